From an optimization exercise on the open Yosys and OpenROAD flow, aimed at small area, a short achievable clock period and few clock cycles; shortcuts taken in it are not production practice. The RTL was checked by simulation tests, not by an equivalence proof against the original design. Runs are listed by start time; runs that overlapped did not see each other's results, and the first one shown may already differ from the original design. Not every run is shown, and edits may drop behaviour that the tests do not exercise. Power and IR drop assume default switching activity.

===== config.mk =====
export PLATFORM = sky130hd
export DESIGN_NAME = sprite_atlas_decoder
export DESIGN_NICKNAME = sprite_atlas_decoder
export VERILOG_FILES = /design/flow/design.v
export SDC_FILE = /design/flow/constraint.sdc
export NUM_CORES = 4
export LEC_CHECK = 0
export CAP_MARGIN = 20
export CORE_MARGIN = 2
export CORE_UTILIZATION = 40
export SLEW_MARGIN = 20

===== constraint.sdc =====
create_clock -name core_clock -period 12.0 [get_ports {clk}]
set_input_delay 2.4000 -clock core_clock [delete_from_list [all_inputs] [get_ports {clk}]]
set_output_delay 2.4000 -clock core_clock [all_outputs]
set_load 0.01 [all_outputs]

===== design.v =====
module pack_color (
    input  wire [2:0]  r,
    input  wire [2:0]  g,
    input  wire [2:0]  b,
    output wire [15:0] color
);
    assign color = ((r | g | b) == 3'd0) ? 16'h0000
                  : (16'hE318 | {13'd0, g} | {8'd0, r, 5'd0} | {3'd0, b, 10'd0});
endmodule
module palette_color_table_lut (
    input  wire [15:0] index,      
    output reg  [15:0] color
);
    always @(*) begin
        case (index)
            16'd0:   color = 16'h0000;
            16'd1:   color = 16'hE338;
            16'd2:   color = 16'hE359;
            16'd3:   color = 16'hE379;
            16'd4:   color = 16'hE39A;
            16'd5:   color = 16'hE3BA;
            16'd6:   color = 16'hE3DB;
            16'd7:   color = 16'hE3FB;
            16'd8:   color = 16'hFF1C;
            16'd9:   color = 16'hFF3C;
            16'd10:  color = 16'hFF5D;
            16'd11:  color = 16'hFF7D;
            16'd12:  color = 16'hFF9E;
            16'd13:  color = 16'hFFBE;
            16'd14:  color = 16'hFFDF;
            16'd15:  color = 16'hFFFF;
            default: color = 16'h0000;
        endcase
    end
endmodule
module palette_override_mux (
    input  wire        clk,
    input  wire        rst_n,
    input  wire        set_en,
    input  wire [7:0]  set_from,
    input  wire [7:0]  set_to,
    input  wire        clr_en,
    input  wire [3:0]  raw,
    output wire [7:0]  resolved,
    output wire        hit,
    output wire [15:0] mask
);
    reg [15:0] ovr_v;
    reg [7:0]  ovr_to [0:15];
    integer k;
    always @(posedge clk) begin
        if (!rst_n || clr_en) begin
            ovr_v <= 16'd0;
            for (k = 0; k < 16; k = k + 1)
                ovr_to[k] <= 8'd0;
        end else if (set_en && set_from < 8'd16) begin
            ovr_v[set_from[3:0]]  <= 1'b1;
            ovr_to[set_from[3:0]] <= set_to;
        end
    end
    assign hit      = ovr_v[raw];
    assign resolved = hit ? ovr_to[raw] : {4'd0, raw};
    assign mask     = ovr_v;
endmodule
module atlas_store #(
    parameter CAP   = 256,
    parameter ABITS = 8
) (
    input  wire             clk,
    input  wire             rst_n,
    input  wire             wr_en,       
    input  wire [ABITS-1:0] wr_addr,
    input  wire [3:0]       wr_data,
    input  wire             commit,      
    input  wire [ABITS-1:0] rd_addr,     
    output wire [3:0]       rd_data
);
    reg [3:0] bank0 [0:CAP-1];
    reg [3:0] bank1 [0:CAP-1];
    reg       sel;                       
    always @(posedge clk) begin
        if (!rst_n)
            sel <= 1'b0;
        else if (commit)
            sel <= ~sel;
    end
    always @(posedge clk) begin
        if (wr_en && sel)
            bank0[wr_addr] <= wr_data;
    end
    always @(posedge clk) begin
        if (wr_en && !sel)
            bank1[wr_addr] <= wr_data;
    end
    assign rd_data = sel ? bank1[rd_addr] : bank0[rd_addr];
endmodule
module sprite_atlas_decoder (
    input  wire        clk,
    input  wire        rst_n,
    input  wire        cmd_valid,
    output wire        cmd_ready,
    input  wire [31:0] cmd_data,
    output wire        rsp_valid,
    input  wire        rsp_ready,
    output wire [31:0] rsp_data,
    output wire        fill_valid,
    input  wire        fill_ready,
    output wire [31:0] fill_x,
    output wire [31:0] fill_y,
    output wire [15:0] fill_w,
    output wire [15:0] fill_h,
    output wire [15:0] fill_c
);
    localparam CAP   = 256;      
    localparam ABITS = 8;
    localparam [7:0] ST_OK       = 8'd0;
    localparam [7:0] ST_LENGTH   = 8'd1;
    localparam [7:0] ST_HEX      = 8'd2;
    localparam [7:0] ST_RANGE    = 8'd3;
    localparam [7:0] ST_ILLEGAL  = 8'd4;
    localparam [7:0] ST_CAPACITY = 8'd5;
    localparam [3:0] S_W0    = 4'd0;    
    localparam [3:0] S_L1    = 4'd1;    
    localparam [3:0] S_L2    = 4'd2;    
    localparam [3:0] S_LW    = 4'd3;    
    localparam [3:0] S_LB    = 4'd4;    
    localparam [3:0] S_LCHK  = 4'd5;    
    localparam [3:0] S_D1    = 4'd6;    
    localparam [3:0] S_D2    = 4'd7;    
    localparam [3:0] S_DCHK  = 4'd8;    
    localparam [3:0] S_DDIV  = 4'd9;    
    localparam [3:0] S_DSET  = 4'd10;   
    localparam [3:0] S_DPIX  = 4'd11;   
    localparam [3:0] S_DEND  = 4'd12;   
    localparam [3:0] S_RSP   = 4'd13;   
    reg [3:0]  state;
    reg [15:0] zoom_r, dispw_r, disph_r;
    reg [15:0] bw_r, bh_r;
    reg [7:0]  status_r;
    reg [31:0] rsp_word;
    reg [31:0] w0_r;
    reg [15:0] ld_bw, ld_bh;
    reg [31:0] ld_left;      
    reg [31:0] ld_count;     
    reg        ld_bad;       
    reg [31:0] ld_word;
    reg [1:0]  ld_byte;
    reg [15:0] dr_x, dr_y;
    reg [31:0] dr_n;
    reg [31:0] dr_rem;
    reg [31:0] dr_row;
    reg [15:0] dr_z;
    reg [10:0] pix_i, pix_j;
    reg [10:0] pix_w, pix_h;
    reg [31:0] cx, cy, x0;
    reg [31:0] row_addr;
    reg        fill_v;
    reg [31:0] fill_x_r, fill_y_r;
    reg [15:0] fill_c_r;
    wire [31:0] w = cmd_data;
    wire is_pack   = (w & 32'hF8F8F8FF) == 32'h00000001;
    wire is_color  = (w & 32'hFF0000FF) == 32'h00000002;
    wire is_load   =  w                 == 32'h00000003;
    wire is_setovr = (w & 32'hFF0000FF) == 32'h00000004;
    wire is_clrovr =  w                 == 32'h00000005;
    wire is_draw   = (w & 32'hFC0000FF) == 32'h00000006;
    wire is_csrw   = (w & 32'h000000FF) == 32'h00000007;
    wire is_csrr   = (w & 32'hFFFF00FF) == 32'h00000008;
    wire [7:0] csr_num = w[15:8];
    assign cmd_ready = (state == S_W0) || (state == S_L1) || (state == S_L2) ||
                       (state == S_LW) || (state == S_D1) || (state == S_D2);
    wire cmd_fire = cmd_valid && cmd_ready;
    wire [15:0] pack_out;
    pack_color u_pack (
        .r(w[10:8]), .g(w[18:16]), .b(w[26:24]), .color(pack_out)
    );
    wire [15:0] ct_index;
    wire [15:0] ct_color;
    palette_color_table_lut u_ct (
        .index(ct_index), .color(ct_color)
    );
    wire [3:0]  raw;
    wire [7:0]  ovr_idx;
    wire        ovr_hit;
    wire [15:0] ovr_mask;
    wire        ovr_set = (state == S_W0) && cmd_fire && is_setovr;
    wire        ovr_clr = (state == S_W0) && cmd_fire && is_clrovr;
    palette_override_mux u_ovr (
        .clk(clk), .rst_n(rst_n),
        .set_en(ovr_set), .set_from(w[15:8]), .set_to(w[23:16]),
        .clr_en(ovr_clr),
        .raw(raw), .resolved(ovr_idx), .hit(ovr_hit), .mask(ovr_mask)
    );
    assign ct_index = (state == S_DPIX) ? {8'd0, ovr_idx} : w[23:8];
    wire [7:0]  ld_char = ld_word[8*ld_byte +: 8];
    wire        ch_ws   = (ld_char == 8'h09) || (ld_char == 8'h0A) || (ld_char == 8'h0B) ||
                          (ld_char == 8'h0C) || (ld_char == 8'h0D) || (ld_char == 8'h20);
    wire        ch_dig  = (ld_char >= 8'h30) && (ld_char <= 8'h39);
    wire        ch_uc   = (ld_char >= 8'h41) && (ld_char <= 8'h46);
    wire        ch_lc   = (ld_char >= 8'h61) && (ld_char <= 8'h66);
    wire        ch_hex  = ch_dig || ch_uc || ch_lc;
    wire [7:0]  ch_valx = ch_dig ? (ld_char - 8'h30) :
                          ch_uc  ? (ld_char - 8'h41 + 8'd10) :
                                   (ld_char - 8'h61 + 8'd10);
    wire        at_wr   = (state == S_LB) && ch_hex && (ld_count < CAP);
    wire [29:0] ld_cells = ld_bw[14:0] * ld_bh[14:0];
    wire [35:0] ld_need  = {ld_cells, 6'd0};
    wire        ld_neg   = ld_bw[15] || ld_bh[15];
    wire        ld_ok    = !ld_bad && !ld_neg && ({4'd0, ld_count} == ld_need) &&
                           (ld_count <= CAP);
    wire        at_commit = (state == S_LCHK) && ld_ok;
    wire [ABITS-1:0] at_raddr = row_addr[ABITS-1:0] + pix_i[ABITS-1:0];
    atlas_store #(.CAP(CAP), .ABITS(ABITS)) u_atlas (
        .clk(clk), .rst_n(rst_n),
        .wr_en(at_wr), .wr_addr(ld_count[ABITS-1:0]), .wr_data(ch_valx[3:0]),
        .commit(at_commit),
        .rd_addr(at_raddr), .rd_data(raw)
    );
    wire [7:0]  dr_wc    = w0_r[15:8];
    wire [7:0]  dr_hc    = w0_r[23:16];
    wire        dr_fx    = w0_r[24];
    wire        dr_fy    = w0_r[25];
    wire [29:0] grid     = bw_r[14:0] * bh_r[14:0];
    wire [31:0] dr_col   = dr_rem;
    wire [10:0] src_w    = {dr_wc, 3'd0};
    wire [10:0] src_h    = {dr_hc, 3'd0};
    wire        rect_bad = ({1'b0, dr_col} + {25'd0, dr_wc} > {17'd0, bw_r}) ||
                           ({1'b0, dr_row} + {25'd0, dr_hc} > {17'd0, bh_r});
    wire signed [31:0] xs  = {{16{dr_x[15]}}, dr_x};
    wire signed [31:0] ys  = {{16{dr_y[15]}}, dr_y};
    wire [31:0] wz       = src_w * dr_z;
    wire [31:0] hz       = (src_h - 11'd1) * dr_z;
    wire [31:0] start_addr = dr_row * {bw_r, 6'd0} + {dr_col, 3'd0};
    wire [31:0] row_step   = {13'd0, bw_r, 3'd0};
    wire        opaque     = ovr_hit || (raw != 4'd0);
    wire        fill_free  = !fill_v || fill_ready;
    wire        last_col   = (pix_i == pix_w - 11'd1);
    wire        last_row   = (pix_j == pix_h - 11'd1);
    always @(posedge clk) begin
        if (!rst_n) begin
            state    <= S_W0;
            zoom_r   <= 16'd5;
            dispw_r  <= 16'd240;
            disph_r  <= 16'd135;
            bw_r     <= 16'd0;
            bh_r     <= 16'd0;
            status_r <= ST_OK;
            rsp_word <= 32'd0;
            fill_v   <= 1'b0;
        end else begin
            if (fill_v && fill_ready)
                fill_v <= 1'b0;
            case (state)
            S_W0: if (cmd_fire) begin
                w0_r <= w;
                if (is_pack) begin
                    rsp_word <= {pack_out, 8'd0, ST_OK};
                    status_r <= ST_OK;
                    state    <= S_RSP;
                end else if (is_color) begin
                    rsp_word <= {ct_color, 8'd0, ST_OK};
                    status_r <= ST_OK;
                    state    <= S_RSP;
                end else if (is_load) begin
                    state    <= S_L1;
                end else if (is_setovr || is_clrovr) begin
                    rsp_word <= {16'd0, 8'd0, ST_OK};
                    status_r <= ST_OK;
                    state    <= S_RSP;
                end else if (is_draw) begin
                    state    <= S_D1;
                end else if (is_csrw) begin
                    if (csr_num == 8'd0) zoom_r  <= w[31:16];
                    if (csr_num == 8'd1) dispw_r <= w[31:16];
                    if (csr_num == 8'd2) disph_r <= w[31:16];
                    if (csr_num <= 8'd2) begin
                        rsp_word <= {16'd0, 8'd0, ST_OK};
                        status_r <= ST_OK;
                    end else begin
                        rsp_word <= {16'd0, 8'd0, ST_ILLEGAL};
                        status_r <= ST_ILLEGAL;
                    end
                    state <= S_RSP;
                end else if (is_csrr) begin
                    case (csr_num)
                    8'd0: rsp_word <= {zoom_r,           8'd0, ST_OK};
                    8'd1: rsp_word <= {dispw_r,          8'd0, ST_OK};
                    8'd2: rsp_word <= {disph_r,          8'd0, ST_OK};
                    8'd3: rsp_word <= {bw_r,             8'd0, ST_OK};
                    8'd4: rsp_word <= {bh_r,             8'd0, ST_OK};
                    8'd5: rsp_word <= {8'd0, status_r,   8'd0, ST_OK};
                    8'd6: rsp_word <= {ovr_mask,         8'd0, ST_OK};
                    default: rsp_word <= {16'd0, 8'd0, ST_ILLEGAL};
                    endcase
                    status_r <= (csr_num <= 8'd6) ? ST_OK : ST_ILLEGAL;
                    state    <= S_RSP;
                end else begin
                    rsp_word <= {16'd0, 8'd0, ST_ILLEGAL};
                    status_r <= ST_ILLEGAL;
                    state    <= S_RSP;
                end
            end
            S_L1: if (cmd_fire) begin
                ld_bw <= cmd_data[15:0];
                ld_bh <= cmd_data[31:16];
                state <= S_L2;
            end
            S_L2: if (cmd_fire) begin
                ld_left  <= cmd_data;
                ld_count <= 32'd0;
                ld_bad   <= 1'b0;
                state    <= (cmd_data == 32'd0) ? S_LCHK : S_LW;
            end
            S_LW: if (cmd_fire) begin
                ld_word <= cmd_data;
                ld_byte <= 2'd0;
                state   <= S_LB;
            end
            S_LB: begin
                if (ch_hex)
                    ld_count <= ld_count + 32'd1;
                else if (!ch_ws)
                    ld_bad <= 1'b1;
                ld_left <= ld_left - 32'd1;
                ld_byte <= ld_byte + 2'd1;
                if (ld_left == 32'd1)
                    state <= S_LCHK;
                else if (ld_byte == 2'd3)
                    state <= S_LW;
            end
            S_LCHK: begin
                if (ld_bad) begin
                    rsp_word <= {16'd0, 8'd0, ST_HEX};
                    status_r <= ST_HEX;
                end else if (ld_neg || ({4'd0, ld_count} != ld_need)) begin
                    rsp_word <= {16'd0, 8'd0, ST_LENGTH};
                    status_r <= ST_LENGTH;
                end else if (ld_count > CAP) begin
                    rsp_word <= {16'd0, 8'd0, ST_CAPACITY};
                    status_r <= ST_CAPACITY;
                end else begin
                    bw_r     <= ld_bw;
                    bh_r     <= ld_bh;
                    rsp_word <= {16'd0, 8'd0, ST_OK};
                    status_r <= ST_OK;
                end
                state <= S_RSP;
            end
            S_D1: if (cmd_fire) begin
                dr_x  <= cmd_data[15:0];
                dr_y  <= cmd_data[31:16];
                state <= S_D2;
            end
            S_D2: if (cmd_fire) begin
                dr_n  <= cmd_data;
                dr_z  <= zoom_r;
                state <= S_DCHK;
            end
            S_DCHK: begin
                if (bw_r == 16'd0 || dr_n >= {2'd0, grid}) begin
                    rsp_word <= {16'd0, 8'd0, ST_RANGE};
                    status_r <= ST_RANGE;
                    state    <= S_RSP;
                end else begin
                    dr_rem <= dr_n;
                    dr_row <= 32'd0;
                    state  <= S_DDIV;
                end
            end
            S_DDIV: begin
                if (dr_rem >= {16'd0, bw_r}) begin
                    dr_rem <= dr_rem - {16'd0, bw_r};
                    dr_row <= dr_row + 32'd1;
                end else begin
                    state <= S_DSET;
                end
            end
            S_DSET: begin
                if (rect_bad) begin
                    rsp_word <= {16'd0, 8'd0, ST_RANGE};
                    status_r <= ST_RANGE;
                    state    <= S_RSP;
                end else if (dr_wc == 8'd0 || dr_hc == 8'd0) begin
                    rsp_word <= {16'd0, 8'd0, ST_OK};
                    status_r <= ST_OK;
                    state    <= S_RSP;
                end else begin
                    pix_i    <= 11'd0;
                    pix_j    <= 11'd0;
                    pix_w    <= src_w;
                    pix_h    <= src_h;
                    row_addr <= start_addr;
                    if (dr_fx) begin
                        x0 <= xs + wz;
                        cx <= xs + wz;
                    end else begin
                        x0 <= xs;
                        cx <= xs;
                    end
                    cy    <= dr_fy ? (ys + hz) : ys;
                    state <= S_DPIX;
                end
            end
            S_DPIX: if (fill_free) begin
                if (opaque) begin
                    fill_v   <= 1'b1;
                    fill_x_r <= cx;
                    fill_y_r <= cy;
                    fill_c_r <= ct_color;
                end
                if (last_col) begin
                    pix_i    <= 11'd0;
                    cx       <= x0;
                    pix_j    <= pix_j + 11'd1;
                    row_addr <= row_addr + row_step;
                    cy       <= dr_fy ? (cy - {16'd0, dr_z}) : (cy + {16'd0, dr_z});
                    if (last_row)
                        state <= S_DEND;
                end else begin
                    pix_i <= pix_i + 11'd1;
                    cx    <= dr_fx ? (cx - {16'd0, dr_z}) : (cx + {16'd0, dr_z});
                end
            end
            S_DEND: if (!fill_v || fill_ready) begin
                rsp_word <= {16'd0, 8'd0, ST_OK};
                status_r <= ST_OK;
                state    <= S_RSP;
            end
            S_RSP: if (rsp_ready)
                state <= S_W0;
            default: state <= S_W0;
            endcase
        end
    end
    assign rsp_valid  = (state == S_RSP);
    assign rsp_data   = rsp_word;
    assign fill_valid = fill_v;
    assign fill_x     = fill_x_r;
    assign fill_y     = fill_y_r;
    assign fill_w     = dr_z;
    assign fill_h     = dr_z;
    assign fill_c     = fill_c_r;
endmodule

===== run.sh =====
#!/bin/bash
# synth_recipe.tcl (not shown) runs the flow's synth.tcl, then flattens the netlist and writes it again
# the make line also repeats each setting of config.mk as NAME=value (left out here)
make -C /OpenROAD-flow-scripts/flow DESIGN_CONFIG=/design/flow/config.mk WORK_HOME=/design/flow/orfs CLKGATE_MAP_FILE= SYNTH_SCRIPT=/design/flow/synth_recipe.tcl finish

==> out/results.txt, run 1 <==
Net Switching -> 8.05 mW
IO Count -> 184
leading cell type by number of instances after synthesis -> edfxtp_1
cell area after placement -> 157000 um2
WL per Instance -> 27.1 um
PwrDens -> 161 nW/um2
Tcrit/Tclk final -> 0.881
slew of the pin with the lowest slew margin -> 1160 ps
Critical Path Sink Type -> flip-flop
hold buffers post-CTS -> 0
core area -> 372000 um2
Post-Route Skew -> 98.5 ps
Hold Violations, Final -> 0
setup TNS -> 0 ps
vias -> 93900
top-area cell type share of the netlist area -> 0.537
Internal -> 18.7 mW
Flop pwr share -> 0.431
Die Y -> 616 um
vias per cell -> 5.73
wirelength, routed -> 444000 um
initial core utilization -> 0.402
die area -> 379000 um2
Final HPWL DP -> 295000 um
max_cap viols -> 0
DRC -> 0
GRT Util Overall -> 0.229
CTS sink count -> 2796
grt ovf -> 0
Clk pwr share -> 0.348
synth unique cells -> 111
fin util -> 0.448
max frequency -> 94.6 MHz
H-tree depth -> 5
starting DRC count in detailed routing -> 10800
Setup WS post-layout -> 1430 ps
Num CTS Buffers -> 303
clock-pin slew on the worst setup and hold paths -> 70 ps
Post-CTS Setup Bufs -> 0
Slew HR -> 0.228
synth top area cells -> edfxtp_1 54%, fa_1 8.9%, mux4_2 7.9%
CP startpoint kind -> flip-flop
CTS tree -> done
Min Clock Period, post-route -> 10570 ps
Synth Flop Type -> edfxtp_1
crit path DAT -> 11080 ps
synthesized flop and latch total -> 2796
status -> finished clean
cell count after synthesis -> 11100
initial antenna violation count -> 34
row count -> 224
synth warn -> 4
clock buffer depth -> 4
Fillers -> 33200
Pre-antenna DRT Iters -> 7
LEAKAGE -> 58.1 nW
endpoints failing setup -> 0
syn avg cell area -> 13.5 um2
post-CTS sizing -> 0
HP Class -> reg2reg
first-pass GRT wire length -> 647000 um
Final nets -> 12400
CP required -> 12500 ps
critical path's largest stage delay -> 770 ps
post-route cell area -> 167000 um2
Yosys top cell by area -> edfxtp_1
Post-Syn Area -> 150000 um2
layout cell share with drive strength beyond 1 -> 0.118
vias in the first global route -> 95100
pin count of the biggest net entering global routing -> 228
Detail Route Antenna Nets -> 0
RSZ-0062 raised after global routing -> false
flop2flop setup slack -> 1430 ps
logic gate share of total power -> 0.221
number of synthesized flops with an enable pin -> 2674
Clock Latency Late Sink -> 960 ps
WHS -> 449 ps
top cell types by occurrence after synthesis -> 2674 x edfxtp_1, 1014 x nor2_1, 888 x inv_1
fin. max-slew vios -> 0
path type of the worst setup path -> reg2reg
Die Width -> 616 um
ys async rst share -> 0
sw frac -> 0.301
GPL Wtd Cong -> 0.899
CP max-delay cell -> a211oi_2
CTS root buf -> clkbuf_16
Place WS -> 1580 ps
worst-path maximum fanout -> 64
Peak VDD IR -> 310 uV
Layout area overhead -> 11.4%
port buffer count -> 170
sequential share of the synthesized area -> 0.553
[logic make-up (layout without fill, tap and decap cells)]
| family | Yosys count | in the layout | synth area share |
|---|---|---|---|
| other | 1 | 28 | 0.0000251 |
| AOI/OAI and AO/OA | 1368 | 1368 | 0.0615 |
| adders and majority gates | 1187 | 1187 | 0.132 |
| buffers and inverters | 1526 | 1836 | 0.0422 |
| muxes | 711 | 711 | 0.0916 |
| and+or+nand+nor | 3092 | 3092 | 0.0964 |
| DFF | 2796 | 2796 | 0.553 |
| xor gates and xnor gates | 390 | 390 | 0.0228 |
[per-layer routing]
metal / wire length (um) / vias up / global-route usage
met3: 36100 / 883 / 0.0373
met4: 20300 / 2 / 0.0951
met1: 175000 / 48300 / 0.302
li1: - / 40300 / -
met5: 13 / - / 0
met2: 212000 / 4439 / 0.378
[cell type report]
| cell class | count | area, um2 | share of cell area |
|---|---|---|---|
| diodes | 15 | 37.5 | 0.000225 |
| clock buffers | 366 | 8020 | 0.0481 |
| clock inverters | 183 | 1810 | 0.0109 |
| inverters | 910 | 3420 | 0.0205 |
| multi-input cells | 6761 | 61000 | 0.366 |
| flip-flops and latches | 2796 | 82700 | 0.496 |
| well taps | 4972 | 6220 | 0.0373 |
| repair buffers | 377 | 3470 | 0.0208 |
[cells in the final DEF, fill, tap and decap left out, drive strengths merged, types with 27 or more instances in the layout]
master,n
a21o,93
o21ai,215
or4,27
ha,524
clkdlybuf4s50,166
fa,662
buf,211
dfxtp,122
nor3,124
xnor2,246
and3,53
a21oi,364
clkbuf,366
xor2,144
or3,53
mux4,524
nand3,173
a31oi,58
o31ai,30
nand2,883
a211oi,36
edfxtp,2674
nor2,1016
nor4,79
nand2b,57
o211ai,29
and2,435
mux2i,164
nand4,55
a22oi,162
inv,909
o21bai,46
nor2b,62
clkinv,148
o21a,45
[final timing paths]
kind,depth (start not counted),endpoint,startpoint
setup / recovery,34,dr_rem[22],bw_r[2]
hold / removal,0,fill_x_r[5],cx[5]
hold reg to reg,0,fill_x_r[5],cx[5]
setup reg to reg,34,dr_rem[22],bw_r[2]
[per-stage QoR]
step                cells  power, mW
floorplan           11100       16.0
global placement    15800       17.4
detailed placement  15800       17.6
CTS                 16400       26.9
global route        16400       27.9
finish              16400       26.8
[power groups by stage]
| stage | clock, mW | sequential, mW | combinational [mW] |
|---|---|---|---|
| floorplan | 0 | 11.9 | 4.11 |
| detailed placement | 0 | 11.8 | 5.82 |
| finish | 9.32 | 11.6 | 5.91 |
| global route | 9.80 | 11.6 | 6.52 |
| CTS | 9.44 | 11.5 | 5.88 |
| global placement | 0 | 11.7 | 5.70 |
[worst max-delay path, delay by kind of cell, from the launching register on]
kind	cells	cell delay (ps)
AO/OA/AOI/OAI	15	3740
XOR/XNOR	1	200
adder cells (fa/ha/maj)	8	2890
buffers and inverters	6	1520
flip-flops	1	710
AND/OR/NAND/NOR	4	1030
Testbench counts, summed over its fixed seeds: cycles 31,326.
==> run 2: changes to the inputs <==
==> design.v (replaced) <==
module pack_color (
    input  wire [2:0]  r,
    input  wire [2:0]  g,
    input  wire [2:0]  b,
    output wire [15:0] color
);
    assign color = ((r | g | b) == 3'd0) ? 16'h0000
                  : (16'hE318 | {13'd0, g} | {8'd0, r, 5'd0} | {3'd0, b, 10'd0});
endmodule
module palette_color_table_lut (
    input  wire [3:0]  index,
    output reg  [15:0] color
);
    always @(*) begin
        case (index)
            4'd0:  color = 16'h0000;
            4'd1:  color = 16'hE338;
            4'd2:  color = 16'hE359;
            4'd3:  color = 16'hE379;
            4'd4:  color = 16'hE39A;
            4'd5:  color = 16'hE3BA;
            4'd6:  color = 16'hE3DB;
            4'd7:  color = 16'hE3FB;
            4'd8:  color = 16'hFF1C;
            4'd9:  color = 16'hFF3C;
            4'd10: color = 16'hFF5D;
            4'd11: color = 16'hFF7D;
            4'd12: color = 16'hFF9E;
            4'd13: color = 16'hFFBE;
            4'd14: color = 16'hFFDF;
            default: color = 16'hFFFF;
        endcase
    end
endmodule
module palette_override_mux (
    input  wire        clk,
    input  wire        rst_n,
    input  wire        set_en,
    input  wire [7:0]  set_from,
    input  wire [7:0]  set_to,
    input  wire        clr_en,
    input  wire [15:0] raw,
    output wire [15:0] eff,
    output wire [3:0]  opq,
    output wire [15:0] mask
);
    reg [15:0] ovr_v;
    reg [63:0] ovr_to;
    always @(posedge clk) begin
        if (!rst_n || clr_en)
            ovr_v <= 16'd0;
        else if (set_en && set_from[7:4] == 4'd0)
            ovr_v[set_from[3:0]] <= 1'b1;
    end
    always @(posedge clk) begin
        if (set_en && set_from[7:4] == 4'd0)
            ovr_to[4*set_from[3:0] +: 4] <= (set_to[7:4] == 4'd0) ? set_to[3:0] : 4'd0;
    end
    genvar k;
    generate
        for (k = 0; k < 4; k = k + 1) begin : g_lk
            wire [3:0] r  = raw[4*k +: 4];
            wire       h  = ovr_v[r];
            assign opq[k]          = h | (r != 4'd0);
            assign eff[4*k +: 4]   = h ? ovr_to[4*r +: 4] : r;
        end
    endgenerate
    assign mask = ovr_v;
endmodule
module atlas_store (
    input  wire        clk,
    input  wire [3:0]  wr_en,       
    input  wire [3:0]  wr_hi,       
    input  wire [5:0]  crow,
    input  wire [5:0]  crow1,
    input  wire [15:0] wr_data,     
    input  wire        commit,      
    input  wire [5:0]  rd_quad,
    output wire [15:0] rd_data
);
    reg [1023:0] stg;
    reg [1023:0] atl;
    genvar b, r;
    generate
        for (b = 0; b < 4; b = b + 1) begin : g_bank
            wire [5:0] row = wr_hi[b] ? crow1 : crow;
            for (r = 0; r < 64; r = r + 1) begin : g_row
                always @(posedge clk)
                    if (wr_en[b] && row == r)
                        stg[16*r + 4*b +: 4] <= wr_data[4*b +: 4];
            end
        end
    endgenerate
    always @(posedge clk)
        if (commit)
            atl <= stg;
    wire [15:0] q [0:63];
    generate
        for (r = 0; r < 64; r = r + 1) begin : g_q
            assign q[r] = atl[16*r +: 16];
        end
    endgenerate
    assign rd_data = q[rd_quad];
endmodule
module sprite_atlas_decoder (
    input  wire        clk,
    input  wire        rst_n,
    input  wire        cmd_valid,
    output wire        cmd_ready,
    input  wire [31:0] cmd_data,
    output wire        rsp_valid,
    input  wire        rsp_ready,
    output wire [31:0] rsp_data,
    output wire        fill_valid,
    input  wire        fill_ready,
    output wire [31:0] fill_x,
    output wire [31:0] fill_y,
    output wire [15:0] fill_w,
    output wire [15:0] fill_h,
    output wire [15:0] fill_c
);
    localparam [2:0] ST_OK       = 3'd0;
    localparam [2:0] ST_LENGTH   = 3'd1;
    localparam [2:0] ST_HEX      = 3'd2;
    localparam [2:0] ST_RANGE    = 3'd3;
    localparam [2:0] ST_ILLEGAL  = 3'd4;
    localparam [2:0] ST_CAPACITY = 3'd5;
    localparam [3:0] E_IDLE = 4'd0;    
    localparam [3:0] E_L1   = 4'd1;    
    localparam [3:0] E_L2   = 4'd2;    
    localparam [3:0] E_LW   = 4'd3;    
    localparam [3:0] E_D1   = 4'd4;    
    localparam [3:0] E_D2   = 4'd5;    
    localparam [3:0] E_LCHK = 4'd8;    
    localparam [3:0] E_DRUN = 4'd9;    
    reg [3:0] st;
    reg [15:0] zoom_r, dispw_r, disph_r;
    reg [17:0] zoom3_r;                  
    reg [15:0] bw_r, bh_r;
    reg [2:0]  grid_r;                   
    reg [2:0]  status_r;
    reg        rsp_v, rsk_v;
    reg [18:0] rsp_d, rsk_d;             
    reg        push_rsp;
    reg [18:0] push_d;
    always @(posedge clk) begin
        if (!rst_n) begin
            rsp_v <= 1'b0;
            rsk_v <= 1'b0;
        end else if (rsp_v && !rsp_ready) begin
            if (push_rsp) begin
                rsk_v <= 1'b1;
                rsk_d <= push_d;
            end
        end else if (rsk_v) begin
            rsp_d <= rsk_d;
            rsk_v <= 1'b0;
        end else begin
            rsp_v <= push_rsp;
            if (push_rsp) rsp_d <= push_d;
        end
    end
    assign rsp_valid = rsp_v;
    assign rsp_data  = {rsp_d[18:3], 13'd0, rsp_d[2:0]};
    wire [31:0] w = cmd_data;
    assign cmd_ready = !st[3] && !rsk_v;
    wire cmd_fire = cmd_valid && cmd_ready;
    wire is_pack   = (w & 32'hF8F8F8FF) == 32'h00000001;
    wire is_color  = (w & 32'hFF0000FF) == 32'h00000002;
    wire is_load   =  w                 == 32'h00000003;
    wire is_setovr = (w & 32'hFF0000FF) == 32'h00000004;
    wire is_clrovr =  w                 == 32'h00000005;
    wire is_draw   = (w & 32'hFC0000FF) == 32'h00000006;
    wire is_csrw   = (w & 32'h000000FF) == 32'h00000007;
    wire is_csrr   = (w & 32'hFFFF00FF) == 32'h00000008;
    wire [7:0] csr_num = w[15:8];
    wire [15:0] pack_out;
    pack_color u_pack (.r(w[10:8]), .g(w[18:16]), .b(w[26:24]), .color(pack_out));
    wire [15:0] cmd_ct;
    palette_color_table_lut u_ct_cmd (.index(w[11:8]), .color(cmd_ct));
    wire [15:0] color_out = (w[23:12] == 12'd0) ? cmd_ct : 16'h0000;
    wire idle_fire = (st == E_IDLE) && cmd_fire;
    wire [15:0] nxt_raw;
    wire [15:0] ovr_eff;
    wire [3:0]  ovr_opq;
    wire [15:0] ovr_mask;
    palette_override_mux u_ovr (
        .clk(clk), .rst_n(rst_n),
        .set_en(idle_fire && is_setovr), .set_from(w[15:8]), .set_to(w[23:16]),
        .clr_en(idle_fire && is_clrovr),
        .raw(nxt_raw), .eff(ovr_eff), .opq(ovr_opq), .mask(ovr_mask)
    );
    reg [31:0] wreg;             
    reg        s0_v;
    reg [2:0]  s0_nb;            
    reg [15:0] ld_bw, ld_bh;
    reg [31:0] ld_left;          
    reg [31:0] ld_count;         
    reg        ld_bad;
    reg [1:0]  lo1;              
    reg [5:0]  crow, crow1;      
    reg [14:0] m_hi, m_lo;
    reg [3:0]  m_cnt;
    wire       m_done = (m_cnt == 4'd0);
    wire [15:0] m_sum = {1'b0, m_hi} + (m_lo[0] ? {1'b0, ld_bw[14:0]} : 16'd0);
    reg [3:0]  c_dig, c_bad;
    reg [15:0] c_val;
    integer k;
    always @(*) begin
        for (k = 0; k < 4; k = k + 1) begin : cls
            reg [7:0] ch;
            reg vld, isd, isa, isw;
            ch  = wreg[8*k +: 8];
            vld = (k < s0_nb);
            isd = (ch[7:4] == 4'h3) && (ch[3:0] <= 4'd9);
            isa = ((ch[7:4] == 4'h4) || (ch[7:4] == 4'h6)) && (ch[3:0] >= 4'd1) && (ch[3:0] <= 4'd6);
            isw = (ch == 8'h20) || ((ch[7:3] == 5'b00001) && (ch[2:0] != 3'd0) && (ch[2:0] <= 3'd5))
                  || (ch == 8'h09);
            c_dig[k] = vld && (isd || isa);
            c_bad[k] = vld && !(isd || isa || isw);
            c_val[4*k +: 4] = isd ? ch[3:0] : (ch[3:0] + 4'd9);
        end
    end
    wire [1:0] bk0 = lo1;
    wire [1:0] bk1 = lo1 + {1'b0, c_dig[0]};
    wire [1:0] bk2 = lo1 + {1'b0, c_dig[0]} + {1'b0, c_dig[1]};
    wire [1:0] bk3 = lo1 + {1'b0, c_dig[0]} + {1'b0, c_dig[1]} + {1'b0, c_dig[2]};
    wire [2:0] c_nd = {2'b0, c_dig[0]} + {2'b0, c_dig[1]} + {2'b0, c_dig[2]} + {2'b0, c_dig[3]};
    reg [3:0]  s1_we_n;
    reg [15:0] s1_d_n;
    integer b;
    always @(*) begin
        s1_we_n = 4'd0;
        s1_d_n  = 16'd0;
        for (b = 0; b < 4; b = b + 1) begin
            if (c_dig[0] && bk0 == b) begin s1_we_n[b] = 1'b1; s1_d_n[4*b +: 4] = c_val[3:0];   end
            if (c_dig[1] && bk1 == b) begin s1_we_n[b] = 1'b1; s1_d_n[4*b +: 4] = c_val[7:4];   end
            if (c_dig[2] && bk2 == b) begin s1_we_n[b] = 1'b1; s1_d_n[4*b +: 4] = c_val[11:8];  end
            if (c_dig[3] && bk3 == b) begin s1_we_n[b] = 1'b1; s1_d_n[4*b +: 4] = c_val[15:12]; end
        end
    end
    wire [3:0] s1_hi_n = {lo1 > 2'd3, lo1 > 2'd2, lo1 > 2'd1, lo1 > 2'd0};
    reg        s1_v;
    reg [3:0]  s1_we, s1_hi;
    reg [15:0] s1_d;
    reg [2:0]  s1_nd;
    reg        s1_bad;
    reg        commit_r;
    wire [31:0] cnt_next = ld_count + {29'd0, s1_nd};
    wire [29:0] m_prod   = {m_hi, m_lo};
    wire        ld_neg   = ld_bw[15] || ld_bh[15];
    wire        ld_eq    = (ld_count[5:0] == 6'd0) && (m_prod[29:26] == 4'd0) &&
                           (m_prod[25:0] == ld_count[31:6]);
    wire        ld_over  = (ld_count[31:9] != 23'd0) || (ld_count[8] && ld_count[7:0] != 8'd0);
    wire [2:0]  ld_status = ld_bad ? ST_HEX :
                            (ld_neg || !ld_eq) ? ST_LENGTH :
                            ld_over ? ST_CAPACITY : ST_OK;
    wire        ld_fin   = (st == E_LCHK) && !s0_v && !s1_v && m_done && !rsk_v;
    atlas_store u_atlas (
        .clk(clk),
        .wr_en(s1_v ? s1_we : 4'd0), .wr_hi(s1_hi), .crow(crow), .crow1(crow1),
        .wr_data(s1_d), .commit(commit_r),
        .rd_quad(qa), .rd_data(atl_q)
    );
    reg [7:0]  dr_wc, dr_hc;
    reg        dr_fx, dr_fy;
    reg [20:0] hz8m;             
    reg [22:0] x0;
    reg [21:0] y0;
    function [17:0] mulz;
        input [2:0] m;
        case (m)
            3'd1:    mulz = {2'b0, zoom_r};
            3'd2:    mulz = {1'b0, zoom_r, 1'b0};
            3'd3:    mulz = zoom3_r;
            default: mulz = {zoom_r, 2'b0};
        endcase
    endfunction
    wire [1:0] n2   = w[1:0];
    wire [2:0] bws  = bw_r[2:0];
    wire [2:0] bhs  = bh_r[2:0];
    reg  [1:0] d_col, d_row;
    always @(*) begin
        case (bws)
            3'd1:    begin d_col = 2'd0;           d_row = n2;            end
            3'd2:    begin d_col = {1'b0, n2[0]};  d_row = {1'b0, n2[1]}; end
            3'd3:    begin d_col = (n2 == 2'd3) ? 2'd0 : n2; d_row = (n2 == 2'd3) ? 2'd1 : 2'd0; end
            default: begin d_col = n2;             d_row = 2'd0;          end
        endcase
    end
    wire d_err = (grid_r == 3'd0) || (w[31:2] != 30'd0) || ({1'b0, n2} >= grid_r) ||
                 ({1'b0, dr_wc} + {7'd0, d_col} > {6'd0, bws}) ||
                 ({1'b0, dr_hc} + {7'd0, d_row} > {6'd0, bhs});
    wire d_empty = (dr_wc == 8'd0) || (dr_hc == 8'd0);
    wire [1:0] d_rb = n2 - d_col;
    wire [5:0] qa0  = {d_rb, 4'd0} + {3'd0, d_col, 1'b0};
    reg [5:0] qa;
    reg [2:0] fq;                
    reg [4:0] fj;                
    reg       f_more;
    wire [2:0] q_last = {dr_wc[1:0] - 2'd1, 1'b1};      
    wire [4:0] j_last = {dr_hc[1:0] - 2'd1, 3'b111};    
    wire [5:0] q_skip = {2'b0, bws, 1'b0} - {2'b0, dr_wc[2:0], 1'b0} + 6'd1;
    reg        nxt_v, nxt_rs, nxt_first;
    reg [15:0] nxt_q;
    reg [15:0] cur_eff;
    reg [3:0]  cur_rem;
    reg [22:0] cur_xb;
    reg [21:0] cur_y;
    reg        fv;
    reg [22:0] fx_r;
    reg [21:0] fy_r;
    reg [15:0] fc_r;
    wire adv = !fv || fill_ready;
    wire [3:0] pk_oh   = cur_rem & (~cur_rem + 4'd1);
    wire       pk_has  = (cur_rem != 4'd0);
    wire [3:0] rem_aft = cur_rem & ~pk_oh;
    wire       cur_take = (rem_aft == 4'd0);
    wire       nxt_free = !nxt_v || cur_take;
    wire [1:0] pk_k = pk_oh[1] ? 2'd1 : pk_oh[2] ? 2'd2 : pk_oh[3] ? 2'd3 : 2'd0;
    reg [17:0] pk_kz;
    always @(*) begin
        case (pk_k)
            2'd0: pk_kz = 18'd0;
            2'd1: pk_kz = {2'b0, zoom_r};
            2'd2: pk_kz = {1'b0, zoom_r, 1'b0};
            default: pk_kz = zoom3_r;
        endcase
    end
    wire [22:0] pk_x = cur_xb + ({5'd0, pk_kz} ^ {23{dr_fx}}) + {22'd0, dr_fx};
    wire [3:0]  pk_e = cur_eff[4*pk_k +: 4];
    wire [15:0] pk_c;
    palette_color_table_lut u_ct_pix (.index(pk_e), .color(pk_c));
    assign nxt_raw = nxt_q;
    wire [22:0] xb_step = cur_xb + ({5'd0, zoom_r, 2'd0} ^ {23{dr_fx}}) + {22'd0, dr_fx};
    wire [21:0] y_step  = cur_y  + ({6'd0, zoom_r} ^ {22{dr_fy}}) + {21'd0, dr_fy};
    wire d_busy = f_more || nxt_v || pk_has;
    wire d_fin  = (st == E_DRUN) && !d_busy && adv && !rsk_v;
    wire [15:0] atl_q;
    always @(posedge clk) begin
        if (!rst_n) begin
            fv      <= 1'b0;
            nxt_v   <= 1'b0;
            cur_rem <= 4'd0;
            f_more  <= 1'b0;
        end else begin
            if (adv) begin
                fv <= pk_has;
                if (pk_has) begin
                    fx_r <= pk_x;
                    fy_r <= cur_y;
                    fc_r <= pk_c;
                end
                if (cur_take) begin
                    if (nxt_v) begin
                        cur_rem <= ovr_opq;
                        cur_eff <= ovr_eff;
                        cur_xb  <= nxt_rs ? x0 : xb_step;
                        cur_y   <= nxt_first ? y0 : (nxt_rs ? y_step : cur_y);
                    end else begin
                        cur_rem <= 4'd0;
                    end
                end else begin
                    cur_rem <= rem_aft;
                end
                if (nxt_free) begin
                    nxt_v <= f_more;
                    if (f_more) begin
                        nxt_q     <= atl_q;
                        nxt_rs    <= (fq == 3'd0);
                        nxt_first <= (fq == 3'd0) && (fj == 5'd0);
                        if (fq == q_last) begin
                            fq <= 3'd0;
                            qa <= qa + q_skip;
                            fj <= fj + 5'd1;
                            if (fj == j_last) f_more <= 1'b0;
                        end else begin
                            fq <= fq + 3'd1;
                            qa <= qa + 6'd1;
                        end
                    end
                end
            end
            if ((st == E_D2) && cmd_fire && !d_err && !d_empty) begin
                f_more <= 1'b1;
                qa     <= qa0;
                fq     <= 3'd0;
                fj     <= 5'd0;
            end
        end
    end
    assign fill_valid = fv;
    assign fill_x = {{9{fx_r[22]}}, fx_r};
    assign fill_y = {{10{fy_r[21]}}, fy_r};
    assign fill_w = zoom_r;
    assign fill_h = zoom_r;
    assign fill_c = fc_r;
    always @(*) begin
        push_rsp = 1'b0;
        push_d   = {16'd0, ST_OK};
        if (idle_fire) begin
            push_rsp = !is_load && !is_draw;
            if (is_pack)       push_d = {pack_out, ST_OK};
            else if (is_color) push_d = {color_out, ST_OK};
            else if (is_setovr || is_clrovr) push_d = {16'd0, ST_OK};
            else if (is_csrw)  push_d = {16'd0, (csr_num <= 8'd2) ? ST_OK : ST_ILLEGAL};
            else if (is_csrr) begin
                case (csr_num)
                8'd0: push_d = {zoom_r,  ST_OK};
                8'd1: push_d = {dispw_r, ST_OK};
                8'd2: push_d = {disph_r, ST_OK};
                8'd3: push_d = {bw_r,    ST_OK};
                8'd4: push_d = {bh_r,    ST_OK};
                8'd5: push_d = {8'd0, 5'd0, status_r, ST_OK};
                8'd6: push_d = {ovr_mask, ST_OK};
                default: push_d = {16'd0, ST_ILLEGAL};
                endcase
            end else           push_d = {16'd0, ST_ILLEGAL};
        end else if ((st == E_D2) && cmd_fire) begin
            push_rsp = d_err || d_empty;
            push_d   = {16'd0, d_err ? ST_RANGE : ST_OK};
        end else if (ld_fin) begin
            push_rsp = 1'b1;
            push_d   = {16'd0, ld_status};
        end else if (d_fin) begin
            push_rsp = 1'b1;
            push_d   = {16'd0, ST_OK};
        end
    end
    always @(posedge clk) begin
        zoom3_r <= {2'b0, zoom_r} + {1'b0, zoom_r, 1'b0};
        if (!rst_n) begin
            st       <= E_IDLE;
            zoom_r   <= 16'd5;
            dispw_r  <= 16'd240;
            disph_r  <= 16'd135;
            bw_r     <= 16'd0;
            bh_r     <= 16'd0;
            grid_r   <= 3'd0;
            status_r <= ST_OK;
            s0_v     <= 1'b0;
            s1_v     <= 1'b0;
            commit_r <= 1'b0;
            m_cnt    <= 4'd0;
        end else begin
            if (push_rsp) status_r <= push_d[2:0];
            commit_r <= 1'b0;
            if (!m_done) begin
                m_hi  <= m_sum[15:1];
                m_lo  <= {m_sum[0], m_lo[14:1]};
                m_cnt <= m_cnt - 4'd1;
            end
            s0_v  <= 1'b0;
            s1_v  <= s0_v;
            if (s0_v) begin
                s1_we  <= s1_we_n;
                s1_hi  <= s1_hi_n;
                s1_d   <= s1_d_n;
                s1_nd  <= c_nd;
                s1_bad <= |c_bad;
                lo1    <= lo1 + c_nd[1:0];
            end
            if (s1_v) begin
                ld_count <= cnt_next;
                crow     <= cnt_next[7:2];
                crow1    <= cnt_next[7:2] + 6'd1;
                ld_bad   <= ld_bad | s1_bad;
            end
            case (st)
            E_IDLE: if (cmd_fire) begin
                if (is_load)
                    st <= E_L1;
                else if (is_draw) begin
                    dr_wc <= w[15:8];
                    dr_hc <= w[23:16];
                    dr_fx <= w[24];
                    dr_fy <= w[25];
                    st    <= E_D1;
                end else if (is_csrw) begin
                    if (csr_num == 8'd0) zoom_r  <= w[31:16];
                    if (csr_num == 8'd1) dispw_r <= w[31:16];
                    if (csr_num == 8'd2) disph_r <= w[31:16];
                end
            end
            E_L1: if (cmd_fire) begin
                ld_bw <= w[15:0];
                ld_bh <= w[31:16];
                m_hi  <= 15'd0;
                m_lo  <= w[30:16];
                m_cnt <= 4'd15;
                st    <= E_L2;
            end
            E_L2: if (cmd_fire) begin
                ld_left  <= w;
                ld_count <= 32'd0;
                crow     <= 6'd0;
                crow1    <= 6'd1;
                lo1      <= 2'd0;
                ld_bad   <= 1'b0;
                st       <= (w == 32'd0) ? E_LCHK : E_LW;
            end
            E_LW: if (cmd_fire) begin
                wreg    <= w;
                s0_v    <= 1'b1;
                s0_nb   <= (ld_left[31:3] == 29'd0 && ld_left[2:0] <= 3'd4) ? ld_left[2:0] : 3'd4;
                ld_left <= ld_left - 32'd4;
                if (ld_left[31:3] == 29'd0 && ld_left[2:0] <= 3'd4)
                    st <= E_LCHK;
            end
            E_LCHK: if (ld_fin) begin
                if (ld_status == ST_OK) begin
                    commit_r <= 1'b1;
                    bw_r     <= ld_bw;
                    bh_r     <= ld_bh;
                    grid_r   <= ld_count[8:6];
                end
                st <= E_IDLE;
            end
            E_D1: if (cmd_fire) begin
                wreg <= w;
                hz8m <= {mulz(dr_hc[2:0]), 3'd0} - {5'd0, zoom_r};
                st   <= E_D2;
            end
            E_D2: if (cmd_fire) begin
                x0 <= {{7{wreg[15]}}, wreg[15:0]} + (dr_fx ? {2'b0, mulz(dr_wc[2:0]), 3'd0} : 23'd0);
                y0 <= {{6{wreg[31]}}, wreg[31:16]} + (dr_fy ? {1'b0, hz8m} : 22'd0);
                st <= (d_err || d_empty) ? E_IDLE : E_DRUN;
            end
            E_DRUN: if (d_fin) st <= E_IDLE;
            default: st <= E_IDLE;
            endcase
        end
    end
endmodule
==> run 2 against run 1 <==
Against the previous run:
- still clean on timing, DRC and antenna
- flip-flop and latch count shrank 76
- clock skew is 6.6 ps lower
- global-route usage up 1.1 points
- via count fell by 27%
- largest power group unchanged
- clock power fell by 3.8%
- fmax is 68% higher
- synthesized cell count decreased by 34%
- final area fell by 24%
- routed wire length is 22% lower
==> out/results.txt, run 2 <==
first-pass GRT wire length -> 483000 um (-25%)
synth unique cells -> 99 (-11%)
Final nets -> 7878 (-36%)
post-CTS sizing -> 0 (unchanged)
Detail Route Antenna Nets -> 0 (unchanged)
starting DRC count in detailed routing -> 10300 (-5.3%)
top-area cell type share of the netlist area -> 0.699 (+0.163)
leading cell type by number of instances after synthesis -> edfxtp_1
Die Y -> 530 um (-14%)
CTS sink count -> 2720 (-2.7%)
Yosys top cell by area -> edfxtp_1
initial antenna violation count -> 14 (-59%)
sw frac -> 0.221 (-0.0793)
LEAKAGE -> 41.7 nW (-28%)
Num CTS Buffers -> 291 (-4.0%)
Fillers -> 23700 (-29%)
fin. max-slew vios -> 0 (unchanged)
logic gate share of total power -> 0.050 (-0.171)
Post-Syn Area -> 111000 um2 (-26%)
top cell types by occurrence after synthesis -> 2580 x edfxtp_1, 650 x nor2_1, 484 x nand2_1
row count -> 193 (-14%)
vias -> 68100 (-27%)
CTS tree -> done
wirelength, routed -> 345000 um (-22%)
sequential cell area -> 80300 um2 (-3.0%)
placed insts -> 11000 (-30%)
Net Switching -> 4.57 mW (-43%)
initial core utilization -> 0.401 (-0.000659)
Critical Path Sink Type -> flip-flop
endpoints failing setup -> 0 (unchanged)
GRT Util Overall -> 0.240 (+0.0109)
synth warn -> 4 (unchanged)
Clk pwr share -> 0.435 (+0.087)
crit path cell chain -> clkdlybuf4s50_1 > buf_4 > nor2_1 > nor4_1 > ha_1 > fa_1 > ha_1 > nor2b_1 > o21ai_0 > a32oi_1 > nor4_2 > nand4_1 > nor2_4 > a2bb2oi_4 > nor2b_1 > nor3_2 > buf_4
total chip power -> 20.6 mW (-23%)
commonest non-fill, non-tap cell in the layout -> edfxtp_1
number of synthesized flops with an enable pin -> 2580 (-3.5%)
critical path's largest stage delay -> 480 ps (-290 ps)
Tcrit/Tclk final -> 0.524 (-0.357)
Post-Route Skew -> 91.9 ps (-6.59 ps)
synth top area cells -> edfxtp_1 70%, dfxtp_1 2.5%, ha_1 2.5%
Pre-antenna DRT Iters -> 9 (+2)
HP Class -> reg2reg
area of the multi-input gates -> 28600 um2 (-53%)
Post-CTS Setup Bufs -> 0 (unchanged)
DRC -> 0 (unchanged)
slew of the pin with the lowest slew margin -> 1180 ps (+20.3 ps)
die area -> 281000 um2 (-26%)
Synth Flop Type -> edfxtp_1
synthesized flop and latch total -> 2720 (-2.7%)
Hold Violations, Final -> 0 (unchanged)
clock buffer depth -> 4 (unchanged)
vias per cell -> 5.91 (+3.0%)
setup TNS -> 0 ps (unchanged)
cell count after synthesis -> 7313 (-34%)
vias in the first global route -> 64500 (-32%)
grt ovf -> 0 (unchanged)
clock-pin slew on the worst setup and hold paths -> 60 ps (about the same)
H-tree depth -> 5 (unchanged)
Min Clock Period, post-route -> 6290 ps (-4280 ps)
Non-Filler Instances -> 11500 (-30%)
max frequency -> 159 MHz (+68%)
sequential share of the synthesized area -> 0.725 (+0.172)
Slew HR -> 0.209 (-0.0192)
port buffer count -> 170 (unchanged)
CP max-delay cell -> nor2_4
syn avg cell area -> 15.1 um2 (+12%)
crit path DAT -> 6860 ps (-4220 ps)
Final HPWL DP -> 232000 um (-21%)
Flop pwr share -> 0.515 (+0.084)
WL per Instance -> 29.9 um (+10%)
Place WS -> 4920 ps (+3340 ps)
CP required -> 12570 ps (+70 ps)
CTS root buf -> clkbuf_16
core area -> 276000 um2 (-26%)
worst-path maximum fanout -> 19 (-70%)
RSZ-0062 raised after global routing -> false
IO Count -> 184 (unchanged)
PwrDens -> 163 nW/um2 (+1.5%)
Setup WS post-layout -> 5710 ps (+4280 ps)
hold buffers post-CTS -> 0 (unchanged)
max_cap viols -> 0 (unchanged)
commonest cells after routing, fill and taps aside -> 2580 x edfxtp_1, 583 x nor2_1, 484 x nand2_1, 298 x clkbuf_16, 287 x a22oi_1
Internal -> 16.1 mW (-14%)
pin count of the biggest net entering global routing -> 183 (-20%)
Clock Latency Late Sink -> 880 ps (-80 ps)
Peak VDD IR -> 120 uV (-61%)
Die Width -> 530 um (-14%)
status -> finished clean
CP startpoint kind -> input pin
GPL Wtd Cong -> 0.940 (+4.5%)
ys async rst share -> 0 (unchanged)
Layout area overhead -> 14.2%
layout cell share with drive strength beyond 1 -> 0.108 (-0.0102)
path type of the worst setup path -> in2reg
## run 2: cell families (layout without fill, tap and decap cells)
kind of cell,after synthesis,after routing,share of synthesized area
DFF,2720,2720,0.725
buffers and inverters,525,1029,0.0203
other,1,19,0.0000338
AOI/OAI and AO/OA,1434,1434,0.0929
xor gates and xnor gates,315,315,0.0249
adders and majority gates,237,237,0.0276
muxes,220,220,0.0306
and+or+nand+nor,1861,1861,0.0791
## run 2: area by class of cell
cell class | instances | share of cell area
Clock inverter | 156 | 0.0127
Timing Repair Buffer | 350 | 0.0244
Sequential cell | 2720 | 0.634
Multi-Input combinational cell | 4080 | 0.226
Inverter | 162 | 0.00480
Clock buffer | 361 | 0.0611
Antenna cell | 6 | 0.000119
Tap cell | 3705 | 0.0366
## run 2: critical path: cells and delay by family
family / cells / cell delay (ps)
compound gates: 3 / 590
fa+ha+maj: 3 / 990
buf+inv: 3 / 930
simple gates: 8 / 1940
## run 2: worst paths after layout
check                     endpoint  slack, ps        startpoint  cells past startpoint
setup / recovery         rsp_d[18]       5710       cmd_data[0]                     17
hold / removal    u_atlas.atl[795]        380  u_atlas.stg[795]                      0
setup reg to reg         nxt_q[11]       6850             qa[4]                     10
hold reg to reg   u_atlas.atl[795]        380  u_atlas.stg[795]                      0
## run 2: per-layer routing
metal / routed length [um] / vias to the layer above / share of wire / global-route usage
li1: - / 29000 / - / -
met1: 139000 / 34600 / 0.40 / 0.334
met2: 158000 / 4005 / 0.46 / 0.378
met3: 35500 / 618 / 0.10 / 0.0478
met4: 12600 / 4 / 0.036 / 0.0795
met5: 23 / - / 0.000067 / 0
## run 2: power by group through the flow
stage	Sequential [mW]	Clock (mW)	Combinational, mW
global route	10.6	9.43	1.14
global placement	10.8	0	0.995
detailed placement	10.8	0	1.02
CTS	10.6	9.05	1.03
floorplan	10.7	0	0.730
finish	10.6	8.97	1.03
## run 2: metrics by stage
| stage | hold WS [ps] | utilization | area, um2 |
|---|---|---|---|
| global route | 395 | 0.459 | 127000 |
| global placement | 400 | 0.424 | 117000 |
| CTS | 384 | 0.458 | 127000 |
| finish | 382 | 0.459 | 127000 |
| detailed placement | 405 | 0.424 | 117000 |
| floorplan | 400 | - | 111000 |
Testbench counts for the RTL of run 2, summed over its fixed seeds: cycles 19,237.
==> run 3: changes to the inputs <==
--- a/design.v
+++ b/design.v
@@ -41,6 +41,7 @@
     input  wire        clr_en,
     input  wire [15:0] raw,
-    output wire [15:0] eff,
     output wire [3:0]  opq,
+    input  wire [3:0]  pix,
+    output wire [3:0]  eff,
     output wire [15:0] mask
 );
@@ -60,19 +61,15 @@
     generate
         for (k = 0; k < 4; k = k + 1) begin : g_lk
-            wire [3:0] r  = raw[4*k +: 4];
-            wire       h  = ovr_v[r];
-            assign opq[k]          = h | (r != 4'd0);
-            assign eff[4*k +: 4]   = h ? ovr_to[4*r +: 4] : r;
+            wire [3:0] r = raw[4*k +: 4];
+            assign opq[k] = ovr_v[r] | (r != 4'd0);
         end
     endgenerate
+    assign eff  = ovr_v[pix] ? ovr_to[4*pix +: 4] : pix;
     assign mask = ovr_v;
 endmodule
 module atlas_store (
     input  wire        clk,
-    input  wire [3:0]  wr_en,       
-    input  wire [3:0]  wr_hi,       
-    input  wire [5:0]  crow,
-    input  wire [5:0]  crow1,
-    input  wire [15:0] wr_data,     
+    input  wire        shift,       
+    input  wire [15:0] quad,
     input  wire        commit,      
     input  wire [5:0]  rd_quad,
@@ -81,19 +78,12 @@
     reg [1023:0] stg;
     reg [1023:0] atl;
-    genvar b, r;
-    generate
-        for (b = 0; b < 4; b = b + 1) begin : g_bank
-            wire [5:0] row = wr_hi[b] ? crow1 : crow;
-            for (r = 0; r < 64; r = r + 1) begin : g_row
-                always @(posedge clk)
-                    if (wr_en[b] && row == r)
-                        stg[16*r + 4*b +: 4] <= wr_data[4*b +: 4];
-            end
-        end
-    endgenerate
+    always @(posedge clk)
+        if (shift)
+            stg <= {quad, stg[1023:16]};
     always @(posedge clk)
         if (commit)
             atl <= stg;
     wire [15:0] q [0:63];
+    genvar r;
     generate
         for (r = 0; r < 64; r = r + 1) begin : g_q
@@ -163,7 +153,20 @@
     assign rsp_valid = rsp_v;
     assign rsp_data  = {rsp_d[18:3], 13'd0, rsp_d[2:0]};
-    wire [31:0] w = cmd_data;
-    assign cmd_ready = !st[3] && !rsk_v;
-    wire cmd_fire = cmd_valid && cmd_ready;
+    reg  [31:0] cw;
+    reg         cw_v;
+    wire        eng_take = !st[3] && !rsk_v;
+    wire        cmd_fire = cw_v && eng_take;       
+    assign cmd_ready = !cw_v || eng_take;
+    wire [31:0] w = cw;
+    always @(posedge clk) begin
+        if (!rst_n)
+            cw_v <= 1'b0;
+        else if (cmd_valid && cmd_ready)
+            cw_v <= 1'b1;
+        else if (cmd_fire)
+            cw_v <= 1'b0;
+        if (cmd_valid && cmd_ready)
+            cw <= cmd_data;
+    end
     wire is_pack   = (w & 32'hF8F8F8FF) == 32'h00000001;
     wire is_color  = (w & 32'hFF0000FF) == 32'h00000002;
@@ -182,6 +185,7 @@
     wire idle_fire = (st == E_IDLE) && cmd_fire;
     wire [15:0] nxt_raw;
-    wire [15:0] ovr_eff;
     wire [3:0]  ovr_opq;
+    wire [3:0]  pk_raw;
+    wire [3:0]  pk_e;
     wire [15:0] ovr_mask;
     palette_override_mux u_ovr (
@@ -189,9 +193,11 @@
         .set_en(idle_fire && is_setovr), .set_from(w[15:8]), .set_to(w[23:16]),
         .clr_en(idle_fire && is_clrovr),
-        .raw(nxt_raw), .eff(ovr_eff), .opq(ovr_opq), .mask(ovr_mask)
+        .raw(nxt_raw), .opq(ovr_opq), .pix(pk_raw), .eff(pk_e), .mask(ovr_mask)
     );
-    reg [31:0] wreg;             
-    reg        s0_v;
-    reg [2:0]  s0_nb;            
+    wire       s0_v;             
+    wire [2:0] s0_nb;            
+    wire       ld_lastw = (ld_left[31:3] == 29'd0) && (ld_left[2:0] <= 3'd4);
+    assign s0_v  = (st == E_LW) && cmd_fire;
+    assign s0_nb = ld_lastw ? ld_left[2:0] : 3'd4;
     reg [15:0] ld_bw, ld_bh;
     reg [31:0] ld_left;          
@@ -199,5 +205,5 @@
     reg        ld_bad;
     reg [1:0]  lo1;              
-    reg [5:0]  crow, crow1;      
+    reg [15:0] asm_q;            
     reg [14:0] m_hi, m_lo;
     reg [3:0]  m_cnt;
@@ -211,5 +217,5 @@
             reg [7:0] ch;
             reg vld, isd, isa, isw;
-            ch  = wreg[8*k +: 8];
+            ch  = w[8*k +: 8];
             vld = (k < s0_nb);
             isd = (ch[7:4] == 4'h3) && (ch[3:0] <= 4'd9);
@@ -240,7 +246,7 @@
         end
     end
-    wire [3:0] s1_hi_n = {lo1 > 2'd3, lo1 > 2'd2, lo1 > 2'd1, lo1 > 2'd0};
     reg        s1_v;
-    reg [3:0]  s1_we, s1_hi;
+    reg [3:0]  s1_we;
+    reg [1:0]  s1_lo;
     reg [15:0] s1_d;
     reg [2:0]  s1_nd;
@@ -248,4 +254,13 @@
     reg        commit_r;
     wire [31:0] cnt_next = ld_count + {29'd0, s1_nd};
+    reg         s1_qd;
+    wire [15:0] q_out;
+    genvar gb;
+    generate
+        for (gb = 0; gb < 4; gb = gb + 1) begin : g_qo
+            assign q_out[4*gb +: 4] = (gb < s1_lo) ? asm_q[4*gb +: 4] : s1_d[4*gb +: 4];
+        end
+    endgenerate
+    reg [5:0] aoff;              
     wire [29:0] m_prod   = {m_hi, m_lo};
     wire        ld_neg   = ld_bw[15] || ld_bh[15];
@@ -256,14 +271,16 @@
                             (ld_neg || !ld_eq) ? ST_LENGTH :
                             ld_over ? ST_CAPACITY : ST_OK;
-    wire        ld_fin   = (st == E_LCHK) && !s0_v && !s1_v && m_done && !rsk_v;
+    wire        ld_fin   = (st == E_LCHK) && !s1_v && m_done && !rsk_v;
     atlas_store u_atlas (
         .clk(clk),
-        .wr_en(s1_v ? s1_we : 4'd0), .wr_hi(s1_hi), .crow(crow), .crow1(crow1),
-        .wr_data(s1_d), .commit(commit_r),
+        .shift(s1_qd), .quad(q_out),
+        .commit(commit_r),
         .rd_quad(qa), .rd_data(atl_q)
     );
     reg [7:0]  dr_wc, dr_hc;
     reg        dr_fx, dr_fy;
-    reg [20:0] hz8m;             
+    reg [3:0]  okn;              
+    reg        d_empty;          
+    reg        y0fix;            
     reg [22:0] x0;
     reg [21:0] y0;
@@ -277,22 +294,31 @@
         endcase
     endfunction
-    wire [1:0] n2   = w[1:0];
     wire [2:0] bws  = bw_r[2:0];
     wire [2:0] bhs  = bh_r[2:0];
-    reg  [1:0] d_col, d_row;
-    always @(*) begin
+    function [3:0] colrow;       
+        input [1:0] n;
         case (bws)
-            3'd1:    begin d_col = 2'd0;           d_row = n2;            end
-            3'd2:    begin d_col = {1'b0, n2[0]};  d_row = {1'b0, n2[1]}; end
-            3'd3:    begin d_col = (n2 == 2'd3) ? 2'd0 : n2; d_row = (n2 == 2'd3) ? 2'd1 : 2'd0; end
-            default: begin d_col = n2;             d_row = 2'd0;          end
+            3'd1:    colrow = {2'd0, n};
+            3'd2:    colrow = {1'b0, n[0], 1'b0, n[1]};
+            3'd3:    colrow = (n == 2'd3) ? {2'd0, 2'd1} : {n, 2'd0};
+            default: colrow = {n, 2'd0};
         endcase
+    endfunction
+    reg [3:0] okn_n;
+    integer nn;
+    always @(*) begin
+        for (nn = 0; nn < 4; nn = nn + 1) begin : okc
+            reg [3:0] cr;
+            cr = colrow(nn);
+            okn_n[nn] = (nn < grid_r) &&
+                        ({1'b0, dr_wc} + {7'd0, cr[3:2]} <= {6'd0, bws}) &&
+                        ({1'b0, dr_hc} + {7'd0, cr[1:0]} <= {6'd0, bhs});
+        end
     end
-    wire d_err = (grid_r == 3'd0) || (w[31:2] != 30'd0) || ({1'b0, n2} >= grid_r) ||
-                 ({1'b0, dr_wc} + {7'd0, d_col} > {6'd0, bws}) ||
-                 ({1'b0, dr_hc} + {7'd0, d_row} > {6'd0, bhs});
-    wire d_empty = (dr_wc == 8'd0) || (dr_hc == 8'd0);
-    wire [1:0] d_rb = n2 - d_col;
-    wire [5:0] qa0  = {d_rb, 4'd0} + {3'd0, d_col, 1'b0};
+    wire [1:0] n2    = w[1:0];
+    wire       d_err = (w[31:2] != 30'd0) || !okn[n2];
+    wire [3:0] cr_n = colrow(n2);
+    wire [1:0] d_rb = n2 - cr_n[3:2];
+    wire [5:0] qa0  = {d_rb, 4'd0} + {3'd0, cr_n[3:2], 1'b0} + aoff;
     reg [5:0] qa;
     reg [2:0] fq;                
@@ -304,5 +330,5 @@
     reg        nxt_v, nxt_rs, nxt_first;
     reg [15:0] nxt_q;
-    reg [15:0] cur_eff;
+    reg [15:0] cur_raw;
     reg [3:0]  cur_rem;
     reg [22:0] cur_xb;
@@ -328,11 +354,14 @@
         endcase
     end
-    wire [22:0] pk_x = cur_xb + ({5'd0, pk_kz} ^ {23{dr_fx}}) + {22'd0, dr_fx};
-    wire [3:0]  pk_e = cur_eff[4*pk_k +: 4];
+    wire [23:0] pk_xs = {cur_xb, 1'b1} + {{5'd0, pk_kz} ^ {23{dr_fx}}, dr_fx};
+    wire [22:0] pk_x  = pk_xs[23:1];
+    assign pk_raw = cur_raw[4*pk_k +: 4];
     wire [15:0] pk_c;
     palette_color_table_lut u_ct_pix (.index(pk_e), .color(pk_c));
     assign nxt_raw = nxt_q;
-    wire [22:0] xb_step = cur_xb + ({5'd0, zoom_r, 2'd0} ^ {23{dr_fx}}) + {22'd0, dr_fx};
-    wire [21:0] y_step  = cur_y  + ({6'd0, zoom_r} ^ {22{dr_fy}}) + {21'd0, dr_fy};
+    wire [23:0] xb_s    = {cur_xb, 1'b1} + {{5'd0, zoom_r, 2'd0} ^ {23{dr_fx}}, dr_fx};
+    wire [22:0] xb_step = xb_s[23:1];
+    wire [22:0] y_s     = {cur_y, 1'b1} + {{6'd0, zoom_r} ^ {22{dr_fy}}, dr_fy};
+    wire [21:0] y_step  = y_s[22:1];
     wire d_busy = f_more || nxt_v || pk_has;
     wire d_fin  = (st == E_DRUN) && !d_busy && adv && !rsk_v;
@@ -355,5 +384,5 @@
                     if (nxt_v) begin
                         cur_rem <= ovr_opq;
-                        cur_eff <= ovr_eff;
+                        cur_raw <= nxt_q;
                         cur_xb  <= nxt_rs ? x0 : xb_step;
                         cur_y   <= nxt_first ? y0 : (nxt_rs ? y_step : cur_y);
@@ -439,6 +468,6 @@
             grid_r   <= 3'd0;
             status_r <= ST_OK;
-            s0_v     <= 1'b0;
             s1_v     <= 1'b0;
+            s1_qd    <= 1'b0;
             commit_r <= 1'b0;
             m_cnt    <= 4'd0;
@@ -451,9 +480,9 @@
                 m_cnt <= m_cnt - 4'd1;
             end
-            s0_v  <= 1'b0;
             s1_v  <= s0_v;
+            s1_qd <= s0_v && (({1'b0, lo1} + c_nd) >= 3'd4);
             if (s0_v) begin
                 s1_we  <= s1_we_n;
-                s1_hi  <= s1_hi_n;
+                s1_lo  <= lo1;
                 s1_d   <= s1_d_n;
                 s1_nd  <= c_nd;
@@ -463,7 +492,9 @@
             if (s1_v) begin
                 ld_count <= cnt_next;
-                crow     <= cnt_next[7:2];
-                crow1    <= cnt_next[7:2] + 6'd1;
                 ld_bad   <= ld_bad | s1_bad;
+                if (s1_we[0]) asm_q[3:0]   <= s1_d[3:0];
+                if (s1_we[1]) asm_q[7:4]   <= s1_d[7:4];
+                if (s1_we[2]) asm_q[11:8]  <= s1_d[11:8];
+                if (s1_we[3]) asm_q[15:12] <= s1_d[15:12];
             end
             case (st)
@@ -494,6 +525,4 @@
                 ld_left  <= w;
                 ld_count <= 32'd0;
-                crow     <= 6'd0;
-                crow1    <= 6'd1;
                 lo1      <= 2'd0;
                 ld_bad   <= 1'b0;
@@ -501,9 +530,6 @@
             end
             E_LW: if (cmd_fire) begin
-                wreg    <= w;
-                s0_v    <= 1'b1;
-                s0_nb   <= (ld_left[31:3] == 29'd0 && ld_left[2:0] <= 3'd4) ? ld_left[2:0] : 3'd4;
                 ld_left <= ld_left - 32'd4;
-                if (ld_left[31:3] == 29'd0 && ld_left[2:0] <= 3'd4)
+                if (ld_lastw)
                     st <= E_LCHK;
             end
@@ -514,18 +540,26 @@
                     bh_r     <= ld_bh;
                     grid_r   <= ld_count[8:6];
+                    aoff     <= 6'd0 - ld_count[7:2];
                 end
                 st <= E_IDLE;
             end
-            E_D1: if (cmd_fire) begin
-                wreg <= w;
-                hz8m <= {mulz(dr_hc[2:0]), 3'd0} - {5'd0, zoom_r};
-                st   <= E_D2;
+            E_D1: begin
+                okn     <= okn_n;
+                d_empty <= (dr_wc == 8'd0) || (dr_hc == 8'd0);
+                if (cmd_fire) begin
+                    x0    <= {{7{w[15]}}, w[15:0]} + (dr_fx ? {2'b0, mulz(dr_wc[2:0]), 3'd0} : 23'd0);
+                    y0    <= {{6{w[31]}}, w[31:16]} - (dr_fy ? {6'd0, zoom_r} : 22'd0);
+                    y0fix <= dr_fy;
+                    st    <= E_D2;
+                end
             end
             E_D2: if (cmd_fire) begin
-                x0 <= {{7{wreg[15]}}, wreg[15:0]} + (dr_fx ? {2'b0, mulz(dr_wc[2:0]), 3'd0} : 23'd0);
-                y0 <= {{6{wreg[31]}}, wreg[31:16]} + (dr_fy ? {1'b0, hz8m} : 22'd0);
-                st <= (d_err || d_empty) ? E_IDLE : E_DRUN;
+                st    <= (d_err || d_empty) ? E_IDLE : E_DRUN;
+            end
+            E_DRUN: begin
+                y0fix <= 1'b0;
+                if (y0fix) y0 <= y0 + {1'b0, mulz(dr_hc[2:0]), 3'd0};
+                if (d_fin) st <= E_IDLE;
             end
-            E_DRUN: if (d_fin) st <= E_IDLE;
             default: st <= E_IDLE;
             endcase
==> flow/run.sh (new file) <==
#!/bin/bash
set -euo pipefail
export SETUP_SLACK_MARGIN=8.5
bash standard.sh > standard_sh.log 2>&1
==> standard.sh (new file) <==
#!/bin/bash
# synth_recipe.tcl (not shown) runs the flow's synth.tcl, then flattens the netlist and writes it again
# the make line also repeats each setting of config.mk as NAME=value (left out here)
make -C /OpenROAD-flow-scripts/flow DESIGN_CONFIG=/design/flow/config.mk WORK_HOME=/design/flow/orfs CLKGATE_MAP_FILE= SYNTH_SCRIPT=/design/flow/synth_recipe.tcl "${@:-finish}"
removed: run.sh
==> run 3 against run 2 <==
Against the previous run:
- still clean on timing, DRC and antenna
- synthesized area is 2.5% lower
- setup slack better by 2300 ps
- hold slack better by 1.2 ps
- synthesized cell count is 3.9% lower
- combinational power is 19% lower
- count of clock-buffer cells in the layout is 15 lower
- sequential share of layout area is 1.2 points lower
- utilization is 2.1 points higher
- non-clock buffer count is 282 higher
- via count is 0.99% lower
- die area is 2.5% lower
- power is 2.8% lower
==> out/results.txt, run 3 <==
Non-Filler Instances -> 11400 (-1.1%)
Tcrit/Tclk final -> 0.337 (-0.188)
ys async rst share -> 0 (unchanged)
Peak VDD IR -> 121 uV (+0.36%)
flop2flop setup slack -> 8180 ps (+1330 ps)
worst-path maximum fanout -> 3 (-16)
Clk pwr share -> 0.439 (+0.004)
LEAKAGE -> 41.8 nW (+0.20%)
Post-Syn Area -> 108000 um2 (-2.5%)
status -> finished clean
Detail Route Antenna Nets -> 0 (unchanged)
initial core utilization -> 0.402 (+0.00112)
syn avg cell area -> 15.4 um2 (+1.4%)
sw frac -> 0.214 (-0.00716)
CP required -> 9600 ps (-2970 ps)
post-route cell area -> 129000 um2 (+1.7%)
endpoints failing setup -> 0 (unchanged)
synth top area cells -> edfxtp_1 71%, ha_1 3.0%, dfxtp_1 2.7%
synthesized flop and latch total -> 2712 (-0.29%)
Final HPWL DP -> 200000 um (-14%)
Yosys top cell by area -> edfxtp_1
clock buffer depth -> 4 (unchanged)
Num CTS Buffers -> 287 (-1.4%)
commonest non-fill, non-tap cell in the layout -> edfxtp_1
sequential share of the synthesized area -> 0.740 (+0.0157)
DRC -> 0 (unchanged)
synth warn -> 4 (unchanged)
WL per Instance -> 29.2 um (-2.3%)
GPL Wtd Cong -> 0.922 (-1.9%)
Critical Path Sink Type -> primary output
path type of the worst setup path -> reg2out
layout cell share with drive strength beyond 1 -> 0.193 (+0.0851)
starting DRC count in detailed routing -> 10100 (-2.0%)
cell area after placement -> 115000 um2 (-2.3%)
top-area cell type share of the netlist area -> 0.713 (+0.0140)
Net Switching -> 4.30 mW (-5.9%)
CTS root buf -> clkbuf_16
Hold Violations, Final -> 0 (unchanged)
Flop pwr share -> 0.519 (+0.004)
Min Clock Period, post-route -> 4040 ps (-2250 ps)
Die Width -> 524 um (-1.2%)
hold buffers post-CTS -> 0 (unchanged)
HP Class -> reg2reg
GR Util met2 -> 0.363 (-0.0151)
wirelength, routed -> 333000 um (-3.4%)
Die Y -> 524 um (-1.2%)
RSZ-0062 raised after global routing -> true
vias -> 67500 (-0.99%)
slew of the pin with the lowest slew margin -> 1160 ps (-14.1 ps)
row count -> 190 (-1.6%)
Internal -> 15.8 mW (-1.9%)
Layout area overhead -> 19.2%
vias per cell -> 5.91 (+0.10%)
Slew HR -> 0.224 (+0.0150)
crit path DAT -> 1640 ps (-5220 ps)
grt peak-use layer -> met2
first-pass GRT wire length -> 461000 um (-4.6%)
Pre-antenna DRT Iters -> 6 (-3)
fin util -> 0.480 (+0.0210)
pin count of the biggest net entering global routing -> 187 (+2.2%)
leading cell type by number of instances after synthesis -> edfxtp_1
met1 Track Usage GR -> 0.327 (-0.00737)
logic gate share of total power -> 0.042 (-0.008)
grt ovf -> 0 (unchanged)
Post-Route Skew -> 71.1 ps (-20.8 ps)
Final nets -> 7950 (+0.91%)
GR Layer Usage met3 -> 0.0436 (-0.00421)
IO Count -> 184 (unchanged)
CTS tree -> done
commonest cells after routing, fill and taps aside -> 2566 x edfxtp_1, 523 x nand2_1, 358 x buf_4, 331 x a22oi_1, 300 x clkbuf_16
number of synthesized flops with an enable pin -> 2566 (-0.54%)
H-tree depth -> 5 (unchanged)
fin. max-slew vios -> 0 (unchanged)
die area -> 274000 um2 (-2.5%)
setup TNS -> 0 ps (unchanged)
GRT Util Overall -> 0.233 (-0.00686)
CTS sink count -> 2712 (-0.29%)
max frequency -> 247 MHz (+56%)
placed insts -> 10600 (-3.9%)
max_cap viols -> 0 (unchanged)
core area -> 268000 um2 (-2.8%)
top cell types by occurrence after synthesis -> 2566 x edfxtp_1, 550 x nand2_1, 354 x nor2_1
Clock Latency Late Sink -> 850 ps (-30 ps)
initial antenna violation count -> 18 (+4)
total chip power -> 20.1 mW (-2.8%)
CP startpoint kind -> flip-flop
vias in the first global route -> 63600 (-1.5%)
PwrDens -> 156 nW/um2 (-4.4%)
clock-pin slew on the worst setup and hold paths -> 60 ps (about the same)
cell count after synthesis -> 7030 (-3.9%)
Synth Flop Type -> edfxtp_1
synth unique cells -> 94 (-5.1%)
port buffer count -> 170 (unchanged)
[run 3: cell types whose count changed in the layout (fill, tap and decap cells not counted), sizes merged, moves of 39 or more]
cell | previous run | this run
a31oi | 28 | 81
buf | 181 | 580
ha | 224 | 263
a21boi | 12 | 53
nand2 | 486 | 554
nor2 | 652 | 355
nor3 | 77 | 116
mux4 | 92 | 5
clkdlybuf4s50 | 169 | 34
a22oi | 287 | 333
[run 3: what timing repair did]
action | CTS | global route
gates resized for setup | 951 | 289
pin swaps | 98 | 141
setup buffers | 187 | 100
gates cloned | 13 | 8
setup endpoints to repair | 824 | 578
[run 3: metrics by stage]
step           hold slack [ps]  worst slack, ps
4_1_cts                    385             7900
6_report                   383             7960
3_3_place_gp               402             6600
3_5_place_dp               405             6600
5_1_grt                    396             7930
2_1_floorplan              400             4260
[run 3: final cells by class]
type / count / area (um2)
Sequential cell: 2712 / 80100
Fill cell: 22500 / 140000
Inverter: 137 / 551
Multi-Input combinational cell: 3866 / 28700
Clock inverter: 161 / 1610
Clock buffer: 346 / 7660
Timing Repair Buffer: 632 / 5680
Tap cell: 3552 / 4440
Antenna cell: 8 / 20.0
[run 3: path summary, 6_finish.rpt]
check / from / endpoint / depth (start not counted)
min reg2reg: u_atlas.stg[9] / u_atlas.atl[9] / 0
min: u_atlas.stg[9] / u_atlas.atl[9] / 0
max: rsk_v / cmd_ready / 3
max reg2reg: dr_hc[0] / y0[20] / 18
[run 3: power groups by stage]
stage / Combinational, mW / Clock (mW) / Sequential, mW
2_1_floorplan: 0.531 / 0 / 10.6
3_3_place_gp: 0.704 / 0 / 10.6
3_5_place_dp: 0.724 / 0 / 10.6
4_1_cts: 0.782 / 8.93 / 10.4
5_1_grt: 0.924 / 9.29 / 10.4
6_report: 0.839 / 8.82 / 10.4
[run 3: logic make-up (layout without fill, tap and decap cells)]
group / Yosys count / in the layout / synth area share
multiplexers: 137 / 137 / 0.0138
AO/OA/AOI/OAI: 1530 / 1530 / 0.0994
other: 1 / 21 / 0.0000347
XOR/XNOR: 297 / 297 / 0.0241
flip-flops: 2712 / 2712 / 0.740
adder cells (fa/ha/maj): 279 / 279 / 0.0332
buffers and inverters: 474 / 1276 / 0.0189
AND/OR/NAND/NOR: 1600 / 1610 / 0.0703
[run 3: metal layers]
layer | part of all wire | wire length, um
met1 | 0.40 | 134000
met4 | 0.044 | 14500
met5 | 0.000045 | 15
met2 | 0.45 | 151000
met3 | 0.10 | 34400
[run 3: critical path, cell delays in order (launching register included)]
cell	delay, ps
dfxtp_2	330
buf_12	130
o21ai_4	240
buf_6	150
Testbench counts for the RTL of run 3, summed over its fixed seeds: cycles 19,229.
==> run 4: changes to the inputs <==
--- a/design.v
+++ b/design.v
@@ -70,18 +70,19 @@
 module atlas_store (
     input  wire        clk,
-    input  wire        shift,       
+    input  wire [3:0]  shift,       
     input  wire [15:0] quad,
-    input  wire        commit,      
-    input  wire [5:0]  rd_quad,
+    input  wire        copy,
+    input  wire [5:0]  rd_quad,     
     output wire [15:0] rd_data
 );
-    reg [1023:0] stg;
+    reg [255:0] stg0, stg1, stg2, stg3;
     reg [1023:0] atl;
+    always @(posedge clk) if (shift[0]) stg0 <= {quad, stg0[255:16]};
+    always @(posedge clk) if (shift[1]) stg1 <= {quad, stg1[255:16]};
+    always @(posedge clk) if (shift[2]) stg2 <= {quad, stg2[255:16]};
+    always @(posedge clk) if (shift[3]) stg3 <= {quad, stg3[255:16]};
     always @(posedge clk)
-        if (shift)
-            stg <= {quad, stg[1023:16]};
-    always @(posedge clk)
-        if (commit)
-            atl <= stg;
+        atl <= {copy ? {stg3[15:0], stg2[15:0], stg1[15:0], stg0[15:0]} : atl[63:0],
+                atl[1023:64]};
     wire [15:0] q [0:63];
     genvar r;
@@ -119,11 +120,12 @@
     localparam [3:0] E_L1   = 4'd1;    
     localparam [3:0] E_L2   = 4'd2;    
-    localparam [3:0] E_LW   = 4'd3;    
+    localparam [3:0] E_LW   = 4'd6;    
     localparam [3:0] E_D1   = 4'd4;    
-    localparam [3:0] E_D2   = 4'd5;    
+    localparam [3:0] E_D2   = 4'd7;    
     localparam [3:0] E_LCHK = 4'd8;    
     localparam [3:0] E_DRUN = 4'd9;    
     reg [3:0] st;
     reg [15:0] zoom_r, dispw_r, disph_r;
+    reg [15:0] fz_r;                     
     reg [17:0] zoom3_r;                  
     reg [15:0] bw_r, bh_r;
@@ -155,16 +157,17 @@
     reg  [31:0] cw;
     reg         cw_v;
-    wire        eng_take = !st[3] && !rsk_v;
+    reg         rdy_r;
+    reg         copy_r;          
+    wire        eng_take = !st[3] && !rsk_v && !(copy_r && st[2] && st[1]);
     wire        cmd_fire = cw_v && eng_take;       
-    assign cmd_ready = !cw_v || eng_take;
+    assign cmd_ready = rdy_r;
     wire [31:0] w = cw;
+    wire        cw_v_n = (cmd_valid && rdy_r) || (cw_v && !cmd_fire);
     always @(posedge clk) begin
         if (!rst_n)
             cw_v <= 1'b0;
-        else if (cmd_valid && cmd_ready)
-            cw_v <= 1'b1;
-        else if (cmd_fire)
-            cw_v <= 1'b0;
-        if (cmd_valid && cmd_ready)
+        else
+            cw_v <= cw_v_n;
+        if (cmd_valid && rdy_r)
             cw <= cmd_data;
     end
@@ -252,7 +255,11 @@
     reg [2:0]  s1_nd;
     reg        s1_bad;
-    reg        commit_r;
+    reg [3:0]  copy_cnt;
+    reg [1:0]  qc1;              
+    reg [3:0]  s1_sh;            
+    reg [5:0]  base;             
+    reg [5:0]  nbase;            
     wire [31:0] cnt_next = ld_count + {29'd0, s1_nd};
-    reg         s1_qd;
+    wire        s1_qd_n = ({1'b0, lo1} + c_nd) >= 3'd4;
     wire [15:0] q_out;
     genvar gb;
@@ -262,5 +269,4 @@
         end
     endgenerate
-    reg [5:0] aoff;              
     wire [29:0] m_prod   = {m_hi, m_lo};
     wire        ld_neg   = ld_bw[15] || ld_bh[15];
@@ -274,22 +280,21 @@
     atlas_store u_atlas (
         .clk(clk),
-        .shift(s1_qd), .quad(q_out),
-        .commit(commit_r),
+        .shift(s1_sh | {4{copy_r}}), .quad(q_out),
+        .copy(copy_r),
         .rd_quad(qa), .rd_data(atl_q)
     );
-    reg [7:0]  dr_wc, dr_hc;
+    reg [2:0]  dr_wc, dr_hc;     
     reg        dr_fx, dr_fy;
     reg [3:0]  okn;              
     reg        d_empty;          
-    reg        y0fix;            
     reg [22:0] x0;
-    reg [21:0] y0;
+    reg [22:0] y0;               
     function [17:0] mulz;
         input [2:0] m;
         case (m)
-            3'd1:    mulz = {2'b0, zoom_r};
-            3'd2:    mulz = {1'b0, zoom_r, 1'b0};
+            3'd1:    mulz = {2'b0, fz_r};
+            3'd2:    mulz = {1'b0, fz_r, 1'b0};
             3'd3:    mulz = zoom3_r;
-            default: mulz = {zoom_r, 2'b0};
+            default: mulz = {fz_r, 2'b0};
         endcase
     endfunction
@@ -312,6 +317,6 @@
             cr = colrow(nn);
             okn_n[nn] = (nn < grid_r) &&
-                        ({1'b0, dr_wc} + {7'd0, cr[3:2]} <= {6'd0, bws}) &&
-                        ({1'b0, dr_hc} + {7'd0, cr[1:0]} <= {6'd0, bhs});
+                        ({1'b0, w[15:8]}  + {7'd0, cr[3:2]} <= {6'd0, bws}) &&
+                        ({1'b0, w[23:16]} + {7'd0, cr[1:0]} <= {6'd0, bhs});
         end
     end
@@ -320,5 +325,5 @@
     wire [3:0] cr_n = colrow(n2);
     wire [1:0] d_rb = n2 - cr_n[3:2];
-    wire [5:0] qa0  = {d_rb, 4'd0} + {3'd0, cr_n[3:2], 1'b0} + aoff;
+    wire [5:0] qa0  = {d_rb, 4'd0} + {3'd0, cr_n[3:2], 1'b0} + base - 6'd4;    
     reg [5:0] qa;
     reg [2:0] fq;                
@@ -333,10 +338,36 @@
     reg [3:0]  cur_rem;
     reg [22:0] cur_xb;
-    reg [21:0] cur_y;
+    reg [23:0] cur_y;            
     reg        fv;
-    reg [22:0] fx_r;
-    reg [21:0] fy_r;
+    reg [24:0] fx_r;             
+    reg [23:0] fy_r;
     reg [15:0] fc_r;
     wire adv = !fv || fill_ready;
+    reg [3:0] st_n;
+    always @(*) begin
+        st_n = st;
+        case (st)
+        E_IDLE: if (cmd_fire) begin
+            if (is_load)      st_n = E_L1;
+            else if (is_draw) st_n = E_D1;
+        end
+        E_L1:   if (cmd_fire) st_n = E_L2;
+        E_L2:   if (cmd_fire) st_n = (w == 32'd0) ? E_LCHK : E_LW;
+        E_LW:   if (cmd_fire && ld_lastw) st_n = E_LCHK;
+        E_LCHK: if (ld_fin) st_n = E_IDLE;
+        E_D1:   if (cmd_fire) st_n = E_D2;
+        E_D2:   if (cmd_fire) st_n = (d_err || d_empty) ? E_IDLE : E_DRUN;
+        E_DRUN: if (d_fin) st_n = E_IDLE;
+        default: st_n = E_IDLE;
+        endcase
+    end
+    wire rsk_v_n  = rsp_v && !rsp_ready && (rsk_v || push_rsp);
+    wire copy_r_n = (ld_fin && ld_status == ST_OK) || (copy_r && copy_cnt != 4'd0);
+    always @(posedge clk) begin
+        if (!rst_n)
+            rdy_r <= 1'b1;
+        else
+            rdy_r <= !cw_v_n || (!st_n[3] && !rsk_v_n && !(copy_r_n && st_n[2] && st_n[1]));
+    end
     wire [3:0] pk_oh   = cur_rem & (~cur_rem + 4'd1);
     wire       pk_has  = (cur_rem != 4'd0);
@@ -349,19 +380,21 @@
         case (pk_k)
             2'd0: pk_kz = 18'd0;
-            2'd1: pk_kz = {2'b0, zoom_r};
-            2'd2: pk_kz = {1'b0, zoom_r, 1'b0};
+            2'd1: pk_kz = {2'b0, fz_r};
+            2'd2: pk_kz = {1'b0, fz_r, 1'b0};
             default: pk_kz = zoom3_r;
         endcase
     end
-    wire [23:0] pk_xs = {cur_xb, 1'b1} + {{5'd0, pk_kz} ^ {23{dr_fx}}, dr_fx};
-    wire [22:0] pk_x  = pk_xs[23:1];
+    wire [25:0] pk_xs = {{2{cur_xb[22]}}, cur_xb, 1'b1} + {{7'd0, pk_kz} ^ {25{dr_fx}}, dr_fx};
+    wire [24:0] pk_x  = pk_xs[25:1];
     assign pk_raw = cur_raw[4*pk_k +: 4];
     wire [15:0] pk_c;
     palette_color_table_lut u_ct_pix (.index(pk_e), .color(pk_c));
     assign nxt_raw = nxt_q;
-    wire [23:0] xb_s    = {cur_xb, 1'b1} + {{5'd0, zoom_r, 2'd0} ^ {23{dr_fx}}, dr_fx};
+    wire [23:0] xb_s    = {cur_xb, 1'b1} + {{5'd0, fz_r, 2'd0} ^ {23{dr_fx}}, dr_fx};
     wire [22:0] xb_step = xb_s[23:1];
-    wire [22:0] y_s     = {cur_y, 1'b1} + {{6'd0, zoom_r} ^ {22{dr_fy}}, dr_fy};
-    wire [21:0] y_step  = y_s[22:1];
+    wire [23:0] y0x     = {y0[22], y0};
+    wire [23:0] y_base  = nxt_first ? y0x : cur_y;
+    wire [24:0] y_s     = {y_base, 1'b1} + {{8'd0, fz_r} ^ {24{dr_fy}}, dr_fy};
+    wire [23:0] y_step  = y_s[24:1];
     wire d_busy = f_more || nxt_v || pk_has;
     wire d_fin  = (st == E_DRUN) && !d_busy && adv && !rsk_v;
@@ -386,5 +419,5 @@
                         cur_raw <= nxt_q;
                         cur_xb  <= nxt_rs ? x0 : xb_step;
-                        cur_y   <= nxt_first ? y0 : (nxt_rs ? y_step : cur_y);
+                        cur_y   <= (nxt_first && !dr_fy) ? y0x : (nxt_rs ? y_step : cur_y);
                     end else begin
                         cur_rem <= 4'd0;
@@ -401,14 +434,14 @@
                         if (fq == q_last) begin
                             fq <= 3'd0;
-                            qa <= qa + q_skip;
                             fj <= fj + 5'd1;
                             if (fj == j_last) f_more <= 1'b0;
                         end else begin
                             fq <= fq + 3'd1;
-                            qa <= qa + 6'd1;
                         end
                     end
                 end
             end
+            qa <= qa - 6'd4 + ((adv && nxt_free && f_more) ?
+                               ((fq == q_last) ? q_skip : 6'd1) : 6'd0);
             if ((st == E_D2) && cmd_fire && !d_err && !d_empty) begin
                 f_more <= 1'b1;
@@ -420,8 +453,8 @@
     end
     assign fill_valid = fv;
-    assign fill_x = {{9{fx_r[22]}}, fx_r};
-    assign fill_y = {{10{fy_r[21]}}, fy_r};
-    assign fill_w = zoom_r;
-    assign fill_h = zoom_r;
+    assign fill_x = {{5{fx_r[24]}}, {4{fx_r[23]}}, fx_r[22:0]};
+    assign fill_y = {{5{fy_r[23]}}, {4{fy_r[22]}}, fy_r[21], fy_r[21:0]};
+    assign fill_w = fz_r;
+    assign fill_h = fz_r;
     assign fill_c = fc_r;
     always @(*) begin
@@ -469,10 +502,18 @@
             status_r <= ST_OK;
             s1_v     <= 1'b0;
-            s1_qd    <= 1'b0;
-            commit_r <= 1'b0;
+            s1_sh    <= 4'd0;
+            copy_r   <= 1'b0;
             m_cnt    <= 4'd0;
         end else begin
+            st <= st_n;
             if (push_rsp) status_r <= push_d[2:0];
-            commit_r <= 1'b0;
+            base <= base - 6'd4;
+            if (copy_r) begin
+                copy_cnt <= copy_cnt - 4'd1;
+                if (copy_cnt == 4'd0) begin
+                    copy_r <= 1'b0;
+                    base   <= nbase;
+                end
+            end
             if (!m_done) begin
                 m_hi  <= m_sum[15:1];
@@ -481,5 +522,5 @@
             end
             s1_v  <= s0_v;
-            s1_qd <= s0_v && (({1'b0, lo1} + c_nd) >= 3'd4);
+            s1_sh <= (s0_v && s1_qd_n) ? (4'd1 << qc1) : 4'd0;
             if (s0_v) begin
                 s1_we  <= s1_we_n;
@@ -489,4 +530,5 @@
                 s1_bad <= |c_bad;
                 lo1    <= lo1 + c_nd[1:0];
+                qc1    <= qc1 + {1'b0, s1_qd_n};
             end
             if (s1_v) begin
@@ -500,12 +542,12 @@
             case (st)
             E_IDLE: if (cmd_fire) begin
-                if (is_load)
-                    st <= E_L1;
-                else if (is_draw) begin
-                    dr_wc <= w[15:8];
-                    dr_hc <= w[23:16];
-                    dr_fx <= w[24];
-                    dr_fy <= w[25];
-                    st    <= E_D1;
+                if (is_draw) begin
+                    fz_r    <= zoom_r;
+                    dr_wc   <= w[10:8];
+                    dr_hc   <= w[18:16];
+                    okn     <= okn_n;
+                    d_empty <= (w[15:8] == 8'd0) || (w[23:16] == 8'd0);
+                    dr_fx   <= w[24];
+                    dr_fy   <= w[25];
                 end else if (is_csrw) begin
                     if (csr_num == 8'd0) zoom_r  <= w[31:16];
@@ -520,5 +562,4 @@
                 m_lo  <= w[30:16];
                 m_cnt <= 4'd15;
-                st    <= E_L2;
             end
             E_L2: if (cmd_fire) begin
@@ -526,41 +567,27 @@
                 ld_count <= 32'd0;
                 lo1      <= 2'd0;
+                qc1      <= 2'd0;
                 ld_bad   <= 1'b0;
-                st       <= (w == 32'd0) ? E_LCHK : E_LW;
             end
             E_LW: if (cmd_fire) begin
                 ld_left <= ld_left - 32'd4;
-                if (ld_lastw)
-                    st <= E_LCHK;
             end
             E_LCHK: if (ld_fin) begin
                 if (ld_status == ST_OK) begin
-                    commit_r <= 1'b1;
+                    copy_r   <= 1'b1;
+                    copy_cnt <= 4'd15;
+                    nbase    <= 6'd0 - ld_count[7:2];
                     bw_r     <= ld_bw;
                     bh_r     <= ld_bh;
                     grid_r   <= ld_count[8:6];
-                    aoff     <= 6'd0 - ld_count[7:2];
                 end
-                st <= E_IDLE;
             end
             E_D1: begin
-                okn     <= okn_n;
-                d_empty <= (dr_wc == 8'd0) || (dr_hc == 8'd0);
                 if (cmd_fire) begin
                     x0    <= {{7{w[15]}}, w[15:0]} + (dr_fx ? {2'b0, mulz(dr_wc[2:0]), 3'd0} : 23'd0);
-                    y0    <= {{6{w[31]}}, w[31:16]} - (dr_fy ? {6'd0, zoom_r} : 22'd0);
-                    y0fix <= dr_fy;
-                    st    <= E_D2;
+                    y0    <= {{7{w[31]}}, w[31:16]} + (dr_fy ? {2'b0, mulz(dr_hc[2:0]), 3'd0} : 23'd0);
                 end
             end
-            E_D2: if (cmd_fire) begin
-                st    <= (d_err || d_empty) ? E_IDLE : E_DRUN;
-            end
-            E_DRUN: begin
-                y0fix <= 1'b0;
-                if (y0fix) y0 <= y0 + {1'b0, mulz(dr_hc[2:0]), 3'd0};
-                if (d_fin) st <= E_IDLE;
-            end
-            default: st <= E_IDLE;
+            default: ;
             endcase
         end
--- a/config.mk
+++ b/config.mk
@@ -9,3 +9,5 @@
 export CORE_MARGIN = 2
 export CORE_UTILIZATION = 40
+export CTS_CLUSTER_DIAMETER = 80
+export CTS_CLUSTER_SIZE = 25
 export SLEW_MARGIN = 20
==> run 4 against run 3 <==
Against the previous run:
- setup slack got worse by 26 ps
- clock power fell by 37%
- critical path depth rose by 12
- flip-flop and latch count rose by 28
- hold slack got worse by 41 ps
- utilization fell by 1.8 points
- final cell count fell by 6.8%
- largest cell class unchanged
- largest power group unchanged
==> out/results.txt, run 4 <==
status -> finished clean
CTS sink count -> 2740 (+1.0%)
worst-path maximum fanout -> 6 (+3)
Final nets -> 7604 (-4.4%)
wirelength, routed -> 279000 um (-16%)
grt ovf -> 0 (unchanged)
Peak VDD IR -> 149 uV (+23%)
Final HPWL DP -> 174000 um (-13%)
crit path DAT -> 4680 ps (+3040 ps)
cell count after synthesis -> 6871 (-2.3%)
reg2reg end -> qc1[1]
HP Class -> reg2reg
Synth Flop Type -> edfxtp_1
CTS tree -> done
Hold Crit Start -> u_atlas.atl[186]
flop2flop setup slack -> 7930 ps (-250 ps)
vias in the first global route -> 57600 (-9.4%)
CP startpoint kind -> flip-flop
top-area cell type share of the netlist area -> 0.477 (-0.236)
initial core utilization -> 0.402 (-0.000753)
vias -> 60200 (-11%)
Post-Route Skew -> 47.8 ps (-23.3 ps)
Die Y -> 501 um (-4.4%)
WL per Instance -> 26.2 um (-10%)
die area -> 251000 um2 (-8.6%)
CP required -> 12610 ps (+3010 ps)
synth top area cells -> edfxtp_1 48%, dfxtp_1 24%, ha_1 3.0%
sequential cell area -> 70600 um2 (-12%)
layout cell share with drive strength beyond 1 -> 0.167 (-0.0258)
path type of the worst setup path -> reg2reg
synth warn -> 4 (unchanged)
Slew HR -> 0.247 (+0.0232)
R2R depth -> 15 (-3)
CTS root buf -> clkbuf_16
endpoints failing setup -> 0 (unchanged)
WHS Endpoint -> u_atlas.atl[122]
Tcrit/Tclk final -> 0.339 (+0.00218)
DRC -> 0 (unchanged)
sw frac -> 0.234 (+0.0201)
Internal -> 12.8 mW (-19%)
RSZ-0062 raised after global routing -> true
Clock Latency Late Sink -> 850 ps (about the same)
port buffer count -> 170 (unchanged)
max_cap viols -> 0 (unchanged)
Clk pwr share -> 0.333 (-0.106)
Net Switching -> 3.92 mW (-8.9%)
synthesized flop and latch total -> 2740 (+1.0%)
Detail Route Antenna Nets -> 0 (unchanged)
pin count of the biggest net entering global routing -> 183 (-2.1%)
Critical Path Sink Type -> flip-flop
commonest non-fill, non-tap cell in the layout -> edfxtp_1
syn avg cell area -> 14.4 um2 (-6.6%)
vias per cell -> 5.66 (-4.3%)
core area -> 245000 um2 (-8.5%)
row count -> 182 (-4.2%)
R2R Path Start -> ld_left[16]
sequential share of the synthesized area -> 0.715 (-0.0252)
Layout area overhead -> 15.0%
Min Clock Period, post-route -> 4070 ps (+26.1 ps)
logic gate share of total power -> 0.064 (+0.022)
GRT Util Overall -> 0.214 (-0.0200)
starting DRC count in detailed routing -> 7132 (-29%)
Die Width -> 501 um (-4.4%)
Num CTS Buffers -> 145 (-49%)
number of synthesized flops with an enable pin -> 1566 (-39%)
H-tree depth -> 4 (-1)
area of the multi-input gates -> 28000 um2 (-2.3%)
top cell types by occurrence after synthesis -> 1566 x edfxtp_1, 1174 x dfxtp_1, 401 x nor2_1
IO Count -> 184 (unchanged)
post-route cell area -> 113000 um2 (-12%)
fin. max-slew vios -> 0 (unchanged)
Post-Syn Area -> 98600 um2 (-8.7%)
leading cell type by number of instances after synthesis -> edfxtp_1
initial antenna violation count -> 14 (-4)
Worst Setup SP -> ld_left[16]
GPL Wtd Cong -> 0.914 (-0.91%)
cell area after placement -> 105000 um2 (-8.6%)
first-pass GRT wire length -> 396000 um (-14%)
PwrDens -> 147 nW/um2 (-5.4%)
max frequency -> 246 MHz (-0.64%)
ys async rst share -> 0 (unchanged)
Pre-antenna DRT Iters -> 10 (+4)
Flop pwr share -> 0.603 (+0.084)
clock-pin slew on the worst setup and hold paths -> 90 ps (+30 ps)
setup TNS -> 0 ps (unchanged)
LEAKAGE -> 40.1 nW (-4.1%)
commonest cells after routing, fill and taps aside -> 1566 x edfxtp_1, 1163 x dfxtp_1, 376 x nor2_1, 356 x nand2_1, 323 x buf_4
synth unique cells -> 94 (unchanged)
clock buffer depth -> 3 (-1)
Fillers -> 21300 (-5.2%)
Hold Path Depth -> 0 (unchanged)
slew of the pin with the lowest slew margin -> 1130 ps (-34.8 ps)
Hold Violations, Final -> 0 (unchanged)
max FFs per register -> 1024
Yosys top cell by area -> edfxtp_1
largest register by flop count -> u_atlas.atl
hold buffers post-CTS -> 0 (unchanged)
[run 4: critical path, stage by stage (launching register included)]
cell and delay (ps):
edfxtp_1 400, or4_4 580, nor4_4 240, nand4bb_4 170, buf_6 180, o41ai_4 330
fa_1 500, inv_2 80, ha_4 200, ha_4 150, fa_2 370, xor2_4 180
ha_4 160, a21boi_2 50, o21ai_1 150, o21ai_1 80
[run 4: logic make-up (layout without fill, tap and decap cells)]
group | Yosys count | after routing | synth area share
XOR/XNOR | 307 | 307 | 0.0273
AO/OA/AOI/OAI | 1422 | 1422 | 0.105
AND/OR/NAND/NOR | 1402 | 1408 | 0.0689
buffers and inverters | 474 | 995 | 0.0211
multiplexers | 276 | 276 | 0.0300
flip-flops | 2740 | 2740 | 0.715
adder cells (fa/ha/maj) | 249 | 249 | 0.0326
other | 1 | 17 | 0.0000380
[run 4: per-stage QoR]
step	setup slack (ps)	std cells	power, mW	hold slack (ps)	util
6_report	7930	10600	16.7	341	0.462
5_1_grt	7810	10600	17.2	351	0.462
4_1_cts	7910	10600	16.8	351	0.456
3_5_place_dp	6360	10100	11.3	336	0.426
3_3_place_gp	6440	10100	11.2	332	0.426
2_1_floorplan	7370	6883	10.9	330	-
[run 4: how the worst max path moves through the flow]
stage | to | slack, ps
global placement | rsp_d[14] | 6440
global route | qc1[1] | 7810
floorplan | qa[5] | 7370
CTS | fill_w[5] | 7910
finish | qc1[1] | 7930
detailed placement | rsp_d[15] | 6360
[run 4: area by class of cell]
| class | count | share of cell area |
|---|---|---|
| diodes | 4 | 0.0000883 |
| clock buffers | 185 | 0.0341 |
| clock inverters | 53 | 0.00679 |
| inverters | 138 | 0.00508 |
| multi-input cells | 3675 | 0.247 |
| flip-flops and latches | 2740 | 0.622 |
| well taps | 3220 | 0.0355 |
| repair buffers | 617 | 0.0490 |
| repair inverters | 2 | 0.000110 |
[run 4: power by group through the flow]
stage / Combinational (mW) / Clock (mW) / Sequential, mW
2_1_floorplan: 0.657 / 0 / 10.3
3_3_place_gp: 0.932 / 0 / 10.3
3_5_place_dp: 0.954 / 0 / 10.3
4_1_cts: 1.01 / 5.69 / 10.1
5_1_grt: 1.14 / 6.00 / 10.1
6_report: 1.06 / 5.57 / 10.1
[run 4: metal layers]
| layer | part of all wire | track usage |
|---|---|---|
| met5 | 0 | 0 |
| met4 | 0.045 | 0.0880 |
| met3 | 0.086 | 0.0401 |
| met2 | 0.43 | 0.319 |
| met1 | 0.43 | 0.305 |
[run 4: timing repair]
item / CTS / global route
setup buffers: 209 / 72
resized for setup: 866 / 195
endpoints found under the setup margin: 991 / 554
pin swaps: 114 / 103
gates cloned: 10 / 5
Testbench counts for the RTL of run 4, summed over its fixed seeds: cycles 19,446.
==> run 5: changes to the inputs <==
--- a/design.v
+++ b/design.v
@@ -200,5 +200,5 @@
     wire       s0_v;             
     wire [2:0] s0_nb;            
-    wire       ld_lastw = (ld_left[31:3] == 29'd0) && (ld_left[2:0] <= 3'd4);
+    reg        ld_lastw;         
     assign s0_v  = (st == E_LW) && cmd_fire;
     assign s0_nb = ld_lastw ? ld_left[2:0] : 3'd4;
@@ -565,4 +565,5 @@
             E_L2: if (cmd_fire) begin
                 ld_left  <= w;
+                ld_lastw <= (w[31:3] == 29'd0) && (w[2:0] <= 3'd4);
                 ld_count <= 32'd0;
                 lo1      <= 2'd0;
@@ -571,5 +572,6 @@
             end
             E_LW: if (cmd_fire) begin
-                ld_left <= ld_left - 32'd4;
+                ld_left  <= ld_left - 32'd4;
+                ld_lastw <= (ld_left[31:4] == 28'd0) && (ld_left[3:0] <= 4'd8);
             end
             E_LCHK: if (ld_fin) begin
==> run 5 against run 4 <==
Against the previous run:
- die area barely moved
- setup slack gained 95 ps
- power down 0.46%
- final cell count increased by 1.1%
- sequential power about the same
- global-route usage rose by 0.68 points
- via count rose by 1.9%
- critical path type is now reg2out
- largest power group unchanged
- still clean on timing, DRC and antenna
- synthesized area hardly changed
- synthesized cell count grew 2.7%
- routed wire length increased by 2.6%
- highest routed layer is now met5
- non-clock buffer count is 42 lower
- first-iteration DRC count is 11% higher
==> out/results.txt, run 5 <==
Die Y -> 500 um (about the same)
Fillers -> 21500 (+0.79%)
endpoints failing setup -> 0 (unchanged)
CTS root buf -> clkbuf_16
crit path DAT -> 1570 ps (-3110 ps)
slew of the pin with the lowest slew margin -> 1140 ps (+15.0 ps)
commonest cells after routing, fill and taps aside -> 1567 x edfxtp_1, 1162 x dfxtp_1, 478 x nand2_1, 467 x a22oi_1, 344 x nor2_1
first-pass GRT wire length -> 406000 um (+2.7%)
max_cap viols -> 0 (unchanged)
syn avg cell area -> 14.0 um2 (-2.7%)
worst-path maximum fanout -> 2 (-4)
Detail Route Antenna Nets -> 0 (unchanged)
vias -> 61300 (+1.9%)
DRC -> 0 (unchanged)
clock-pin slew on the worst setup and hold paths -> 100 ps (about the same)
commonest non-fill, non-tap cell in the layout -> edfxtp_1
placed insts -> 10300 (+1.5%)
hold buffers post-CTS -> 0 (unchanged)
CTS sink count -> 2741 (+0.036%)
Num CTS Buffers -> 143 (-1.4%)
initial core utilization -> 0.401 (about the same)
top cell types by occurrence after synthesis -> 1567 x edfxtp_1, 1174 x dfxtp_1, 491 x nand2_1
clock buffer depth -> 3 (unchanged)
die area -> 250000 um2 (about the same)
path type of the worst setup path -> reg2out
GPL Wtd Cong -> 0.925 (+1.2%)
Peak VDD IR -> 171 uV (+15%)
Final HPWL DP -> 180000 um (+3.6%)
synth warn -> 4 (unchanged)
fin. max-slew vios -> 0 (unchanged)
synth unique cells -> 95 (+1.1%)
IO Count -> 184 (unchanged)
number of synthesized flops with an enable pin -> 1567 (+0.064%)
largest register by flop count -> u_atlas.atl
wirelength, routed -> 286000 um (+2.6%)
top-area cell type share of the netlist area -> 0.478 (+0.000729)
RSZ-0062 raised after global routing -> true
Min Clock Period, post-route -> 3970 ps (-95.0 ps)
Synth Flop Type -> edfxtp_1
HP Class -> reg2reg
Tcrit/Tclk final -> 0.331 (-0.00792)
CP required -> 9600 ps (-3010 ps)
Post-Syn Area -> 98500 um2 (about the same)
flop2flop setup slack -> 8070 ps (+140 ps)
ys async rst share -> 0 (unchanged)
vias in the first global route -> 58600 (+1.6%)
setup TNS -> 0 ps (unchanged)
grt ovf -> 0 (unchanged)
port buffer count -> 170 (unchanged)
row count -> 182 (unchanged)
max FFs per register -> 1024 (unchanged)
pin count of the biggest net entering global routing -> 207 (+13%)
Non-Filler Instances -> 10800 (+1.1%)
LEAKAGE -> 39.5 nW (-1.4%)
PwrDens -> 148 nW/um2 (+0.13%)
leading cell type by number of instances after synthesis -> edfxtp_1
core area -> 245000 um2 (unchanged)
starting DRC count in detailed routing -> 7933 (+11%)
status -> finished clean
cell count after synthesis -> 7054 (+2.7%)
fin util -> 0.459 (-0.00273)
synthesized flop and latch total -> 2741 (+0.036%)
Die Width -> 500 um (about the same)
CTS tree -> done
Critical Path Sink Type -> primary output
Pre-antenna DRT Iters -> 10 (unchanged)
Final nets -> 7734 (+1.7%)
max frequency -> 252 MHz (+2.4%)
GRT Util Overall -> 0.220 (+0.00676)
synth top area cells -> edfxtp_1 48%, dfxtp_1 24%, a22oi_1 3.6%
H-tree depth -> 4 (unchanged)
Post-Route Skew -> 62.3 ps (+14.4 ps)
Layout area overhead -> 14.4%
Slew HR -> 0.234 (-0.0128)
WL per Instance -> 26.6 um (+1.4%)
Clock Latency Late Sink -> 860 ps (about the same)
layout cell share with drive strength beyond 1 -> 0.159 (-0.00801)
vias per cell -> 5.70 (+0.77%)
Hold Violations, Final -> 0 (unchanged)
sequential share of the synthesized area -> 0.716 (+0.000940)
initial antenna violation count -> 16 (+2)
total chip power -> 16.6 mW (-0.46%)
CP startpoint kind -> flip-flop
Yosys top cell by area -> edfxtp_1
run 5: cell count changes after synthesis, sizes merged, moves of 16 or more:
cell    delta
nand2    +125
a221oi   -161
a22o     -171
nor4      +21
a211oi    +16
a22oi    +309
buf       -18
clkbuf    +28
nand4     +21
nand3     +47
mux2i     -56
nor2b     -41
a21oi     +63
run 5: what timing repair did:
item                                    in CTS  in global routing
endpoints found under the setup margin     776                790
resized for setup                          869                177
setup buffers                              181                 76
pin swaps                                  101                104
cloned                                      12                  2
run 5: cells by family (layout without fill, tap and decap cells):
group / count (synthesis) / after routing / synth area share
other: 1 / 16 / 0.0000381
AO/OA/AOI/OAI: 1481 / 1484 / 0.103
multiplexers: 217 / 218 / 0.0238
flip-flops: 2741 / 2741 / 0.716
buffers and inverters: 490 / 950 / 0.0215
XOR/XNOR: 292 / 292 / 0.0260
adder cells (fa/ha/maj): 250 / 250 / 0.0327
AND/OR/NAND/NOR: 1582 / 1584 / 0.0770
run 5: metrics by stage:
stage	hold slack [ps]	instance area, um2	worst slack, ps
after CTS	344	111000	7970
after global placement	333	104000	6410
final	333	113000	8030
after detailed placement	336	104000	6540
after floorplan	331	99200	7380
after global routing	347	113000	7980
run 5: worst max-delay path, stage by stage (launching register included):
cell and delay, ps:
edfxtp_1 440, buf_6 160, buf_6 110
run 5: area by class of cell:
cell class / instances / area, um2 / share of cell area
inverters: 144 / 627 / 0.00556
well taps: 3220 / 4030 / 0.0357
flip-flops and latches: 2741 / 70600 / 0.626
multi-input cells: 3841 / 27900 / 0.247
repair inverters: 3 / 20.0 / 0.000178
clock buffers: 177 / 3780 / 0.0335
repair buffers: 575 / 5110 / 0.0454
diodes: 3 / 7.51 / 0.0000666
clock inverters: 51 / 696 / 0.00617
run 5: layer usage:
layer,vias up,share of wire,global-route usage
met5,-,0.000077,0
met4,4,0.042,0.0854
met3,608,0.091,0.0463
met2,2909,0.43,0.327
met1,30700,0.43,0.316
li1,27100,-,-
run 5: worst paths after layout:
kind                                  startpoint          endpoint  cells after the start
worst max-delay path                     fz_r[8]         fill_h[8]                      2
worst min-delay path            u_atlas.atl[357]  u_atlas.atl[293]                      0
worst max register to register             cw[8]            qc1[1]                     16
worst min register to register  u_atlas.atl[357]  u_atlas.atl[293]                      0
run 5: power breakdown:
group	internal, mW	switching, mW
Clock	2.41	3.09
Combinational	0.390	0.666
Sequential	9.98	0.110
Testbench counts for the RTL of run 5, summed over its fixed seeds: cycles 19,446.
==> run 6: changes to the inputs <==
--- a/design.v
+++ b/design.v
@@ -40,6 +40,4 @@
     input  wire [7:0]  set_to,
     input  wire        clr_en,
-    input  wire [15:0] raw,
-    output wire [3:0]  opq,
     input  wire [3:0]  pix,
     output wire [3:0]  eff,
@@ -58,11 +56,4 @@
             ovr_to[4*set_from[3:0] +: 4] <= (set_to[7:4] == 4'd0) ? set_to[3:0] : 4'd0;
     end
-    genvar k;
-    generate
-        for (k = 0; k < 4; k = k + 1) begin : g_lk
-            wire [3:0] r = raw[4*k +: 4];
-            assign opq[k] = ovr_v[r] | (r != 4'd0);
-        end
-    endgenerate
     assign eff  = ovr_v[pix] ? ovr_to[4*pix +: 4] : pix;
     assign mask = ovr_v;
@@ -187,6 +178,4 @@
     wire [15:0] color_out = (w[23:12] == 12'd0) ? cmd_ct : 16'h0000;
     wire idle_fire = (st == E_IDLE) && cmd_fire;
-    wire [15:0] nxt_raw;
-    wire [3:0]  ovr_opq;
     wire [3:0]  pk_raw;
     wire [3:0]  pk_e;
@@ -196,5 +185,5 @@
         .set_en(idle_fire && is_setovr), .set_from(w[15:8]), .set_to(w[23:16]),
         .clr_en(idle_fire && is_clrovr),
-        .raw(nxt_raw), .opq(ovr_opq), .pix(pk_raw), .eff(pk_e), .mask(ovr_mask)
+        .pix(pk_raw), .eff(pk_e), .mask(ovr_mask)
     );
     wire       s0_v;             
@@ -289,5 +278,4 @@
     reg        d_empty;          
     reg [22:0] x0;
-    reg [22:0] y0;               
     function [17:0] mulz;
         input [2:0] m;
@@ -333,6 +321,4 @@
     wire [4:0] j_last = {dr_hc[1:0] - 2'd1, 3'b111};    
     wire [5:0] q_skip = {2'b0, bws, 1'b0} - {2'b0, dr_wc[2:0], 1'b0} + 6'd1;
-    reg        nxt_v, nxt_rs, nxt_first;
-    reg [15:0] nxt_q;
     reg [15:0] cur_raw;
     reg [3:0]  cur_rem;
@@ -374,5 +360,4 @@
     wire [3:0] rem_aft = cur_rem & ~pk_oh;
     wire       cur_take = (rem_aft == 4'd0);
-    wire       nxt_free = !nxt_v || cur_take;
     wire [1:0] pk_k = pk_oh[1] ? 2'd1 : pk_oh[2] ? 2'd2 : pk_oh[3] ? 2'd3 : 2'd0;
     reg [17:0] pk_kz;
@@ -390,12 +375,13 @@
     wire [15:0] pk_c;
     palette_color_table_lut u_ct_pix (.index(pk_e), .color(pk_c));
-    assign nxt_raw = nxt_q;
+    wire [3:0]  rd_opq = {atl_q[15:12] != 4'd0, atl_q[11:8] != 4'd0,
+                          atl_q[7:4] != 4'd0, atl_q[3:0] != 4'd0} | {4{ovr_mask[0]}};
+    wire        f_rs    = (fq == 3'd0);
+    wire        f_first = f_rs && (fj == 5'd0);
     wire [23:0] xb_s    = {cur_xb, 1'b1} + {{5'd0, fz_r, 2'd0} ^ {23{dr_fx}}, dr_fx};
     wire [22:0] xb_step = xb_s[23:1];
-    wire [23:0] y0x     = {y0[22], y0};
-    wire [23:0] y_base  = nxt_first ? y0x : cur_y;
-    wire [24:0] y_s     = {y_base, 1'b1} + {{8'd0, fz_r} ^ {24{dr_fy}}, dr_fy};
+    wire [24:0] y_s     = {cur_y, 1'b1} + {{8'd0, fz_r} ^ {24{dr_fy}}, dr_fy};
     wire [23:0] y_step  = y_s[24:1];
-    wire d_busy = f_more || nxt_v || pk_has;
+    wire d_busy = f_more || pk_has;
     wire d_fin  = (st == E_DRUN) && !d_busy && adv && !rsk_v;
     wire [15:0] atl_q;
@@ -403,5 +389,4 @@
         if (!rst_n) begin
             fv      <= 1'b0;
-            nxt_v   <= 1'b0;
             cur_rem <= 4'd0;
             f_more  <= 1'b0;
@@ -415,21 +400,9 @@
                 end
                 if (cur_take) begin
-                    if (nxt_v) begin
-                        cur_rem <= ovr_opq;
-                        cur_raw <= nxt_q;
-                        cur_xb  <= nxt_rs ? x0 : xb_step;
-                        cur_y   <= (nxt_first && !dr_fy) ? y0x : (nxt_rs ? y_step : cur_y);
-                    end else begin
-                        cur_rem <= 4'd0;
-                    end
-                end else begin
-                    cur_rem <= rem_aft;
-                end
-                if (nxt_free) begin
-                    nxt_v <= f_more;
                     if (f_more) begin
-                        nxt_q     <= atl_q;
-                        nxt_rs    <= (fq == 3'd0);
-                        nxt_first <= (fq == 3'd0) && (fj == 5'd0);
+                        cur_rem <= rd_opq;
+                        cur_raw <= atl_q;
+                        cur_xb  <= f_rs ? x0 : xb_step;
+                        if (f_rs && !(f_first && !dr_fy)) cur_y <= y_step;
                         if (fq == q_last) begin
                             fq <= 3'd0;
@@ -439,9 +412,15 @@
                             fq <= fq + 3'd1;
                         end
+                    end else begin
+                        cur_rem <= 4'd0;
                     end
+                end else begin
+                    cur_rem <= rem_aft;
                 end
             end
-            qa <= qa - 6'd4 + ((adv && nxt_free && f_more) ?
+            qa <= qa - 6'd4 + ((adv && cur_take && f_more) ?
                                ((fq == q_last) ? q_skip : 6'd1) : 6'd0);
+            if ((st == E_D1) && cmd_fire)
+                cur_y <= {{8{w[31]}}, w[31:16]} + (dr_fy ? {3'b0, mulz(dr_hc[2:0]), 3'd0} : 24'd0);
             if ((st == E_D2) && cmd_fire && !d_err && !d_empty) begin
                 f_more <= 1'b1;
@@ -588,5 +567,4 @@
                 if (cmd_fire) begin
                     x0    <= {{7{w[15]}}, w[15:0]} + (dr_fx ? {2'b0, mulz(dr_wc[2:0]), 3'd0} : 23'd0);
-                    y0    <= {{7{w[31]}}, w[31:16]} + (dr_fy ? {2'b0, mulz(dr_hc[2:0]), 3'd0} : 23'd0);
                 end
             end
==> run 6 against run 5 <==
Against the previous run:
- final area decreased by 0.84%
- synthesized area down 1.7%
- synthesized cell count fell by 1.2%
- critical path type is now reg2reg
- still clean
- clock power fell by 0.7%
- clock skew is 5.6 ps lower
- register-to-register slack got worse by 200 ps
- count of clock-buffer cells in the layout rose by 1
- flip-flop and latch count fell by 42
- hold slack unchanged
==> out/results.txt, run 6 <==
status -> finished clean
Hold Violations, Final -> 0 (unchanged)
top cell types by occurrence after synthesis -> 1526 x edfxtp_1, 1173 x dfxtp_1, 555 x a22oi_1
crit path DAT -> 4700 ps (+3130 ps)
max frequency -> 242 MHz (-3.9%)
largest register by flop count -> u_atlas.atl
Hold Path Depth -> 0 (unchanged)
HP Class -> reg2reg
core area -> 241000 um2 (-1.9%)
Worst Setup SP -> dr_hc[0]
Peak VDD IR -> 165 uV (-3.6%)
Fillers -> 20900 (-2.8%)
Post-Syn Area -> 96900 um2 (-1.7%)
CTS sink count -> 2699 (-1.5%)
reg2reg end -> cur_y[22]
Final nets -> 7689 (-0.58%)
Pre-antenna DRT Iters -> 10 (unchanged)
clock buffer depth -> 3 (unchanged)
starting DRC count in detailed routing -> 6844 (-14%)
Die Y -> 496 um (-0.83%)
hold buffers post-CTS -> 0 (unchanged)
Hold Crit Start -> u_atlas.atl[844]
setup TNS -> 0 ps (unchanged)
WHS Endpoint -> u_atlas.atl[780]
initial core utilization -> 0.402 (+0.00107)
die area -> 246000 um2 (-1.6%)
syn avg cell area -> 13.9 um2 (-0.42%)
WHS -> 333 ps (unchanged)
flop2flop setup slack -> 7870 ps (-200 ps)
grt ovf -> 0 (unchanged)
Yosys top cell by area -> edfxtp_1
worst-path maximum fanout -> 4 (+2)
WL per Instance -> 25.6 um (-3.6%)
port buffer count -> 170 (unchanged)
CTS root buf -> clkbuf_16
H-tree depth -> 4 (unchanged)
CP startpoint kind -> flip-flop
GPL Wtd Cong -> 0.918 (-0.75%)
CTS tree -> done
RSZ-0062 raised after global routing -> true
number of synthesized flops with an enable pin -> 1526 (-2.6%)
path type of the worst setup path -> reg2reg
IO Count -> 184 (unchanged)
PwrDens -> 148 nW/um2 (+0.35%)
max_cap viols -> 0 (unchanged)
synth top area cells -> edfxtp_1 47%, dfxtp_1 24%, a22oi_1 4.3%
slew of the pin with the lowest slew margin -> 1090 ps (-51.7 ps)
Num CTS Buffers -> 141 (-1.4%)
Min Clock Period, post-route -> 4130 ps (+162 ps)
wirelength, routed -> 273000 um (-4.4%)
DRC -> 0 (unchanged)
Clock Latency Late Sink -> 840 ps (-20 ps)
Post-Route Skew -> 56.6 ps (-5.61 ps)
vias -> 60000 (-2.2%)
placed insts -> 10200 (-0.91%)
Critical Path Sink Type -> flip-flop
Synth Flop Type -> edfxtp_1
pin count of the biggest net entering global routing -> 190 (-8.2%)
synth unique cells -> 92 (-3.2%)
Slew HR -> 0.271 (+0.0363)
Layout area overhead -> 15.4%
clock-pin slew on the worst setup and hold paths -> 100 ps (about the same)
synth warn -> 4 (unchanged)
synthesized flop and latch total -> 2699 (-1.5%)
initial antenna violation count -> 15 (-1)
Final HPWL DP -> 174000 um (-3.5%)
fin. max-slew vios -> 0 (unchanged)
LEAKAGE -> 40.4 nW (+2.3%)
layout cell share with drive strength beyond 1 -> 0.165 (+0.00650)
GRT Util Overall -> 0.215 (-0.00546)
Detail Route Antenna Nets -> 0 (unchanged)
first-pass GRT wire length -> 391000 um (-3.7%)
Tcrit/Tclk final -> 0.345 (+0.0135)
Non-Filler Instances -> 10700 (-0.78%)
max FFs per register -> 1024 (unchanged)
leading cell type by number of instances after synthesis -> edfxtp_1
commonest non-fill, non-tap cell in the layout -> edfxtp_1
sequential share of the synthesized area -> 0.715 (-0.000809)
top-area cell type share of the netlist area -> 0.473 (-0.00463)
endpoints failing setup -> 0 (unchanged)
cell count after synthesis -> 6966 (-1.2%)
commonest cells after routing, fill and taps aside -> 1526 x edfxtp_1, 1161 x dfxtp_1, 552 x a22oi_1, 468 x nand2_1, 399 x nor2_1
R2R Path Start -> dr_hc[0]
Die Width -> 496 um (-0.83%)
ys async rst share -> 0 (unchanged)
row count -> 180 (-1.1%)
CP required -> 12570 ps (+2970 ps)
R2R depth -> 19 (+3)
vias per cell -> 5.62 (-1.4%)
vias in the first global route -> 57800 (-1.3%)
run 6: final cells by class:
class / instances / area (um2) / share of cell area
flip-flops and latches: 2699 / 69300 / 0.620
multi-input cells: 3825 / 27700 / 0.248
repair buffers: 615 / 5630 / 0.0504
well taps: 3185 / 3990 / 0.0356
clock buffers: 178 / 3760 / 0.0336
clock inverters: 47 / 825 / 0.00738
inverters: 120 / 510 / 0.00457
diodes: 2 / 5.00 / 0.0000448
run 6: kinds of logic after synthesis:
kind of cell,after synthesis,share of synthesized area
fa+ha+maj,251,0.0334
simple gates,1588,0.0777
mux,213,0.0236
buf+inv,459,0.0203
flops,2699,0.715
xor+xnor,299,0.0270
other cells,1,0.0000387
compound gates,1456,0.103
run 6: worst max-delay path, stage by stage (launching register included):
cell and delay, ps:
edfxtp_1 480, inv_2 80, ha_2 150, nor2b_2 130, buf_6 130, nor3_4 40
buf_4 130, buf_4 130, nor3b_4 270, ha_4 250, a211oi_2 260, o21ai_2 110
a31oi_4 240, o21ai_2 110, o31a_1 270, a211o_1 260, a21o_1 210, a2111o_1 390
o21ai_2 100, o22ai_1 110
run 6: worst max path at each step:
stage	end	slack, ps	depth (start not counted)
floorplan	qa[5]	7400	13
global placement	rsp_d[15]	6340	9
detailed placement	rsp_d[15]	6340	9
CTS	cur_y[22]	7920	19
global route	cur_y[21]	7690	20
finish	cur_y[22]	7870	19
run 6: per-layer routing:
metal  vias up  track usage  wire length (um)
li1      26800            -                 -
met1     29900        0.301            117000
met2      2655        0.327            121000
met3       635       0.0381             22100
met4         4       0.0952             13100
met5         -            0                27
run 6: where the power goes:
part           internal, mW  switching [mW]  leakage (nW)
sequential             9.82           0.112          23.3
combinational         0.452           0.715          14.9
clock                  2.37            3.09          2.20
total                  12.6            3.92          40.4
run 6: metrics by stage:
step / area (um2) / setup slack [ps] / total power, mW / util
after floorplan: 97700 / 7400 / 10.8 / -
after global placement: 103000 / 6340 / 11.1 / 0.428
after detailed placement: 103000 / 6340 / 11.1 / 0.428
after CTS: 110000 / 7920 / 16.6 / 0.457
after global routing: 112000 / 7690 / 17.1 / 0.464
final: 112000 / 7870 / 16.6 / 0.464
run 6: timing repair:
action                                  in CTS  in global routing
gates cloned                                10                  3
hold endpoints to repair                     0                  0
pin swaps                                   91                125
setup buffers                              181                 91
endpoints found under the setup margin     651                570
resized for setup                          880                212
Testbench counts for the RTL of run 6, summed over its fixed seeds: cycles 19,116.
==> run 7: changes to the inputs <==
--- a/config.mk
+++ b/config.mk
@@ -8,6 +8,7 @@
 export CAP_MARGIN = 20
 export CORE_MARGIN = 2
-export CORE_UTILIZATION = 40
+export CORE_UTILIZATION = 60
 export CTS_CLUSTER_DIAMETER = 80
 export CTS_CLUSTER_SIZE = 25
 export SLEW_MARGIN = 20
+export TNS_END_PERCENT = 5
==> run 7 against run 6 <==
Against the previous run:
- hold slack lost 4.7 ps
- power shrank 2.0%
- clock skew shrank 16 ps
- synthesized cell count is the same
- setup slack lost 150 ps
- final area shrank 2.8%
- utilization grew 21 points
- routed wire length shrank 3.1%
- flip-flop and latch count is the same
- sequential power is essentially flat
- synthesized area is the same
- critical endpoint unchanged
- largest cell class unchanged
==> out/results.txt, run 7 <==
Die Y -> 406 um (-18%)
clock-pin slew on the worst setup and hold paths -> 100 ps (about the same)
Hold Path Depth -> 0 (unchanged)
die area -> 165000 um2 (-33%)
IO Count -> 184 (unchanged)
row count -> 147 (-18%)
GRT Util Overall -> 0.316 (+0.102)
synthesized flop and latch total -> 2699 (unchanged)
post-route cell area -> 109000 um2 (-2.8%)
Non-Filler Instances -> 9557 (-10%)
flop2flop setup slack -> 7720 ps (-150 ps)
max FFs per register -> 1024 (unchanged)
GPL Wtd Cong -> 0.932 (+1.5%)
leading cell type by number of instances after synthesis -> edfxtp_1
Post-Route Skew -> 40.8 ps (-15.8 ps)
worst-path maximum fanout -> 7 (+3)
endpoints failing setup -> 0 (unchanged)
synth warn -> 4 (unchanged)
status -> finished clean
slew of the pin with the lowest slew margin -> 1170 ps (+77.5 ps)
core area -> 160000 um2 (-33%)
vias per cell -> 6.25 (+11%)
area of the multi-input gates -> 27100 um2 (-2.3%)
R2R depth -> 18 (-1)
Critical Path Sink Type -> flip-flop
sequential cell area -> 69300 um2 (about the same)
RSZ-0062 raised after global routing -> true
pin count of the biggest net entering global routing -> 197 (+3.7%)
CP startpoint kind -> flip-flop
first-pass GRT wire length -> 381000 um (-2.8%)
synth top area cells -> edfxtp_1 47%, dfxtp_1 24%, a22oi_1 4.3%
grt ovf -> 0 (unchanged)
Pre-antenna DRT Iters -> 8 (-2)
WL per Instance -> 27.7 um (+8.2%)
Final HPWL DP -> 166000 um (-4.5%)
CTS sink count -> 2699 (unchanged)
layout cell share with drive strength beyond 1 -> 0.126 (-0.0395)
H-tree depth -> 4 (unchanged)
Place WS -> 6270 ps (-68.5 ps)
DRC -> 0 (unchanged)
Fillers -> 11500 (-45%)
synth unique cells -> 92 (unchanged)
LEAKAGE -> 39.7 nW (-1.8%)
Worst Setup SP -> dr_hc[0]
cell count after synthesis -> 6966 (unchanged)
Num CTS Buffers -> 137 (-2.8%)
crit path DAT -> 4820 ps (+120 ps)
Slew HR -> 0.217 (-0.0536)
commonest cells after routing, fill and taps aside -> 1526 x edfxtp_1, 1165 x dfxtp_1, 554 x a22oi_1, 479 x nand2_1, 425 x nor2_1
Tcrit/Tclk final -> 0.357 (+0.0124)
largest register by flop count -> u_atlas.atl
cell area after placement -> 101000 um2 (-1.7%)
hold buffers post-CTS -> 0 (unchanged)
placed insts -> 9120 (-10%)
WHS -> 328 ps (-4.72 ps)
Die Width -> 406 um (-18%)
reg2reg end -> cur_y[22]
number of synthesized flops with an enable pin -> 1526 (unchanged)
max_cap viols -> 0 (unchanged)
port buffer count -> 170 (unchanged)
initial core utilization -> 0.604 (+0.202)
HP Class -> reg2reg
wirelength, routed -> 265000 um (-3.1%)
setup TNS -> 0 ps (unchanged)
ys async rst share -> 0 (unchanged)
CP max-delay cell -> edfxtp_1
CTS root buf -> clkbuf_16
critical path's largest stage delay -> 480 ps (about the same)
Final nets -> 7622 (-0.87%)
syn avg cell area -> 13.9 um2 (unchanged)
vias in the first global route -> 56400 (-2.5%)
Hold Violations, Final -> 0 (unchanged)
Post-Syn Area -> 96900 um2 (unchanged)
Setup WS post-layout -> 7720 ps (-149 ps)
Layout area overhead -> 12.2%
WHS Endpoint -> u_atlas.atl[540]
top cell types by occurrence after synthesis -> 1526 x edfxtp_1, 1173 x dfxtp_1, 555 x a22oi_1
starting DRC count in detailed routing -> 7519 (+9.9%)
CP required -> 12530 ps (-40 ps)
path type of the worst setup path -> reg2reg
crit path cell chain -> ha_2 > nor2b_4 > buf_6 > nor3_4 > buf_6 > a221oi_1 > nor2b_1 > ha_2 > o21ai_0 > nand2b_1 > a31oi_2 > o21ai_2 > o31a_1 > a211o_1 > a21o_1 > a2111o_1 > o21ai_2 > o22ai_2
Synth Flop Type -> edfxtp_1
initial antenna violation count -> 6 (-9)
Yosys top cell by area -> edfxtp_1
top-area cell type share of the netlist area -> 0.473 (unchanged)
Hold Crit Start -> u_atlas.atl[604]
sequential share of the synthesized area -> 0.715 (unchanged)
Detail Route Antenna Nets -> 0 (unchanged)
Min Clock Period, post-route -> 4280 ps (+149 ps)
R2R Path Start -> dr_hc[0]
fin. max-slew vios -> 0 (unchanged)
CTS tree -> done
Peak VDD IR -> 187 uV (+13%)
max frequency -> 233 MHz (-3.5%)
vias -> 59800 (-0.36%)
commonest non-fill, non-tap cell in the layout -> edfxtp_1
clock buffer depth -> 3 (unchanged)
Clock Latency Late Sink -> 790 ps (-50 ps)
PwrDens -> 149 nW/um2 (+0.77%)
==> run 7: cell count changes in the layout (fill, tap and decap cells not counted), moves of 12 or more <==
cell and change:
buf_12 -22, buf_6 -82, clkdlybuf4s15_1 +12, nor2_1 +26, dlygate4sd2_1 +107, nor2_4 -15
nor2_2 -14, clkbuf_1 -15, o21ai_1 -14, o21ai_0 +20, buf_2 -74
==> run 7: worst max path at each step <==
stage / to / slack, ps / cells after the start
floorplan: qa[5] / 7340 / 13
global placement: rsp_d[11] / 6330 / 9
detailed placement: rsp_d[11] / 6270 / 9
CTS: qa[5] / 7910 / 14
global route: cur_y[22] / 7560 / 18
finish: cur_y[22] / 7720 / 18
==> run 7: cell type report <==
cell class	count	share of cell area
diodes	4	0.0000921
clock buffers	156	0.0326
clock inverters	41	0.00626
inverters	120	0.00440
multi-input cells	3821	0.249
flip-flops and latches	2699	0.638
well taps	2160	0.0249
repair buffers	556	0.0448
==> run 7: logic make-up after synthesis <==
kind of cell	count (synthesis)	synth area share
other cells	1	0.0000387
mux	213	0.0236
xor+xnor	299	0.0270
compound gates	1456	0.103
simple gates	1588	0.0777
flops	2699	0.715
fa+ha+maj	251	0.0334
buf+inv	459	0.0203
==> run 7: what timing repair did <==
item | CTS | global route
setup buffers | 149 | 81
pin swaps | 57 | 103
endpoints found under the setup margin | 758 | 693
resized for setup | 340 | 166
cloned | 3 | 0
==> run 7: worst max-delay path, delay by kind of cell (launching register included) <==
family,cells,cell delay (ps)
DFF,1,480
buffers and inverters,2,290
adders and majority gates,2,550
and+or+nand+nor,4,700
AOI/OAI and AO/OA,10,2000
==> run 7: metal layers <==
metal  global-route usage  vias up  part of all wire
li1                     -    26600                 -
met1                0.463    29400              0.42
met2                0.457     3082              0.43
met3               0.0690      709              0.10
met4                0.138        2             0.051
met5                    0        -          0.000049
==> run 7: through the flow <==
step	total power, mW	util
after floorplan	10.8	-
after global placement	11.1	0.631
after global routing	16.7	0.678
final	16.2	0.678
after CTS	16.2	0.668
after detailed placement	11.1	0.631
==> run 7: power by group <==
part	leakage (nW)	internal, mW	switching, mW
clock	2.03	2.25	2.97
sequential	23.3	9.82	0.117
combinational	14.3	0.402	0.677
total	39.7	12.5	3.76
==> run 8: changes to the inputs <==
--- a/design.v
+++ b/design.v
@@ -278,4 +278,5 @@
     reg        d_empty;          
     reg [22:0] x0;
+    reg [22:0] y0;               
     function [17:0] mulz;
         input [2:0] m;
@@ -381,5 +382,7 @@
     wire [23:0] xb_s    = {cur_xb, 1'b1} + {{5'd0, fz_r, 2'd0} ^ {23{dr_fx}}, dr_fx};
     wire [22:0] xb_step = xb_s[23:1];
-    wire [24:0] y_s     = {cur_y, 1'b1} + {{8'd0, fz_r} ^ {24{dr_fy}}, dr_fy};
+    wire [23:0] y0x     = {y0[22], y0};
+    wire [23:0] y_base  = f_first ? y0x : cur_y;
+    wire [24:0] y_s     = {y_base, 1'b1} + {{8'd0, fz_r} ^ {24{dr_fy}}, dr_fy};
     wire [23:0] y_step  = y_s[24:1];
     wire d_busy = f_more || pk_has;
@@ -404,5 +407,5 @@
                         cur_raw <= atl_q;
                         cur_xb  <= f_rs ? x0 : xb_step;
-                        if (f_rs && !(f_first && !dr_fy)) cur_y <= y_step;
+                        cur_y   <= (f_first && !dr_fy) ? y0x : (f_rs ? y_step : cur_y);
                         if (fq == q_last) begin
                             fq <= 3'd0;
@@ -421,6 +424,4 @@
             qa <= qa - 6'd4 + ((adv && cur_take && f_more) ?
                                ((fq == q_last) ? q_skip : 6'd1) : 6'd0);
-            if ((st == E_D1) && cmd_fire)
-                cur_y <= {{8{w[31]}}, w[31:16]} + (dr_fy ? {3'b0, mulz(dr_hc[2:0]), 3'd0} : 24'd0);
             if ((st == E_D2) && cmd_fire && !d_err && !d_empty) begin
                 f_more <= 1'b1;
@@ -567,4 +568,5 @@
                 if (cmd_fire) begin
                     x0    <= {{7{w[15]}}, w[15:0]} + (dr_fx ? {2'b0, mulz(dr_wc[2:0]), 3'd0} : 23'd0);
+                    y0    <= {{7{w[31]}}, w[31:16]} + (dr_fy ? {2'b0, mulz(dr_hc[2:0]), 3'd0} : 23'd0);
                 end
             end
--- a/config.mk
+++ b/config.mk
@@ -8,7 +8,6 @@
 export CAP_MARGIN = 20
 export CORE_MARGIN = 2
-export CORE_UTILIZATION = 60
+export CORE_UTILIZATION = 40
 export CTS_CLUSTER_DIAMETER = 80
 export CTS_CLUSTER_SIZE = 25
 export SLEW_MARGIN = 20
-export TNS_END_PERCENT = 5
==> run 8 against run 7 <==
Against the previous run:
- critical path type is now in2reg
- utilization down 21 points
- sequential power is 0.4% higher
- register-to-register slack better by 400 ps
- largest cell class unchanged
- non-clock buffer count grew 111
==> out/results.txt, run 8 <==
top cell types by occurrence after synthesis -> 1549 x edfxtp_1, 1173 x dfxtp_1, 560 x nand2_1
vias -> 61400 (+2.7%)
Pre-antenna DRT Iters -> 10 (+2)
clock-pin slew on the worst setup and hold paths -> 100 ps (about the same)
largest register by flop count -> u_atlas.atl
Hold Violations, Final -> 0 (unchanged)
Flop pwr share -> 0.602 (-0.010)
synth top area cells -> edfxtp_1 47%, dfxtp_1 24%, a22oi_1 4.0%
die area -> 250000 um2 (+52%)
hold buffers post-CTS -> 0 (unchanged)
commonest cells after routing, fill and taps aside -> 1549 x edfxtp_1, 1163 x dfxtp_1, 547 x nand2_1, 519 x a22oi_1, 367 x buf_4
HP Class -> reg2reg
Final nets -> 7821 (+2.6%)
fin. max-slew vios -> 0 (unchanged)
cell count after synthesis -> 7041 (+1.1%)
Slew HR -> 0.288 (+0.0706)
wirelength, routed -> 284000 um (+7.4%)
Clock Latency Late Sink -> 850 ps (+60 ps)
Internal -> 12.7 mW (+1.9%)
Critical Path Sink Type -> flip-flop
CTS sink count -> 2722 (+0.85%)
initial antenna violation count -> 15 (+9)
LEAKAGE -> 40.4 nW (+1.9%)
slew of the pin with the lowest slew margin -> 1060 ps (-110 ps)
logic gate share of total power -> 0.066 (about the same)
clock buffer depth -> 3 (unchanged)
path type of the worst setup path -> in2reg
first-pass GRT wire length -> 405000 um (+6.4%)
sequential share of the synthesized area -> 0.713 (-0.00268)
DRC -> 0 (unchanged)
Peak VDD IR -> 133 uV (-29%)
layout cell share with drive strength beyond 1 -> 0.182 (+0.0563)
top-area cell type share of the netlist area -> 0.474 (+0.000610)
ys async rst share -> 0 (unchanged)
GRT Util Overall -> 0.219 (-0.0973)
Num CTS Buffers -> 145 (+5.8%)
crit path DAT -> 4660 ps (-160 ps)
cell area after placement -> 104000 um2 (+3.0%)
max_cap viols -> 0 (unchanged)
sw frac -> 0.234 (+0.00210)
initial core utilization -> 0.403 (-0.201)
leading cell type by number of instances after synthesis -> edfxtp_1
synthesized flop and latch total -> 2722 (+0.85%)
number of synthesized flops with an enable pin -> 1549 (+1.5%)
pin count of the biggest net entering global routing -> 175 (-11%)
max frequency -> 246 MHz (+5.6%)
Clk pwr share -> 0.332 (+0.011)
WL per Instance -> 26.3 um (-5.2%)
RSZ-0062 raised after global routing -> true
CTS root buf -> clkbuf_16
Post-Route Skew -> 61.1 ps (+20.3 ps)
setup TNS -> 0 ps (unchanged)
IO Count -> 184 (unchanged)
CP required -> 12600 ps (+70 ps)
synth warn -> 4 (unchanged)
core area -> 244000 um2 (+52%)
Die Width -> 500 um (+23%)
GPL Wtd Cong -> 0.912 (-2.2%)
synth unique cells -> 109 (+18%)
Yosys top cell by area -> edfxtp_1
Tcrit/Tclk final -> 0.338 (-0.0188)
Final HPWL DP -> 180000 um (+8.4%)
Detail Route Antenna Nets -> 0 (unchanged)
starting DRC count in detailed routing -> 7729 (+2.8%)
vias in the first global route -> 59000 (+4.7%)
commonest non-fill, non-tap cell in the layout -> edfxtp_1
Die Y -> 500 um (+23%)
worst-path maximum fanout -> 3 (-4)
Synth Flop Type -> edfxtp_1
Min Clock Period, post-route -> 4060 ps (-226 ps)
CTS tree -> done
vias per cell -> 5.67 (-9.3%)
endpoints failing setup -> 0 (unchanged)
port buffer count -> 170 (unchanged)
syn avg cell area -> 14.0 um2 (+0.30%)
Net Switching -> 3.88 mW (+3.2%)
status -> finished clean
row count -> 181 (+23%)
H-tree depth -> 4 (unchanged)
PwrDens -> 146 nW/um2 (-2.4%)
grt ovf -> 0 (unchanged)
CP startpoint kind -> input pin
max FFs per register -> 1024 (unchanged)
Layout area overhead -> 15.9%
Post-Syn Area -> 98200 um2 (+1.4%)
post-route cell area -> 114000 um2 (+4.7%)
## run 8: cell count changes in the layout (fill, tap and decap cells not counted), sizes merged, moves of 22 or more
cell         before   now
buf             388   624
dlygate4sd2     107     0
nand2           485   562
nor2            454   401
a22oi           556   519
mux2             92   129
xnor2           126   163
xor2            173   143
a222oi           15    43
inv             133   161
clkbuf          160   184
edfxtp         1526  1549
nor2b            64    42
## run 8: cell families after synthesis
| group | share of synthesized area |
|---|---|
| buffers and inverters | 0.0218 |
| XOR/XNOR | 0.0273 |
| multiplexers | 0.0259 |
| AO/OA/AOI/OAI | 0.103 |
| AND/OR/NAND/NOR | 0.0772 |
| flip-flops | 0.713 |
| adder cells (fa/ha/maj) | 0.0327 |
| other | 0.0000382 |
## run 8: critical path: stages
cell      delay (ps)
buf_8             90
nand2b_4         160
o21ai_4           70
or2_4            270
nor3_4           120
ha_1             270
ha_2             210
fa_2             350
a21o_1           180
a21oi_2          150
xnor2_1          150
xnor2_1          150
a21oi_1           90
## run 8: area by class of cell
class	count	area, um2
antenna	3	7.51
clock buffer	178	3860
clock inverter	54	724
fill	21300	130000
inverter	144	638
multi-input combinational	3853	28400
sequential	2722	70000
tap	3202	4010
timing repair buffer	667	6090
timing repair inverter	3	22.5
## run 8: final timing paths
kind	start	endpoint	slack, ps	depth (start not counted)
max	fill_ready	qa[5]	7940	13
min	u_atlas.atl[796]	u_atlas.atl[732]	330	0
max reg2reg	fj[1]	cur_y[17]	8120	18
min reg2reg	u_atlas.atl[796]	u_atlas.atl[732]	330	0
## run 8: power groups by stage
stage	sequential (mW)	combinational (mW)	clock [mW]
6_report	9.98	1.10	5.51
5_1_grt	9.99	1.18	5.95
4_1_cts	9.98	1.04	5.63
3_5_place_dp	10.2	0.945	0
3_3_place_gp	10.2	0.930	0
2_1_floorplan	10.2	0.644	0
## run 8: what timing repair did
action,4_1_cts,5_1_grt
hold endpoints to repair,0,0
resized for setup,869,271
setup buffers,215,122
gates cloned,10,6
endpoints found under the setup margin,1108,643
pin swaps,115,140
## run 8: routing by layer
layer  vias up  GRT usage  share of wire
li1      27200          -              -
met1     30700      0.315           0.43
met2      2902      0.328           0.44
met3       597     0.0431          0.089
met4         2     0.0821          0.041
met5         -          0       0.000042
## run 8: metrics by stage
step,worst slack [ps],util,power (mW),hold WS (ps),std cells
4_1_cts,7920,0.458,16.7,340,10700
3_3_place_gp,6360,0.428,11.1,333,10200
5_1_grt,7900,0.467,17.1,338,10800
6_report,7940,0.467,16.6,329,10800
3_5_place_dp,6390,0.428,11.2,336,10200
2_1_floorplan,7360,-,10.8,331,7053
Testbench counts for the RTL of run 8, summed over its fixed seeds: cycles 19,116.
==> run 9: changes to the inputs <==
--- a/config.mk
+++ b/config.mk
@@ -8,6 +8,7 @@
 export CAP_MARGIN = 20
 export CORE_MARGIN = 2
-export CORE_UTILIZATION = 40
+export CORE_UTILIZATION = 50
 export CTS_CLUSTER_DIAMETER = 80
 export CTS_CLUSTER_SIZE = 25
 export SLEW_MARGIN = 20
+export TNS_END_PERCENT = 10
==> run 9 against run 8 <==
Against the previous run:
- still clean on timing, DRC and antenna
- utilization up 10 points
- combinational power shrank 4%
- power shrank 0.81%
- via count down 2.5%
==> out/results.txt, run 9 <==
Final nets -> 7710 (-1.4%)
placed insts -> 9670 (-5.5%)
path type of the worst setup path -> in2reg
Hold Crit Start -> u_atlas.atl[808]
first-pass GRT wire length -> 392000 um (-3.2%)
commonest non-fill, non-tap cell in the layout -> edfxtp_1
CP startpoint kind -> input pin
leading cell type by number of instances after synthesis -> edfxtp_1
GPL Wtd Cong -> 0.912 (about the same)
Hold Violations, Final -> 0 (unchanged)
Place WS -> 6420 ps (+28.2 ps)
Clock Latency Late Sink -> 850 ps (about the same)
syn avg cell area -> 14.0 um2 (unchanged)
fin. max-slew vios -> 0 (unchanged)
sequential share of the synthesized area -> 0.713 (unchanged)
Buf+Inv Stages, Crit Path -> 3 (+2)
Die Y -> 447 um (-10%)
initial core utilization -> 0.504 (+0.101)
crit-path leading delay family -> adder cells
DRC -> 0 (unchanged)
row count -> 162 (-10%)
Post-Syn Area -> 98200 um2 (unchanged)
core area -> 195000 um2 (-20%)
Setup WS post-layout -> 7940 ps (-2.89 ps)
slew of the pin with the lowest slew margin -> 1200 ps (+137 ps)
Critical Path Sink Type -> flip-flop
Detail Route Antenna Nets -> 0 (unchanged)
GR Util met2 -> 0.388 (+0.0602)
starting DRC count in detailed routing -> 6989 (-9.6%)
wirelength, routed -> 276000 um (-3.1%)
Layout area overhead -> 12.9%
Non-Filler Instances -> 10100 (-6.5%)
Slew HR -> 0.202 (-0.0859)
R2R Path Start -> cw[13]
grt ovf -> 0 (unchanged)
vias in the first global route -> 57200 (-3.0%)
worst-path maximum fanout -> 3 (unchanged)
Tcrit/Tclk final -> 0.338 (about the same)
PwrDens -> 148 nW/um2 (+1.8%)
initial antenna violation count -> 15 (unchanged)
HP Class -> reg2reg
R2R depth -> 9 (-9)
vias per cell -> 5.91 (+4.3%)
flop2flop setup slack -> 8050 ps (-70 ps)
Num CTS Buffers -> 142 (-2.1%)
Hold Path Depth -> 0 (unchanged)
reg2reg end -> rsp_d[2]
vias -> 59800 (-2.5%)
hold buffers post-CTS -> 0 (unchanged)
Worst Setup SP -> fill_ready
Min Clock Period, post-route -> 4060 ps (+2.89 ps)
critical path's largest stage delay -> 330 ps (-20 ps)
CP required -> 12570 ps (-30 ps)
WL per Instance -> 27.2 um (+3.7%)
ys async rst share -> 0 (unchanged)
RSZ-0062 raised after global routing -> true
Post-Route Skew -> 45.8 ps (-15.4 ps)
CTS tree -> done
clock-pin slew on the worst setup and hold paths -> 100 ps (about the same)
grt peak-use layer -> met1
die area -> 200000 um2 (-20%)
status -> finished clean
fin util -> 0.569 (+0.102)
IO Count -> 184 (unchanged)
synthesized flop and latch total -> 2722 (unchanged)
Yosys top cell by area -> edfxtp_1
cell count after synthesis -> 7041 (unchanged)
Pre-antenna DRT Iters -> 9 (-1)
CP max-delay cell -> fa_2
synth top area cells -> edfxtp_1 47%, dfxtp_1 24%, a22oi_1 4.0%
top cell types by occurrence after synthesis -> 1549 x edfxtp_1, 1173 x dfxtp_1, 560 x nand2_1
GRT Util Overall -> 0.268 (+0.0487)
pin count of the biggest net entering global routing -> 177 (+1.1%)
max frequency -> 246 MHz (about the same)
commonest cells after routing, fill and taps aside -> 1549 x edfxtp_1, 1165 x dfxtp_1, 551 x nand2_1, 519 x a22oi_1, 354 x nor2_1
GR Layer Usage met3 -> 0.0485 (+0.00535)
top-area cell type share of the netlist area -> 0.474 (unchanged)
WHS Endpoint -> u_atlas.atl[744]
Peak VDD IR -> 160 uV (+20%)
endpoints failing setup -> 0 (unchanged)
Fillers -> 15700 (-26%)
CTS sink count -> 2722 (unchanged)
crit path cell chain -> buf_8 > nand2b_4 > o21ai_4 > or2_4 > buf_6 > nor2_4 > nand2_2 > ha_4 > inv_4 > fa_2 > a21o_1 > a21oi_2 > xnor2_2 > xnor2_1 > a21oi_1
Synth Flop Type -> edfxtp_1
synth unique cells -> 109 (unchanged)
max FFs per register -> 1024 (unchanged)
H-tree depth -> 4 (unchanged)
max_cap viols -> 0 (unchanged)
synth warn -> 4 (unchanged)
setup TNS -> 0 ps (unchanged)
LEAKAGE -> 39.6 nW (-2.0%)
port buffer count -> 170 (unchanged)
Final HPWL DP -> 172000 um (-4.3%)
layout cell share with drive strength beyond 1 -> 0.144 (-0.0377)
clock buffer depth -> 3 (unchanged)
number of synthesized flops with an enable pin -> 1549 (unchanged)
largest register by flop count -> u_atlas.atl
crit path DAT -> 4630 ps (-30 ps)
CTS root buf -> clkbuf_16
Die Width -> 447 um (-10%)
met1 Track Usage GR -> 0.395 (+0.0806)
run 9: worst max path at each step:
| stage | endpoint | slack (ps) | depth (start not counted) |
|---|---|---|---|
| final | qa[5] | 7940 | 15 |
| after global routing | qa[5] | 7920 | 15 |
| after CTS | fill_c[9] | 7950 | 2 |
| after detailed placement | qa[5] | 6420 | 13 |
| after global placement | qa[5] | 6440 | 14 |
| after floorplan | qa[5] | 7340 | 12 |
run 9: cells by family (layout without fill, tap and decap cells):
group                    after synthesis  after routing  synth area share
flip-flops                          2722           2722             0.713
AND/OR/NAND/NOR                     1594           1596            0.0772
AO/OA/AOI/OAI                       1454           1454             0.103
buffers and inverters                483            919            0.0218
XOR/XNOR                             306            306            0.0273
adder cells (fa/ha/maj)              249            249            0.0327
multiplexers                         232            233            0.0259
other                                  1             16         0.0000382
run 9: routing by layer:
| layer | up-vias | part of all wire |
|---|---|---|
| li1 | 26900 | - |
| met1 | 29600 | 0.44 |
| met2 | 2719 | 0.43 |
| met3 | 599 | 0.087 |
| met4 | 4 | 0.046 |
| met5 | - | 0.00011 |
run 9: cell type report:
type / count / area (um2) / share of cell area
sequential: 2722 / 70000 / 0.631
inverter: 144 / 563 / 0.00508
tap: 2624 / 3280 / 0.0296
multi-input combinational: 3851 / 27700 / 0.250
clock inverter: 42 / 618 / 0.00557
clock buffer: 169 / 3790 / 0.0342
timing repair buffer: 564 / 4910 / 0.0443
antenna: 3 / 7.51 / 0.0000677
run 9: metrics by stage:
stage	hold slack, ps	total power [mW]	area (um2)
2_1_floorplan	331	10.8	98400
3_3_place_gp	332	11.1	103000
3_5_place_dp	335	11.2	103000
4_1_cts	330	16.5	110000
5_1_grt	332	17.0	111000
6_report	332	16.5	111000
run 9: worst reg2reg max path: stages (launching register included):
cell and delay (ps):
edfxtp_1 360, buf_4 240, or4_4 620, nor2_2 340, and3_2 500, or4_1 230
nand4_2 440, nand4_1 350, o31ai_1 280, mux2_2 370
run 9: power by group:
| group | total, mW | internal [mW] | switching [mW] |
|---|---|---|---|
| sequential | 9.98 | 9.89 | 0.0939 |
| clock | 5.41 | 2.37 | 3.04 |
| combinational | 1.06 | 0.392 | 0.668 |
run 9: what timing repair did:
item	4_1_cts	5_1_grt
setup buffers	158	67
cloned	4	5
pin swaps	102	52
resized for setup	517	177
endpoints found under the setup margin	775	768
==> run 10: changes to the inputs <==
--- a/design.v
+++ b/design.v
@@ -361,4 +361,6 @@
     wire [3:0] rem_aft = cur_rem & ~pk_oh;
     wire       cur_take = (rem_aft == 4'd0);
+    wire [5:0] qa_m4    = qa - 6'd4;
+    wire [5:0] qa_nx    = qa_m4 + ((fq == q_last) ? q_skip : 6'd1);
     wire [1:0] pk_k = pk_oh[1] ? 2'd1 : pk_oh[2] ? 2'd2 : pk_oh[3] ? 2'd3 : 2'd0;
     reg [17:0] pk_kz;
@@ -422,6 +424,5 @@
                 end
             end
-            qa <= qa - 6'd4 + ((adv && cur_take && f_more) ?
-                               ((fq == q_last) ? q_skip : 6'd1) : 6'd0);
+            qa <= (adv && cur_take && f_more) ? qa_nx : qa_m4;
             if ((st == E_D2) && cmd_fire && !d_err && !d_empty) begin
                 f_more <= 1'b1;
==> run 10 against run 9 <==
Against the previous run:
- hold slack improved by 16 ps
- final cell count down 0.17%
- critical path type is now reg2out
- sequential share of layout area shrank 0.25 points
- sequential power hardly changed
- non-clock buffer count shrank 39
- combinational power decreased by 8%
- largest cell class unchanged
==> out/results.txt, run 10 <==
initial antenna violation count -> 11 (-4)
number of synthesized flops with an enable pin -> 1549 (unchanged)
R2R depth -> 15 (+6)
status -> finished clean
first-pass GRT wire length -> 388000 um (-0.97%)
Peak VDD IR -> 160 uV (+0.48%)
Critical Path Sink Type -> primary output
Num CTS Buffers -> 146 (+2.8%)
sequential share of the synthesized area -> 0.711 (-0.00116)
CTS tree -> done
top-area cell type share of the netlist area -> 0.473 (-0.000771)
Clock Latency Late Sink -> 830 ps (-20 ps)
Internal -> 12.7 mW (+0.56%)
cell area after placement -> 103000 um2 (about the same)
path type of the worst setup path -> reg2out
port buffer count -> 170 (unchanged)
synth unique cells -> 93 (-15%)
max frequency -> 250 MHz (+1.6%)
commonest cells after routing, fill and taps aside -> 1549 x edfxtp_1, 1164 x dfxtp_1, 522 x nand2_1, 509 x a22oi_1, 374 x nor2_1
Yosys top cell by area -> edfxtp_1
Hold Violations, Final -> 0 (unchanged)
layout cell share with drive strength beyond 1 -> 0.138 (-0.00691)
CP required -> 9600 ps (-2970 ps)
IO Count -> 184 (unchanged)
endpoints failing setup -> 0 (unchanged)
CTS sink count -> 2722 (unchanged)
grt ovf -> 0 (unchanged)
GRT Util Overall -> 0.263 (-0.00433)
top cell types by occurrence after synthesis -> 1549 x edfxtp_1, 1173 x dfxtp_1, 531 x nand2_1
Clk pwr share -> 0.332 (+0.003)
Post-Syn Area -> 98400 um2 (+0.16%)
Synth Flop Type -> edfxtp_1
crit-path leading delay family -> flip-flops
HP Class -> reg2reg
WL per Instance -> 26.7 um (-2.0%)
clock-pin slew on the worst setup and hold paths -> 100 ps (about the same)
Die Y -> 448 um (about the same)
Tcrit/Tclk final -> 0.333 (-0.00546)
synth top area cells -> edfxtp_1 47%, dfxtp_1 24%, a22oi_1 3.9%
Detail Route Antenna Nets -> 0 (unchanged)
Pre-antenna DRT Iters -> 11 (+2)
LEAKAGE -> 39.9 nW (+0.72%)
Post-Route Skew -> 44.0 ps (-1.79 ps)
vias -> 60200 (+0.57%)
fin. max-slew vios -> 0 (unchanged)
leading cell type by number of instances after synthesis -> edfxtp_1
CTS root buf -> clkbuf_16
vias in the first global route -> 57600 (+0.55%)
H-tree depth -> 4 (unchanged)
synth warn -> 4 (unchanged)
CP max-delay cell -> edfxtp_1
slew of the pin with the lowest slew margin -> 1060 ps (-136 ps)
Die Width -> 448 um (about the same)
Min Clock Period, post-route -> 4000 ps (-65.5 ps)
Final HPWL DP -> 168000 um (-2.2%)
PwrDens -> 148 nW/um2 (-0.47%)
cell count after synthesis -> 7063 (+0.31%)
total stage count of the critical path -> 2 (-13)
DRC -> 0 (unchanged)
Hold Path Depth -> 0 (unchanged)
GPL Wtd Cong -> 0.931 (+2.2%)
wirelength, routed -> 270000 um (-2.1%)
logic gate share of total power -> 0.059 (-0.005)
largest register by flop count -> u_atlas.atl
CP startpoint kind -> flip-flop
Final nets -> 7684 (-0.34%)
vias per cell -> 5.96 (+0.74%)
max FFs per register -> 1024 (unchanged)
ys async rst share -> 0 (unchanged)
clock buffer depth -> 3 (unchanged)
crit path DAT -> 1600 ps (-3030 ps)
Net Switching -> 3.72 mW (-2.1%)
commonest non-fill, non-tap cell in the layout -> edfxtp_1
syn avg cell area -> 13.9 um2 (-0.15%)
Flop pwr share -> 0.609 (+0.002)
RSZ-0062 raised after global routing -> true
setup TNS -> 0 ps (unchanged)
pin count of the biggest net entering global routing -> 160 (-9.6%)
row count -> 162 (unchanged)
die area -> 200000 um2 (+0.16%)
initial core utilization -> 0.504 (about the same)
Layout area overhead -> 13.2%
critical path's largest stage delay -> 400 ps (+70 ps)
post-route cell area -> 111000 um2 (+0.40%)
max_cap viols -> 0 (unchanged)
synthesized flop and latch total -> 2722 (unchanged)
starting DRC count in detailed routing -> 7525 (+7.7%)
core area -> 195000 um2 (+0.10%)
worst-path maximum fanout -> 2 (-1)
sw frac -> 0.226 (-0.00480)
crit path cell chain -> buf_4 > clkdlybuf4s15_2
Slew HR -> 0.286 (+0.0843)
Buf+Inv Stages, Crit Path -> 2 (-1)
[run 10: cell types whose count changed after synthesis, moves of 17 or more]
cell	previous run	this run
a21oi_1	248	229
nand4_1	120	97
clkbuf_1	219	248
xnor2_1	163	180
a31oi_1	70	53
nand2_1	560	531
xor2_1	143	123
nand3_1	94	113
mux2i_1	96	125
[run 10: kinds of logic after synthesis]
family | Yosys count | share of synthesized area
flops | 2722 | 0.711
simple gates | 1590 | 0.0761
compound gates | 1456 | 0.103
buf+inv | 492 | 0.0216
xor+xnor | 303 | 0.0270
mux | 250 | 0.0279
fa+ha+maj | 249 | 0.0326
other cells | 1 | 0.0000381
[run 10: metal layers]
layer | vias up | wire length [um] | track usage | share of wire
li1 | 27000 | - | - | -
met1 | 29800 | 116000 | 0.383 | 0.43
met2 | 2772 | 115000 | 0.383 | 0.43
met3 | 655 | 26500 | 0.0573 | 0.098
met4 | 10 | 12200 | 0.108 | 0.045
met5 | - | 68 | 0 | 0.00025
[run 10: worst register-to-register path, delay by kind of cell (launching register included)]
| kind | cells | cell delay (ps) |
|---|---|---|
| fa+ha+maj | 1 | 350 |
| mux | 1 | 230 |
| flops | 1 | 400 |
| simple gates | 1 | 90 |
| compound gates | 9 | 2050 |
| buf+inv | 2 | 360 |
| xor+xnor | 1 | 180 |
[run 10: final cells by class]
type,count,area (um2)
diodes,2,5.00
clock buffers,180,3940
clock inverters,45,577
fillers,15600,83900
inverters,139,558
multi-input cells,3865,28200
flip-flops and latches,2722,70000
well taps,2624,3280
repair buffers,525,4730
[run 10: final timing paths]
kind                         start          endpoint  slack [ps]
setup / recovery           fz_r[9]         fill_h[9]        8000
hold / removal    u_atlas.atl[830]  u_atlas.atl[766]         350
setup reg to reg           fz_r[9]          fx_r[22]        8080
hold reg to reg   u_atlas.atl[830]  u_atlas.atl[766]         350
[run 10: power by group through the flow]
stage / registers, mW / logic, mW / clock network [mW]
after detailed placement: 10.2 / 0.878 / 0
after global routing: 10.0 / 1.06 / 5.91
after floorplan: 10.2 / 0.623 / 0
after global placement: 10.2 / 0.860 / 0
after CTS: 10.0 / 0.934 / 5.58
final: 10.0 / 0.976 / 5.46
[run 10: metrics by stage]
stage               setup WS [ps]  hold slack (ps)  cells  total power [mW]  utilization
detailed placement           6300              335   9669              11.1        0.528
global placement             6360              332   9669              11.1        0.528
CTS                          7950              348  10100              16.5        0.567
floorplan                    7430              323   7075              10.8            -
finish                       8000              347  10100              16.4        0.570
global route                 7940              347  10100              17.0        0.570
[run 10: repair_timing]
item / in CTS / in global routing
resized for setup: 662 / 76
pin swaps: 119 / 46
endpoints found under the setup margin: 1069 / 948
setup buffers: 167 / 30
gates cloned: 5 / 4
hold buffers: 0 / 0
Testbench counts for the RTL of run 10, summed over its fixed seeds: cycles 19,116.
==> run 11: changes to the inputs <==
--- a/config.mk
+++ b/config.mk
@@ -8,7 +8,7 @@
 export CAP_MARGIN = 20
 export CORE_MARGIN = 2
-export CORE_UTILIZATION = 50
+export CORE_UTILIZATION = 60
 export CTS_CLUSTER_DIAMETER = 80
 export CTS_CLUSTER_SIZE = 25
 export SLEW_MARGIN = 20
-export TNS_END_PERCENT = 10
+export TNS_END_PERCENT = 5
==> run 11 against run 10 <==
Against the previous run:
- still clean on timing, DRC and antenna
- die area down 17%
- sequential share of layout area up 0.51 points
- hold slack worse by 5.7 ps
- final area down 0.81%
- flip-flop and latch count unchanged
- final cell count down 4.6%
- critical path type unchanged
- fmax down 0.73%
- synthesized area unchanged
==> out/results.txt, run 11 <==
max_cap viols -> 0 (unchanged)
crit path DAT -> 1620 ps (+20 ps)
status -> finished clean
IO Count -> 184 (unchanged)
vias per cell -> 6.25 (+4.9%)
critical path's largest stage delay -> 450 ps (+50 ps)
Die Y -> 409 um (-8.6%)
Internal -> 12.6 mW (-1.1%)
Clock Latency Late Sink -> 820 ps (about the same)
leading cell type by number of instances after synthesis -> edfxtp_1
CTS sink count -> 2722 (unchanged)
ys async rst share -> 0 (unchanged)
Tcrit/Tclk final -> 0.335 (+0.00244)
HP Class -> reg2reg
initial core utilization -> 0.604 (+0.100)
port buffer count -> 170 (unchanged)
layout cell share with drive strength beyond 1 -> 0.130 (-0.00738)
Place WS -> 6250 ps (-51.5 ps)
sw frac -> 0.230 (+0.00334)
syn avg cell area -> 13.9 um2 (unchanged)
die area -> 167000 um2 (-17%)
largest register by flop count -> u_atlas.atl
synth unique cells -> 93 (unchanged)
Flop pwr share -> 0.614 (+0.005)
Final nets -> 7668 (-0.21%)
number of synthesized flops with an enable pin -> 1549 (unchanged)
endpoints failing setup -> 0 (unchanged)
commonest cells after routing, fill and taps aside -> 1549 x edfxtp_1, 1164 x dfxtp_1, 521 x nand2_1, 508 x a22oi_1, 369 x nor2_1
Critical Path Sink Type -> primary output
Post-Syn Area -> 98400 um2 (unchanged)
slew of the pin with the lowest slew margin -> 1120 ps (+60.7 ps)
vias -> 60200 (+0.10%)
vias in the first global route -> 56700 (-1.5%)
cell count after synthesis -> 7063 (unchanged)
Min Clock Period, post-route -> 4020 ps (+29.3 ps)
Layout area overhead -> 12.2%
CTS root buf -> clkbuf_16
first-pass GRT wire length -> 379000 um (-2.4%)
starting DRC count in detailed routing -> 8657 (+15%)
Die Width -> 409 um (-8.6%)
synth warn -> 4 (unchanged)
CP required -> 9600 ps (about the same)
max frequency -> 248 MHz (-0.73%)
Pre-antenna DRT Iters -> 12 (+1)
H-tree depth -> 4 (unchanged)
GPL Wtd Cong -> 0.949 (+1.9%)
top-area cell type share of the netlist area -> 0.473 (unchanged)
RSZ-0062 raised after global routing -> true
Yosys top cell by area -> edfxtp_1
Non-Filler Instances -> 9636 (-4.6%)
commonest non-fill, non-tap cell in the layout -> edfxtp_1
initial antenna violation count -> 12 (+1)
WL per Instance -> 27.6 um (+3.2%)
path type of the worst setup path -> reg2out
max FFs per register -> 1024 (unchanged)
setup TNS -> 0 ps (unchanged)
PwrDens -> 148 nW/um2 (+0.18%)
synthesized flop and latch total -> 2722 (unchanged)
CP max-delay cell -> edfxtp_1
synth top area cells -> edfxtp_1 47%, dfxtp_1 24%, a22oi_1 3.9%
placed insts -> 9210 (-4.7%)
sequential share of the synthesized area -> 0.711 (unchanged)
Post-Route Skew -> 51.0 ps (+6.99 ps)
Synth Flop Type -> edfxtp_1
clock buffer depth -> 3 (unchanged)
GRT Util Overall -> 0.306 (+0.0428)
DRC -> 0 (unchanged)
wirelength, routed -> 265000 um (-1.5%)
Num CTS Buffers -> 141 (-3.4%)
LEAKAGE -> 39.8 nW (-0.35%)
top cell types by occurrence after synthesis -> 1549 x edfxtp_1, 1173 x dfxtp_1, 531 x nand2_1
Clk pwr share -> 0.327 (-0.005)
Setup WS post-layout -> 7980 ps (-29.3 ps)
hold buffers post-CTS -> 0 (unchanged)
Net Switching -> 3.75 mW (+0.83%)
Slew HR -> 0.250 (-0.0357)
crit path cell chain -> buf_8 > clkdlybuf4s15_1
fin. max-slew vios -> 0 (unchanged)
CP startpoint kind -> flip-flop
Detail Route Antenna Nets -> 0 (unchanged)
fin util -> 0.678 (+0.108)
Fillers -> 11500 (-26%)
grt ovf -> 0 (unchanged)
CTS tree -> done
row count -> 148 (-8.6%)
logic gate share of total power -> 0.059 (about the same)
Peak VDD IR -> 223 uV (+39%)
clock-pin slew on the worst setup and hold paths -> 100 ps (about the same)
Hold Violations, Final -> 0 (unchanged)
total chip power -> 16.3 mW (-0.64%)
worst-path maximum fanout -> 3 (+1)
core area -> 163000 um2 (-17%)
Final HPWL DP -> 165000 um (-2.1%)
pin count of the biggest net entering global routing -> 177 (+11%)
[run 11: cell counts after synthesis]
Identical to the previous run, type by type.
[run 11: worst paths after layout]
check / from / end / slack [ps] / cells past startpoint
hold / removal: u_atlas.atl[551] / u_atlas.atl[487] / 340 / 0
hold reg to reg: u_atlas.atl[551] / u_atlas.atl[487] / 340 / 0
setup reg to reg: dr_wc[0] / x0[21] / 8040 / 18
setup / recovery: fz_r[8] / fill_w[8] / 7980 / 2
[run 11: routing by layer]
metal / wire length, um / global-route usage
met1: 112000 / 0.455
met2: 112000 / 0.442
met3: 28400 / 0.0659
met4: 12400 / 0.120
met5: 234 / 0
[run 11: power groups by stage]
stage	sequential [mW]	combinational, mW	clock [mW]
after floorplan	10.2	0.623	0
after global placement	10.2	0.862	0
after detailed placement	10.2	0.879	0
after CTS	10.0	0.913	5.43
after global routing	10.0	1.05	5.74
final	10.0	0.972	5.34
[run 11: cell type report]
class,count,area [um2],share of cell area
diodes,7,17.5,0.000159
clock buffers,169,3680,0.0333
clock inverters,45,703,0.00637
inverters,139,547,0.00495
multi-input cells,3863,28100,0.254
flip-flops and latches,2722,70000,0.634
well taps,2175,2720,0.0246
repair buffers,516,4660,0.0422
[run 11: repair_timing]
item	4_1_cts	5_1_grt
resized for setup	372	258
gates cloned	3	4
endpoints found under the setup margin	752	700
setup buffers	103	94
pin swaps	54	107
[run 11: worst max-delay path, delay by kind of cell (launching register included)]
kind | cells | cell delay (ps)
buffers and inverters | 2 | 390
flip-flops | 1 | 450
[run 11: cell families after synthesis]
logic type / Yosys count / synth area share
DFF: 2722 / 0.711
xor gates and xnor gates: 303 / 0.0270
other: 1 / 0.0000381
buffers and inverters: 492 / 0.0216
adders and majority gates: 249 / 0.0326
and+or+nand+nor: 1590 / 0.0761
AOI/OAI and AO/OA: 1456 / 0.103
muxes: 250 / 0.0279
[run 11: per-stage QoR]
stage | hold WS (ps) | area (um2)
2_1_floorplan | 323 | 98500
3_3_place_gp | 333 | 103000
3_5_place_dp | 335 | 103000
4_1_cts | 341 | 108000
5_1_grt | 350 | 110000
6_report | 341 | 110000
==> run 12: changes to the inputs <==
--- a/design.v
+++ b/design.v
@@ -163,12 +163,23 @@
             cw <= cmd_data;
     end
-    wire is_pack   = (w & 32'hF8F8F8FF) == 32'h00000001;
-    wire is_color  = (w & 32'hFF0000FF) == 32'h00000002;
-    wire is_load   =  w                 == 32'h00000003;
-    wire is_setovr = (w & 32'hFF0000FF) == 32'h00000004;
-    wire is_clrovr =  w                 == 32'h00000005;
-    wire is_draw   = (w & 32'hFC0000FF) == 32'h00000006;
-    wire is_csrw   = (w & 32'h000000FF) == 32'h00000007;
-    wire is_csrr   = (w & 32'hFFFF00FF) == 32'h00000008;
+    wire [31:0] d = cmd_data;
+    reg is_pack, is_color, is_load, is_setovr, is_clrovr, is_draw, is_csrw, is_csrr;
+    reg csr_le2, csr_le6, w_hi0, w_zero;
+    always @(posedge clk) begin
+        if (cmd_valid && rdy_r) begin
+            is_pack   <= (d & 32'hF8F8F8FF) == 32'h00000001;
+            is_color  <= (d & 32'hFF0000FF) == 32'h00000002;
+            is_load   <=  d                 == 32'h00000003;
+            is_setovr <= (d & 32'hFF0000FF) == 32'h00000004;
+            is_clrovr <=  d                 == 32'h00000005;
+            is_draw   <= (d & 32'hFC0000FF) == 32'h00000006;
+            is_csrw   <= (d & 32'h000000FF) == 32'h00000007;
+            is_csrr   <= (d & 32'hFFFF00FF) == 32'h00000008;
+            csr_le2   <= d[15:8] <= 8'd2;
+            csr_le6   <= d[15:8] <= 8'd6;
+            w_hi0     <= d[31:2] == 30'd0;
+            w_zero    <= d == 32'd0;
+        end
+    end
     wire [7:0] csr_num = w[15:8];
     wire [15:0] pack_out;
@@ -311,5 +322,5 @@
     end
     wire [1:0] n2    = w[1:0];
-    wire       d_err = (w[31:2] != 30'd0) || !okn[n2];
+    wire       d_err = !w_hi0 || !okn[n2];
     wire [3:0] cr_n = colrow(n2);
     wire [1:0] d_rb = n2 - cr_n[3:2];
@@ -340,5 +351,5 @@
         end
         E_L1:   if (cmd_fire) st_n = E_L2;
-        E_L2:   if (cmd_fire) st_n = (w == 32'd0) ? E_LCHK : E_LW;
+        E_L2:   if (cmd_fire) st_n = w_zero ? E_LCHK : E_LW;
         E_LW:   if (cmd_fire && ld_lastw) st_n = E_LCHK;
         E_LCHK: if (ld_fin) st_n = E_IDLE;
@@ -447,16 +458,16 @@
             else if (is_color) push_d = {color_out, ST_OK};
             else if (is_setovr || is_clrovr) push_d = {16'd0, ST_OK};
-            else if (is_csrw)  push_d = {16'd0, (csr_num <= 8'd2) ? ST_OK : ST_ILLEGAL};
+            else if (is_csrw)  push_d = {16'd0, csr_le2 ? ST_OK : ST_ILLEGAL};
             else if (is_csrr) begin
-                case (csr_num)
-                8'd0: push_d = {zoom_r,  ST_OK};
-                8'd1: push_d = {dispw_r, ST_OK};
-                8'd2: push_d = {disph_r, ST_OK};
-                8'd3: push_d = {bw_r,    ST_OK};
-                8'd4: push_d = {bh_r,    ST_OK};
-                8'd5: push_d = {8'd0, 5'd0, status_r, ST_OK};
-                8'd6: push_d = {ovr_mask, ST_OK};
-                default: push_d = {16'd0, ST_ILLEGAL};
+                case (csr_num[2:0])
+                3'd0: push_d = {zoom_r,  ST_OK};
+                3'd1: push_d = {dispw_r, ST_OK};
+                3'd2: push_d = {disph_r, ST_OK};
+                3'd3: push_d = {bw_r,    ST_OK};
+                3'd4: push_d = {bh_r,    ST_OK};
+                3'd5: push_d = {8'd0, 5'd0, status_r, ST_OK};
+                default: push_d = {ovr_mask, ST_OK};
                 endcase
+                if (!csr_le6) push_d = {16'd0, ST_ILLEGAL};
             end else           push_d = {16'd0, ST_ILLEGAL};
         end else if ((st == E_D2) && cmd_fire) begin
--- a/config.mk
+++ b/config.mk
@@ -8,7 +8,7 @@
 export CAP_MARGIN = 20
 export CORE_MARGIN = 2
-export CORE_UTILIZATION = 60
+export CORE_UTILIZATION = 50
 export CTS_CLUSTER_DIAMETER = 80
 export CTS_CLUSTER_SIZE = 25
 export SLEW_MARGIN = 20
-export TNS_END_PERCENT = 5
+export TNS_END_PERCENT = 10
==> run 12 against run 11 <==
Against the previous run:
- fmax decreased by 0.13%
- synthesized area increased by 0.68%
- register-to-register slack improved by 40 ps
- combinational power increased by 16%
- sequential power about the same
- first-iteration DRC count decreased by 14%
- largest cell class unchanged
==> out/results.txt, run 12 <==
crit path DAT -> 1630 ps (about the same)
top-area cell type share of the netlist area -> 0.473 (about the same)
initial core utilization -> 0.503 (-0.102)
Worst Setup SP -> fz_r[6]
top cell types by occurrence after synthesis -> 1561 x edfxtp_1, 1173 x dfxtp_1, 570 x nand2_1
Critical Path Sink Type -> primary output
crit path cell chain -> buf_4 > buf_6 > buf_6
number of synthesized flops with an enable pin -> 1561 (+0.77%)
core area -> 197000 um2 (+21%)
most frequent CP cell -> buf_6
post-synthesis compound-gate area fraction -> 0.101 (-0.00207)
max FFs per register -> 1024 (unchanged)
logic gate share of total power -> 0.068 (+0.009)
crit path capture -> fill_h[6]
GRT Util Overall -> 0.265 (-0.0409)
flop2flop setup slack -> 8080 ps (+40 ps)
starting DRC count in detailed routing -> 7485 (-14%)
Min Clock Period, post-route -> 4030 ps (+5.15 ps)
Tcrit/Tclk final -> 0.336 (+0.000429)
HP Class -> reg2reg
leading cell type by number of instances after synthesis -> edfxtp_1
port buffer count -> 170 (unchanged)
hold buffers post-CTS -> 0 (unchanged)
CP max-delay cell -> edfxtp_1
WHS -> 324 ps (-17.8 ps)
CTS root buf -> clkbuf_16
Net Switching -> 3.87 mW (+3.1%)
Hold Violations, Final -> 0 (unchanged)
initial antenna violation count -> 12 (unchanged)
PwrDens -> 149 nW/um2 (+0.40%)
Peak VDD IR -> 168 uV (-25%)
simple-gate share of the synthesized area -> 0.0791 (+0.00297)
RSZ-0062 raised after global routing -> true
largest family of logic cells by synthesized area -> compound AO/OA/AOI/OAI gates
Layout area overhead -> 13.4%
Detail Route Antenna Nets -> 0 (unchanged)
reg2reg end -> x0[21]
vias in the first global route -> 57500 (+1.4%)
adder-cell share of the synthesized area -> 0.0329 (+0.000284)
fin. max-slew vios -> 0 (unchanged)
synthesized flop and latch total -> 2734 (+0.44%)
mux contribution to synthesized area -> 0.0273 (-0.000581)
cell area after placement -> 104000 um2 (+1.4%)
row count -> 163 (+10%)
Slew HR -> 0.239 (-0.0116)
Pre-antenna DRT Iters -> 8 (-4)
CTS tree -> done
vias -> 60800 (+1.0%)
ys async rst share -> 0 (unchanged)
worst-path maximum fanout -> 2 (-1)
syn avg cell area -> 13.8 um2 (-0.60%)
status -> finished clean
Flop pwr share -> 0.604 (-0.010)
die area -> 202000 um2 (+21%)
CP startpoint kind -> flip-flop
Clock Latency Late Sink -> 850 ps (+30 ps)
setup TNS -> 0 ps (unchanged)
largest register by flop count -> u_atlas.atl
max_cap viols -> 0 (unchanged)
CTS sink count -> 2734 (+0.44%)
IO Count -> 184 (unchanged)
commonest non-fill, non-tap cell in the layout -> edfxtp_1
Post-Route Skew -> 38.5 ps (-12.5 ps)
LEAKAGE -> 39.8 nW (+0.19%)
Die Width -> 449 um (+9.8%)
critical path's largest stage delay -> 430 ps (-20 ps)
sequential cell area -> 70400 um2 (+0.51%)
wirelength, routed -> 276000 um (+3.8%)
grt ovf -> 0 (unchanged)
Fillers -> 15800 (+37%)
area of the multi-input gates -> 28400 um2 (+1.2%)
sw frac -> 0.232 (+0.00217)
vias per cell -> 5.93 (-5.2%)
max frequency -> 248 MHz (-0.13%)
Die Y -> 449 um (+9.8%)
Clk pwr share -> 0.329 (+0.002)
DRC -> 0 (unchanged)
XOR/XNOR Fraction of Synth Area -> 0.0266 (-0.000372)
Final HPWL DP -> 180000 um (+9.0%)
R2R Path Start -> dr_wc[1]
H-tree depth -> 4 (unchanged)
pin count of the biggest net entering global routing -> 193 (+9.0%)
Post-Syn Area -> 99100 um2 (+0.68%)
WL per Instance -> 26.9 um (-2.5%)
R2R depth -> 19 (+1)
GPL Wtd Cong -> 0.947 (-0.24%)
Synth Flop Type -> edfxtp_1
slew of the pin with the lowest slew margin -> 1140 ps (+20.0 ps)
CP required -> 9600 ps (about the same)
cell count after synthesis -> 7154 (+1.3%)
commonest cells after routing, fill and taps aside -> 1561 x edfxtp_1, 1167 x dfxtp_1, 560 x nand2_1, 490 x a22oi_1, 351 x nor2_1
post-route cell area -> 112000 um2 (+1.7%)
clock buffer depth -> 3 (unchanged)
synth unique cells -> 102 (+9.7%)
Num CTS Buffers -> 143 (+1.4%)
layout cell share with drive strength beyond 1 -> 0.144 (+0.0136)
synth warn -> 4 (unchanged)
Internal -> 12.8 mW (+1.8%)
first-pass GRT wire length -> 396000 um (+4.5%)
path type of the worst setup path -> reg2out
clock-pin slew on the worst setup and hold paths -> 100 ps (about the same)
endpoints failing setup -> 0 (unchanged)
Yosys top cell by area -> edfxtp_1
Final nets -> 7833 (+2.2%)
sequential share of the synthesized area -> 0.710 (-0.00119)
synth top area cells -> edfxtp_1 47%, dfxtp_1 24%, a22oi_1 3.8%
-- run 12: changes by cell type after synthesis, moves of 28 or more --
| cell | before | now |
|---|---|---|
| a221oi_1 | 26 | 60 |
| a222oi_1 | 53 | 23 |
| clkbuf_1 | 248 | 220 |
| nand2_1 | 531 | 570 |
| o211a_1 | 33 | 1 |
| o21ai_0 | 218 | 270 |
| xnor2_1 | 180 | 137 |
| xor2_1 | 123 | 162 |
-- run 12: cell type report --
type                       instances  area share
sequential                      2734       0.627
multi-input combinational       3937       0.253
timing repair buffer             583      0.0458
clock buffer                     178      0.0341
tap                             2640      0.0294
clock inverter                    46     0.00593
inverter                         144     0.00509
timing repair inverter             1   0.0000446
antenna                            1   0.0000223
-- run 12: worst min path at each step --
| stage | start | to | slack [ps] | cells after the start |
|---|---|---|---|---|
| final | u_atlas.atl[925] | u_atlas.atl[861] | 320 | 0 |
| after global routing | u_atlas.atl[957] | u_atlas.atl[893] | 340 | 0 |
| after detailed placement | u_atlas.atl[644] | u_atlas.atl[580] | 340 | 0 |
| after CTS | u_atlas.atl[877] | u_atlas.atl[813] | 340 | 0 |
| after global placement | u_atlas.atl[647] | u_atlas.atl[583] | 330 | 0 |
| after floorplan | u_atlas.atl[75] | u_atlas.atl[11] | 330 | 0 |
-- run 12: power groups by stage --
stage / Combinational (mW) / Sequential, mW / Clock (mW)
after floorplan: 0.674 / 10.2 / 0
after global placement: 0.944 / 10.3 / 0
after detailed placement: 0.963 / 10.3 / 0
after CTS: 1.02 / 10.1 / 5.60
after global routing: 1.22 / 10.1 / 5.94
final: 1.13 / 10.1 / 5.48
-- run 12: layer usage --
metal	vias up	GRT usage	routed length, um
li1	27300	-	-
met1	30200	0.398	122000
met2	2806	0.385	117000
met3	533	0.0486	25800
met4	6	0.0975	10700
met5	-	0	36
-- run 12: repair_timing --
action	in CTS	in global routing
cloned	7	2
setup buffers	130	94
hold endpoints to repair	0	0
endpoints found under the setup margin	811	1022
gates resized for setup	516	258
pin swaps	50	75
-- run 12: kinds of logic after synthesis --
logic type,Yosys count
other cells,1
mux,247
simple gates,1652
xor+xnor,300
flops,2734
buf+inv,498
compound gates,1469
fa+ha+maj,253
-- run 12: worst max-delay path: cells and delay by family (launching register included) --
family / cells / cell delay, ps
buffers and inverters: 3 / 380
DFF: 1 / 430
-- run 12: per-stage QoR --
step | std cells | total power [mW] | setup slack (ps) | util
5_1_grt | 10300 | 17.2 | 7930 | 0.570
3_3_place_gp | 9805 | 11.2 | 5870 | 0.528
3_5_place_dp | 9805 | 11.3 | 5830 | 0.528
2_1_floorplan | 7166 | 10.9 | 7430 | -
4_1_cts | 10200 | 16.7 | 7940 | 0.561
6_report | 10300 | 16.7 | 7970 | 0.570
Testbench counts for the RTL of run 12, summed over its fixed seeds: cycles 19,116.
==> run 13: changes to the inputs <==
--- a/config.mk
+++ b/config.mk
@@ -8,5 +8,5 @@
 export CAP_MARGIN = 20
 export CORE_MARGIN = 2
-export CORE_UTILIZATION = 50
+export CORE_UTILIZATION = 55
 export CTS_CLUSTER_DIAMETER = 80
 export CTS_CLUSTER_SIZE = 25
==> run 13 against run 12 <==
Against the previous run:
- routed wire length decreased by 0.39%
- still clean on timing, DRC and antenna
- critical path type unchanged
- final area shrank 0.32%
- highest routed layer unchanged
- sequential share of layout area up 0.20 points
==> out/results.txt, run 13 <==
clock-pin slew on the worst setup and hold paths -> 100 ps (about the same)
commonest non-fill, non-tap cell in the layout -> edfxtp_1
Peak VDD IR -> 192 uV (+14%)
crit-path leading delay family -> flip-flops
Tcrit/Tclk final -> 0.335 (-0.00121)
layout cell share with drive strength beyond 1 -> 0.143 (-0.000768)
HP Class -> reg2reg
CP max-delay cell -> edfxtp_1
vias -> 61100 (+0.36%)
synthesized flop and latch total -> 2734 (unchanged)
clock buffer depth -> 3 (unchanged)
wirelength, routed -> 275000 um (-0.39%)
GPL Wtd Cong -> 0.943 (-0.42%)
largest register by flop count -> u_atlas.atl
Min Clock Period, post-route -> 4020 ps (-14.5 ps)
grt ovf -> 0 (unchanged)
leading cell type by number of instances after synthesis -> edfxtp_1
path type of the worst setup path -> reg2out
vias per cell -> 6.12 (+3.2%)
Num CTS Buffers -> 143 (unchanged)
IO Count -> 184 (unchanged)
DRC -> 0 (unchanged)
setup TNS -> 0 ps (unchanged)
Die Width -> 428 um (-4.6%)
CTS tree -> done
Worst Setup SP -> fc_r[14]
status -> finished clean
Detail Route Antenna Nets -> 0 (unchanged)
max FFs per register -> 1024 (unchanged)
core area -> 179000 um2 (-9.3%)
Layout area overhead -> 13.0%
CP required -> 9600 ps (about the same)
Clock Latency Late Sink -> 850 ps (about the same)
max frequency -> 249 MHz (+0.36%)
post-synthesis compound-gate area fraction -> 0.101 (unchanged)
CP startpoint kind -> flip-flop
GRT Util Overall -> 0.292 (+0.0264)
CTS sink count -> 2734 (unchanged)
mux contribution to synthesized area -> 0.0273 (unchanged)
Final HPWL DP -> 178000 um (-1.0%)
Yosys top cell by area -> edfxtp_1
initial antenna violation count -> 16 (+4)
Synth Flop Type -> edfxtp_1
placed insts -> 9507 (-3.0%)
Buf+Inv Stages, Crit Path -> 2 (-1)
ys async rst share -> 0 (unchanged)
XOR/XNOR Fraction of Synth Area -> 0.0266 (unchanged)
synth warn -> 4 (unchanged)
Critical Path Sink Type -> primary output
die area -> 184000 um2 (-9.0%)
pin count of the biggest net entering global routing -> 173 (-10%)
Post-Syn Area -> 99100 um2 (unchanged)
simple-gate share of the synthesized area -> 0.0791 (unchanged)
fin. max-slew vios -> 0 (unchanged)
Pre-antenna DRT Iters -> 9 (+1)
Die Y -> 428 um (-4.6%)
initial core utilization -> 0.555 (+0.0518)
Final nets -> 7826 (-0.089%)
crit path DAT -> 1620 ps (about the same)
Hold Crit Start -> u_atlas.atl[303]
vias in the first global route -> 58100 (+1.1%)
largest family of logic cells by synthesized area -> compound AO/OA/AOI/OAI gates
Post-Route Skew -> 37.3 ps (-1.25 ps)
WL per Instance -> 27.5 um (+2.4%)
R2R Path Start -> dr_wc[0]
Hold Violations, Final -> 0 (unchanged)
critical path's largest stage delay -> 490 ps (+60 ps)
crit path cell chain -> buf_6 > buf_6
RSZ-0062 raised after global routing -> true
flop2flop setup slack -> 8030 ps (-50 ps)
LEAKAGE -> 39.8 nW (about the same)
Non-Filler Instances -> 9982 (-2.7%)
commonest cells after routing, fill and taps aside -> 1561 x edfxtp_1, 1166 x dfxtp_1, 560 x nand2_1, 493 x a22oi_1, 344 x nor2_1
H-tree depth -> 4 (unchanged)
port buffer count -> 170 (unchanged)
WHS -> 334 ps (+10.4 ps)
hold buffers post-CTS -> 0 (unchanged)
number of synthesized flops with an enable pin -> 1561 (unchanged)
worst-path maximum fanout -> 5 (+3)
slew of the pin with the lowest slew margin -> 1140 ps (-1.55 ps)
endpoints failing setup -> 0 (unchanged)
top-area cell type share of the netlist area -> 0.473 (unchanged)
max_cap viols -> 0 (unchanged)
Slew HR -> 0.240 (+0.00103)
synth top area cells -> edfxtp_1 47%, dfxtp_1 24%, a22oi_1 3.8%
starting DRC count in detailed routing -> 7994 (+6.8%)
cell count after synthesis -> 7154 (unchanged)
CTS root buf -> clkbuf_16
row count -> 155 (-4.9%)
most frequent CP cell -> buf_6
syn avg cell area -> 13.8 um2 (unchanged)
adder-cell share of the synthesized area -> 0.0329 (unchanged)
sequential share of the synthesized area -> 0.710 (unchanged)
first-pass GRT wire length -> 395000 um (-0.20%)
PwrDens -> 149 nW/um2 (+0.18%)
top cell types by occurrence after synthesis -> 1561 x edfxtp_1, 1173 x dfxtp_1, 570 x nand2_1
synth unique cells -> 102 (unchanged)
run 13: cell counts after synthesis:
No cell type changed its count.
run 13: cell type report:
cell class	count	area, um2
Antenna cell	5	12.5
Clock buffer	181	3790
Clock inverter	49	703
Fill cell	13600	66600
Inverter	144	576
Multi-Input combinational cell	3936	28400
Sequential cell	2734	70400
Tap cell	2355	2950
Timing Repair Buffer	577	5140
Timing Repair inverter	1	5.00
run 13: worst reg2reg max path, stage by stage (launching register included):
cell and delay, ps:
edfxtp_1 450, ha_1 230, nor2b_4 150, buf_6 170
a22o_1 240, a221oi_2 160, nor2b_1 90, ha_1 320
nor2b_4 150, o21ai_2 70, a21o_1 230, a31oi_4 160
nand4_1 190, a311oi_2 340, o21a_1 200, o21ai_2 80
a221o_1 340, xnor2_1 130
run 13: timing repair:
item                       CTS  global route
resized for setup          577           182
setup endpoints to repair  808           823
gates cloned                 6             1
setup buffers              156            77
pin swaps                   88            49
run 13: kinds of logic after synthesis:
logic type,after synthesis
flops,2734
simple gates,1652
compound gates,1469
buf+inv,498
xor+xnor,300
fa+ha+maj,253
mux,247
other cells,1
run 13: power by group:
group	internal [mW]	total, mW	switching, mW
logic	0.441	1.12	0.682
clock network	2.39	5.47	3.08
registers	9.96	10.1	0.110
run 13: per-layer routing:
metal  wire [um]  vias up  global-route usage
met4       10700        8               0.107
met2      116000     3011               0.418
li1            -    27300                   -
met1      121000    30100               0.436
met3       27100      596              0.0647
met5          51        -                   0
run 13: through the flow:
stage | utilization | worst slack, ps | total power, mW | cell area (um2)
2_1_floorplan | - | 7430 | 10.9 | 99200
3_3_place_gp | 0.580 | 6000 | 11.2 | 104000
3_5_place_dp | 0.580 | 5970 | 11.3 | 104000
4_1_cts | 0.618 | 7940 | 16.7 | 110000
5_1_grt | 0.627 | 7890 | 17.2 | 112000
6_report | 0.627 | 7980 | 16.7 | 112000
run 13: final timing paths:
kind	to	cells after the start
setup / recovery	fill_c[14]	2
hold / removal	u_atlas.atl[239]	0
setup reg to reg	x0[21]	17
hold reg to reg	u_atlas.atl[239]	0
==> run 14: changes to the inputs <==
==> design.v: back to that of run 10 <==
--- a/config.mk
+++ b/config.mk
@@ -8,5 +8,5 @@
 export CAP_MARGIN = 20
 export CORE_MARGIN = 2
-export CORE_UTILIZATION = 55
+export CORE_UTILIZATION = 45
 export CTS_CLUSTER_DIAMETER = 80
 export CTS_CLUSTER_SIZE = 25
==> run 14 against run 13 <==
Against the previous run:
- clock power hardly changed
- final area up 0.80%
- non-clock buffer count grew 10
- combinational power fell by 11%
- routed wire length increased by 1.9%
- power shrank 0.92%
- sequential power is essentially flat
- critical path depth unchanged
- clock skew increased by 31 ps
- global-route usage fell by 5.4 points
- via count shrank 0.28%
- final cell count is 4.2% higher
- critical path type unchanged
- highest routed layer unchanged
==> out/results.txt, run 14 <==
status -> finished clean
clock buffer depth -> 3 (unchanged)
WL per Instance -> 26.9 um (-2.2%)
max_cap viols -> 0 (unchanged)
LEAKAGE -> 40.3 nW (+1.3%)
wirelength, routed -> 280000 um (+1.9%)
slew of the pin with the lowest slew margin -> 1060 ps (-75.9 ps)
Critical Path Sink Type -> primary output
worst-path maximum fanout -> 4 (-1)
pin count of the biggest net entering global routing -> 153 (-12%)
Layout area overhead -> 14.7%
sequential share of the synthesized area -> 0.711 (+0.00119)
Setup WS post-layout -> 8030 ps (+48.5 ps)
mux contribution to synthesized area -> 0.0279 (+0.000581)
top cell types by occurrence after synthesis -> 1549 x edfxtp_1, 1173 x dfxtp_1, 531 x nand2_1
vias per cell -> 5.86 (-4.3%)
crit path DAT -> 1570 ps (-50 ps)
largest family of logic cells by synthesized area -> compound AO/OA/AOI/OAI gates
Hold Violations, Final -> 0 (unchanged)
largest register by flop count -> u_atlas.atl
Hold Path Depth -> 0 (unchanged)
vias -> 60900 (-0.28%)
clock-pin slew on the worst setup and hold paths -> 100 ps (about the same)
fin. max-slew vios -> 0 (unchanged)
Slew HR -> 0.290 (+0.0506)
top-area cell type share of the netlist area -> 0.473 (about the same)
Hold Crit Start -> u_atlas.atl[283]
simple-gate share of the synthesized area -> 0.0761 (-0.00297)
DRC -> 0 (unchanged)
Clock Latency Late Sink -> 880 ps (+30 ps)
Place WS -> 6170 ps (+201 ps)
cell count after synthesis -> 7063 (-1.3%)
WHS Endpoint -> u_atlas.atl[219]
vias in the first global route -> 57600 (-0.92%)
Yosys top cell by area -> edfxtp_1
synthesized flop and latch total -> 2722 (-0.44%)
layout cell share with drive strength beyond 1 -> 0.153 (+0.0100)
PwrDens -> 146 nW/um2 (-1.7%)
IO Count -> 184 (unchanged)
Final nets -> 7743 (-1.1%)
commonest cells after routing, fill and taps aside -> 1549 x edfxtp_1, 1164 x dfxtp_1, 520 x nand2_1, 499 x a22oi_1, 370 x nor2_1
max FFs per register -> 1024 (unchanged)
Fillers -> 18000 (+32%)
grt ovf -> 0 (unchanged)
synth unique cells -> 93 (-8.8%)
syn avg cell area -> 13.9 um2 (+0.60%)
crit path cell chain -> buf_8 > buf_6
post-synthesis compound-gate area fraction -> 0.103 (+0.00207)
port buffer count -> 170 (unchanged)
Die Y -> 472 um (+10%)
Peak VDD IR -> 195 uV (+1.4%)
hold buffers post-CTS -> 0 (unchanged)
Final HPWL DP -> 172000 um (-3.4%)
R2R Path Start -> dr_wc[1]
CTS root buf -> clkbuf_16
Post-Route Skew -> 68.2 ps (+30.9 ps)
commonest non-fill, non-tap cell in the layout -> edfxtp_1
critical path's largest stage delay -> 430 ps (-60 ps)
synth top area cells -> edfxtp_1 47%, dfxtp_1 24%, a22oi_1 3.9%
synth warn -> 4 (unchanged)
Post-Syn Area -> 98400 um2 (-0.68%)
initial antenna violation count -> 11 (-5)
Pre-antenna DRT Iters -> 9 (unchanged)
Synth Flop Type -> edfxtp_1
Min Clock Period, post-route -> 3970 ps (-48.5 ps)
CTS tree -> done
adder-cell share of the synthesized area -> 0.0326 (-0.000284)
starting DRC count in detailed routing -> 8555 (+7.0%)
Detail Route Antenna Nets -> 0 (unchanged)
GRT Util Overall -> 0.238 (-0.0539)
max frequency -> 252 MHz (+1.2%)
flop2flop setup slack -> 8100 ps (+70 ps)
HP Class -> reg2reg
GPL Wtd Cong -> 0.943 (about the same)
CP startpoint kind -> flip-flop
H-tree depth -> 4 (unchanged)
RSZ-0062 raised after global routing -> true
Tcrit/Tclk final -> 0.331 (-0.00405)
ys async rst share -> 0 (unchanged)
XOR/XNOR Fraction of Synth Area -> 0.0270 (+0.000372)
Die Width -> 472 um (+10%)
setup TNS -> 0 ps (unchanged)
initial core utilization -> 0.453 (-0.102)
path type of the worst setup path -> reg2out
CTS sink count -> 2722 (-0.44%)
Num CTS Buffers -> 144 (+0.70%)
leading cell type by number of instances after synthesis -> edfxtp_1
reg2reg end -> x0[21]
CP max-delay cell -> edfxtp_1
die area -> 222000 um2 (+21%)
CP required -> 9600 ps (about the same)
core area -> 217000 um2 (+22%)
fin util -> 0.520 (-0.107)
R2R depth -> 20 (+3)
endpoints failing setup -> 0 (unchanged)
first-pass GRT wire length -> 393000 um (-0.55%)
row count -> 171 (+10%)
total chip power -> 16.5 mW (-0.92%)
number of synthesized flops with an enable pin -> 1549 (-0.77%)
==> run 14: cell types whose count changed after synthesis, sizes merged, moves of 20 or more <==
cell / previous run / this run
nand2: 572 / 531
xor2: 162 / 123
o21ai: 274 / 224
clkbuf: 221 / 248
o211a: 1 / 33
xnor2: 138 / 180
nor3: 124 / 104
a221oi: 60 / 27
buf: 133 / 105
a222oi: 23 / 53
==> run 14: layout make-up <==
type	count	area, um2	area share
flip-flops and latches	2722	70000	0.620
multi-input cells	3864	28500	0.253
repair buffers	587	5660	0.0502
clock buffers	168	3760	0.0333
well taps	2854	3570	0.0316
clock inverters	55	748	0.00663
inverters	139	558	0.00494
diodes	8	20.0	0.000177
==> run 14: cells by family after synthesis <==
family	count (synthesis)
buf+inv	492
simple gates	1590
flops	2722
other cells	1
xor+xnor	303
mux	250
compound gates	1456
fa+ha+maj	249
==> run 14: per-stage QoR <==
stage	std cells	area, um2	hold WS (ps)
floorplan	7075	98600	323
global placement	9902	103000	332
detailed placement	9902	103000	335
CTS	10300	110000	324
global route	10400	113000	339
finish	10400	113000	307
==> run 14: worst max-delay path by stage <==
stage                                  to  slack [ps]       start
after floorplan           u_atlas.stg0[0]        7430      copy_r
after global placement           rsp_d[4]        6230  fill_ready
after detailed placement         rsp_d[7]        6170  fill_ready
final                           fill_w[0]        8030     fz_r[0]
after global routing               x0[21]        7960    dr_wc[1]
after CTS                      fill_x[31]        7980    fx_r[24]
==> run 14: critical path: cells and delay by family (launching register included) <==
kind / cells / cell delay (ps)
flip-flops: 1 / 430
buffers and inverters: 2 / 290
==> run 14: what timing repair did <==
| item | 4_1_cts | 5_1_grt |
|---|---|---|
| gates resized for setup | 585 | 350 |
| setup buffers | 126 | 120 |
| gates cloned | 4 | 14 |
| setup endpoints to repair | 1111 | 957 |
| pin swaps | 83 | 114 |
==> run 14: power breakdown <==
group	internal (mW)	total [mW]	switching, mW
clock network	2.37	5.48	3.11
logic	0.404	0.999	0.595
registers	9.91	10.0	0.120
total	12.7	16.5	3.83
==> run 14: per-layer routing <==
metal,global-route usage,share of wire
met3,0.0462,0.095
met5,0,0.0011
met1,0.346,0.43
met4,0.0921,0.045
met2,0.351,0.43
Testbench counts for the RTL of run 14, summed over its fixed seeds: cycles 19,116.
==> run 15: changes to the inputs <==
--- a/config.mk
+++ b/config.mk
@@ -8,7 +8,7 @@
 export CAP_MARGIN = 20
 export CORE_MARGIN = 2
-export CORE_UTILIZATION = 45
+export CORE_UTILIZATION = 50
 export CTS_CLUSTER_DIAMETER = 80
 export CTS_CLUSTER_SIZE = 25
 export SLEW_MARGIN = 20
-export TNS_END_PERCENT = 10
+export TNS_END_PERCENT = 20
==> run 15 against run 14 <==
Against the previous run:
- hold slack better by 32 ps
- synthesized area unchanged
- die area down 9.9%
- critical endpoint is now qc1[1]
- highest routed layer unchanged
==> out/results.txt, run 15 <==
cell area after placement -> 103000 um2 (-0.24%)
number of synthesized flops with an enable pin -> 1549 (unchanged)
WHS -> 339 ps (+32.1 ps)
slew of the pin with the lowest slew margin -> 1130 ps (+67.2 ps)
layout cell share with drive strength beyond 1 -> 0.157 (+0.00433)
vias per cell -> 5.93 (+1.3%)
clock-pin slew on the worst setup and hold paths -> 100 ps (about the same)
leading cell type by number of instances after synthesis -> edfxtp_1
clock buffer depth -> 3 (unchanged)
Min Clock Period, post-route -> 4020 ps (+56.1 ps)
synth warn -> 4 (unchanged)
crit path cell chain -> buf_12 > clkinvlp_4 > ha_4 > o21bai_4 > a2111oi_4 > a31o_2 > nand2_4 > fa_1 > inv_2 > ha_4 > ha_4 > fa_2 > xor2_4 > ha_4 > a21oi_1 > o21ai_1 > o21ai_1
Layout area overhead -> 13.5%
setup TNS -> 0 ps (unchanged)
pin count of the biggest net entering global routing -> 179 (+17%)
worst-path maximum fanout -> 3 (-1)
vias in the first global route -> 57400 (-0.24%)
Hold Crit Start -> u_atlas.atl[847]
Die Y -> 448 um (-5.1%)
placed insts -> 9669 (-2.4%)
Tcrit/Tclk final -> 0.335 (+0.00468)
crit-path leading delay family -> adder cells
Synth Flop Type -> edfxtp_1
CP required -> 12590 ps (+2990 ps)
endpoints failing setup -> 0 (unchanged)
largest register by flop count -> u_atlas.atl
crit path DAT -> 4610 ps (+3040 ps)
row count -> 162 (-5.3%)
top cell types by occurrence after synthesis -> 1549 x edfxtp_1, 1173 x dfxtp_1, 531 x nand2_1
GRT Util Overall -> 0.265 (+0.0276)
CTS tree -> done
path type of the worst setup path -> reg2reg
initial antenna violation count -> 15 (+4)
syn avg cell area -> 13.9 um2 (unchanged)
PwrDens -> 147 nW/um2 (+0.28%)
synth unique cells -> 93 (unchanged)
max FFs per register -> 1024 (unchanged)
Slew HR -> 0.239 (-0.0518)
grt ovf -> 0 (unchanged)
sequential cell area -> 70000 um2 (about the same)
commonest non-fill, non-tap cell in the layout -> edfxtp_1
sequential share of the synthesized area -> 0.711 (unchanged)
max_cap viols -> 0 (unchanged)
Yosys top cell by area -> edfxtp_1
area of the multi-input gates -> 28500 um2 (about the same)
Num CTS Buffers -> 141 (-2.1%)
initial core utilization -> 0.504 (+0.0510)
Hold Violations, Final -> 0 (unchanged)
Clock Latency Late Sink -> 860 ps (-20 ps)
CTS sink count -> 2722 (unchanged)
HP Class -> reg2reg
H-tree depth -> 4 (unchanged)
status -> finished clean
max frequency -> 249 MHz (-1.4%)
Peak VDD IR -> 152 uV (-22%)
DRC -> 0 (unchanged)
Critical Path Sink Type -> flip-flop
CTS root buf -> clkbuf_16
top-area cell type share of the netlist area -> 0.473 (unchanged)
Final HPWL DP -> 170000 um (-1.2%)
ys async rst share -> 0 (unchanged)
fin. max-slew vios -> 0 (unchanged)
most frequent CP cell -> ha_4
Pre-antenna DRT Iters -> 12 (+3)
CP startpoint kind -> flip-flop
Detail Route Antenna Nets -> 0 (unchanged)
WL per Instance -> 26.9 um (-0.13%)
port buffer count -> 170 (unchanged)
CP max-delay cell -> fa_1
Fillers -> 15600 (-13%)
LEAKAGE -> 40.0 nW (-0.77%)
vias -> 60100 (-1.2%)
Post-Route Skew -> 41.4 ps (-26.8 ps)
Die Width -> 448 um (-5.1%)
fin util -> 0.572 (+0.0524)
Final nets -> 7724 (-0.25%)
Worst Setup SP -> cw[25]
first-pass GRT wire length -> 390000 um (-0.79%)
RSZ-0062 raised after global routing -> true
starting DRC count in detailed routing -> 8250 (-3.6%)
post-route cell area -> 112000 um2 (-1.1%)
wirelength, routed -> 273000 um (-2.6%)
Non-Filler Instances -> 10100 (-2.5%)
Post-Syn Area -> 98400 um2 (unchanged)
synth top area cells -> edfxtp_1 47%, dfxtp_1 24%, a22oi_1 3.9%
core area -> 195000 um2 (-10%)
cell count after synthesis -> 7063 (unchanged)
synthesized flop and latch total -> 2722 (unchanged)
critical path's largest stage delay -> 550 ps (+120 ps)
GPL Wtd Cong -> 0.949 (+0.69%)
commonest cells after routing, fill and taps aside -> 1549 x edfxtp_1, 1162 x dfxtp_1, 523 x nand2_1, 507 x a22oi_1, 375 x nor2_1
IO Count -> 184 (unchanged)
die area -> 200000 um2 (-9.9%)
R2R Path Start -> cw[25]
Buf+Inv Stages, Crit Path -> 3 (+1)
[run 15: logic make-up (layout without fill, tap and decap cells)]
kind of cell,count (synthesis),after routing,synth area share
compound gates,1456,1456,0.103
flops,2722,2722,0.711
simple gates,1590,1594,0.0761
fa+ha+maj,249,249,0.0326
xor+xnor,303,303,0.0270
mux,250,250,0.0279
buf+inv,492,925,0.0216
other cells,1,17,0.0000381
[run 15: path summary, 6_finish.rpt]
| kind | end | slack [ps] | cells after the start |
|---|---|---|---|
| max | qc1[1] | 7980 | 17 |
| min | u_atlas.atl[783] | 340 | 0 |
| max reg2reg | qc1[1] | 7980 | 17 |
| min reg2reg | u_atlas.atl[783] | 340 | 0 |
[run 15: power by group]
| group | internal, mW | switching [mW] |
|---|---|---|
| logic | 0.398 | 0.590 |
| clock network | 2.36 | 3.02 |
| registers | 9.91 | 0.105 |
| total | 12.7 | 3.72 |
[run 15: cell type report]
cell class	instances	area share
antenna	4	0.0000896
clock buffer	175	0.0340
clock inverter	41	0.00517
inverter	139	0.00495
multi-input combinational	3865	0.255
sequential	2722	0.627
tap	2624	0.0294
timing repair buffer	570	0.0440
[run 15: worst reg2reg max path: stages, from the launching register on]
cell and delay [ps]:
edfxtp_1 420, buf_12 170, clkinvlp_4 120, ha_4 170
o21bai_4 80, a2111oi_4 370, a31o_2 220, nand2_4 70
fa_1 550, inv_2 50, ha_4 150, ha_4 220
fa_2 400, xor2_4 230, ha_4 160, a21oi_1 70
o21ai_1 220, o21ai_1 110
[run 15: per-layer routing]
metal  wire (um)  global-route usage
met2      115000               0.386
met5          16                   0
met1      119000               0.395
met4       11700               0.103
met3       26200              0.0474
[run 15: repair_timing]
action | 4_1_cts | 5_1_grt
resized for setup | 823 | 225
gates cloned | 6 | 5
endpoints found under the setup margin | 974 | 670
hold endpoints to repair | 0 | 0
hold buffers | 0 | 0
pin swaps | 127 | 89
setup buffers | 174 | 63
[run 15: through the flow]
| step | total power, mW | setup WS [ps] |
|---|---|---|
| 2_1_floorplan | 10.8 | 7430 |
| 3_3_place_gp | 11.1 | 6740 |
| 3_5_place_dp | 11.1 | 6650 |
| 4_1_cts | 16.5 | 7940 |
| 5_1_grt | 16.9 | 7910 |
| 6_report | 16.4 | 7980 |

==> static timing again, ports no longer ideal <==
The flow's constraints put no driver on any port. The routed layouts listed below were extracted and timed again, unchanged, in two steps.
Step 1: set_driving_cell puts a clkbuf_16 on clk and a buf_2 on each other input, an assumption about the parent block.
Step 2 adds t to the input delays and takes it off the output delays; t is the mean of the earliest and latest rising clock arrival at the registers after step 1. Input paths then give back, and output paths get back, about the clock's delay inside the block.
Three values: ideal ports, drivers, drivers and shift; two values: the first two.
run | shift t [ns] | setup WS [ns] | worst hold slack (ns) | worst setup path at the end | cell pins on the clock port's net
run 1 | 1.007 | 1.426 / 1.426 / 1.426 | 0.449 / 0.449 / 0.449 | register to register | 1
run 2 | 0.939 | 5.706 / 5.766 / 4.827 | 0.382 / 0.382 / 0.382 | input to register | 1
run 3 | 0.924 | 7.958 / 7.868 / 7.555 | 0.383 / 0.383 / 0.383 | input to register | 1
run 4 | 0.911 | 7.932 / 7.886 / 6.996 | 0.341 / 0.341 / 0.341 | input to register | 1
run 5 | 0.921 | 8.027 / 7.934 / 7.161 | 0.333 / 0.333 / 0.333 | input to register | 1
run 6 | 0.904 | 7.865 / 7.857 / 7.085 | 0.333 / 0.333 / 0.333 | input to register | 1
run 7 | 0.859 | 7.716 / 7.716 / 7.041 | 0.328 / 0.328 / 0.328 | input to register | 1
run 8 | 0.914 | 7.942 / 7.910 / 7.062 | 0.329 / 0.329 / 0.329 | input to register | 1
run 9 | 0.903 | 7.939 / 7.904 / 7.054 | 0.332 / 0.332 / 0.332 | input to register | 1
run 10 | 0.893 | 8.004 / 7.928 / 7.405 | 0.347 / 0.347 / 0.347 | input to register | 1
run 11 | 0.877 | 7.975 / 7.895 / 7.539 | 0.341 / 0.341 / 0.341 | input to register | 1
run 12 | 0.909 | 7.970 / 7.887 / 7.219 | 0.324 / 0.324 / 0.324 | input to register | 1
run 13 | 0.910 | 7.985 / 7.900 / 7.244 | 0.334 / 0.334 / 0.334 | input to register | 1
run 14 | 0.922 | 8.033 / 7.953 / 7.317 | 0.307 / 0.307 / 0.307 | input to register | 1
run 15 | 0.913 | 7.977 / 7.916 / 7.461 | 0.339 / 0.339 / 0.339 | input to register | 1
After both steps every run listed still meets setup and hold. For run 4, which loses most, drivers alone change the setup slack by -0.046 ns; drivers and shift together by -0.936 ns.
